This design comes from an exercise in tuning for small area, a short achievable clock period and few clock cycles on the open sky130 flow, not from production work.
Function was checked by simulation only, so behaviour that the tests miss may differ from the original.
Order is by start time. A run may have started before the one above it ended, and the first run may already hold edits.
Not every run is shown, and edits may drop behaviour that the tests do not exercise.

### flow/config.mk
export PLATFORM = sky130hd
export DESIGN_NAME = csa_core
export DESIGN_NICKNAME = csa_core
export VERILOG_FILES = /design/flow/design.v
export SDC_FILE = /design/flow/constraint.sdc
export NUM_CORES = 4
export LEC_CHECK = 0
export CAP_MARGIN = 20
export CORE_MARGIN = 2
export CORE_UTILIZATION = 40
export SLEW_MARGIN = 20
### flow/constraint.sdc
create_clock -name core_clock -period 7.0 [get_ports {clk}]
set_input_delay 1.4000 -clock core_clock [delete_from_list [all_inputs] [get_ports {clk}]]
set_output_delay 1.4000 -clock core_clock [all_outputs]
set_load 0.01 [all_outputs]
### flow/design.v
module csa_core (
    input  wire        clk,
    input  wire        rst,           
    input  wire [15:0] limit,         
    output wire [4:0]  pmem_addr,
    input  wire [47:0] pmem_rdata,
    input  wire        in_valid,      
    input  wire [31:0] in_tick,       
    input  wire [31:0] in_code,       
    output wire        in_pop,        
    output reg         out_valid,
    output reg  [31:0] out_data,
    output wire        done,
    output reg  [3:0]  status,
    output reg  [31:0] tick,
    output reg  [15:0] icount,
    output reg  [31:0] acc,
    output reg  [31:0] pc
);
    localparam ST_RUN     = 4'd0;
    localparam ST_HALT    = 4'd1;
    localparam ST_INEXH   = 4'd2;
    localparam ST_LIMIT   = 4'd3;
    localparam ST_F_AOB   = 4'd9;    
    localparam ST_F_UNK   = 4'd10;
    localparam ST_F_AM    = 4'd11;
    localparam ST_F_STACK = 4'd12;
    localparam ST_F_PC    = 4'd13;
    localparam ST_F_MISS  = 4'd14;
    localparam ST_F_RSV   = 4'd15;
    localparam OP_LOAD = 8'h00, OP_ST  = 8'h01, OP_ADD  = 8'h02, OP_CMP  = 8'h03;
    localparam OP_NOP  = 8'h04, OP_EI  = 8'h05, OP_DI   = 8'h06, OP_CALL = 8'h07;
    localparam OP_RET  = 8'h08, OP_IRET= 8'h09, OP_HALT = 8'h0A, OP_JUMP = 8'h0B;
    localparam OP_JZ   = 8'h0C, OP_JNZ = 8'h0D, OP_JBE  = 8'h0E, OP_JEV  = 8'h0F;
    localparam M_N = 3'd0, M_I = 3'd1, M_D = 3'd2, M_X = 3'd3, M_PI = 3'd4, M_PD = 3'd5;
    localparam S_FETCH   = 4'd0;
    localparam S_DECODE  = 4'd1;
    localparam S_IMM     = 4'd2;    
    localparam S_AR_ARG  = 4'd3;    
    localparam S_READ1   = 4'd4;    
    localparam S_AR_DR   = 4'd5;    
    localparam S_READ2   = 4'd6;    
    localparam S_ADJ     = 4'd7;    
    localparam S_WB      = 4'd8;    
    localparam S_AR_INV  = 4'd9;    
    localparam S_EXEC    = 4'd10;
    localparam S_ST2     = 4'd11;   
    localparam S_INTCHK  = 4'd12;
    localparam S_STOP    = 4'd13;
    reg [3:0]  state;
    reg [47:0] cr;
    reg [31:0] ar, dr;
    reg [4:0]  sp;
    reg        ie, be;
    reg [31:0] dmem  [0:31];
    reg [31:0] stack [0:31];
    wire [7:0]  cr_op   = cr[47:40];
    wire [2:0]  cr_mode = cr[39:37];
    wire        cr_argp = cr[36];
    wire [3:0]  cr_rsv  = cr[35:32];
    wire [31:0] cr_arg  = cr[31:0];
    assign done      = (status != ST_RUN);
    assign pmem_addr = (state == S_INTCHK) ? 5'd0 : pc[4:0];
    function in_bounds(input [31:0] v);
        in_bounds = (v[31:5] == 27'd0);
    endfunction
    wire op_data    = (cr_op == OP_LOAD) || (cr_op == OP_ADD) || (cr_op == OP_CMP);
    wire op_xfer    = (cr_op == OP_CALL) || (cr_op == OP_JUMP) || (cr_op == OP_JZ) ||
                      (cr_op == OP_JNZ)  || (cr_op == OP_JBE)  || (cr_op == OP_JEV);
    wire mode_mem   = (cr_mode == M_D) || (cr_mode == M_X) || (cr_mode == M_PI) || (cr_mode == M_PD);
    wire mismatch   = op_data            ? (cr_mode == M_N) :
                      (cr_op == OP_ST)   ? !mode_mem :
                                           (cr_mode != M_N);
    wire needs_arg  = (cr_mode != M_N) || op_xfer;
    wire [31:0] mem_rd  = (ar == 32'd0) ? in_code : dmem[ar[4:0]];
    wire        rd_stop = (ar == 32'd0) && !in_valid;
    wire [31:0] diff    = acc - dr;
    wire        reading = (state == S_READ1) || (state == S_READ2);
    assign in_pop = reading && (ar == 32'd0) && in_valid;
    wire        irq     = ie && in_valid && (in_tick <= tick);
    integer i;
    always @(posedge clk) begin
        out_valid <= 1'b0;
        if (rst) begin
            state    <= S_FETCH;
            status   <= ST_RUN;
            tick     <= 32'd0;
            icount   <= 16'd0;
            acc      <= 32'd0;
            pc       <= 32'd2;
            cr       <= 48'd0;
            ar       <= 32'd0;
            dr       <= 32'd0;
            sp       <= 5'd0;
            ie       <= 1'b0;
            be       <= 1'b0;
            out_data <= 32'd0;
            for (i = 0; i < 32; i = i + 1)
                dmem[i] <= 32'd0;
        end else begin
            case (state)
            S_FETCH: begin
                if (icount >= limit) begin
                    status <= ST_LIMIT;
                    state  <= S_STOP;
                end else if (pc[31:5] != 27'd0) begin
                    status <= ST_F_PC;
                    state  <= S_STOP;
                end else begin
                    cr    <= pmem_rdata;
                    tick  <= tick + 32'd1;
                    state <= S_DECODE;
                end
            end
            S_DECODE: begin
                if (cr_op > 8'h0F) begin
                    status <= ST_F_UNK;
                    state  <= S_STOP;
                end else if (cr_mode > M_PD || cr_rsv != 4'd0) begin
                    status <= ST_F_RSV;
                    state  <= S_STOP;
                end else if (mismatch) begin
                    status <= ST_F_AM;
                    state  <= S_STOP;
                end else if (needs_arg && !cr_argp) begin
                    status <= ST_F_MISS;
                    state  <= S_STOP;
                end else begin
                    case (cr_mode)
                    M_N:     state <= S_EXEC;
                    M_I:     state <= S_IMM;
                    default: state <= S_AR_ARG;
                    endcase
                end
            end
            S_IMM: begin
                dr    <= cr_arg;
                tick  <= tick + 32'd1;
                state <= S_EXEC;
            end
            S_AR_ARG: begin
                if (!in_bounds(cr_arg)) begin
                    status <= ST_F_AOB;
                    state  <= S_STOP;
                end else begin
                    ar    <= cr_arg;
                    tick  <= tick + 32'd1;
                    state <= S_READ1;
                end
            end
            S_READ1: begin
                if (rd_stop) begin
                    status <= ST_INEXH;
                    state  <= S_STOP;
                end else begin
                    dr     <= mem_rd;
                    tick   <= tick + 32'd1;
                    case (cr_mode)
                    M_D:     state <= S_EXEC;
                    M_X:     state <= S_AR_DR;
                    default: state <= S_ADJ;
                    endcase
                end
            end
            S_AR_DR: begin
                if (!in_bounds(dr)) begin
                    status <= ST_F_AOB;
                    state  <= S_STOP;
                end else begin
                    ar    <= dr;
                    tick  <= tick + 32'd1;
                    state <= S_READ2;
                end
            end
            S_READ2: begin
                if (rd_stop) begin
                    status <= ST_INEXH;
                    state  <= S_STOP;
                end else begin
                    dr     <= mem_rd;
                    tick   <= tick + 32'd1;
                    state  <= S_EXEC;
                end
            end
            S_ADJ: begin
                dr    <= (cr_mode == M_PI) ? dr + 32'd1 : dr - 32'd1;
                tick  <= tick + 32'd1;
                state <= S_WB;
            end
            S_WB: begin
                dmem[ar[4:0]] <= dr;
                if (ar == 32'd1) begin
                    out_valid <= 1'b1;
                    out_data  <= dr;
                end
                tick  <= tick + 32'd1;
                state <= S_AR_INV;
            end
            S_AR_INV: begin
                if (!in_bounds((cr_mode == M_PI) ? dr - 32'd1 : dr + 32'd1)) begin
                    status <= ST_F_AOB;
                    state  <= S_STOP;
                end else begin
                    ar    <= (cr_mode == M_PI) ? dr - 32'd1 : dr + 32'd1;
                    tick  <= tick + 32'd1;
                    state <= S_READ2;
                end
            end
            S_EXEC: begin
                state <= S_INTCHK;
                case (cr_op)
                OP_LOAD: begin acc <= dr;       tick <= tick + 32'd1; end
                OP_ADD:  begin acc <= acc + dr; tick <= tick + 32'd1; end
                OP_CMP:  begin be <= !diff[31]; tick <= tick + 32'd1; end
                OP_ST: begin
                    dr    <= acc;
                    tick  <= tick + 32'd1;
                    state <= S_ST2;
                end
                OP_NOP: ;
                OP_EI:   begin ie <= 1'b1; tick <= tick + 32'd1; end
                OP_DI:   begin ie <= 1'b0; tick <= tick + 32'd1; end
                OP_CALL: begin
                    if (sp == 5'd31) begin
                        status <= ST_F_STACK;
                        state  <= S_STOP;
                    end else begin
                        stack[sp] <= pc;
                        sp   <= sp + 5'd1;
                        pc   <= cr_arg - 32'd1;
                        tick <= tick + 32'd1;
                    end
                end
                OP_RET, OP_IRET: begin
                    if (sp == 5'd0) begin
                        status <= ST_F_STACK;
                        state  <= S_STOP;
                    end else begin
                        sp   <= sp - 5'd1;
                        pc   <= stack[sp - 5'd1];
                        if (cr_op == OP_IRET)
                            ie <= 1'b1;
                        tick <= tick + 32'd1;
                    end
                end
                OP_HALT: begin
                    status <= ST_HALT;
                    state  <= S_STOP;
                end
                OP_JUMP: begin pc <= cr_arg - 32'd1; tick <= tick + 32'd1; end
                OP_JZ: begin
                    if (acc == 32'd0) pc <= cr_arg - 32'd1;
                    tick <= tick + 32'd1;
                end
                OP_JNZ: begin
                    if (acc != 32'd0) pc <= cr_arg - 32'd1;
                    tick <= tick + 32'd1;
                end
                OP_JBE: begin
                    if (be) pc <= cr_arg - 32'd1;
                    tick <= tick + 32'd1;
                end
                OP_JEV: begin
                    if (!acc[0]) pc <= cr_arg - 32'd1;
                    tick <= tick + 32'd1;
                end
                default: ;
                endcase
            end
            S_ST2: begin
                dmem[ar[4:0]] <= dr;
                if (ar == 32'd1) begin
                    out_valid <= 1'b1;
                    out_data  <= dr;
                end
                tick  <= tick + 32'd1;
                state <= S_INTCHK;
            end
            S_INTCHK: begin
                if (irq && !pmem_rdata[36]) begin
                    status <= ST_F_MISS;
                    state  <= S_STOP;
                end else if (irq && sp == 5'd31) begin
                    status <= ST_F_STACK;
                    state  <= S_STOP;
                end else begin
                    if (irq) begin
                        stack[sp] <= pc;
                        sp <= sp + 5'd1;
                        ie <= 1'b0;
                        pc <= pmem_rdata[31:0];
                    end else begin
                        pc <= pc + 32'd1;
                    end
                    tick   <= tick + 32'd1;
                    icount <= icount + 16'd1;
                    state  <= S_FETCH;
                end
            end
            default: state <= S_STOP;    
            endcase
        end
    end
endmodule
### flow/run.sh
#!/bin/bash
# synth_recipe.tcl (not shown) runs the flow's synth.tcl, then flattens the netlist and writes it again
# the make line also repeats each setting of config.mk as NAME=value (left out here)
make -C /OpenROAD-flow-scripts/flow DESIGN_CONFIG=/design/flow/config.mk WORK_HOME=/design/flow/orfs CLKGATE_MAP_FILE= SYNTH_SCRIPT=/design/flow/synth_recipe.tcl finish
==> run summary, run 1 <==
- The flow ran to the end and the layout has no timing, DRC or antenna violations.
- The data required time of the worst path is 7.48 ns.
- The number of failing setup endpoints in the final timing report is 0.
- The die is 515 um wide.
- The maximum buffer depth of the clock tree is 3.
- The category of the most critical setup path is in -> reg.
- The via count of the first global-routing pass was 66953.
- The final-layout setup total negative slack is 0 ns.
- The worst hold path class is reg -> reg.
- The worst-case reg-to-reg path depth is 15.
- In the global route stage, overall resource usage came out at 25.6%.
- Row generation in the floorplan step produced 187 rows.
- The final route contains 68778 vias.
- The root buffer cell chosen for the clock tree is sky130_fd_sc_hd__clkbuf_16.
- The leading area contributor after synthesis is sky130_fd_sc_hd__edfxtp_1.
- Routability-driven placement finished with a final weighted congestion of 0.949.
- Buffers inserted during clock tree synthesis total 239.
- The pin count of the biggest net entering global routing is 135.
- The launching element of the worst setup path is in_tick[5].
- Measured along the y axis, the die boundary spans 515 um.
- The count of pins over their slew limit is 0.
- The number of different library cells used by synthesis comes to 88.
- The max-cap check violation count is 0.
- At the end of the flow, the number of nets in the layout was 7713.
- Among all cell types in the netlist, the one instantiated most often is sky130_fd_sc_hd__edfxtp_1.
- The critical path depth in cells is 15.
- STA classifies the critical path startpoint as an input pin.
- The core region is 260000 um2.
- After synthesis, the cell types taking the most area are sky130_fd_sc_hd__edfxtp_1, sky130_fd_sc_hd__mux4_2, sky130_fd_sc_hd__dfxtp_1, sky130_fd_sc_hd__nor3_1, sky130_fd_sc_hd__clkbuf_1.
- The cell type group with the largest total delay on the critical path is simple AND/OR/NAND/NOR gates.
- From synthesis to final layout, the design area changed by 14.4%.
- The count of hold-fix buffers inserted at cts is 0.
- The clock net sink count is 2325.
- Traced cell by cell, the critical path runs through clkdlybuf4s50_1 > ha_1 > a21o_1 > a21o_1 > a21oi_1 > o21ai_0 > o31ai_1 > a21boi_0 > nor2_4 > a32oi_1 > nor3_1 > nand2_1 > buf_4 > nor2_4 > buf_4.
- Sorting the synthesized cells by how often they occur yields sky130_fd_sc_hd__edfxtp_1, sky130_fd_sc_hd__nor3_1, sky130_fd_sc_hd__clkbuf_1.
- The clock tree from TritonCTS is done.
- The total wirelength of the detailed-routed design is 346000 um.
- The buffers inserted during post-CTS setup optimization is 0.
- The number of nets with antenna violations after detailed routing is 0.
- The clock transition at the registers of the reported paths is 0.06 ns.
- The first routing iteration left 8657 violations.
- The final routed wire length divided by cell count is 31.2 um.
- Measured against its own limit, the worst slew margin works out to 25.3%.
- The first TritonRoute pass finished after 8 iterations.
- The sequential element share of the synthesized area is 64.1%.
- Derived from the worst setup path, the maximum achievable clock frequency is 0.171 GHz.
- The synthesized flop and latch total is 2325.
- The endpoint of the worst-slack reg-to-reg timing path is tick[5].
- The slowest cell on the critical path is sky130_fd_sc_hd__nor3_1.
- The post-synthesis instance total is 7409.
- The number of antenna violations at the first check in global routing is 22.
- At the worst endpoint, the arrival time is 6.34 ns.
- The proportion of layout cells with a drive suffix above 1 is 17.0%.
- The largest stage delay on the critical path is 0.81 ns.
- The count of final hold-check violations is 0.
- The fraction of synthesis flops using an asynchronous set or reset pin is 0%.
- The effective utilization at floorplan is 40.2%.
- Using the TritonRoute via totals, the vias-per-cell ratio works out to 6.20.
- Gates resized during post-CTS repair numbered 0.
- The worst slack after detailed placement is 0.363 ns.
- After detailed routing, the number of remaining DRC violations is 0.
- 287 I/O pins were placed.
- The actual transition at the worst max-transition pin is 1.11 ns.
- Setup repair after global routing left no endpoint under its margin.
- CTS built an H-tree with a depth of 4.
- The count of warnings emitted by yosys is 1.
- The worst clock skew is 0.131 ns.
- The netlist area before placement is 105000 um2.
- Once detailed placement completed, the half-perimeter wirelength came to 214000 um.
- The number of synthesized flops with an enable pin is 2048.
- The final worst setup slack is 1.14 ns.
- The number of buffers and inverters on the critical path is 3.
- Setup slack on the worst reg-to-reg path comes out at 1.52 ns.
- Averaged over all synthesized cells, the footprint is 14.1 um2.
- In this run the critical register-to-register path is launched from dr[0].
- The first global-routing pass estimated 493000 um of wire.
- The portion of synthesized cell area occupied by the leading cell type is 58.8%.
- The critical path capture point is stack[30][15].
- Buffers placed on the I/O ports in this run total 286.
- The main flop type after synthesis is sky130_fd_sc_hd__edfxtp_1.
- The full die area is 265000 um2.
- The type of destination of the critical path is a flop.
- The routed design could run at a clock period as short as 5.86 ns.
- After global routing the overflow that remains totals 0.
- The clock reaches the later pin of the worst-skew pair after 0.98 ns.
- The maximum fanout along the worst path is 23.
- After layout, the worst path uses 83.6% of the clock period.
[through the flow]
stage	util [%]	hold WS, ns	cell area [um2]	cells
final	46.1	0.458	120000	11093
after floorplan	-	0.430	105000	7409
after global routing	46.1	0.477	120000	11092
after global placement	42.8	0.443	111000	10600
after detailed placement	43.0	0.447	112000	10613
after CTS	46.0	0.464	119000	11062
[worst reg2reg max path, delay by kind of cell, from the launching register on]
kind | cells | cell delay [ns]
compound gates | 5 | 1.15
fa+ha+maj | 1 | 0.34
buf+inv | 3 | 0.82
flops | 1 | 0.43
simple gates | 6 | 2.61
[kinds of logic (layout without fill, tap and decap cells)]
group	count (synthesis)	count (layout)	share of synthesized area, %
AO/OA/AOI/OAI	826	826	5.22
XOR/XNOR	138	138	1.16
adder cells (fa/ha/maj)	124	124	1.49
buffers and inverters	836	1094	3.02
flip-flops	2325	2325	64.1
multiplexers	686	686	13.5
other	0	24	0
AND/OR/NAND/NOR	2474	2474	11.5
[metal layers]
metal | GRT usage (%) | share of wire, % | vias to the layer above
met2 | 40.4 | 47 | 3730
met5 | 0 | 0.0078 | -
li1 | - | - | 28966
met4 | 11.1 | 4.7 | 4
met3 | 4.91 | 9.1 | 639
met1 | 34.6 | 39 | 35439
[area by class of cell]
class                      count  area, um2
fill                       22815     140000
sequential                  2325      67100
multi-input combinational   4248      34800
clock buffer                 296       6280
timing repair buffer         510       5090
tap                         3402       4260
clock inverter               153       1520
inverter                     135        507
antenna                       24       60.1
[placed cells by master (no fill, tap or decap), drive strengths merged, types with 36 or more instances in the layout]
cell           Yosys  final
nor3            1056   1056
nand4             45     45
a211oi            57     57
ha               122    122
o211ai            70     70
nand3             99     99
buf              120    225
mux2i             97     97
a31oi             36     36
nand2            463    463
nor4              80     80
and2              93     93
and3              37     37
dfxtp            277    277
a21oi            277    277
clkbuf           581    296
or2               41     41
edfxtp          2048   2048
mux4             578    578
clkinv            11    126
nor2             445    445
xor2              44     44
xnor2             94     94
clkdlybuf4s50      0    285
o21ai            117    117
inv              124    131
[worst min-delay path by stage]
stage	depth (start not counted)	slack (ns)	to	start
after CTS	1	0.46	ar[15]	ar[15]
after detailed placement	1	0.45	ar[23]	ar[23]
final	1	0.46	ar[15]	ar[15]
after global routing	1	0.48	ar[26]	ar[26]
after global placement	1	0.44	ar[7]	ar[7]
after floorplan	1	0.43	ar[15]	ar[15]
[flip-flops by register name (all words and copies together) (netlist names), named ones only]
signal     count
dmem        1024
dr            32
stack       1024
acc           32
sp             5
icount        16
cr            48
be             1
tick          32
pc            32
out_data      32
ar            32
out_valid      1
state          4
ie             1
status         4
Testbench counts, summed over its fixed seeds: cycles 416,039.
Power of run 1 is not shown: the default activity estimate is doubtful for this run.
==> inputs of run 2 (changes only) <==
==> flow/design.v (replaced) <==
module csa_core (
    input  wire        clk,
    input  wire        rst,           
    input  wire [15:0] limit,         
    output wire [4:0]  pmem_addr,
    input  wire [47:0] pmem_rdata,
    input  wire        in_valid,      
    input  wire [31:0] in_tick,       
    input  wire [31:0] in_code,       
    output wire        in_pop,        
    output reg         out_valid,
    output wire [31:0] out_data,
    output wire        done,
    output reg  [3:0]  status,
    output wire [31:0] tick,
    output reg  [15:0] icount,
    output reg  [31:0] acc,
    output reg  [31:0] pc
);
    localparam ST_RUN     = 4'd0;
    localparam ST_HALT    = 4'd1;
    localparam ST_INEXH   = 4'd2;
    localparam ST_LIMIT   = 4'd3;
    localparam ST_F_AOB   = 4'd9;
    localparam ST_F_UNK   = 4'd10;
    localparam ST_F_AM    = 4'd11;
    localparam ST_F_STACK = 4'd12;
    localparam ST_F_PC    = 4'd13;
    localparam ST_F_MISS  = 4'd14;
    localparam ST_F_RSV   = 4'd15;
    localparam OP_LOAD = 4'h0, OP_ST  = 4'h1, OP_ADD  = 4'h2, OP_CMP  = 4'h3;
    localparam OP_NOP  = 4'h4, OP_EI  = 4'h5, OP_DI   = 4'h6, OP_CALL = 4'h7;
    localparam OP_RET  = 4'h8, OP_IRET= 4'h9, OP_HALT = 4'hA, OP_JUMP = 4'hB;
    localparam OP_JZ   = 4'hC, OP_JNZ = 4'hD, OP_JBE  = 4'hE, OP_JEV  = 4'hF;
    localparam M_N = 3'd0, M_I = 3'd1, M_D = 3'd2, M_X = 3'd3, M_PI = 3'd4, M_PD = 3'd5;
    localparam S_FETCH  = 3'd0;    
    localparam S_EX     = 3'd1;    
    localparam S_INTCHK = 3'd2;    
    localparam S_IRQ    = 3'd3;    
    localparam S_LDPC   = 3'd4;    
    localparam S_STOP   = 3'd5;
    reg [2:0]  state;
    reg [19:0] tick_r;
    reg [4:0]  sp;
    reg        ie, be;
    reg        lim_hit;               
    reg        cont;                  
    reg [3:0]  cr_op;
    reg [2:0]  cr_mode;
    reg [3:0]  cr_fault;              
    reg [31:0] cr_arg;
    reg        cr_inb;                
    reg        cr_a0;                 
    reg        pc_unk;                
    reg [4:0]  pc_src;
    reg        pc_dec;                
    reg [3:0]  pend;                  
    reg        vc_valid, vc_argp, vc_inr;
    reg [4:0]  vc_v;
    reg [31:0] dmem  [1:31];
    reg [31:1] dvalid;
    reg [5:0]  stack [0:30];
    assign tick     = {12'd0, tick_r};
    assign done     = (status != ST_RUN);
    assign out_data = dmem[1];
    wire [7:0]  f_op   = pmem_rdata[47:40];
    wire [2:0]  f_mode = pmem_rdata[39:37];
    wire        f_argp = pmem_rdata[36];
    wire        f_data = (f_op == 8'h00) || (f_op == 8'h02) || (f_op == 8'h03);
    wire        f_xfer = (f_op == 8'h07) || (f_op == 8'h0B) || (f_op == 8'h0C) ||
                         (f_op == 8'h0D) || (f_op == 8'h0E) || (f_op == 8'h0F);
    wire        f_mmem = (f_mode == M_D) || (f_mode == M_X) || (f_mode == M_PI) || (f_mode == M_PD);
    wire        f_mism = f_data            ? (f_mode == M_N) :
                         (f_op == 8'h01)   ? !f_mmem :
                                             (f_mode != M_N);
    wire [3:0]  f_fault = (f_op > 8'h0F)                                ? ST_F_UNK :
                          (f_mode > M_PD || pmem_rdata[35:32] != 4'd0)  ? ST_F_RSV :
                          f_mism                                        ? ST_F_AM  :
                          (((f_mode != M_N) || f_xfer) && !f_argp)      ? ST_F_MISS :
                                                                          4'd0;
    wire op_load = (cr_op == OP_LOAD), op_st  = (cr_op == OP_ST);
    wire op_add  = (cr_op == OP_ADD),  op_cmp = (cr_op == OP_CMP);
    wire op_nop  = (cr_op == OP_NOP),  op_ei  = (cr_op == OP_EI),  op_di = (cr_op == OP_DI);
    wire op_call = (cr_op == OP_CALL), op_ret = (cr_op == OP_RET), op_iret = (cr_op == OP_IRET);
    wire op_halt = (cr_op == OP_HALT);
    wire op_rets = op_ret || op_iret;
    wire m_none = (cr_mode == M_N), m_imm = (cr_mode == M_I), m_dir = (cr_mode == M_D);
    wire m_x    = (cr_mode == M_X), m_pi  = (cr_mode == M_PI), m_pd = (cr_mode == M_PD);
    wire m_mem  = !m_none && !m_imm;
    wire acc_z = (acc == 32'd0);
    wire taken = (cr_op == OP_JUMP) || (cr_op == OP_CALL) ||
                 ((cr_op == OP_JZ)  &&  acc_z) ||
                 ((cr_op == OP_JNZ) && !acc_z) ||
                 ((cr_op == OP_JBE) &&  be) ||
                 ((cr_op == OP_JEV) && !acc[0]);
    wire [31:0] rd_mem = dvalid[cr_arg[4:0]] ? dmem[cr_arg[4:0]] : 32'd0;
    wire [31:0] rd     = cr_a0 ? in_code : rd_mem;           
    wire [31:0] opnd   = m_imm ? cr_arg : rd;
    wire [31:0] sum    = acc + opnd;
    wire [31:0] diff   = acc - opnd;
    wire [5:0]  top    = stack[sp - 5'd1];
    wire        sp_max = (sp == 5'd31);
    wire        sp_z   = (sp == 5'd0);
    wire        pc_oor = (pc[31:5] != 27'd0);
    wire ex_lim   = !cont && lim_hit;
    wire ex_pcf   = !cont && pc_oor;
    wire ex_dec   = !cont && (cr_fault != 4'd0);
    wire ex_aob   = m_mem && !cr_inb;
    wire ex_inx   = m_mem && cr_a0 && !in_valid;
    wire ex_stk   = (op_call && sp_max) || (op_rets && sp_z);
    wire ex_stop  = ex_lim || ex_pcf || ex_dec || ex_aob || ex_inx || ex_stk || op_halt;
    wire [3:0] ex_status = ex_lim ? ST_LIMIT :
                           ex_pcf ? ST_F_PC  :
                           ex_dec ? cr_fault :
                           ex_aob ? ST_F_AOB :
                           ex_inx ? ST_INEXH :
                           ex_stk ? ST_F_STACK : ST_HALT;
    wire [2:0] ex_stop_ticks = (ex_lim || ex_pcf) ? 3'd0 :
                               (ex_dec || ex_aob || ex_stk || op_halt) ? {2'd0, !cont} :
                               {1'b0, !cont, cont};           
    wire ex_first = m_x || m_pi || m_pd;                      
    wire [2:0] first_ticks = m_x ? 3'd3 : 3'd5;
    wire [1:0] mode_ticks = m_imm ? 2'd1 : m_mem ? 2'd2 : 2'd0;
    wire [1:0] exec_ticks = op_st ? 2'd2 : op_nop ? 2'd0 : 2'd1;
    wire [2:0] k = {2'd0, !cont} + {1'b0, mode_ticks} + {1'b0, exec_ticks};
    wire ie_eff = op_ei || op_iret || (ie && !op_di);
    wire polls  = m_mem && cr_a0;                             
    wire [19:0] tick_k = tick_r + {17'd0, k};
    wire        due    = in_valid && (in_tick <= {12'd0, tick_k});
    wire        defer  = polls && ie_eff;
    wire        irq    = ie_eff && due && !polls;
    wire        ret_ptr = top[5];
    wire [5:0]  ret_np  = {1'b0, top[4:0]} + 6'd1;
    wire [31:0] npc     = taken   ? cr_arg :
                          op_rets ? {26'd0, ret_np} :
                                    {26'd0, {1'b0, pc[4:0]} + 6'd1};
    wire [31:0] am1     = cr_arg - 32'd1;
    wire [31:0] pc_x    = taken   ? am1 :
                          op_rets ? {27'd0, top[4:0]} : pc;
    wire irq2 = ie && in_valid && (in_tick <= {12'd0, tick_r});
    wire [5:0] irq_entry = (!pc_unk && !pc_oor) ? {1'b0, pc[4:0]} : {1'b1, pc_src};
    wire ex_go    = (state == S_EX) && !ex_stop;
    wire ex_half  = ex_go && ex_first;                         
    wire ex_done  = ex_go && !ex_first;                        
    wire ex_next  = ex_done && !defer && !irq;                 
    wire ic_next  = (state == S_INTCHK) && !irq2;
    wire irq_ok   = (state == S_IRQ) && vc_valid && vc_argp && !sp_max;
    wire [31:0] adj   = m_pi ? rd + 32'd1 : rd - 32'd1;
    wire        wr_st = ex_done && op_st;
    wire        wr_pp = ex_half && !m_x;
    wire        wr    = wr_st || wr_pp;
    wire [31:0] wdata = wr_pp ? adj : acc;
    assign in_pop = (state == S_EX) && !ex_lim && !ex_pcf && !ex_dec && m_mem && cr_inb &&
                    cr_a0 && in_valid;
    assign pmem_addr = (state == S_FETCH)  ? pc[4:0] :
                       (state == S_INTCHK) ? pc[4:0] + 5'd1 :
                       (state == S_IRQ)    ? (vc_valid ? vc_v : 5'd0) :
                       (state == S_LDPC)   ? pc_src :
                                             npc[4:0];
    wire        icnt_inc = ex_next || ic_next || irq_ok;
    wire [15:0] icount_1 = icount + 16'd1;
    integer i;
    always @(posedge clk) begin
        if (wr && cr_arg[4:0] != 5'd0)
            dmem[cr_arg[4:0]] <= wdata;
    end
    always @(posedge clk) begin
        if (state == S_IRQ && irq_ok)
            stack[sp] <= irq_entry;
        else if (ex_done && op_call)
            stack[sp] <= {1'b0, pc[4:0]};
    end
    always @(posedge clk) begin
        if (ex_half) begin
            cr_mode  <= M_D;
            cr_fault <= 4'd0;
            cr_arg   <= rd;
            cr_inb   <= (rd[31:5] == 27'd0);
            cr_a0    <= (rd == 32'd0);
        end else begin
            cr_op    <= pmem_rdata[43:40];
            cr_mode  <= f_mode;
            cr_fault <= f_fault;
            cr_arg   <= pmem_rdata[31:0];
            cr_inb   <= (pmem_rdata[31:5] == 27'd0);
            cr_a0    <= (pmem_rdata[31:0] == 32'd0);
        end
    end
    always @(posedge clk) begin
        out_valid <= 1'b0;
        if (rst) begin
            state    <= S_FETCH;
            status   <= ST_RUN;
            tick_r   <= 20'd0;
            icount   <= 16'd0;
            acc      <= 32'd0;
            pc       <= 32'd2;
            sp       <= 5'd0;
            ie       <= 1'b0;
            be       <= 1'b0;
            lim_hit  <= (limit == 16'd0);
            cont     <= 1'b0;
            pc_unk   <= 1'b0;
            vc_valid <= 1'b0;
            dvalid   <= 31'd0;
        end else begin
            if (wr && cr_arg[4:0] != 5'd0)
                dvalid[cr_arg[4:0]] <= 1'b1;
            if (wr && cr_arg[4:0] == 5'd1)
                out_valid <= 1'b1;
            if (icnt_inc) begin
                icount  <= icount_1;
                lim_hit <= (icount_1 >= limit);
            end
            case (state)
            S_FETCH: state <= S_EX;
            S_EX: begin
                if (ex_stop) begin
                    status <= ex_status;
                    tick_r <= tick_r + {17'd0, ex_stop_ticks};
                    state  <= S_STOP;
                end else if (ex_first) begin
                    tick_r <= tick_r + {17'd0, first_ticks};
                    cont   <= 1'b1;
                end else begin
                    cont <= 1'b0;
                    if (op_load) acc <= opnd;
                    if (op_add)  acc <= sum;
                    if (op_cmp)  be  <= !diff[31];
                    ie <= ie_eff;
                    if (op_call) sp <= sp + 5'd1;
                    if (op_rets) sp <= sp - 5'd1;
                    if (defer) begin
                        tick_r <= tick_k;
                        state  <= S_INTCHK;
                    end else if (irq) begin
                        tick_r <= tick_k;
                        pc     <= pc_x;
                        pc_unk <= op_rets && ret_ptr;
                        pc_src <= op_rets ? top[4:0] : pc[4:0];
                        state  <= S_IRQ;
                    end else begin
                        tick_r <= tick_k + 20'd1;
                        if (op_rets && ret_ptr) begin
                            pc_src <= top[4:0];
                            pc_dec <= 1'b0;
                            pend   <= ST_RUN;
                            state  <= S_LDPC;
                        end else begin
                            pc <= npc;
                        end
                    end
                end
            end
            S_INTCHK: begin
                if (irq2) begin
                    state <= S_IRQ;
                end else begin
                    pc     <= pc + 32'd1;
                    tick_r <= tick_r + 20'd1;
                    state  <= S_EX;
                end
            end
            S_IRQ: begin
                if (!vc_valid) begin
                    vc_valid <= 1'b1;
                    vc_argp  <= pmem_rdata[36];
                    vc_inr   <= (pmem_rdata[31:5] == 27'd0);
                    vc_v     <= pmem_rdata[4:0];
                end else if (!vc_argp || sp_max) begin
                    if (pc_unk) begin
                        pc_dec <= 1'b1;
                        pend   <= vc_argp ? ST_F_STACK : ST_F_MISS;
                        state  <= S_LDPC;
                    end else begin
                        status <= vc_argp ? ST_F_STACK : ST_F_MISS;
                        state  <= S_STOP;
                    end
                end else begin
                    sp     <= sp + 5'd1;
                    ie     <= 1'b0;
                    tick_r <= tick_r + 20'd1;
                    pc_unk <= 1'b0;
                    if (vc_inr) begin
                        pc    <= {27'd0, vc_v};
                        state <= S_EX;
                    end else begin
                        pc_src <= 5'd0;
                        pc_dec <= 1'b0;
                        pend   <= ST_RUN;
                        state  <= S_LDPC;
                    end
                end
            end
            S_LDPC: begin
                pc     <= pmem_rdata[31:0] - {31'd0, pc_dec};
                pc_unk <= 1'b0;
                if (pend != ST_RUN) begin
                    status <= pend;
                    state  <= S_STOP;
                end else begin
                    state  <= S_FETCH;
                end
            end
            default: state <= S_STOP;
            endcase
        end
    end
endmodule
==> run summary, run 2 <==
- The DRC violation total after the first TritonRoute iteration is 5893.
- The leading area contributor after synthesis is sky130_fd_sc_hd__edfxtp_1.
- The count of final hold-check violations was 0.
- Setup repair after global routing left no endpoint under its margin.
- The via count of the first global-routing pass was 45072.
- In this run the register-to-register setup slack is 0.28 ns.
- Counting flops with a built-in enable in the synthesized netlist gives 1197.
- The worst register-to-register path has a depth of 21.
- The data arrival time at the worst-slack endpoint is 5.40 ns.
- The die covers 170000 um2.
- In the layout the commonest cells are sky130_fd_sc_hd__edfxtp_1, sky130_fd_sc_hd__nor2_1, sky130_fd_sc_hd__a21oi_1.
- The synthesized flop and latch total is 1386.
- The placed cell count is 7335.
- In this run the standard cell core region covers 165000 um2.
- Clock-pin slew was measured on the worst setup and hold paths at 0.06 ns.
- Registers take 39700 um2.
- STA classifies the critical path endpoint as a primary output.
- The met1 usage in global routing is 34.9%.
- The count of pins over their slew limit is 0.
- The final net count is 5633.
- The count of warnings emitted by yosys is 1.
- Tracing the worst setup path back leads to its startpoint at acc[25].
- Buffers placed on the I/O ports in this run total 274.
- By startpoint and endpoint, the worst setup path is classified as reg -> out.
- After detailed placement, the total cell area comes to 73300 um2.
- The clock root buffer master is sky130_fd_sc_hd__clkbuf_16.
- The first detailed-routing pass took 6 iterations.
- The number of failing setup endpoints in the final timing report is 0.
- The number of antenna violations at the first check in global routing is 11.
- The first global-routing pass estimated 320000 um of wire.
- The portion of synthesized cell area occupied by the leading cell type is 53.9%.
- The worst clock skew is 0.0785 ns.
- The number of vias in the routed layout is 46654.
- The startpoint identified for the worst hold timing path is dvalid[18].
- The count of unique library cells instantiated by Yosys is 90.
- The clock net sink count is 1386.
- The final instance area is 78600 um2.
- The most common cell in the synthesized netlist is sky130_fd_sc_hd__edfxtp_1.
- The worst hold path class is reg -> reg.
- After clock tree synthesis, the flow added hold-fix buffers numbering 0.
- The netlist area before placement is 66700 um2.
- The endpoint identified for the worst register-to-register timing path is pc[18].
- TritonCTS created 151 clock buffers.
- The final-layout setup total negative slack is 0 ns.
- The die is 412 um wide.
- The count of cells in the finished layout, fillers not included, comes to 7619.
- After synthesis, the cell types taking the most area are sky130_fd_sc_hd__edfxtp_1, sky130_fd_sc_hd__mux4_2, sky130_fd_sc_hd__dfxtp_1, sky130_fd_sc_hd__ha_1, sky130_fd_sc_hd__a21oi_1.
- The worst slew margin relative to its limit is 25.1%.
- The number of nets with antenna violations after detailed routing is 0.
- The total routing resource utilization after global routing is 25.8%.
- After floorplanning, the core was divided into 149 placement rows.
- The clock period minus worst slack is 6.80 ns.
- After filler insertion, the fill cell instance count of the layout stands at 14481.
- The total wirelength of the detailed-routed design is 223000 um.
- The main flop type after synthesis is sky130_fd_sc_hd__edfxtp_1.
- In the global route stage, met2 resource usage came out at 41.4%.
- The multi-input gate area in the final layout is 25500 um2.
- Measured along the y axis, the die boundary spans 412 um.
- The mean area per synthesized cell is 13.5 um2.
- The latest clock arrival within the worst-skew pair is 0.83 ns.
- Counting instances, the worst hold path has a depth of 2.
- The worst min-delay path endpoint is dvalid[18].
- Leaving out fill and tap cells, the most frequent cell in the layout is sky130_fd_sc_hd__edfxtp_1.
- At the end of routability-driven placement, the weighted congestion stood at 0.929.
- The area growth from synthesis to layout is 17.8%.
- The HPWL after detailed placement is 150000 um.
- By count the netlist is led by sky130_fd_sc_hd__edfxtp_1, sky130_fd_sc_hd__nor2_1, sky130_fd_sc_hd__a21oi_1.
- The pin count of the biggest net entering global routing is 126.
- Of all flip-flops after synthesis, the portion carrying an async set or reset was 0%.
- The maximum fanout along the worst path is 14.
- The busiest layer in global routing is met2.
- For this run, global-route usage on met3 was measured as 5.22%.
- The clock tree from TritonCTS is done.
- The effective utilization at floorplan is 40.4%.
- The sequential element share of the synthesized area is 59.6%.
- The flow ran to the end and the layout has no timing, DRC or antenna violations.
- The register with the most flip-flops in the layout has 992 of them.
- The data required time of the worst path is 5.60 ns.
- At the pin with the least slew margin, the transition time is 1.12 ns.
- The maximum buffer depth of the clock tree is 3.
- Hold is met by 0.463 ns.
- In the finished design, the share of the clock period the worst path needs comes to 97.2%.
- The post-synthesis instance total is 4939.
- The H-tree generated during clock tree synthesis spans 4 levels.
- In the routed design, unresolved DRC markers number 0.
- STA classifies the critical path startpoint as a flop.
- The worst reg2reg path startpoint is cr_op[1].
- The timing-limited maximum frequency is 0.147 GHz.
- The max-cap check violation count is 0.
- The proportion of layout cells with a drive suffix above 1 is 16.9%.
- The final global-route overflow total is 0.
- Dividing the detail-routed wire length by the instance count gives 29.3 um.
- The I/O pin count is 287.
- The per-cell via count in the routed design is 6.12.
[run 2: layer usage]
layer | wire length [um] | share of wire (%)
met1 | 89200 | 40
met2 | 104000 | 47
met3 | 21400 | 9.6
met4 | 8090 | 3.6
met5 | 49 | 0.022
[run 2: stage by stage]
step	utilization [%]	setup WS (ns)
after floorplan	-	0.0516
after global placement	44.4	0.561
after detailed placement	44.4	0.391
after CTS	47.5	0.147
after global routing	47.6	0.00201
final	47.6	0.198
[run 2: logic make-up (layout without fill, tap and decap cells)]
kind of cell,Yosys count,in the layout,synth area share [%]
xor gates and xnor gates,193,193,2.55
adders and majority gates,200,200,3.83
DFF,1386,1386,59.6
buffers and inverters,433,911,2.87
AOI/OAI and AO/OA,1009,1009,9.68
other,1,14,0.00562
muxes,435,435,12.0
and+or+nand+nor,1282,1282,9.53
[run 2: worst max-delay path, stage by stage (launching register included)]
cell and delay (ns):
sky130_fd_sc_hd__dfxtp_1 0.29, sky130_fd_sc_hd__buf_4 0.16, sky130_fd_sc_hd__nor4_1 0.57, sky130_fd_sc_hd__nand4_1 0.54, sky130_fd_sc_hd__or4_1 0.67, sky130_fd_sc_hd__a41oi_1 0.37
sky130_fd_sc_hd__nor2_2 0.24, sky130_fd_sc_hd__nor2_1 0.22, sky130_fd_sc_hd__a21oi_1 0.08, sky130_fd_sc_hd__a211oi_1 0.32, sky130_fd_sc_hd__a311oi_1 0.09, sky130_fd_sc_hd__a21oi_1 0.41
sky130_fd_sc_hd__clkdlybuf4s50_1 0.63
[run 2: what timing repair did]
item,4_1_cts,5_1_grt
setup buffers,0,3
setup endpoints to repair,4,4
gates resized for setup,2,1
endpoints found under the hold margin,0,0
pin swaps,0,2
[run 2: how the worst max path moves through the flow]
stage / endpoint / slack (ns)
finish: pmem_addr[1] / 0.20
global route: pc[17] / 0.002
CTS: pmem_addr[1] / 0.15
detailed placement: icount[10] / 0.39
global placement: icount[7] / 0.56
floorplan: dmem[10][27] / 0.05
[run 2: area by class of cell]
cell class,instances,share of cell area (%)
inverter,138,0.659
timing repair buffer,494,6.17
sequential,1386,50.6
multi-input combinational,3131,32.5
clock buffer,190,5.06
antenna,2,0.00637
clock inverter,89,1.52
tap,2189,3.49
Testbench counts for the RTL of run 2, summed over its fixed seeds: cycles 91,179.
Power of run 2 is not shown: the default activity estimate is doubtful for this run.
==> inputs of run 3 (changes only) <==
==> flow/design.v (replaced) <==
module csa_core (
    input  wire        clk,
    input  wire        rst,           
    input  wire [15:0] limit,         
    output wire [4:0]  pmem_addr,
    input  wire [47:0] pmem_rdata,
    input  wire        in_valid,      
    input  wire [31:0] in_tick,       
    input  wire [31:0] in_code,       
    output wire        in_pop,        
    output reg         out_valid,
    output wire [31:0] out_data,
    output wire        done,
    output reg  [3:0]  status,
    output wire [31:0] tick,
    output reg  [15:0] icount,
    output reg  [31:0] acc,
    output reg  [31:0] pc
);
    localparam ST_RUN     = 4'd0;
    localparam ST_HALT    = 4'd1;
    localparam ST_INEXH   = 4'd2;
    localparam ST_LIMIT   = 4'd3;
    localparam ST_F_AOB   = 4'd9;
    localparam ST_F_UNK   = 4'd10;
    localparam ST_F_AM    = 4'd11;
    localparam ST_F_STACK = 4'd12;
    localparam ST_F_PC    = 4'd13;
    localparam ST_F_MISS  = 4'd14;
    localparam ST_F_RSV   = 4'd15;
    localparam OP_LOAD = 4'h0, OP_ST  = 4'h1, OP_ADD  = 4'h2, OP_CMP  = 4'h3;
    localparam OP_NOP  = 4'h4, OP_EI  = 4'h5, OP_DI   = 4'h6, OP_CALL = 4'h7;
    localparam OP_RET  = 4'h8, OP_IRET= 4'h9, OP_HALT = 4'hA, OP_JUMP = 4'hB;
    localparam OP_JZ   = 4'hC, OP_JNZ = 4'hD, OP_JBE  = 4'hE, OP_JEV  = 4'hF;
    localparam M_N = 3'd0, M_I = 3'd1, M_D = 3'd2, M_X = 3'd3, M_PI = 3'd4, M_PD = 3'd5;
    localparam S_FETCH  = 3'd0;    
    localparam S_EX     = 3'd1;    
    localparam S_INTCHK = 3'd2;    
    localparam S_IRQ    = 3'd3;    
    localparam S_LDPC   = 3'd4;    
    localparam S_STOP   = 3'd5;
    localparam S_FIN    = 3'd6;    
    reg [2:0]  state;
    reg [19:0] tick_r;
    reg [2:0]  tk_p;                  
    reg [3:0]  fin_st;                
    reg [4:0]  sp;
    reg        sp_z, sp_max;          
    reg        ie, be;
    reg        acc_z;                 
    reg        pc_oor;                
    reg        lim_hit;               
    reg        cont;                  
    reg [3:0]  cr_op;
    reg [3:0]  cr_fault;              
    reg        cr_dec;                
    reg [15:0] cr_oh;                 
    reg        cr_imm;                
    reg        cr_mem;                
    reg        cr_first;              
    reg        cr_x;                  
    reg        cr_pi;                 
    reg [2:0]  cr_k;                  
    reg [31:0] cr_arg;
    reg        cr_inb;                
    reg        cr_a0;                 
    reg [31:0] opr;                   
    reg        stale;                 
    reg        hv_r;
    reg        ht_hi;                 
    reg [20:0] gap;                   
    reg [5:0]  tos;                   
    reg [5:0]  nos;                   
    reg [4:0]  fa;                    
    reg        pc_unk;                
    reg [4:0]  pc_src;
    reg        vc_valid, vc_argp, vc_inr;
    reg [4:0]  vc_v;
    reg [31:0] dmem  [1:31];
    reg [31:1] dvalid;
    reg [5:0]  stack [0:30];
    assign tick     = {12'd0, tick_r};
    assign done     = (status != ST_RUN);
    assign out_data = dmem[1];
    integer i;
    function [32:0] ks_add(input [31:0] a, input [31:0] b, input cin);
        reg [31:0] g, p, gn, pn;
        integer d, j;
        begin
            g = a & b;
            p = a ^ b;
            g[0] = g[0] | (p[0] & cin);
            for (d = 1; d < 32; d = d * 2) begin
                gn = g;
                pn = p;
                for (j = d; j < 32; j = j + 1) begin
                    gn[j] = g[j] | (p[j] & g[j - d]);
                    pn[j] = p[j] & p[j - d];
                end
                g = gn;
                p = pn;
            end
            ks_add = {g[31], (a ^ b) ^ {g[30:0], cin}};
        end
    endfunction
    wire [7:0]  f_op   = pmem_rdata[47:40];
    wire [2:0]  f_mode = pmem_rdata[39:37];
    wire        f_argp = pmem_rdata[36];
    wire        f_data = (f_op == 8'h00) || (f_op == 8'h02) || (f_op == 8'h03);
    wire        f_xfer = (f_op == 8'h07) || (f_op == 8'h0B) || (f_op == 8'h0C) ||
                         (f_op == 8'h0D) || (f_op == 8'h0E) || (f_op == 8'h0F);
    wire        f_mmem = (f_mode == M_D) || (f_mode == M_X) || (f_mode == M_PI) || (f_mode == M_PD);
    wire        f_mism = f_data            ? (f_mode == M_N) :
                         (f_op == 8'h01)   ? !f_mmem :
                                             (f_mode != M_N);
    wire [3:0]  f_fault = (f_op > 8'h0F)                                ? ST_F_UNK :
                          (f_mode > M_PD || pmem_rdata[35:32] != 4'd0)  ? ST_F_RSV :
                          f_mism                                        ? ST_F_AM  :
                          (((f_mode != M_N) || f_xfer) && !f_argp)      ? ST_F_MISS :
                                                                          4'd0;
    wire [2:0]  f_k = 3'd1 + ((f_mode == M_I) ? 3'd1 : (f_mode == M_D) ? 3'd2 : 3'd0) +
                      ((f_op == 8'h01) ? 3'd2 : (f_op == 8'h04) ? 3'd0 : 3'd1);
    wire op_load = cr_oh[OP_LOAD], op_st  = cr_oh[OP_ST];
    wire op_add  = cr_oh[OP_ADD],  op_cmp = cr_oh[OP_CMP];
    wire op_ei   = cr_oh[OP_EI],   op_di  = cr_oh[OP_DI];
    wire op_call = cr_oh[OP_CALL], op_iret = cr_oh[OP_IRET];
    wire op_rets = cr_oh[OP_RET] || op_iret;
    wire op_halt = cr_oh[OP_HALT];
    wire taken = cr_oh[OP_JUMP] || cr_oh[OP_CALL] ||
                 (cr_oh[OP_JZ]  &&  acc_z) ||
                 (cr_oh[OP_JNZ] && !acc_z) ||
                 (cr_oh[OP_JBE] &&  be) ||
                 (cr_oh[OP_JEV] && !acc[0]);
    wire        polls = cr_mem && cr_a0;                      
    wire [31:0] rd    = opr;                                  
    wire [31:0] opnd  = opr;
    wire [31:0] sum;
    wire        ge;                                       
    csa_core_add u_add (.a(acc), .b(opnd), .s(sum));
    csa_core_cmp u_cmp (.a(acc), .b(opnd), .ge(ge));
    wire [31:0] zx    = (acc ^ opnd) ^ {acc[30:0] | opnd[30:0], 1'b0};
    wire        sum_z = (zx == 32'd0);
    wire        opnd_z = (opnd == 32'd0);
    wire ex_lim   = !cont && lim_hit;
    wire ex_pcf   = !cont && pc_oor;
    wire ex_dec   = !cont && cr_dec;
    wire ex_aob   = cr_mem && !cr_inb;
    wire ex_inx   = polls && !hv_r;
    wire ex_stk   = (op_call && sp_max) || (op_rets && sp_z);
    wire ex_stop  = ex_lim || ex_pcf || ex_dec || ex_aob || ex_inx || ex_stk || op_halt;
    wire [3:0] ex_status = ex_lim ? ST_LIMIT :
                           ex_pcf ? ST_F_PC  :
                           ex_dec ? cr_fault :
                           ex_aob ? ST_F_AOB :
                           ex_inx ? ST_INEXH :
                           ex_stk ? ST_F_STACK : ST_HALT;
    wire [2:0] ex_stop_ticks = (ex_lim || ex_pcf) ? 3'd0 :
                               (ex_dec || ex_aob || ex_stk || op_halt) ? {2'd0, !cont} :
                               {1'b0, !cont, cont};           
    wire ie_eff = op_ei || op_iret || (ie && !op_di);
    wire stall  = stale && (((state == S_EX) && (polls || (ie_eff && !cr_first))) ||
                            (state == S_INTCHK));
    wire [3:0]  kk     = {1'b0, tk_p} + {1'b0, cr_k};           
    wire        gap_le = gap[20] || ((gap[19:4] == 16'd0) && (gap[3:0] <= kk));
    wire        due    = hv_r && !ht_hi && gap_le;
    wire        defer  = polls && ie_eff;
    wire        irq    = ie_eff && due && !polls;
    wire        ret_ptr = tos[5];
    wire [5:0]  ret_np  = {1'b0, tos[4:0]} + 6'd1;
    wire [5:0]  pc_np   = {1'b0, pc[4:0]} + 6'd1;
    wire [31:0] npc     = taken   ? cr_arg :
                          op_rets ? {26'd0, ret_np} :
                                    {26'd0, pc_np};
    wire irq2 = ie && hv_r && !ht_hi && (gap[20] || ((gap[19:3] == 17'd0) && (gap[2:0] <= tk_p)));
    wire [32:0] pm1_c     = ks_add(pc, 32'hFFFFFFFF, 1'b0);
    wire [31:0] pm1       = pm1_c[31:0];
    wire        pm1_inr   = (!pc_oor && pc[4:0] != 5'd0) || (pc == 32'd32);    
    wire [4:0]  pm1_lo    = pc[4:0] - 5'd1;
    wire [5:0]  irq_entry = (!pc_unk && pm1_inr) ? {1'b0, pm1_lo} : {1'b1, pc_src};
    wire ex_act   = (state == S_EX) && !stall;
    wire ex_go    = ex_act && !ex_stop;
    wire ex_half  = ex_go && cr_first;                         
    wire ex_done  = ex_go && !cr_first;                        
    wire ic_act   = (state == S_INTCHK) && !stall;
    wire irq_ok   = (state == S_IRQ) && vc_valid && vc_argp && !sp_max;
    wire irq_bad  = (state == S_IRQ) && vc_valid && !(vc_argp && !sp_max);
    wire [31:0] adj;                                         
    csa_core_incdec u_adj (.a(opr), .inc(cr_pi), .s(adj));
    wire        wr_st = ex_act && !cr_first && op_st && !ex_lim && !ex_pcf && !ex_dec &&
                        !ex_aob && !ex_inx;
    wire        wr_pp = ex_half && !cr_x;                      
    wire        wr    = wr_st || wr_pp;
    wire [4:0]  wa    = cr_arg[4:0];
    wire [31:0] wdata = cr_first ? adj : acc;
    wire [31:1] dvalid_nx;
    genvar g;
    generate
        for (g = 1; g < 32; g = g + 1) begin : g_dv
            assign dvalid_nx[g] = dvalid[g] || (wr && wa == g);
        end
    endgenerate
    wire        cr_hold = (state == S_EX) && stall;           
    wire        cr_ptr  = (state == S_EX) && cr_first && !(stale && polls);
    wire [4:0]  sel_a   = cr_ptr ? rd[4:0] : cr_hold ? cr_arg[4:0] : pmem_rdata[4:0];
    wire        sel_en  = cr_ptr ? 1'b1 : cr_hold ? cr_mem : f_mmem;
    wire [31:1] sel_nx;
    generate
        for (g = 1; g < 32; g = g + 1) begin : g_sel
            assign sel_nx[g] = sel_en && (sel_a == g) && dvalid[g];    
        end
    endgenerate
    reg  [31:0] rd_nx;
    always @(*) begin
        rd_nx = 32'd0;
        for (i = 1; i < 32; i = i + 1)
            rd_nx = rd_nx | ({32{sel_nx[i]}} & dmem[i]);
    end
    wire        imm_nx  = cr_ptr ? 1'b0 : cr_hold ? cr_imm : (f_mode == M_I);
    wire [31:0] arg_nx  = cr_ptr ? rd : cr_hold ? cr_arg : pmem_rdata[31:0];
    wire        poll_nx = sel_en && (sel_a == 5'd0);
    wire        fwd     = wr && (wa == sel_a);
    wire [31:0] opr_nx  = imm_nx  ? arg_nx :
                          poll_nx ? in_code :
                          fwd     ? wdata : rd_nx;
    assign in_pop = (state == S_EX) && !stale && !ex_lim && !ex_pcf && !ex_dec &&
                    polls && hv_r;
    wire [4:0] pa_cur = (state == S_FETCH)  ? pc[4:0] :
                        (state == S_INTCHK) ? pc_np[4:0] :
                        (state == S_IRQ)    ? (vc_valid ? vc_v : 5'd0) :
                        (state == S_LDPC)   ? pc_src :
                                              npc[4:0];
    assign pmem_addr = (state == S_IRQ) ? (vc_v & {5{vc_valid}}) : fa;
    wire        az_nx  = (ex_done && op_load) ? opnd_z : (ex_done && op_add) ? sum_z : acc_z;
    wire        a0_nx  = (ex_done && op_load) ? opnd[0] : (ex_done && op_add) ? sum[0] : acc[0];
    wire        be_nx  = (ex_done && op_cmp) ? ge : be;
    wire [4:0]  tos_nx = (ex_done && op_call) ? pc[4:0] :
                         (ex_done && op_rets) ? nos[4:0] :
                         irq_ok ? irq_entry[4:0] : tos[4:0];
    wire [4:0]  pcf    = (state == S_IRQ) ? vc_v : pa_cur;
    wire [3:0]  w_op   = pmem_rdata[43:40];
    wire        w_tk   = (w_op == OP_JUMP) || (w_op == OP_CALL) ||
                         ((w_op == OP_JZ)  &&  az_nx) ||
                         ((w_op == OP_JNZ) && !az_nx) ||
                         ((w_op == OP_JBE) &&  be_nx) ||
                         ((w_op == OP_JEV) && !a0_nx);
    wire        w_rt   = (w_op == OP_RET) || (w_op == OP_IRET);
    wire [4:0]  w_npc  = w_tk ? pmem_rdata[4:0] : w_rt ? tos_nx + 5'd1 : pcf + 5'd1;
    wire [4:0]  fa_nx  =
        (state == S_FETCH)                   ? w_npc :
        (state == S_EX) ?
            ((stall || ex_half || ex_stop) ? fa :
             defer                               ? pc_np[4:0] :
             (op_rets && ret_ptr)                ? tos[4:0] : w_npc) :
        (state == S_INTCHK) ?
            (stall                               ? fa : w_npc) :
        (state == S_IRQ) ?
            (!vc_valid                           ? pmem_rdata[4:0] :
             !irq_ok                             ? fa :
             vc_inr                              ? w_npc : 5'd0) :
        (state == S_LDPC)                    ? pmem_rdata[4:0] : fa;
    wire        icnt_inc = (ex_done && !defer) || ic_act;
    wire [2:0]  tk_inc = !ex_act  ? 3'd0 :
                         ex_stop  ? ex_stop_ticks :
                         cr_first ? (cr_x ? 3'd3 : 3'd5) : cr_k;
    wire        tk_cin = (ex_done && !defer && !irq) || (ic_act && !irq2) || irq_ok;
    wire [19:0] tick_nx;
    csa_core_tick u_tick (.t(tick_r), .inc(tk_p), .s(tick_nx));
    wire [20:0] gap_nx;
    csa_core_gap u_gap (.h(in_tick[19:0]), .t(tick_nx), .d(gap_nx));
    wire [15:0] icount_1 = icount + 16'd1;
    wire [15:0] icount_m = icount - 16'd1;
    always @(posedge clk) begin
        if (wr && wa != 5'd0)
            dmem[wa] <= wdata;
    end
    always @(posedge clk) begin
        if (irq_ok)
            stack[sp] <= irq_entry;
        else if (ex_done && op_call)
            stack[sp] <= {1'b0, pc[4:0]};
    end
    always @(posedge clk) begin
        if (irq_ok) begin
            tos <= irq_entry;
            nos <= tos;
        end else if (ex_done && op_call) begin
            tos <= {1'b0, pc[4:0]};
            nos <= tos;
        end else if (ex_done && op_rets) begin
            tos <= nos;
            nos <= stack[sp - 5'd3];
        end
    end
    always @(posedge clk) begin
        stale <= rst || in_pop;
        hv_r  <= in_valid;
        fa    <= rst ? 5'd2 : fa_nx;
        ht_hi <= (in_tick[31:20] != 12'd0);
        gap   <= gap_nx;
    end
    always @(posedge clk) begin
        opr <= opr_nx;
        if (cr_ptr) begin
            cr_imm   <= 1'b0;
            cr_mem   <= 1'b1;
            cr_first <= 1'b0;
            cr_k     <= op_st ? 3'd4 : 3'd3;
            cr_fault <= 4'd0;
            cr_dec   <= 1'b0;
            cr_arg   <= rd;
            cr_inb   <= (rd[31:5] == 27'd0);
            cr_a0    <= (rd == 32'd0);
        end else if (!cr_hold) begin
            cr_op    <= pmem_rdata[43:40];
            for (i = 0; i < 16; i = i + 1)
                cr_oh[i] <= (pmem_rdata[43:40] == i);
            cr_dec   <= (f_fault != 4'd0);
            cr_imm   <= (f_mode == M_I);
            cr_mem   <= f_mmem;
            cr_first <= (f_mode == M_X) || (f_mode == M_PI) || (f_mode == M_PD);
            cr_x     <= (f_mode == M_X);
            cr_pi    <= (f_mode == M_PI);
            cr_k     <= f_k;
            cr_fault <= f_fault;
            cr_arg   <= pmem_rdata[31:0];
            cr_inb   <= (pmem_rdata[31:5] == 27'd0);
            cr_a0    <= (pmem_rdata[31:0] == 32'd0);
        end
    end
    always @(posedge clk) begin
        out_valid <= 1'b0;
        if (rst) begin
            state    <= S_FETCH;
            status   <= ST_RUN;
            tick_r   <= 20'd0;
            tk_p     <= 3'd0;
            icount   <= 16'd0;
            acc      <= 32'd0;
            acc_z    <= 1'b1;
            pc       <= 32'd2;
            pc_oor   <= 1'b0;
            sp       <= 5'd0;
            sp_z     <= 1'b1;
            sp_max   <= 1'b0;
            ie       <= 1'b0;
            be       <= 1'b0;
            lim_hit  <= (limit == 16'd0);
            cont     <= 1'b0;
            pc_unk   <= 1'b0;
            vc_valid <= 1'b0;
            dvalid   <= 31'd0;
        end else begin
            dvalid <= dvalid_nx;
            tick_r <= tick_nx;
            tk_p   <= tk_inc + {2'd0, tk_cin};
            if (wr && wa == 5'd1)
                out_valid <= 1'b1;
            if (icnt_inc) begin
                icount  <= icount_1;
                lim_hit <= (icount_1 >= limit);
            end
            if (irq_bad) begin
                icount  <= icount_m;
                lim_hit <= 1'b0;              
            end
            case (state)
            S_FETCH: state <= S_EX;
            S_EX: begin
                if (stall) begin
                end else if (ex_stop) begin
                    fin_st <= ex_status;
                    state  <= S_FIN;
                end else if (cr_first) begin
                    cont <= 1'b1;
                end else begin
                    cont <= 1'b0;
                    if (op_load) begin acc <= opnd; acc_z <= opnd_z; end
                    if (op_add)  begin acc <= sum;  acc_z <= sum_z;  end
                    if (op_cmp)  be  <= ge;
                    ie <= ie_eff;
                    if (op_call) begin
                        sp     <= sp + 5'd1;
                        sp_z   <= 1'b0;
                        sp_max <= (sp == 5'd30);
                    end
                    if (op_rets) begin
                        sp     <= sp - 5'd1;
                        sp_z   <= (sp == 5'd1);
                        sp_max <= 1'b0;
                    end
                    if (defer) begin
                        state  <= S_INTCHK;
                    end else begin
                        pc     <= npc;
                        pc_oor <= taken ? !cr_inb : op_rets ? ret_np[5] : pc_np[5];
                        pc_unk <= op_rets && ret_ptr;
                        pc_src <= op_rets ? tos[4:0] : pc[4:0];
                        state  <= irq ? S_IRQ : (op_rets && ret_ptr) ? S_LDPC : S_EX;
                    end
                end
            end
            S_INTCHK: begin
                if (!stall) begin
                    pc     <= {26'd0, pc_np};
                    pc_oor <= pc_np[5];
                    pc_unk <= 1'b0;
                    if (irq2) begin
                        state  <= S_IRQ;
                    end else begin
                        state  <= S_EX;
                    end
                end
            end
            S_IRQ: begin
                if (!vc_valid) begin
                    vc_valid <= 1'b1;
                    vc_argp  <= pmem_rdata[36];
                    vc_inr   <= (pmem_rdata[31:5] == 27'd0);
                    vc_v     <= pmem_rdata[4:0];
                end else if (!vc_argp || sp_max) begin
                    pc     <= pm1;
                    pc_oor <= !pm1_inr;
                    fin_st <= vc_argp ? ST_F_STACK : ST_F_MISS;
                    state  <= S_FIN;
                end else begin
                    sp     <= sp + 5'd1;
                    sp_z   <= 1'b0;
                    sp_max <= (sp == 5'd30);
                    ie     <= 1'b0;
                    pc_unk <= 1'b0;
                    if (vc_inr) begin
                        pc    <= {27'd0, vc_v};
                        pc_oor <= 1'b0;
                        state <= S_EX;
                    end else begin
                        pc_src <= 5'd0;
                        state  <= S_LDPC;
                    end
                end
            end
            S_LDPC: begin
                pc     <= pmem_rdata[31:0];
                pc_oor <= (pmem_rdata[31:5] != 27'd0);
                pc_unk <= 1'b0;
                state  <= S_FETCH;
            end
            S_FIN: begin
                status <= fin_st;
                state  <= S_STOP;
            end
            default: state <= S_STOP;
            endcase
        end
    end
endmodule
module csa_core_add (
    input  wire [31:0] a,
    input  wire [31:0] b,
    output wire [31:0] s
);
    assign s = a + b;
endmodule
module csa_core_cmp (
    input  wire [31:0] a,
    input  wire [31:0] b,
    output wire        ge
);
    wire [31:0] d = a - b;
    assign ge = !d[31];
endmodule
module csa_core_incdec (
    input  wire [31:0] a,
    input  wire        inc,
    output wire [31:0] s
);
    wire [31:0] t = inc ? a : ~a;
    reg  [31:0] c;
    integer i;
    always @(*) begin
        c[0] = 1'b1;
        for (i = 1; i < 32; i = i + 1)
            c[i] = c[i - 1] & t[i - 1];
    end
    assign s = a ^ c;
endmodule
module csa_core_tick (
    input  wire [19:0] t,
    input  wire [2:0]  inc,
    output wire [19:0] s
);
    assign s = t + {17'd0, inc};
endmodule
module csa_core_gap (
    input  wire [19:0] h,
    input  wire [19:0] t,
    output wire [20:0] d
);
    assign d = {1'b0, h} - {1'b0, t};
endmodule
--- a/flow/config.mk
+++ b/flow/config.mk
@@ -8,4 +8,7 @@
 export CAP_MARGIN = 20
 export CORE_MARGIN = 2
-export CORE_UTILIZATION = 40
+export CORE_UTILIZATION = 50
+export SETUP_SLACK_MARGIN = 3.5
 export SLEW_MARGIN = 20
+export SYNTH_HIERARCHICAL = 1
+export TNS_END_PERCENT = 5
==> run summary, run 3 <==
- The flow ran to the end and the layout has no timing, DRC or antenna violations.
- In this run the deepest clock path goes through 3 buffers.
- The busiest layer in global routing is met2.
- TritonCTS built the clock tree.
- The count of warnings emitted by yosys is 8.
- The count of unique library cells instantiated by Yosys is 117.
- Leaving out fill and tap cells, the most frequent cells in the layout are sky130_fd_sc_hd__edfxtp_1, sky130_fd_sc_hd__buf_4, sky130_fd_sc_hd__nor2_1.
- Summing the areas of all xor and xnor instances in the mapped netlist gives 2.42% of the synthesized area.
- The HPWL after detailed placement is 150000 um.
- From left edge to right edge, the die measures 367 um.
- At the pin with the least slew margin, the transition time is 1.18 ns.
- The effective utilization at floorplan is 50.2%.
- In the routed design, unresolved DRC markers number 0.
- The filler cells instantiated in the layout total 10050.
- The clock reaches the later pin of the worst-skew pair after 0.83 ns.
- The ratio of final minimum period to clock period is 55.4%.
- The I/O pin count is 287.
- Entering global routing, the biggest net connects 92 pins.
- The maximum fanout along the worst path is 32.
- The synthesized netlist devotes 3.13% of its cell area to adder and majority cells.
- The number of rows in the core area is 133.
- CTS saw 1485 sinks.
- The main combinational cell family by area after synthesis is compound AO/OA/AOI/OAI gates.
- For this run, global-route usage on met1 was measured as 49.9%.
- The clock period minus worst slack is 3.88 ns.
- The count of pins over their slew limit is 0.
- The synthesized flop and latch total is 1485.
- In this run the worst hold path is classified as reg -> reg.
- The H-tree was split into 4 levels.
- The slowest cell on the critical path is sky130_fd_sc_hd__a222oi_1.
- The full die area is 135000 um2.
- In the global route stage, overall resource usage came out at 36.2%.
- The clock transition at the registers of the reported paths is 0.06 ns.
- The category of the most critical setup path is in -> reg.
- The most common cell after layout, fill and taps aside is sky130_fd_sc_hd__edfxtp_1.
- Across all register-to-register paths, the minimum setup slack is 3.14 ns.
- On the final layout, the worst clock skew is 0.0451 ns.
- The via count of the first global-routing pass is 46919.
- The cell with the most instances after synthesis is sky130_fd_sc_hd__edfxtp_1.
- The dominant cell type by count on the critical path is sky130_fd_sc_hd__nand4_1.
- The final net count is 5986.
- The netlist area before placement is 65900 um2.
- At the worst endpoint, the required time is 7.68 ns.
- The simple-gate share of the synthesized area is 9.71%.
- The portion of synthesized cell area occupied by the leading cell type is 56.0%.
- For this run, global-route usage on met3 was measured as 9.64%.
- Clock tree synthesis inserted a total of 158 buffers.
- The placed cell count is 6963.
- The final-layout setup total negative slack is 0 ns.
- The post-layout instance count excluding filler cells is 7585.
- The type of origin of the critical path is an input pin.
- The leading area contributor after synthesis is sky130_fd_sc_hd__edfxtp_1.
- After technology mapping, the gate count stands at 5068.
- The sequential element share of the synthesized area is 63.8%.
- In the post-route analysis, the smallest setup slack over all paths is 3.12 ns.
- The tree is rooted in a sky130_fd_sc_hd__clkbuf_16.
- Yosys attributes the largest share of cell area to sky130_fd_sc_hd__edfxtp_1, sky130_fd_sc_hd__dfxtp_1, sky130_fd_sc_hd__a22oi_1, sky130_fd_sc_hd__ha_1, sky130_fd_sc_hd__nor2_1.
- The die extent in y is 367 um.
- The number of buffers added on ports is 274.
- Broken down by cell family, the worst path's largest delay share belongs to compound AO/OA/AOI/OAI gates.
- The global-route track usage on met2 is 53.7%.
- Using the TritonRoute via totals, the vias-per-cell ratio works out to 6.66.
- Yosys mapped a number of flops with a built-in enable equal to 1229.
- The first global-routing pass estimated 350000 um of wire.
- Traced cell by cell, the critical path runs through clkdlybuf4s50_1 > buf_6 > nand2_2 > o31ai_4 > a221oi_4 > buf_12 > inv_2 > nand4_1 > nor4b_4 > buf_8 > a222oi_1 > nand4_1 > o31a_1.
- The mean area per synthesized cell is 13.0 um2.
- The register with the most flip-flops in the layout has 992 of them.
- The compound-cell area share of the yosys netlist is 14.7%.
- Relative to the synthesized area, the layout overhead comes to 24.3%.
- In this run the standard cell core region covers 131000 um2.
- The final global-route overflow total is 0.
- The type of destination of the critical path is a flop.
- The critical path contains buffers and inverters numbering 5 combined.
- The final routed wire length divided by cell count is 33.2 um.
- The data arrival time at the worst-slack endpoint is 4.56 ns.
- Setup violations remaining at the end of the flow were counted as 0.
- The first routing iteration left 7475 violations.
- The portion of netlist area occupied by mux cells is 2.95%.
- The number of antenna violations at the first check in global routing is 10.
- Ranked by instance count, the synthesized netlist is headed by sky130_fd_sc_hd__edfxtp_1, sky130_fd_sc_hd__nor2_1, sky130_fd_sc_hd__nand2_1.
- The first detailed-routing pass took 8 iterations.
- Setup repair after global routing could not meet its margin everywhere.
- After detailed routing, the total wire length is 252000 um.
- The placer's final routability congestion estimate is 0.995.
- The number of nets with antenna violations after detailed routing is 0.
- The worst slew margin relative to its limit is 21.5%.
- The count of final hold-check violations is 0.
- For this run, the top clock speed supported by timing is 0.258 GHz.
- Counting flops with an async set or reset pin after synthesis yields a share of 0%.
- Across all layers, the routed design uses 50542 vias.
- The largest single stage delay on the critical path is 0.59 ns.
- The worst slack after detailed placement is 1.38 ns.
- The max-cap check violation count is 0.
- The main flop type after synthesis is sky130_fd_sc_hd__edfxtp_1.
- The proportion of layout cells with a drive suffix above 1 is 21.0%.
- For this design, the CTS-stage hold fixing added 0 buffers.
## run 3: cell types whose count changed after synthesis, moves of 40 or more
| cell | previous run | this run |
|---|---|---|
| sky130_fd_sc_hd__dfxtp_1 | 189 | 256 |
| sky130_fd_sc_hd__o31ai_1 | 50 | 10 |
| sky130_fd_sc_hd__mux2_2 | 75 | 7 |
| sky130_fd_sc_hd__or4_1 | 54 | 10 |
| sky130_fd_sc_hd__o22ai_1 | 151 | 13 |
| sky130_fd_sc_hd__a22oi_1 | 9 | 261 |
| sky130_fd_sc_hd__inv_1 | 137 | 185 |
| sky130_fd_sc_hd__mux4_2 | 282 | 50 |
| sky130_fd_sc_hd__xnor2_1 | 137 | 88 |
| sky130_fd_sc_hd__a21oi_1 | 301 | 208 |
| sky130_fd_sc_hd__a221oi_1 | 10 | 145 |
| sky130_fd_sc_hd__a22o_1 | 1 | 142 |
## run 3: stage by stage
| stage | hold slack [ns] | utilization (%) | instance area (um2) |
|---|---|---|---|
| after CTS | 0.477 | 61.4 | 80500 |
| after floorplan | 0.425 | - | 66000 |
| final | 0.473 | 62.4 | 81800 |
| after global routing | 0.489 | 62.4 | 81800 |
| after detailed placement | 0.451 | 54.4 | 71300 |
| after global placement | 0.441 | 54.3 | 71200 |
## run 3: per-module statistics from Yosys, one instance, submodules excluded
module | cell area, um2 | times used | cells | flip-flops and latches
csa_core_tick | 419 | 1 | 53 | 0
csa_core_gap | 1210 | 1 | 179 | 0
csa_core | 60800 | 1 | 4370 | 1485
csa_core_add | 1710 | 1 | 236 | 0
csa_core_incdec | 976 | 1 | 122 | 0
csa_core_cmp | 773 | 1 | 108 | 0
## run 3: cell families after synthesis
kind of cell / after synthesis
compound gates: 1329
xor+xnor: 182
fa+ha+maj: 162
buf+inv: 506
flops: 1485
mux: 127
other cells: 1
simple gates: 1276
## run 3: metal layers
layer / wire (um) / part of all wire, %
met1: 95700 / 38
met2: 110000 / 44
met3: 32200 / 13
met4: 14300 / 5.7
met5: 105 / 0.042
## run 3: layout make-up
cell class                 instances  area, um2  area share, %
multi-input combinational       3111      24300           29.7
clock inverter                    73        744          0.910
antenna                            5       12.5         0.0153
tap                             1755       2200           2.68
inverter                         189        753          0.920
clock buffer                     218       4350           5.31
timing repair buffer             749       7420           9.06
sequential                      1485      42100           51.4
## run 3: final timing paths
kind	cells past startpoint	startpoint	to
max	13	pmem_rdata[2]	opr[27]
min	2	cr_fault[1]	cr_fault[1]
max reg2reg	14	state[0]	opr[27]
min reg2reg	2	cr_fault[1]	cr_fault[1]
## run 3: timing repair
item	CTS	global route
gates cloned	22	7
endpoints found under the setup margin	1507	1232
pin swaps	144	73
setup buffers	227	70
resized for setup	459	138
## run 3: worst min-delay path, cell delays in order (launching register included)
cell and delay (ns):
sky130_fd_sc_hd__dfxtp_1 0.33, sky130_fd_sc_hd__nand2_1 0.06, sky130_fd_sc_hd__nand2_1 0.04
Testbench counts for the RTL of run 3, summed over its fixed seeds: cycles 92,080.
Power of run 3 is not shown: the default activity estimate is doubtful for this run.
==> inputs of run 4 (changes only) <==
--- a/flow/design.v
+++ b/flow/design.v
@@ -11,5 +11,5 @@
     output reg         out_valid,
     output wire [31:0] out_data,
-    output wire        done,
+    output reg         done,
     output reg  [3:0]  status,
     output wire [31:0] tick,
@@ -44,4 +44,5 @@
     reg [19:0] tick_r;
     reg [2:0]  tk_p;                  
+    reg [3:0]  kk;                    
     reg [3:0]  fin_st;                
     reg [4:0]  sp;
@@ -65,4 +66,5 @@
     reg        cr_inb;                
     reg        cr_a0;                 
+    reg        cr_pollok;             
     reg [31:0] opr;                   
     reg        stale;                 
@@ -73,4 +75,5 @@
     reg [5:0]  nos;                   
     reg [4:0]  fa;                    
+    reg        pred;                  
     reg        pc_unk;                
     reg [4:0]  pc_src;
@@ -81,5 +84,4 @@
     reg [5:0]  stack [0:30];
     assign tick     = {12'd0, tick_r};
-    assign done     = (status != ST_RUN);
     assign out_data = dmem[1];
     integer i;
@@ -119,6 +121,17 @@
                           (((f_mode != M_N) || f_xfer) && !f_argp)      ? ST_F_MISS :
                                                                           4'd0;
-    wire [2:0]  f_k = 3'd1 + ((f_mode == M_I) ? 3'd1 : (f_mode == M_D) ? 3'd2 : 3'd0) +
-                      ((f_op == 8'h01) ? 3'd2 : (f_op == 8'h04) ? 3'd0 : 3'd1);
+    reg  [2:0]  f_k;
+    always @(*) begin
+        case ({f_mode == M_I, f_mode == M_D, f_op == 8'h01, f_op == 8'h04})
+            4'b0000: f_k = 3'd2;      
+            4'b0001: f_k = 3'd1;      
+            4'b0010: f_k = 3'd3;      
+            4'b1000: f_k = 3'd3;      
+            4'b1010: f_k = 3'd4;      
+            4'b0100: f_k = 3'd4;      
+            4'b0110: f_k = 3'd5;      
+            default: f_k = 3'd1;      
+        endcase
+    end
     wire op_load = cr_oh[OP_LOAD], op_st  = cr_oh[OP_ST];
     wire op_add  = cr_oh[OP_ADD],  op_cmp = cr_oh[OP_CMP];
@@ -161,5 +174,4 @@
     wire stall  = stale && (((state == S_EX) && (polls || (ie_eff && !cr_first))) ||
                             (state == S_INTCHK));
-    wire [3:0]  kk     = {1'b0, tk_p} + {1'b0, cr_k};           
     wire        gap_le = gap[20] || ((gap[19:4] == 16'd0) && (gap[3:0] <= kk));
     wire        due    = hv_r && !ht_hi && gap_le;
@@ -182,4 +194,9 @@
     wire ex_half  = ex_go && cr_first;                         
     wire ex_done  = ex_go && !cr_first;                        
+    wire        irq_fast = ex_done && irq && pred && vc_valid && vc_argp && vc_inr && !sp_max;
+    wire        irq_slow = irq && !irq_fast;
+    wire        am1_inr  = (cr_inb && !cr_a0) || (cr_arg == 32'd32);
+    wire [4:0]  am1_lo   = cr_arg[4:0] - 5'd1;
+    wire [5:0]  fast_entry = !taken ? {1'b0, pc[4:0]} : am1_inr ? {1'b0, am1_lo} : {1'b1, pc[4:0]};
     wire ic_act   = (state == S_INTCHK) && !stall;
     wire irq_ok   = (state == S_IRQ) && vc_valid && vc_argp && !sp_max;
@@ -201,11 +218,17 @@
     endgenerate
     wire        cr_hold = (state == S_EX) && stall;           
+    wire [2:0]  cr_k_d;                                        
     wire        cr_ptr  = (state == S_EX) && cr_first && !(stale && polls);
+    assign      cr_k_d  = cr_ptr ? (op_st ? 3'd4 : 3'd3) : cr_hold ? cr_k : f_k;
     wire [4:0]  sel_a   = cr_ptr ? rd[4:0] : cr_hold ? cr_arg[4:0] : pmem_rdata[4:0];
     wire        sel_en  = cr_ptr ? 1'b1 : cr_hold ? cr_mem : f_mmem;
+    wire        src_f   = !cr_ptr && !cr_hold;               
     wire [31:1] sel_nx;
     generate
         for (g = 1; g < 32; g = g + 1) begin : g_sel
-            assign sel_nx[g] = sel_en && (sel_a == g) && dvalid[g];    
+            assign sel_nx[g] = dvalid[g] &&                         
+                               ((cr_ptr && (rd[4:0] == g)) ||
+                                (cr_hold && cr_mem && (cr_arg[4:0] == g)) ||
+                                (src_f && f_mmem && (pmem_rdata[4:0] == g)));
         end
     endgenerate
@@ -223,6 +246,6 @@
                           poll_nx ? in_code :
                           fwd     ? wdata : rd_nx;
-    assign in_pop = (state == S_EX) && !stale && !ex_lim && !ex_pcf && !ex_dec &&
-                    polls && hv_r;
+    assign in_pop = (state == S_EX) && !stale && hv_r && cr_pollok &&
+                    (cont || (!lim_hit && !pc_oor));
     wire [4:0] pa_cur = (state == S_FETCH)  ? pc[4:0] :
                         (state == S_INTCHK) ? pc_np[4:0] :
@@ -230,12 +253,16 @@
                         (state == S_LDPC)   ? pc_src :
                                               npc[4:0];
-    assign pmem_addr = (state == S_IRQ) ? (vc_v & {5{vc_valid}}) : fa;
+    assign pmem_addr = fa;
     wire        az_nx  = (ex_done && op_load) ? opnd_z : (ex_done && op_add) ? sum_z : acc_z;
     wire        a0_nx  = (ex_done && op_load) ? opnd[0] : (ex_done && op_add) ? sum[0] : acc[0];
     wire        be_nx  = (ex_done && op_cmp) ? ge : be;
-    wire [4:0]  tos_nx = (ex_done && op_call) ? pc[4:0] :
-                         (ex_done && op_rets) ? nos[4:0] :
-                         irq_ok ? irq_entry[4:0] : tos[4:0];
-    wire [4:0]  pcf    = (state == S_IRQ) ? vc_v : pa_cur;
+    wire        fast_push = irq_fast && !op_rets;
+    wire [4:0]  tos1_b = (ex_done && op_call && !irq_fast) ? pc[4:0] + 5'd1 :
+                         (ex_done && op_rets && !irq_fast) ? nos[4:0] + 5'd1 :
+                         irq_ok ? irq_entry[4:0] + 5'd1 : tos[4:0] + 5'd1;
+    wire [4:0]  tos1_nx = fast_push ? fast_entry[4:0] + 5'd1 : tos1_b;
+    wire [4:0]  pa1    = pa_cur + 5'd1;
+    wire [4:0]  vc1    = vc_v + 5'd1;
+    wire [4:0]  pcf1   = ((state == S_IRQ) || irq_fast) ? vc1 : pa1;
     wire [3:0]  w_op   = pmem_rdata[43:40];
     wire        w_tk   = (w_op == OP_JUMP) || (w_op == OP_CALL) ||
@@ -245,13 +272,32 @@
                          ((w_op == OP_JEV) && !a0_nx);
     wire        w_rt   = (w_op == OP_RET) || (w_op == OP_IRET);
-    wire [4:0]  w_npc  = w_tk ? pmem_rdata[4:0] : w_rt ? tos_nx + 5'd1 : pcf + 5'd1;
-    wire [4:0]  fa_nx  =
+    wire [4:0]  w_npc  = w_tk ? pmem_rdata[4:0] : w_rt ? tos1_nx : pcf1;
+    wire        w_plain = (f_fault == 4'd0) &&
+                          (((w_op == OP_NOP) || (w_op == OP_EI) || (w_op == OP_DI) ||
+                            (w_op == OP_JUMP) || (w_op == OP_JZ) || (w_op == OP_JNZ) ||
+                            (w_op == OP_JBE) || (w_op == OP_JEV) ||
+                            (w_op == OP_RET) || (w_op == OP_IRET)) ||
+                           (((w_op == OP_LOAD) || (w_op == OP_ST) || (w_op == OP_ADD) ||
+                             (w_op == OP_CMP)) &&
+                            ((f_mode == M_I) || ((f_mode == M_D) && (pmem_rdata[31:5] == 27'd0) &&
+                                                 (pmem_rdata[4:0] != 5'd0)))));
+    wire        ie_nx   = irq_ok ? 1'b0 : ex_done ? (ie_eff && !irq_fast) : ie;
+    wire        w_ie    = (w_op == OP_EI) || (w_op == OP_IRET) || (ie_nx && (w_op != OP_DI));
+    wire        w_due   = !stale && hv_r && !ht_hi &&
+                          (gap[20] || ((gap[19:3] == 17'd0) && (gap[2:0] <= f_k)));
+    wire        fresh   = (state == S_FETCH) ||
+                          (ex_done && !defer && !irq_slow && !(op_rets && ret_ptr && !irq_fast)) ||
+                          (ic_act && !irq2) || (irq_ok && vc_inr);
+    wire        pred_nx = fresh && w_plain && w_ie && w_due && !in_pop && vc_valid;
+    wire [4:0]  fa_nx  = pred_nx ? vc_v :
         (state == S_FETCH)                   ? w_npc :
         (state == S_EX) ?
             ((stall || ex_half || ex_stop) ? fa :
              defer                               ? pc_np[4:0] :
-             (op_rets && ret_ptr)                ? tos[4:0] : w_npc) :
+             irq_slow                            ? (vc_v & {5{vc_valid}}) :
+             (op_rets && ret_ptr && !irq_fast)   ? tos[4:0] : w_npc) :
         (state == S_INTCHK) ?
-            (stall                               ? fa : w_npc) :
+            (stall                               ? fa :
+             irq2                                ? (vc_v & {5{vc_valid}}) : w_npc) :
         (state == S_IRQ) ?
             (!vc_valid                           ? pmem_rdata[4:0] :
@@ -263,5 +309,5 @@
                          ex_stop  ? ex_stop_ticks :
                          cr_first ? (cr_x ? 3'd3 : 3'd5) : cr_k;
-    wire        tk_cin = (ex_done && !defer && !irq) || (ic_act && !irq2) || irq_ok;
+    wire        tk_cin = (ex_done && !defer && !irq_slow) || (ic_act && !irq2) || irq_ok;
     wire [19:0] tick_nx;
     csa_core_tick u_tick (.t(tick_r), .inc(tk_p), .s(tick_nx));
@@ -277,4 +323,6 @@
         if (irq_ok)
             stack[sp] <= irq_entry;
+        else if (fast_push)
+            stack[sp] <= fast_entry;
         else if (ex_done && op_call)
             stack[sp] <= {1'b0, pc[4:0]};
@@ -284,4 +332,9 @@
             tos <= irq_entry;
             nos <= tos;
+        end else if (irq_fast) begin
+            if (!op_rets) begin
+                tos <= fast_entry;
+                nos <= tos;
+            end
         end else if (ex_done && op_call) begin
             tos <= {1'b0, pc[4:0]};
@@ -296,4 +349,5 @@
         hv_r  <= in_valid;
         fa    <= rst ? 5'd2 : fa_nx;
+        pred  <= !rst && pred_nx;
         ht_hi <= (in_tick[31:20] != 12'd0);
         gap   <= gap_nx;
@@ -311,4 +365,5 @@
             cr_inb   <= (rd[31:5] == 27'd0);
             cr_a0    <= (rd == 32'd0);
+            cr_pollok <= (rd == 32'd0);
         end else if (!cr_hold) begin
             cr_op    <= pmem_rdata[43:40];
@@ -326,4 +381,5 @@
             cr_inb   <= (pmem_rdata[31:5] == 27'd0);
             cr_a0    <= (pmem_rdata[31:0] == 32'd0);
+            cr_pollok <= f_mmem && (pmem_rdata[31:0] == 32'd0) && (f_fault == 4'd0);
         end
     end
@@ -333,4 +389,5 @@
             state    <= S_FETCH;
             status   <= ST_RUN;
+            done     <= 1'b0;
             tick_r   <= 20'd0;
             tk_p     <= 3'd0;
@@ -354,4 +411,5 @@
             tick_r <= tick_nx;
             tk_p   <= tk_inc + {2'd0, tk_cin};
+            kk     <= {1'b0, tk_inc} + {3'd0, tk_cin} + {1'b0, cr_k_d};
             if (wr && wa == 5'd1)
                 out_valid <= 1'b1;
@@ -378,11 +436,11 @@
                     if (op_add)  begin acc <= sum;  acc_z <= sum_z;  end
                     if (op_cmp)  be  <= ge;
-                    ie <= ie_eff;
-                    if (op_call) begin
+                    ie <= ie_eff && !irq_fast;
+                    if (op_call || fast_push) begin
                         sp     <= sp + 5'd1;
                         sp_z   <= 1'b0;
                         sp_max <= (sp == 5'd30);
                     end
-                    if (op_rets) begin
+                    if (op_rets && !irq_fast) begin
                         sp     <= sp - 5'd1;
                         sp_z   <= (sp == 5'd1);
@@ -391,4 +449,8 @@
                     if (defer) begin
                         state  <= S_INTCHK;
+                    end else if (irq_fast) begin
+                        pc     <= {27'd0, vc_v};
+                        pc_oor <= 1'b0;
+                        pc_unk <= 1'b0;
                     end else begin
                         pc     <= npc;
@@ -447,4 +509,5 @@
             S_FIN: begin
                 status <= fin_st;
+                done   <= 1'b1;
                 state  <= S_STOP;
             end
==> run summary, run 4 <==
- The run finished with no timing, DRC or antenna violations.
- After layout, the worst path uses 58.6% of the clock period.
- For this configuration, the core starts out at a cell density of 50.3%.
- The cell depth of the worst min-delay path is 2.
- The number of hold buffers added after CTS was 0.
- Entering global routing, the biggest net connects 66 pins.
- The floorplan step defined a die boundary enclosing 137000 um2.
- 287 I/O pins were placed.
- Detailed routing placed a total of 113000 um of wire on met2.
- Of the cells placed in the final design, the portion with a size suffix greater than 1 is 18.3%.
- The largest total area in the synthesized netlist belongs to sky130_fd_sc_hd__edfxtp_1.
- The share of the core filled with cells is 61.5%.
- The worst slew margin relative to its limit is 19.4%.
- The total core area is 133000 um2.
- After detailed routing, the total wire length is 266000 um.
- The worst register-to-register path begins at cr_a0.
- The post-synthesis instance total is 5299.
- The final global-route overflow total is 0.
- The main flop type after synthesis is sky130_fd_sc_hd__edfxtp_1.
- The count of warnings emitted by yosys is 8.
- The clock transition at the registers of the reported paths is 0.06 ns.
- The worst hold path class is reg -> reg.
- Summing every instance area after synthesis gives 67100 um2.
- The maximum buffer depth of the clock tree is 3.
- For this design, the sink count on the clock tree is 1492.
- Across the whole layout, storage elements account for 42300 um2.
- By area the synthesized netlist is led by sky130_fd_sc_hd__edfxtp_1, sky130_fd_sc_hd__dfxtp_1, sky130_fd_sc_hd__ha_1, sky130_fd_sc_hd__a22oi_1, sky130_fd_sc_hd__nand2_1.
- Dividing the detail-routed wire length by the instance count gives 34.5 um.
- CTS placed an instance of sky130_fd_sc_hd__clkbuf_16 at the clock tree root.
- The register with the most flip-flops in the layout has 992 of them.
- The area growth from synthesis to layout is 22.2%.
- The share of the Yosys chip area taken by registers is 62.9%.
- The slack of the worst reg-to-reg path is 2.89 ns.
- Sorting the synthesized cells by how often they occur yields sky130_fd_sc_hd__edfxtp_1, sky130_fd_sc_hd__nand2_1, sky130_fd_sc_hd__nor2_1.
- The count of pins over their slew limit came to 0.
- After synthesis, the share of flip-flops with an asynchronous set or reset is 0%.
- The final net count is 6113.
- The endpoint of the worst-slack reg-to-reg timing path is opr[28].
- The via count of the first global-routing pass was 48386.
- For this run, the total global-route usage over all layers was measured as 37.2%.
- The signal on the critical path passes through nand2_1 > nand2_2 > o21a_1 > buf_4 > buf_6 > o31ai_4 > or4_4 > buf_8 > nand4_1 > nor3_2 > nand2_1 > o211ai_1 > a31oi_1.
- The top cell types in the final layout, fill and taps aside, are sky130_fd_sc_hd__edfxtp_1, sky130_fd_sc_hd__nand2_1, sky130_fd_sc_hd__nor2_1.
- The number of antenna violations at the first check in global routing is 15.
- The number of nets with antenna violations after detailed routing is 0.
- Averaged over all synthesized cells, the footprint is 12.7 um2.
- Static timing analysis puts the maximum clock frequency at 0.244 GHz.
- On the final layout, the worst clock skew is 0.0749 ns.
- STA puts the critical path data required time at 7.65 ns.
- The placer's final routability congestion estimate is 0.972.
- The dominant cell type by count on the critical path is sky130_fd_sc_hd__nand2_1.
- For the worst-skew pair, the clock arrives at the later sink with an insertion delay of 0.81 ns.
- The actual transition at the worst max-transition pin is 1.21 ns.
- The CTS H-tree depth is 4.
- Counting flops with a built-in enable in the synthesized netlist gives 1231.
- STA classifies the critical path endpoint as a flop.
- Counting the buffers created by CTS gives 157.
- The startpoint of the most critical hold path is fin_st[1].
- Setup repair after global routing could not meet its margin everywhere.
- The count of final hold-check violations is 0.
- In the routed design, unresolved DRC markers number 0.
- The portion of synthesized cell area occupied by the leading cell type is 55.1%.
- For the worst setup path, the data arrival time is 4.76 ns.
- Leaving out fill and tap cells, the most frequent cell in the layout is sky130_fd_sc_hd__edfxtp_1.
- The first detailed-routing pass took 8 iterations.
- The per-cell via count in the routed design is 6.80.
- The worst-case reg-to-reg path depth is 13.
- The detailed router used layers up to and including met5.
- The number of rows in the core area is 134.
- Setup violations remaining at the end of the flow were counted as 0.
- Input and output buffers added on the ports amount to 274.
- The largest single stage delay on the critical path is 0.61 ns.
- The synthesized flop and latch total is 1492.
- On the critical path, the stage with the largest delay is an instance of sky130_fd_sc_hd__o31ai_4.
- The multi-input gate area in the final layout is 25200 um2.
- The critical path is of the reg -> reg type.
- The detailed-route wire length on metal 1 is 103000 um.
- The filler cells instantiated in the layout total 10380.
- The cell with the most instances after synthesis is sky130_fd_sc_hd__edfxtp_1.
- On the final layout, the worst hold slack is 0.481 ns.
- TritonCTS built the clock tree.
- Measured along the x axis, the die boundary spans 370 um.
- The maximum fanout along the worst path is 35.
- The clock period could shrink to 4.11 ns.
- STA classifies the critical path startpoint as a flop.
- The die is 370 um tall.
- The path with the worst hold slack has its endpoint at status[1].
- The max-cap check violation count is 0.
- Wire segments on met3 add up to 37500 um in the final route.
- The final-layout setup total negative slack is 0 ns.
- After legalization and detailed placement, the total HPWL measured 168000 um.
- The DRC violation total after the first TritonRoute iteration is 8160.
- For this block, the via count after detailed routing is 52487.
- The first-pass GRT wire length is 364000 um.
- After synthesis, the netlist uses 121 different library cells.
[run 4: cell count changes in the layout (fill, tap and decap cells not counted), sizes merged, moves of 19 or more]
cell,change
nand2,+105
buf,-92
o21a,+72
a22oi,-48
and3,-45
o211ai,+40
o22ai,+36
xnor2,+33
nor3,+28
o21ai,-27
or3,+22
nand3,+20
o31a,-19
[run 4: worst max path at each step]
stage	end	cells past startpoint	startpoint	slack, ns
floorplan	fa[4]	17	pmem_rdata[46]	2.85
CTS	fa[3]	18	opr[1]	3.04
finish	opr[28]	13	cr_a0	2.89
detailed placement	opr[28]	12	pmem_rdata[39]	1.21
global route	fa[3]	14	tk_p[1]	2.79
global placement	opr[28]	12	pmem_rdata[39]	1.18
[run 4: area by class of cell]
class                   instances  share of cell area, %
multi-input cells            3324                   30.7
diodes                          6                 0.0183
inverters                     191                  0.901
clock inverters                82                   1.10
repair buffers                650                   7.81
well taps                    1768                   2.70
flip-flops and latches       1492                   51.6
clock buffers                 205                   5.18
[run 4: critical path, delay by kind of cell (launching register included)]
kind                   cells  cell delay [ns]
AO/OA/AOI/OAI              4             1.43
buffers and inverters      3             0.58
flip-flops                 1             0.48
AND/OR/NAND/NOR            6             1.45
[run 4: per-layer routing]
| layer | track usage (%) | up-vias |
|---|---|---|
| met5 | 0 | - |
| met4 | 13.4 | 16 |
| met3 | 10.2 | 724 |
| met2 | 54.8 | 3966 |
| met1 | 52.8 | 26036 |
| li1 | - | 21745 |
[run 4: logic make-up (layout without fill, tap and decap cells)]
group	Yosys count	in the layout	share of synthesized area, %
other	1	18	0.00559
DFF	1492	1492	62.9
buffers and inverters	505	1128	2.99
adders and majority gates	166	166	3.15
and+or+nand+nor	1404	1409	10.2
muxes	124	124	2.93
xor gates and xnor gates	201	201	2.62
AOI/OAI and AO/OA	1406	1412	15.2
[run 4: modules after synthesis, one instance, submodules excluded]
module	cells inside	area (um2)	copies in the design	flops+latches
csa_core	4615	62000	1	1492
csa_core_add	236	1710	1	0
csa_core_gap	165	1170	1	0
csa_core_incdec	122	976	1	0
csa_core_cmp	108	773	1	0
csa_core_tick	53	432	1	0
[run 4: repair_timing]
| action | in CTS | in global routing |
|---|---|---|
| resized for setup | 234 | 214 |
| gates cloned | 4 | 10 |
| endpoints found under the setup margin | 1564 | 1173 |
| pin swaps | 69 | 60 |
| setup buffers | 103 | 64 |
[run 4: stage by stage]
| step | worst slack (ns) | instances | cell area, um2 |
|---|---|---|---|
| 2_1_floorplan | 2.85 | 5310 | 67200 |
| 3_3_place_gp | 1.18 | 7239 | 73100 |
| 3_5_place_dp | 1.21 | 7243 | 73200 |
| 4_1_cts | 3.04 | 7637 | 80300 |
| 5_1_grt | 2.79 | 7713 | 82000 |
| 6_report | 2.89 | 7718 | 82000 |
Testbench counts for the RTL of run 4, summed over its fixed seeds: cycles 89,648.
Power of run 4 is not shown: the default activity estimate is doubtful for this run.
==> inputs of run 5 (changes only) <==
--- a/flow/design.v
+++ b/flow/design.v
@@ -253,5 +253,5 @@
                         (state == S_LDPC)   ? pc_src :
                                               npc[4:0];
-    assign pmem_addr = fa;
+    assign pmem_addr = (state == S_IRQ) ? (vc_v & {5{vc_valid}}) : fa;
     wire        az_nx  = (ex_done && op_load) ? opnd_z : (ex_done && op_add) ? sum_z : acc_z;
     wire        a0_nx  = (ex_done && op_load) ? opnd[0] : (ex_done && op_add) ? sum[0] : acc[0];
@@ -295,9 +295,7 @@
             ((stall || ex_half || ex_stop) ? fa :
              defer                               ? pc_np[4:0] :
-             irq_slow                            ? (vc_v & {5{vc_valid}}) :
              (op_rets && ret_ptr && !irq_fast)   ? tos[4:0] : w_npc) :
         (state == S_INTCHK) ?
-            (stall                               ? fa :
-             irq2                                ? (vc_v & {5{vc_valid}}) : w_npc) :
+            (stall                               ? fa : w_npc) :
         (state == S_IRQ) ?
             (!vc_valid                           ? pmem_rdata[4:0] :
==> run summary, run 5 <==
- Of the cells placed in the final design, the portion with a size suffix greater than 1 is 17.1%.
- Summed over all instances, the cell type with the most area after synthesis is sky130_fd_sc_hd__edfxtp_1.
- The run finished with no timing, DRC or antenna violations.
- The first global-routing pass estimated 344000 um of wire.
- Entering global routing, the biggest net connects 65 pins.
- During I/O placement, the number of pins put on the boundary was 287.
- The maximum buffer depth of the clock tree is 3.
- In the layout the commonest cells are sky130_fd_sc_hd__edfxtp_1, sky130_fd_sc_hd__nor2_1, sky130_fd_sc_hd__nand2_1, sky130_fd_sc_hd__buf_4, sky130_fd_sc_hd__clkdlybuf4s50_1.
- The actual transition at the worst max-transition pin is 1.17 ns.
- The slowest cell on the critical path is sky130_fd_sc_hd__or4_4.
- The clock transition at the registers of the reported paths is 0.06 ns.
- In this design, the stage delay of the slowest critical-path cell is 0.54 ns.
- The worst pin sits at a relative slew slack of 22.0%.
- The most common cell in the synthesized netlist is sky130_fd_sc_hd__edfxtp_1.
- Once detailed placement completed, the half-perimeter wirelength came to 155000 um.
- The path class of the tightest hold or removal check is reg -> reg.
- The tool flagged a number of max-cap violations equal to 0.
- For this block, the via count after detailed routing is 50728.
- The worst reg2reg path startpoint is opr[2].
- The count of final hold-check violations was 0.
- In this run the number of H-tree levels came out at 4.
- For this configuration, the core starts out at a cell density of 50.3%.
- The final global-route overflow total is 0.
- In the post-synthesis netlist, the biggest area contributors are sky130_fd_sc_hd__edfxtp_1, sky130_fd_sc_hd__dfxtp_1, sky130_fd_sc_hd__ha_1, sky130_fd_sc_hd__a22oi_1, sky130_fd_sc_hd__nor2_1.
- The count of pins over their slew limit is 0.
- The via count of the first global-routing pass is 46801.
- In this run the tool buffered the top-level ports with 274 buffer cells.
- The synthesized flop and latch total is 1492.
- The die extent in y is 370 um.
- The clock tree from TritonCTS is done.
- For this run, asynchronously set or reset flops after synthesis account for 0%.
- The worst path uses 59.5% of the clock period.
- Leaving out fill and tap cells, the most frequent cell in the layout is sky130_fd_sc_hd__edfxtp_1.
- The netlist area before placement is 66900 um2.
- TritonCTS created 156 clock buffers.
- The worst path in the final design needs a cycle of 4.16 ns, including I/O delays and setup.
- After floorplanning, the core was sized to cover 133000 um2.
- The type of destination of the critical path is a flop.
- The startpoint of the most critical hold path is dvalid[10].
- For this block, the routed nets add up to 244000 um of wire.
- The antenna diode count is 0.
- At the end of the flow, the number of nets in the layout was 6032.
- In the synthesized netlist the dominant register cell turns out to be sky130_fd_sc_hd__edfxtp_1.
- The number of nets with antenna violations after detailed routing is 0.
- Data on the critical path is required at its endpoint by 7.66 ns.
- The tree is rooted in a sky130_fd_sc_hd__clkbuf_16.
- For this design, the sink count on the clock tree is 1492.
- The number of failing setup endpoints in the final timing report is 0.
- Ranked by instance count, the synthesized netlist is headed by sky130_fd_sc_hd__edfxtp_1, sky130_fd_sc_hd__nor2_1, sky130_fd_sc_hd__nand2_1.
- On the final layout, the worst clock skew is 0.0509 ns.
- In this run the mean area of a mapped cell was 12.8 um2.
- The count of unique library cells instantiated by Yosys is 119.
- The critical path goes through buf_6 > or4_4 > or4_4 > a22oi_2 > or2_4 > ha_4 > o21a_1 > o21ai_2 > a21oi_2 > a2111oi_2 > o211ai_1 > a2111oi_4 > or2_4 > nor3_2 > a221oi_2 > a21oi_1.
- The share of synthesized area in the top cell type comes to 55.3%.
- The launching element of the worst setup path is pmem_rdata[45].
- From left edge to right edge, the die measures 370 um.
- The flip-flop count of the largest register after layout is 992.
- The sequential element share of the synthesized area is 63.1%.
- Compared with the post-synthesis result, the final layout area differs by 20.2%.
- Summed over all failing endpoints, the final setup total negative slack is 0 ns.
- Setup repair after global routing could not meet its margin everywhere.
- The number of buffers and inverters on the critical path is 1.
- The worst setup path is launched from an input pin.
- Based on the critical path, the design can be clocked at up to 0.240 GHz.
- The number of antenna violations at the first check in global routing is 5.
- Counting flops with a built-in enable in the synthesized netlist gives 1231.
- After floorplanning, the core was divided into 134 placement rows.
- The cell type group with the largest total delay on the critical path is compound AO/OA/AOI/OAI gates.
- The number of iterations in the first detailed-routing pass is 9.
- The per-cell via count in the routed design is 6.65.
- At the end of routability-driven placement, the weighted congestion stood at 0.963.
- The maximum fanout along the worst path is 4.
- Buffers inserted to repair hold after CTS numbered 0.
- The category of the most critical setup path is in -> reg.
- The count of warnings emitted by yosys is 8.
- The latest clock arrival within the worst-skew pair is 0.81 ns.
- The data arrival time at the worst-slack endpoint is 4.82 ns.
- The full die area is 137000 um2.
- In the synthesized netlist, the number of instances is 5245.
- In the routed design, unresolved DRC markers number 0.
- After the first detailed-routing iteration, the DRC count stood at 7733.
- The total routing resource utilization after global routing is 34.9%.
- After detailed routing, the average wire length per cell comes to 32.0 um.
[run 5: final timing paths]
| check | end | slack [ns] | cells after the start |
|---|---|---|---|
| worst max-delay path | fa[0] | 2.84 | 16 |
| worst min-delay path | dvalid[10] | 0.47 | 1 |
| worst max register to register | fa[1] | 2.90 | 16 |
| worst min register to register | dvalid[10] | 0.47 | 1 |
[run 5: through the flow]
step	util (%)	cells	hold WS, ns	setup slack (ns)	cell area (um2)
global route	60.4	7632	0.483	2.75	80400
global placement	54.4	7141	0.439	0.887	72400
CTS	59.9	7599	0.468	2.63	79800
detailed placement	54.5	7144	0.445	0.878	72500
floorplan	-	5256	0.425	2.24	67000
finish	60.4	7632	0.468	2.84	80400
[run 5: cells by family after synthesis]
family                     share of synthesized area (%)
adders and majority gates                           3.18
other                                            0.00561
buffers and inverters                               3.07
DFF                                                 63.1
muxes                                               3.05
xor gates and xnor gates                            2.64
AOI/OAI and AO/OA                                   14.8
and+or+nand+nor                                     10.2
[run 5: repair_timing]
action                                   CTS  global route
pin swaps                                 85            22
cloned                                    18             2
gates resized for setup                  287            82
endpoints found under the setup margin  1656          1462
setup buffers                            150            30
hold endpoints to repair                   0             0
[run 5: area by class of cell]
class / instances / area [um2]
fillers: 10435 / 52700
multi-input cells: 3262 / 24400
inverters: 187 / 711
repair buffers: 636 / 6000
clock buffers: 203 / 4170
clock inverters: 84 / 662
flip-flops and latches: 1492 / 42200
well taps: 1768 / 2210
[run 5: per-layer routing]
metal	track usage, %	wire length (um)	vias to the layer above
li1	-	-	21541
met3	8.75	30100	548
met2	51.5	106000	3360
met4	13.4	10500	10
met5	0	114	-
met1	49.8	97800	25269
[run 5: per-module statistics from Yosys, one instance, submodules excluded]
module | flip-flops and latches | times used | cell area [um2]
csa_core_gap | 0 | 1 | 1170
csa_core_add | 0 | 1 | 1710
csa_core_cmp | 0 | 1 | 773
csa_core_incdec | 0 | 1 | 976
csa_core | 1492 | 1 | 61800
csa_core_tick | 0 | 1 | 432
Testbench counts for the RTL of run 5, summed over its fixed seeds: cycles 89,648.
Power of run 5 is not shown: the default activity estimate is doubtful for this run.
==> inputs of run 6 (changes only) <==
--- a/flow/design.v
+++ b/flow/design.v
@@ -284,6 +284,12 @@
     wire        ie_nx   = irq_ok ? 1'b0 : ex_done ? (ie_eff && !irq_fast) : ie;
     wire        w_ie    = (w_op == OP_EI) || (w_op == OP_IRET) || (ie_nx && (w_op != OP_DI));
-    wire        w_due   = !stale && hv_r && !ht_hi &&
-                          (gap[20] || ((gap[19:3] == 17'd0) && (gap[2:0] <= f_k)));
+    wire        gap_sm  = gap[20] || (gap[19:0] == 20'd0);         
+    wire [5:1]  gle;                                             
+    generate
+        for (g = 1; g < 6; g = g + 1) begin : g_gle
+            assign gle[g] = gap_sm || ((gap[19:3] == 17'd0) && (gap[2:0] <= g));
+        end
+    endgenerate
+    wire        w_due   = !stale && hv_r && !ht_hi && gle[f_k];
     wire        fresh   = (state == S_FETCH) ||
                           (ex_done && !defer && !irq_slow && !(op_rets && ret_ptr && !irq_fast)) ||
==> run summary, run 6 <==
- The flow ran to the end and the layout has no timing, DRC or antenna violations.
- The number of vias in the routed layout is 52571.
- After synthesis, the share of cell area in mux cells is 2.93%.
- The initialized floorplan defines 134 standard-cell rows.
- After synthesis, the largest area contributor takes up 54.9% of total cell area.
- The top cell types in the final layout, fill and taps aside, are sky130_fd_sc_hd__edfxtp_1, sky130_fd_sc_hd__nor2_1, sky130_fd_sc_hd__nand2_1.
- The flip-flop count of the largest register after layout is 992.
- The pin count of the biggest net entering global routing is 66.
- The final global-route overflow total is 0.
- In the routed design, unresolved DRC markers number 0.
- The synthesized netlist devotes 15.5% of its cell area to compound gates.
- The netlist area before placement is 67400 um2.
- The worst reg2reg path startpoint is cr_oh[8].
- The finished layout holds 7722 standard cells, fillers aside.
- The CTS H-tree depth is 4.
- After synthesis, the most frequently instantiated cells are sky130_fd_sc_hd__edfxtp_1, sky130_fd_sc_hd__nor2_1, sky130_fd_sc_hd__nand2_1.
- The synthesized-area fraction occupied by adder cells is 3.12%.
- The HPWL after detailed placement is 161000 um.
- After Yosys synthesis, XOR and XNOR cells account for 2.64% of the synthesized area.
- The number of iterations in the first detailed-routing pass is 7.
- The I/O pin count is 287.
- The die extent in y is 371 um.
- The max-cap check violation count is 0.
- The first global-routing pass estimated 363000 um of wire.
- The worst register-to-register path has a setup slack of 3.08 ns.
- Summing the sequential cell areas from Yosys gives 62.6% of the chip area.
- Once detail routing completed, the nets flagged for antenna violations numbered 0.
- The worst setup path is of the reg -> reg kind.
- The count of warnings emitted by yosys is 8.
- The total core area is 134000 um2.
- The placer's final routability congestion estimate is 0.994.
- The type of destination of the critical path is a flop.
- For this block, the routed nets add up to 261000 um of wire.
- The clock period minus worst slack is 3.92 ns.
- The maximum buffer depth of the clock tree is 3.
- The number of clock buffers added by TritonCTS is 156.
- The via count of the first global-routing pass is 48654.
- Hold is met by 0.445 ns.
- For the worst setup path, the data arrival time is 4.39 ns.
- The worst register-to-register path ends at dmem[5][12].
- The proportion of layout cells with a drive suffix above 1 is 17.6%.
- The number of antenna violations at the first check in global routing is 9.
- The library cell used most frequently in the layout, excluding fill and tap cells, is sky130_fd_sc_hd__edfxtp_1.
- The most common cell in the synthesized netlist is sky130_fd_sc_hd__edfxtp_1.
- The net count of the finished layout is 6119.
- Based on the critical path, the design can be clocked at up to 0.255 GHz.
- The simple-gate share of the synthesized area is 10.1%.
- STA puts the critical path data required time at 7.47 ns.
- In this run the worst path has a maximum fanout of 25.
- The leading area contributor after synthesis is sky130_fd_sc_hd__edfxtp_1.
- Among all flip-flop cells after synthesis, the most frequent one is sky130_fd_sc_hd__edfxtp_1.
- Headroom to the max-slew limit came out at 15.6%.
- Yosys mapped a number of flops with a built-in enable equal to 1231.
- The count of final hold-check violations was 0.
- The count of pins over their slew limit is 0.
- The full die area is 138000 um2.
- Counting cells, the worst reg-to-reg path comes to 9.
- The effective utilization at floorplan is 50.4%.
- The clock transition at the registers of the reported paths is 0.06 ns.
- The ratio of final minimum period to clock period is 56.0%.
- On the final layout, the worst clock skew is 0.0580 ns.
- The type of origin of the critical path is a flop.
- From synthesis to final layout, the design area changed by 21.4%.
- The min-delay analysis places its worst path in the category reg -> reg.
- The number of failing setup endpoints in the final timing report is 0.
- The latest clock arrival within the worst-skew pair is 0.81 ns.
- In the routed layout, each cell is associated on average with a via count of 6.81.
- Counting the fill cells in the layout gives 10443.
- The actual transition at the worst max-transition pin is 1.26 ns.
- The final routed wire length divided by cell count is 33.8 um.
- Of all flip-flops after synthesis, the portion carrying an async set or reset was 0%.
- The die is 371 um wide.
- The placed cell count is 7247.
- The worst hold path begins at done.
- The synthesized design contains 1492 register bits.
- After synthesis, the largest family of logic cells by area is compound AO/OA/AOI/OAI gates.
- The DRC violation total after the first TritonRoute iteration is 9048.
- The clock net sink count is 1492.
- The path with the worst hold slack has its endpoint at done.
- TritonCTS built the clock tree.
- The mean area per synthesized cell is 12.6 um2.
- Setup repair after global routing could not meet its margin everywhere.
- The cell depth of the worst min-delay path is 2.
- Ranked by total cell area, the synthesized netlist is headed by sky130_fd_sc_hd__edfxtp_1, sky130_fd_sc_hd__dfxtp_1, sky130_fd_sc_hd__ha_1, sky130_fd_sc_hd__a22oi_1, sky130_fd_sc_hd__nor2_1.
- The count of hold-fix buffers inserted at cts is 0.
- The count of unique library cells instantiated by Yosys is 122.
- Clock tree synthesis selected as its root buffer the cell sky130_fd_sc_hd__clkbuf_16.
- Global routing used 37.1% of the available tracks.
- The post-synthesis instance total is 5342.
- The final-layout setup total negative slack is 0 ns.
- In this run the tool buffered the top-level ports with 274 buffer cells.
-- run 6: kinds of logic after synthesis --
group                      after synthesis
muxes                                  128
DFF                                   1492
adders and majority gates              165
other                                    1
buffers and inverters                  523
and+or+nand+nor                       1375
xor gates and xnor gates               203
AOI/OAI and AO/OA                     1455
-- run 6: area by class of cell --
type / instances / area [um2] / share of cell area [%]
sequential: 1492 / 42200 / 51.6
multi-input combinational: 3352 / 25300 / 31.0
timing repair buffer: 622 / 6020 / 7.36
clock buffer: 194 / 4140 / 5.06
tap: 1768 / 2210 / 2.70
clock inverter: 94 / 1120 / 1.37
inverter: 199 / 751 / 0.917
antenna: 1 / 2.50 / 0.00306
-- run 6: stage by stage --
| step | worst slack, ns | utilization, % | cell area, um2 |
|---|---|---|---|
| detailed placement | 0.976 | 54.9 | 73400 |
| finish | 3.08 | 61.2 | 81800 |
| global route | 3.02 | 61.2 | 81800 |
| CTS | 3.18 | 60.9 | 81300 |
| global placement | 0.987 | 54.9 | 73400 |
| floorplan | 2.96 | - | 67500 |
-- run 6: critical path: stages, from the launching register on --
cell	delay, ns
sky130_fd_sc_hd__edfxtp_1	0.41
sky130_fd_sc_hd__or2_1	0.27
sky130_fd_sc_hd__buf_4	0.26
sky130_fd_sc_hd__a221oi_1	0.28
sky130_fd_sc_hd__a32oi_1	0.20
sky130_fd_sc_hd__nor4_4	0.34
sky130_fd_sc_hd__buf_12	0.18
sky130_fd_sc_hd__nand2_2	0.39
sky130_fd_sc_hd__nor2_4	0.84
sky130_fd_sc_hd__buf_4	0.40
-- run 6: Yosys stat by module (local to each module, per instance) --
module,cells,flip-flops and latches,area [um2],copies in the design
csa_core,4658,1492,62300,1
csa_core_add,236,0,1710,1
csa_core_gap,165,0,1170,1
csa_core_incdec,122,0,976,1
csa_core_cmp,108,0,773,1
csa_core_tick,53,0,432,1
-- run 6: timing repair --
item	4_1_cts	5_1_grt
pin swaps	82	23
setup buffers	141	22
resized for setup	341	46
endpoints found under the setup margin	1551	1125
gates cloned	16	4
-- run 6: routing by layer --
layer | global-route usage, % | vias to the layer above | routed length [um]
met2 | 53.8 | 3968 | 110000
li1 | - | 21826 | -
met4 | 14.4 | 8 | 12200
met1 | 52.2 | 26044 | 99900
met3 | 11.4 | 725 | 38300
met5 | 0 | - | 55
-- run 6: worst max-delay path by stage --
| stage | start | end | slack (ns) | depth (start not counted) |
|---|---|---|---|---|
| after floorplan | pmem_rdata[45] | fa[4] | 2.96 | 12 |
| after global placement | pmem_rdata[39] | opr[1] | 0.99 | 12 |
| after detailed placement | pmem_rdata[39] | opr[1] | 0.98 | 12 |
| after CTS | pmem_rdata[47] | fa[4] | 3.18 | 12 |
| after global routing | opr[29] | fa[0] | 3.02 | 15 |
| final | cr_oh[8] | dmem[5][12] | 3.08 | 9 |
Testbench counts for the RTL of run 6, summed over its fixed seeds: cycles 89,648.
Power of run 6 is not shown: the default activity estimate is doubtful for this run.
==> inputs of run 7 (changes only) <==
--- a/flow/design.v
+++ b/flow/design.v
@@ -44,5 +44,4 @@
     reg [19:0] tick_r;
     reg [2:0]  tk_p;                  
-    reg [3:0]  kk;                    
     reg [3:0]  fin_st;                
     reg [4:0]  sp;
@@ -75,5 +74,4 @@
     reg [5:0]  nos;                   
     reg [4:0]  fa;                    
-    reg        pred;                  
     reg        pc_unk;                
     reg [4:0]  pc_src;
@@ -121,17 +119,6 @@
                           (((f_mode != M_N) || f_xfer) && !f_argp)      ? ST_F_MISS :
                                                                           4'd0;
-    reg  [2:0]  f_k;
-    always @(*) begin
-        case ({f_mode == M_I, f_mode == M_D, f_op == 8'h01, f_op == 8'h04})
-            4'b0000: f_k = 3'd2;      
-            4'b0001: f_k = 3'd1;      
-            4'b0010: f_k = 3'd3;      
-            4'b1000: f_k = 3'd3;      
-            4'b1010: f_k = 3'd4;      
-            4'b0100: f_k = 3'd4;      
-            4'b0110: f_k = 3'd5;      
-            default: f_k = 3'd1;      
-        endcase
-    end
+    wire [2:0]  f_k = 3'd1 + ((f_mode == M_I) ? 3'd1 : (f_mode == M_D) ? 3'd2 : 3'd0) +
+                      ((f_op == 8'h01) ? 3'd2 : (f_op == 8'h04) ? 3'd0 : 3'd1);
     wire op_load = cr_oh[OP_LOAD], op_st  = cr_oh[OP_ST];
     wire op_add  = cr_oh[OP_ADD],  op_cmp = cr_oh[OP_CMP];
@@ -174,4 +161,5 @@
     wire stall  = stale && (((state == S_EX) && (polls || (ie_eff && !cr_first))) ||
                             (state == S_INTCHK));
+    wire [3:0]  kk     = {1'b0, tk_p} + {1'b0, cr_k};           
     wire        gap_le = gap[20] || ((gap[19:4] == 16'd0) && (gap[3:0] <= kk));
     wire        due    = hv_r && !ht_hi && gap_le;
@@ -194,9 +182,4 @@
     wire ex_half  = ex_go && cr_first;                         
     wire ex_done  = ex_go && !cr_first;                        
-    wire        irq_fast = ex_done && irq && pred && vc_valid && vc_argp && vc_inr && !sp_max;
-    wire        irq_slow = irq && !irq_fast;
-    wire        am1_inr  = (cr_inb && !cr_a0) || (cr_arg == 32'd32);
-    wire [4:0]  am1_lo   = cr_arg[4:0] - 5'd1;
-    wire [5:0]  fast_entry = !taken ? {1'b0, pc[4:0]} : am1_inr ? {1'b0, am1_lo} : {1'b1, pc[4:0]};
     wire ic_act   = (state == S_INTCHK) && !stall;
     wire irq_ok   = (state == S_IRQ) && vc_valid && vc_argp && !sp_max;
@@ -218,7 +201,5 @@
     endgenerate
     wire        cr_hold = (state == S_EX) && stall;           
-    wire [2:0]  cr_k_d;                                        
     wire        cr_ptr  = (state == S_EX) && cr_first && !(stale && polls);
-    assign      cr_k_d  = cr_ptr ? (op_st ? 3'd4 : 3'd3) : cr_hold ? cr_k : f_k;
     wire [4:0]  sel_a   = cr_ptr ? rd[4:0] : cr_hold ? cr_arg[4:0] : pmem_rdata[4:0];
     wire        sel_en  = cr_ptr ? 1'b1 : cr_hold ? cr_mem : f_mmem;
@@ -257,12 +238,8 @@
     wire        a0_nx  = (ex_done && op_load) ? opnd[0] : (ex_done && op_add) ? sum[0] : acc[0];
     wire        be_nx  = (ex_done && op_cmp) ? ge : be;
-    wire        fast_push = irq_fast && !op_rets;
-    wire [4:0]  tos1_b = (ex_done && op_call && !irq_fast) ? pc[4:0] + 5'd1 :
-                         (ex_done && op_rets && !irq_fast) ? nos[4:0] + 5'd1 :
-                         irq_ok ? irq_entry[4:0] + 5'd1 : tos[4:0] + 5'd1;
-    wire [4:0]  tos1_nx = fast_push ? fast_entry[4:0] + 5'd1 : tos1_b;
-    wire [4:0]  pa1    = pa_cur + 5'd1;
-    wire [4:0]  vc1    = vc_v + 5'd1;
-    wire [4:0]  pcf1   = ((state == S_IRQ) || irq_fast) ? vc1 : pa1;
+    wire [4:0]  tos_nx = (ex_done && op_call) ? pc[4:0] :
+                         (ex_done && op_rets) ? nos[4:0] :
+                         irq_ok ? irq_entry[4:0] : tos[4:0];
+    wire [4:0]  pcf    = (state == S_IRQ) ? vc_v : pa_cur;
     wire [3:0]  w_op   = pmem_rdata[43:40];
     wire        w_tk   = (w_op == OP_JUMP) || (w_op == OP_CALL) ||
@@ -272,34 +249,11 @@
                          ((w_op == OP_JEV) && !a0_nx);
     wire        w_rt   = (w_op == OP_RET) || (w_op == OP_IRET);
-    wire [4:0]  w_npc  = w_tk ? pmem_rdata[4:0] : w_rt ? tos1_nx : pcf1;
-    wire        w_plain = (f_fault == 4'd0) &&
-                          (((w_op == OP_NOP) || (w_op == OP_EI) || (w_op == OP_DI) ||
-                            (w_op == OP_JUMP) || (w_op == OP_JZ) || (w_op == OP_JNZ) ||
-                            (w_op == OP_JBE) || (w_op == OP_JEV) ||
-                            (w_op == OP_RET) || (w_op == OP_IRET)) ||
-                           (((w_op == OP_LOAD) || (w_op == OP_ST) || (w_op == OP_ADD) ||
-                             (w_op == OP_CMP)) &&
-                            ((f_mode == M_I) || ((f_mode == M_D) && (pmem_rdata[31:5] == 27'd0) &&
-                                                 (pmem_rdata[4:0] != 5'd0)))));
-    wire        ie_nx   = irq_ok ? 1'b0 : ex_done ? (ie_eff && !irq_fast) : ie;
-    wire        w_ie    = (w_op == OP_EI) || (w_op == OP_IRET) || (ie_nx && (w_op != OP_DI));
-    wire        gap_sm  = gap[20] || (gap[19:0] == 20'd0);         
-    wire [5:1]  gle;                                             
-    generate
-        for (g = 1; g < 6; g = g + 1) begin : g_gle
-            assign gle[g] = gap_sm || ((gap[19:3] == 17'd0) && (gap[2:0] <= g));
-        end
-    endgenerate
-    wire        w_due   = !stale && hv_r && !ht_hi && gle[f_k];
-    wire        fresh   = (state == S_FETCH) ||
-                          (ex_done && !defer && !irq_slow && !(op_rets && ret_ptr && !irq_fast)) ||
-                          (ic_act && !irq2) || (irq_ok && vc_inr);
-    wire        pred_nx = fresh && w_plain && w_ie && w_due && !in_pop && vc_valid;
-    wire [4:0]  fa_nx  = pred_nx ? vc_v :
+    wire [4:0]  w_npc  = w_tk ? pmem_rdata[4:0] : w_rt ? tos_nx + 5'd1 : pcf + 5'd1;
+    wire [4:0]  fa_nx  =
         (state == S_FETCH)                   ? w_npc :
         (state == S_EX) ?
             ((stall || ex_half || ex_stop) ? fa :
              defer                               ? pc_np[4:0] :
-             (op_rets && ret_ptr && !irq_fast)   ? tos[4:0] : w_npc) :
+             (op_rets && ret_ptr)                ? tos[4:0] : w_npc) :
         (state == S_INTCHK) ?
             (stall                               ? fa : w_npc) :
@@ -313,5 +267,5 @@
                          ex_stop  ? ex_stop_ticks :
                          cr_first ? (cr_x ? 3'd3 : 3'd5) : cr_k;
-    wire        tk_cin = (ex_done && !defer && !irq_slow) || (ic_act && !irq2) || irq_ok;
+    wire        tk_cin = (ex_done && !defer && !irq) || (ic_act && !irq2) || irq_ok;
     wire [19:0] tick_nx;
     csa_core_tick u_tick (.t(tick_r), .inc(tk_p), .s(tick_nx));
@@ -327,6 +281,4 @@
         if (irq_ok)
             stack[sp] <= irq_entry;
-        else if (fast_push)
-            stack[sp] <= fast_entry;
         else if (ex_done && op_call)
             stack[sp] <= {1'b0, pc[4:0]};
@@ -336,9 +288,4 @@
             tos <= irq_entry;
             nos <= tos;
-        end else if (irq_fast) begin
-            if (!op_rets) begin
-                tos <= fast_entry;
-                nos <= tos;
-            end
         end else if (ex_done && op_call) begin
             tos <= {1'b0, pc[4:0]};
@@ -353,5 +300,4 @@
         hv_r  <= in_valid;
         fa    <= rst ? 5'd2 : fa_nx;
-        pred  <= !rst && pred_nx;
         ht_hi <= (in_tick[31:20] != 12'd0);
         gap   <= gap_nx;
@@ -415,5 +361,4 @@
             tick_r <= tick_nx;
             tk_p   <= tk_inc + {2'd0, tk_cin};
-            kk     <= {1'b0, tk_inc} + {3'd0, tk_cin} + {1'b0, cr_k_d};
             if (wr && wa == 5'd1)
                 out_valid <= 1'b1;
@@ -440,11 +385,11 @@
                     if (op_add)  begin acc <= sum;  acc_z <= sum_z;  end
                     if (op_cmp)  be  <= ge;
-                    ie <= ie_eff && !irq_fast;
-                    if (op_call || fast_push) begin
+                    ie <= ie_eff;
+                    if (op_call) begin
                         sp     <= sp + 5'd1;
                         sp_z   <= 1'b0;
                         sp_max <= (sp == 5'd30);
                     end
-                    if (op_rets && !irq_fast) begin
+                    if (op_rets) begin
                         sp     <= sp - 5'd1;
                         sp_z   <= (sp == 5'd1);
@@ -453,8 +398,4 @@
                     if (defer) begin
                         state  <= S_INTCHK;
-                    end else if (irq_fast) begin
-                        pc     <= {27'd0, vc_v};
-                        pc_oor <= 1'b0;
-                        pc_unk <= 1'b0;
                     end else begin
                         pc     <= npc;
==> run summary, run 7 <==
- The number of buffers added on ports is 274.
- The data required time of the worst path is 7.66 ns.
- The placer's final routability congestion estimate is 0.950.
- The largest stage delay on the critical path is 0.57 ns.
- The data arrival time at the worst-slack endpoint is 4.50 ns.
- The CTS H-tree depth is 4.
- After global routing the overflow that remains totals 0.
- The worst setup path is captured at a flop.
- Setup repair after global routing could not meet its margin everywhere.
- For the finished layout, the period the worst path requires is 3.84 ns.
- The number of buffers and inverters on the critical path is 3.
- The clock net sink count is 1487.
- After synthesis, the largest area contributor takes up 55.7% of total cell area.
- The clock root buffer master is sky130_fd_sc_hd__clkbuf_16.
- The total core area is 132000 um2.
- The number of buffers created by CTS is 155.
- The die covers 136000 um2.
- The die is 368 um tall.
- The maximum buffer depth of the clock tree is 3.
- By instance count, the leading cell after synthesis is sky130_fd_sc_hd__edfxtp_1.
- Dividing the detail-routed via count by the number of cells gives 6.63.
- The total routing resource utilization after global routing is 35.8%.
- The count of pins over their slew limit is 0.
- The final net count is 6001.
- The worst setup path is of the reg -> reg kind.
- The ratio of final minimum period to clock period is 54.9%.
- The library cells used most frequently in the layout, excluding fill and tap cells, are sky130_fd_sc_hd__edfxtp_1, sky130_fd_sc_hd__nand2_1, sky130_fd_sc_hd__buf_4.
- The max-cap check violation count is 0.
- For this run, design rule violations remaining after detail routing come to 0.
- At the pin with the least slew margin, the transition time is 1.13 ns.
- The effective utilization at floorplan is 50.4%.
- The I/O pin count is 287.
- Among cell families on the critical path, the largest total delay comes from compound AO/OA/AOI/OAI gates.
- The number of rows in the core area is 133.
- The path class of the tightest hold or removal check is reg -> reg.
- Fill cells in the final layout number 10240.
- The first global-routing pass estimated 349000 um of wire.
- The clock transition at the registers of the reported paths is 0.07 ns.
- From synthesis to final layout, the design area changed by 22.0%.
- Before CTS, the worst setup slack after placement is 1.18 ns.
- The slowest cell on the critical path is sky130_fd_sc_hd__or4_4.
- Hold repair after CTS inserted 0 buffers.
- Dividing the detail-routed wire length by the instance count gives 32.5 um.
- Leaving out fill and tap cells, the most frequent cell in the layout is sky130_fd_sc_hd__edfxtp_1.
- The netlist area before placement is 66300 um2.
- For this block, the initial DRC count from the detailed router was 7194.
- After synthesis, the cell types taking the most area are sky130_fd_sc_hd__edfxtp_1, sky130_fd_sc_hd__dfxtp_1, sky130_fd_sc_hd__ha_1, sky130_fd_sc_hd__a22oi_1, sky130_fd_sc_hd__nor2_1.
- The HPWL after detailed placement is 157000 um.
- Synthesis produced a netlist whose cell count is 5178.
- The maximum fanout along the worst path is 5.
- The number of vias in the routed layout is 50383.
- The flip-flop count of the largest register after layout is 992.
- The synthesized flop and latch total is 1487.
- The number of iterations in the first detailed-routing pass is 10.
- Traced cell by cell, the critical path runs through or2_4 > buf_12 > a221o_1 > or4_4 > nor2_4 > buf_6 > a21oi_4 > a221o_1 > o22ai_2 > inv_2 > ha_4 > mux2_4 > a2111oi_4 > a211oi_2.
- After detailed placement, the design holds a cell count of 7094.
- The via count of the first global-routing pass is 47369.
- Derived from the worst setup path, the maximum achievable clock frequency is 0.260 GHz.
- The latest clock arrival within the worst-skew pair is 0.82 ns.
- Counting stages on the worst path, the most repeated cell is sky130_fd_sc_hd__a221o_1.
- The largest total area in the synthesized netlist belongs to sky130_fd_sc_hd__edfxtp_1.
- In this run, distinct cell masters in the synthesized netlist total 115.
- The total wirelength of the detailed-routed design is 247000 um.
- After synthesis, flip-flops and latches occupy 63.5% of the total area.
- The main flop type after synthesis is sky130_fd_sc_hd__edfxtp_1.
- The worst clock skew is 0.0308 ns.
- The worst path meets setup with 3.16 ns of slack.
- The count of final hold-check violations is 0.
- The proportion of layout cells with a drive suffix above 1 is 18.1%.
- The flow ran to the end and the layout has no timing, DRC or antenna violations.
- The worst setup path is launched from a flop.
- Once detail routing completed, the nets flagged for antenna violations numbered 0.
- The number of synthesized flops with an enable pin is 1230.
- Setup total negative slack on the finished layout was measured at 0 ns.
- Counting instances in the post-synthesis netlist gives the leading cell types as sky130_fd_sc_hd__edfxtp_1, sky130_fd_sc_hd__nor2_1, sky130_fd_sc_hd__nand2_1.
- The mean area per synthesized cell is 12.8 um2.
- The number of antenna violations at the first check in global routing is 8.
- The post-layout instance count excluding filler cells is 7601.
- Setup violations remaining at the end of the flow were counted as 0.
- Measured against its own limit, the worst slew margin works out to 24.0%.
- Entering global routing, the biggest net connects 76 pins.
- The clock tree from TritonCTS is done.
- For this run, the number of Yosys warnings is 8.
- The fraction of synthesis flops using an asynchronous set or reset pin is 0%.
- The share of the core filled with cells is 61.5%.
- The horizontal extent of the die is 368 um.
## run 7: cell types whose count changed after synthesis, sizes merged, moves of 15 or more
cell	delta
a22oi	+27
a211oi	+19
nor4	-17
and3	+15
o21ai	-54
xor2	-21
a21oi	-65
o22ai	+23
clkbuf	-18
nor2	-20
## run 7: final cells by class
cell class / instances / area (um2) / share of cell area (%)
inverter: 187 / 724 / 0.895
clock inverter: 91 / 973 / 1.20
multi-input combinational: 3207 / 24100 / 29.8
sequential: 1487 / 42200 / 52.1
antenna: 5 / 12.5 / 0.0155
timing repair buffer: 668 / 6450 / 7.98
clock buffer: 199 / 4300 / 5.31
tap: 1755 / 2200 / 2.71
timing repair inverter: 2 / 15.0 / 0.0186
## run 7: timing repair
action / 4_1_cts / 5_1_grt
resized for setup: 298 / 78
setup buffers: 175 / 21
pin swaps: 104 / 26
setup endpoints to repair: 1506 / 1236
cloned: 15 / 1
## run 7: per-module statistics from Yosys (local to each module, per instance)
| module | copies in the design | flops+latches | area [um2] |
|---|---|---|---|
| csa_core | 1 | 1487 | 61300 |
| csa_core_add | 1 | 0 | 1710 |
| csa_core_gap | 1 | 0 | 1170 |
| csa_core_incdec | 1 | 0 | 976 |
| csa_core_cmp | 1 | 0 | 773 |
| csa_core_tick | 1 | 0 | 419 |
## run 7: per-stage QoR
stage | hold slack, ns | cell area [um2]
finish | 0.467 | 80900
CTS | 0.466 | 80400
detailed placement | 0.453 | 72300
floorplan | 0.434 | 66400
global route | 0.479 | 80900
global placement | 0.449 | 72200
## run 7: layer usage
layer / part of all wire (%) / GRT usage, % / vias to the layer above
met5: 0.021 / 0.0712 / -
met4: 5.2 / 16.2 / 8
met3: 12 / 8.41 / 638
met2: 45 / 54.3 / 3423
met1: 38 / 49.0 / 25003
li1: - / - / 21311
## run 7: worst paths after layout
| path | slack, ns | endpoint | depth (start not counted) | start |
|---|---|---|---|---|
| worst max-delay path | 3.16 | fa[1] | 14 | cr_oh[9] |
| worst min-delay path | 0.47 | dvalid[20] | 1 | dvalid[20] |
| worst max register to register | 3.16 | fa[1] | 14 | cr_oh[9] |
| worst min register to register | 0.47 | dvalid[20] | 1 | dvalid[20] |
## run 7: logic make-up after synthesis
kind of cell / share of synthesized area, %
flops: 63.5
xor+xnor: 2.52
fa+ha+maj: 3.13
mux: 2.89
other cells: 0.00566
buf+inv: 3.04
compound gates: 14.8
simple gates: 10.2
Testbench counts for the RTL of run 7, summed over its fixed seeds: cycles 92,080.
Power of run 7 is not shown: the default activity estimate is doubtful for this run.
==> inputs of run 8 (changes only) <==
==> flow/design.v: back to that of run 6 <==
--- a/flow/config.mk
+++ b/flow/config.mk
@@ -9,5 +9,5 @@
 export CORE_MARGIN = 2
 export CORE_UTILIZATION = 50
-export SETUP_SLACK_MARGIN = 3.5
+export SETUP_SLACK_MARGIN = 3.75
 export SLEW_MARGIN = 20
 export SYNTH_HIERARCHICAL = 1
==> run summary, run 8 <==
- The final global-route overflow total is 0.
- The post-route worst hold slack is 0.451 ns.
- The mean area per synthesized cell is 12.6 um2.
- The pin count of the biggest net entering global routing is 65.
- The die extent in y is 371 um.
- The number of antenna violations at the first check in global routing is 15.
- Routability-driven placement finished with a final weighted congestion of 0.979.
- The proportion of layout cells with a drive suffix above 1 is 21.0%.
- The critical path is of the reg -> reg type.
- Port buffering added 274 buffers.
- The flow ran to the end and the layout has no timing, DRC or antenna violations.
- The count of hold-fix buffers inserted at cts is 0.
- The final layout contains 6276 nets.
- The latest clock arrival within the worst-skew pair is 0.82 ns.
- The final routed wire length divided by cell count is 34.7 um.
- The final instance area is 84500 um2.
- Across the run, the number of max-cap violations was 0.
- The clock period minus worst slack is 3.91 ns.
- In this run, synthesis produced a sequential element count of 1492.
- The HPWL after detailed placement is 165000 um.
- The core region is 134000 um2.
- The leading area contributor after synthesis is sky130_fd_sc_hd__edfxtp_1.
- The total wirelength of the detailed-routed design is 274000 um.
- Ranked by instance count, the synthesized netlist is headed by sky130_fd_sc_hd__edfxtp_1, sky130_fd_sc_hd__nor2_1, sky130_fd_sc_hd__nand2_1.
- The clock transition at the registers of the reported paths is 0.06 ns.
- The timing-limited maximum frequency is 0.255 GHz.
- The number of failing setup endpoints in the final timing report is 0.
- Leaving out fill and tap cells, the most frequent cells in the layout are sky130_fd_sc_hd__edfxtp_1, sky130_fd_sc_hd__buf_4, sky130_fd_sc_hd__nand2_1.
- The portion of synthesized cell area occupied by the leading cell type is 54.9%.
- Yosys instantiated no cell more often than sky130_fd_sc_hd__edfxtp_1.
- The synthesized netlist occupies a cell area of 67400 um2.
- During synthesis, Yosys emitted a total of 8 warnings.
- The number of different library cells used by synthesis comes to 122.
- The total routing resource utilization after global routing is 39.1%.
- TritonCTS built the clock tree.
- The count of nets left with antenna violations once routing finished came out at 0.
- The ratio of final minimum period to clock period is 55.9%.
- The effective utilization at floorplan is 50.4%.
- In the synthesized netlist the dominant register cell turns out to be sky130_fd_sc_hd__edfxtp_1.
- For the pin with the worst max-slew slack, the measured transition is 1.30 ns.
- In this run the horizontal extent of the chip is 371 um.
- Ranked by total cell area, the synthesized netlist is headed by sky130_fd_sc_hd__edfxtp_1, sky130_fd_sc_hd__dfxtp_1, sky130_fd_sc_hd__ha_1, sky130_fd_sc_hd__a22oi_1, sky130_fd_sc_hd__nor2_1.
- The count of final hold-check violations was 0.
- The worst setup path is launched from a flop.
- The number of vias in the routed layout is 53839.
- The final-layout setup total negative slack is 0 ns.
- From synthesis to final layout, the design area changed by 25.4%.
- In this run, CTS created clock tree buffers numbering 158.
- The cell area after placement is 73400 um2.
- The data arrival time at the worst-slack endpoint is 4.54 ns.
- The tree is rooted in a sky130_fd_sc_hd__clkbuf_16.
- The worst slew margin relative to its limit is 13.1%.
- The via count of the first global-routing pass is 50377.
- The DRC violation total after the first TritonRoute iteration is 8910.
- Along the worst path, the maximum fanout reaches 6.
- The flip-flop count of the largest register after layout is 992.
- The multi-input gate area in the final layout is 26000 um2.
- Counting flops with an async set or reset pin after synthesis yields a share of 0%.
- The data required time of the worst path is 7.63 ns.
- Using the TritonRoute via totals, the vias-per-cell ratio works out to 6.83.
- Setup repair after global routing could not meet its margin everywhere.
- The CTS H-tree depth is 4.
- In the final layout, flip-flops and latches occupy 42200 um2.
- Leaving out fill and tap cells, the most frequent cell in the layout is sky130_fd_sc_hd__edfxtp_1.
- The count of pins over their slew limit came to 0.
- The number of iterations in the first detailed-routing pass is 9.
- The clock net sink count is 1492.
- No sink is reached through more buffers than the 3 on the longest clock path.
- The worst hold path class is reg -> reg.
- The post-synthesis instance total is 5342.
- The number of synthesized flops with an enable pin is 1231.
- Row generation in the floorplan step produced 134 rows.
- The sequential element share of the synthesized area is 62.6%.
- Cells fill 63.3% of the core in the end.
- The first global-routing pass estimated 380000 um of wire.
- The type of destination of the critical path is a flop.
- Clock skew on the completed layout was measured at 0.0442 ns.
- The number of fillers in the final layout is 10222.
- The post-detailed-route DRC marker count is 0.
- The full die area is 138000 um2.
- The I/O pin count is 287.
[run 8: worst paths after layout]
check / slack [ns] / startpoint / to / cells after the start
worst min register to register: 0.45 / done / done / 2
worst min-delay path: 0.45 / done / done / 2
worst max-delay path: 3.09 / cr_oh[9] / opr[22] / 16
worst max register to register: 3.09 / cr_oh[9] / opr[22] / 16
[run 8: layer usage]
layer  vias up  share of wire (%)  track usage, %
met1     26869                 38            53.5
met5         -              0.035               0
li1      22195                  -               -
met2      3922                 42            56.0
met3       837                 15            13.1
met4        16                5.8            18.6
[run 8: area by class of cell]
class | count | area share (%)
Clock buffer | 221 | 5.14
Inverter | 199 | 0.913
Multi-Input combinational cell | 3352 | 30.8
Sequential cell | 1492 | 50.0
Timing Repair Buffer | 777 | 9.54
Antenna cell | 6 | 0.0178
Tap cell | 1768 | 2.62
Clock inverter | 73 | 1.02
[run 8: stage by stage]
stage,worst slack (ns),instances
floorplan,2.96,5353
global placement,1.57,7256
detailed placement,1.62,7259
CTS,3.23,7833
global route,3.02,7882
finish,3.09,7888
[run 8: timing repair]
action                                 4_1_cts  5_1_grt
endpoints found under the hold margin        0        0
cloned                                      26        7
setup buffers                              254       41
pin swaps                                  146       28
gates resized for setup                    514      104
setup endpoints to repair                 1810     1364
[run 8: cells by family after synthesis]
| kind of cell | Yosys count | synth area share, % |
|---|---|---|
| AND/OR/NAND/NOR | 1375 | 10.1 |
| multiplexers | 128 | 2.93 |
| flip-flops | 1492 | 62.6 |
| adder cells (fa/ha/maj) | 165 | 3.12 |
| XOR/XNOR | 203 | 2.64 |
| AO/OA/AOI/OAI | 1455 | 15.5 |
| buffers and inverters | 523 | 3.09 |
| other | 1 | 0.00556 |
[run 8: worst max-delay path, stage by stage, from the launching register on]
cell                         delay, ns
sky130_fd_sc_hd__edfxtp_1         0.39
sky130_fd_sc_hd__buf_4            0.12
sky130_fd_sc_hd__buf_4            0.10
sky130_fd_sc_hd__nor2_2           0.06
sky130_fd_sc_hd__a21o_1           0.20
sky130_fd_sc_hd__a211oi_4         0.30
sky130_fd_sc_hd__clkinvlp_4       0.25
sky130_fd_sc_hd__buf_8            0.19
sky130_fd_sc_hd__buf_6            0.12
sky130_fd_sc_hd__a311oi_2         0.20
sky130_fd_sc_hd__buf_4            0.18
sky130_fd_sc_hd__nor2_4           0.04
sky130_fd_sc_hd__and3_4           0.19
sky130_fd_sc_hd__buf_4            0.14
sky130_fd_sc_hd__buf_4            0.13
sky130_fd_sc_hd__a31oi_1          0.95
sky130_fd_sc_hd__o21ai_1          0.18
[run 8: per-module statistics from Yosys, one instance, submodules excluded]
module           flip-flops and latches  cells  times used
csa_core_add                          0    236           1
csa_core_tick                         0     53           1
csa_core                           1492   4658           1
csa_core_incdec                       0    122           1
csa_core_cmp                          0    108           1
csa_core_gap                          0    165           1
Testbench counts for the RTL of run 8, summed over its fixed seeds: cycles 89,648.
Power of run 8 is not shown: the default activity estimate is doubtful for this run.
==> inputs of run 9 (changes only) <==
--- a/flow/config.mk
+++ b/flow/config.mk
@@ -9,6 +9,6 @@
 export CORE_MARGIN = 2
 export CORE_UTILIZATION = 50
-export SETUP_SLACK_MARGIN = 3.75
+export SETUP_SLACK_MARGIN = 3.5
 export SLEW_MARGIN = 20
 export SYNTH_HIERARCHICAL = 1
-export TNS_END_PERCENT = 5
+export TNS_END_PERCENT = 20
==> run summary, run 9 <==
- The number of fillers in the final layout is 10439.
- The first-pass GRT wire length is 369000 um.
- sky130_fd_sc_hd__edfxtp_1 is the most common cell in the netlist.
- Data on the critical path arrives at its endpoint at 4.48 ns.
- After detailed routing, the number of vias per cell comes to 6.83.
- The number of buffers added on ports is 274.
- The multi-input gate area in the final layout is 25600 um2.
- STA classifies the critical path startpoint as a flop.
- The die extent in y is 371 um.
- In this run the critical register-to-register path is captured at opr[18].
- Clock-pin slew was measured on the worst setup and hold paths at 0.06 ns.
- The net count of the finished layout is 6121.
- In this run the count of I/O pins placed on the die edge is 287.
- In the synthesized netlist, the number of instances is 5342.
- Leaving out fill and tap cells, the most frequent cell in the layout is sky130_fd_sc_hd__edfxtp_1.
- The worst path needs 3.81 ns of the cycle, external delays included.
- After floorplanning, the core was divided into 134 placement rows.
- The final global-route overflow total is 0.
- From synthesis to final layout, the design area changed by 21.9%.
- The type of destination of the critical path is a flop.
- For this block, the via count after detailed routing is 52689.
- The final routed wire length divided by cell count is 34.3 um.
- The Yosys step of the flow raised 8 warnings.
- The placer's final routability congestion estimate is 0.996.
- The max-cap check violation count is 0.
- Hold repair after CTS inserted 0 buffers.
- The post-route netlist has 17.9% of its cells at a drive strength greater than 1.
- The total core area is 134000 um2.
- The DRC violation total after the first TritonRoute iteration is 8630.
- The full die area is 138000 um2.
- The fraction of synthesis flops using an asynchronous set or reset pin is 0%.
- The run finished with no timing, DRC or antenna violations.
- The via count of the first global-routing pass is 48970.
- After synthesis, the mean cell area works out to 12.6 um2.
- The data required time of the worst path is 7.66 ns.
- The critical path capture point is opr[18].
- The ratio of final minimum period to clock period is 54.5%.
- The share of synthesized area in the top cell type comes to 54.9%.
- The CTS H-tree depth is 4.
- The critical path starts at stale.
- The count of pins over their slew limit came to 0.
- The worst hold path class is reg -> reg.
- The worst slew margin relative to its limit is 17.0%.
- The worst-case reg-to-reg path depth is 14.
- The number of clock buffers added by TritonCTS is 154.
- Of all cell types, the one taking the most synthesized area is sky130_fd_sc_hd__edfxtp_1.
- For the pin with the worst max-slew slack, the measured transition is 1.25 ns.
- The number of failing setup endpoints in the final timing report is 0.
- The sequential element share of the synthesized area is 62.6%.
- The number of antenna violations at the first check in global routing is 14.
- Ranked by total cell area, the synthesized netlist is headed by sky130_fd_sc_hd__edfxtp_1, sky130_fd_sc_hd__dfxtp_1, sky130_fd_sc_hd__ha_1, sky130_fd_sc_hd__a22oi_1, sky130_fd_sc_hd__nor2_1.
- CTS saw 1492 sinks.
- The timing-limited maximum frequency is 0.262 GHz.
- Setup slack on the worst reg-to-reg path comes out at 3.19 ns.
- Setup repair after global routing could not meet its margin everywhere.
- The number of synthesized flops with an enable pin is 1231.
- The pin count of the biggest net entering global routing is 65.
- Counting flops and latches in the post-synthesis netlist gives 1492.
- The maximum buffer depth of the clock tree is 3.
- Of all nets on the critical path, the largest fanout is 33.
- The library cells used most frequently in the layout, excluding fill and tap cells, are sky130_fd_sc_hd__edfxtp_1, sky130_fd_sc_hd__nand2_1, sky130_fd_sc_hd__nor2_1.
- The count of final hold-check violations is 0.
- Among all flip-flop cells after synthesis, the most frequent one is sky130_fd_sc_hd__edfxtp_1.
- The netlist uses 122 different library cells.
- The total wirelength of the detailed-routed design is 265000 um.
- Adding up every negative setup slack in the final design gives 0 ns.
- In this run the critical register-to-register path is launched from stale.
- The effective utilization at floorplan is 50.4%.
- After detailed routing, the number of remaining DRC violations is 0.
- The storage element area is 42200 um2.
- The worst clock skew is 0.0368 ns.
- The netlist area before placement is 67400 um2.
- The critical path is of the reg -> reg type.
- The total routing resource utilization after global routing is 37.8%.
- In this run the clock root is driven by a sky130_fd_sc_hd__clkbuf_16.
- Once detailed placement completed, the half-perimeter wirelength came to 165000 um.
- Sorting the synthesized cells by how often they occur yields sky130_fd_sc_hd__edfxtp_1, sky130_fd_sc_hd__nor2_1, sky130_fd_sc_hd__nand2_1.
- The clock tree from TritonCTS is done.
- The flip-flop count of the largest register after layout is 992.
- The horizontal extent of the die is 371 um.
- Clock latency on the worst-skew pair, taken at its later pin, is 0.82 ns.
- The number of iterations in the first detailed-routing pass is 9.
- The number of nets with antenna violations after detailed routing is 0.
run 9: cell counts after synthesis:
Identical to the previous run, type by type.
run 9: how the worst min path moves through the flow:
stage / endpoint / from / slack (ns) / cells after the start
after detailed placement: done / done / 0.44 / 2
after CTS: done / done / 0.45 / 2
after floorplan: dvalid[1] / dvalid[1] / 0.42 / 1
after global placement: done / done / 0.44 / 2
after global routing: done / done / 0.48 / 2
final: done / done / 0.44 / 2
run 9: per-module statistics from Yosys (local to each module, per instance):
| module | cell area (um2) | times used | cells | flip-flops and latches |
|---|---|---|---|---|
| csa_core | 62300 | 1 | 4658 | 1492 |
| csa_core_incdec | 976 | 1 | 122 | 0 |
| csa_core_tick | 432 | 1 | 53 | 0 |
| csa_core_gap | 1170 | 1 | 165 | 0 |
| csa_core_add | 1710 | 1 | 236 | 0 |
| csa_core_cmp | 773 | 1 | 108 | 0 |
run 9: metrics by stage:
| stage | instance area, um2 | hold WS, ns | setup slack [ns] | std cells | utilization (%) |
|---|---|---|---|---|---|
| finish | 82200 | 0.442 | 3.19 | 7719 | 61.5 |
| floorplan | 67700 | 0.419 | 2.96 | 5353 | - |
| CTS | 81400 | 0.445 | 3.22 | 7688 | 60.9 |
| detailed placement | 73400 | 0.437 | 1.46 | 7256 | 54.9 |
| global route | 82200 | 0.480 | 3.08 | 7717 | 61.5 |
| global placement | 73400 | 0.435 | 1.49 | 7255 | 54.9 |
run 9: area by class of cell:
class	count	share of cell area [%]
timing repair buffer	634	7.74
multi-input combinational	3344	31.2
tap	1768	2.69
clock buffer	204	5.06
clock inverter	74	0.959
inverter	199	0.929
antenna	4	0.0122
sequential	1492	51.4
run 9: cells by family after synthesis:
group	Yosys count	share of synthesized area (%)
AO/OA/AOI/OAI	1455	15.5
XOR/XNOR	203	2.64
adder cells (fa/ha/maj)	165	3.12
buffers and inverters	523	3.09
flip-flops	1492	62.6
multiplexers	128	2.93
other	1	0.00556
AND/OR/NAND/NOR	1375	10.1
run 9: timing repair:
item / CTS / global route
setup buffers: 143 / 26
endpoints found under the setup margin: 758 / 782
pin swaps: 87 / 25
resized for setup: 376 / 101
cloned: 11 / 1
run 9: critical path, stage by stage, from the launching register on:
cell,delay (ns)
sky130_fd_sc_hd__dfxtp_2,0.58
sky130_fd_sc_hd__nand3_1,0.37
sky130_fd_sc_hd__nand2_4,0.32
sky130_fd_sc_hd__buf_6,0.29
sky130_fd_sc_hd__nor2_1,0.07
sky130_fd_sc_hd__a311oi_1,0.21
sky130_fd_sc_hd__buf_4,0.18
sky130_fd_sc_hd__nor2_1,0.06
sky130_fd_sc_hd__and3_1,0.18
sky130_fd_sc_hd__buf_4,0.25
sky130_fd_sc_hd__and3_1,0.26
sky130_fd_sc_hd__a21oi_4,0.39
sky130_fd_sc_hd__nand2_1,0.21
sky130_fd_sc_hd__nor4_2,0.21
sky130_fd_sc_hd__a21oi_1,0.07
run 9: per-layer routing:
metal	routed length [um]	track usage, %	vias to the layer above
met5	241	0	-
met4	12300	14.9	18
met3	37100	10.7	732
met2	114000	56.1	3940
met1	101000	52.6	26147
li1	-	-	21852
Power of run 9 is not shown: the default activity estimate is doubtful for this run.
==> inputs of run 10 (changes only) <==
==> flow/design.v: back to that of run 7 <==
==> run summary, run 10 <==
- The data required time of the worst path is 7.66 ns.
- Derived from the worst setup path, the maximum achievable clock frequency is 0.267 GHz.
- The most common cell after layout, fill and taps aside is sky130_fd_sc_hd__edfxtp_1.
- Including well taps, the total number of placed cells is 7080.
- The worst register-to-register path has a depth of 11.
- The post-route netlist has 17.9% of its cells at a drive strength greater than 1.
- The die covers 136000 um2.
- In this run, post-CTS hold repair placed 0 buffers.
- Setup repair after global routing could not meet its margin everywhere.
- From bottom edge to top edge, the die measures 368 um.
- The CTS H-tree depth is 4.
- The area growth from synthesis to layout is 22.4%.
- The clock period minus worst slack is 3.75 ns.
- The pin count of the biggest net entering global routing is 65.
- The count of pins over their slew limit is 0.
- The count of final hold-check violations is 0.
- The final global-route overflow total is 0.
- The number of failing setup endpoints in the final timing report is 0.
- The post-layout instance count excluding filler cells is 7577.
- The DRC violation total after the first TritonRoute iteration is 7576.
- The via count of the first global-routing pass is 47121.
- TritonCTS built the clock tree.
- The main flop type after synthesis is sky130_fd_sc_hd__edfxtp_1.
- The root buffer cell chosen for the clock tree is sky130_fd_sc_hd__clkbuf_16.
- In the global route stage, overall resource usage came out at 35.8%.
- In this run the tightest slew margin relative to its limit is 21.9%.
- The multi-input combinational cells in the finished layout cover a total of 24400 um2.
- The cell with the most instances after synthesis is sky130_fd_sc_hd__edfxtp_1.
- The floorplan step defined a core boundary enclosing 132000 um2.
- The type of destination of the critical path is a flop.
- The cell depth of the worst min-delay path is 1.
- The latest clock arrival within the worst-skew pair is 0.82 ns.
- By count the netlist is led by sky130_fd_sc_hd__edfxtp_1, sky130_fd_sc_hd__nor2_1, sky130_fd_sc_hd__nand2_1.
- Dividing the detail-routed wire length by the instance count gives 32.7 um.
- The first-pass GRT wire length is 349000 um.
- The worst path uses 53.6% of the clock period.
- The pre-antenna-repair detailed-routing pass consisted of 6 iterations.
- Measured along the x axis, the die boundary spans 368 um.
- In this run the count of I/O pins placed on the die edge is 287.
- The storage element area is 42100 um2.
- Counting flops with a built-in enable in the synthesized netlist gives 1230.
- The library cells used most frequently in the layout, excluding fill and tap cells, are sky130_fd_sc_hd__edfxtp_1, sky130_fd_sc_hd__nand2_1, sky130_fd_sc_hd__nor2_1.
- The number of fillers in the final layout is 10168.
- The netlist area before placement is 66300 um2.
- For the worst setup path, the data arrival time is 4.41 ns.
- The repair_antennas step left the layout with diodes totalling 0.
- After synthesis, the largest area contributor takes up 55.7% of total cell area.
- On the final layout, the worst hold slack is 0.470 ns.
- The number of clock buffers added by TritonCTS is 158.
- The leading area contributor after synthesis is sky130_fd_sc_hd__edfxtp_1.
- The total wirelength of the detailed-routed design is 248000 um.
- The effective utilization at floorplan is 50.4%.
- In this run the worst hold path is classified as reg -> reg.
- The placer's final routability congestion estimate is 0.948.
- The number of buffers added on ports is 274.
- Yosys attributes the largest share of cell area to sky130_fd_sc_hd__edfxtp_1, sky130_fd_sc_hd__dfxtp_1, sky130_fd_sc_hd__ha_1, sky130_fd_sc_hd__a22oi_1, sky130_fd_sc_hd__nor2_1.
- The final net count is 5986.
- The clock net sink count is 1487.
- Detailed placement finished with a half-perimeter wire length of 154000 um.
- The clock transition at the registers of the reported paths is 0.06 ns.
- The critical path in this run is classified as reg -> reg.
- Of all nets on the critical path, the largest fanout is 5.
- The mean area per synthesized cell is 12.8 um2.
- The per-cell via count in the routed design is 6.62.
- The run finished with no timing, DRC or antenna violations.
- The number of antenna violations at the first check in global routing is 6.
- The fraction of synthesis flops using an asynchronous set or reset pin is 0%.
- The post-synthesis instance total is 5178.
- The floorplan has 133 rows.
- The count of unique library cells instantiated by Yosys is 115.
- The actual transition at the worst max-transition pin is 1.16 ns.
- After synthesis, flip-flops and latches occupy 63.5% of the total area.
- The worst setup path is launched from a flop.
- In this run the deepest clock path goes through 3 buffers.
- The flip-flop count of the largest register after layout is 992.
- The tool flagged a number of max-cap violations equal to 0.
- The number of vias in the routed layout is 50138.
- After detailed routing, the number of remaining DRC violations is 0.
- The count of warnings emitted by yosys is 8.
- For the final database, setup skew stands at 0.0337 ns.
- The synthesized design contains 1487 register bits.
- The final-layout setup total negative slack is 0 ns.
- The number of nets with antenna violations after detailed routing is 0.
==> run 10: cell count changes after synthesis, sizes merged, moves of 14 or more <==
| cell | previous run | this run |
|---|---|---|
| o21ai | 233 | 179 |
| a22oi | 234 | 261 |
| a211oi | 70 | 89 |
| a222oi | 35 | 21 |
| clkbuf | 263 | 245 |
| nor4 | 62 | 45 |
| and3 | 47 | 62 |
| xor2 | 102 | 81 |
| a21oi | 256 | 191 |
| nor3 | 99 | 113 |
| a21boi | 18 | 32 |
| o22ai | 19 | 42 |
| nor2 | 379 | 359 |
==> run 10: worst max-delay path, cell delays in order (launching register included) <==
cell                        delay (ns)
sky130_fd_sc_hd__dfxtp_1          0.58
sky130_fd_sc_hd__inv_1            0.15
sky130_fd_sc_hd__ha_1             0.33
sky130_fd_sc_hd__xor2_1           0.33
sky130_fd_sc_hd__nand4_1          0.37
sky130_fd_sc_hd__nor4b_4          0.55
sky130_fd_sc_hd__o21a_1           0.19
sky130_fd_sc_hd__or4_1            0.13
sky130_fd_sc_hd__and3_4           0.24
sky130_fd_sc_hd__mux2_4           0.33
sky130_fd_sc_hd__a2111oi_4        0.30
sky130_fd_sc_hd__a211oi_1         0.08
==> run 10: what timing repair did <==
item                       in CTS  in global routing
setup buffers                 144                 37
resized for setup             259                127
setup endpoints to repair    1493                734
gates cloned                   24                  3
pin swaps                      86                 26
hold endpoints to repair        0                  0
==> run 10: kinds of logic after synthesis <==
| family | share of synthesized area [%] |
|---|---|
| flops | 63.5 |
| mux | 2.89 |
| fa+ha+maj | 3.13 |
| xor+xnor | 2.52 |
| simple gates | 10.2 |
| buf+inv | 3.04 |
| compound gates | 14.8 |
| other cells | 0.00566 |
==> run 10: final timing paths <==
path,from,endpoint,slack [ns]
setup / recovery,acc[26],fa[1],3.25
hold / removal,dvalid[26],dvalid[26],0.47
setup reg to reg,acc[26],fa[1],3.25
hold reg to reg,dvalid[26],dvalid[26],0.47
==> run 10: per-stage QoR <==
step / util [%] / cell area, um2 / setup slack (ns)
finish: 61.7 / 81200 / 3.25
global route: 61.7 / 81200 / 3.22
CTS: 61.0 / 80300 / 3.16
detailed placement: 54.9 / 72300 / 1.15
global placement: 54.9 / 72300 / 1.23
floorplan: - / 66500 / 3.03
==> run 10: area by class of cell <==
type,count,share of cell area [%]
clock buffers,201,5.20
inverters,187,0.879
flip-flops and latches,1487,51.9
well taps,1755,2.71
multi-input cells,3212,30.1
clock inverters,88,1.18
repair buffers,647,8.05
==> run 10: routing by layer <==
metal  vias up  wire (um)  GRT usage [%]
met3       576      27200           7.67
met2      3180     112000           55.1
li1      21315          -              -
met5         -         94              0
met1     25057      97000           49.4
met4        10      12000           15.0
==> run 10: per-module statistics from Yosys, one instance, submodules excluded <==
| module | copies in the design | cells inside |
|---|---|---|
| csa_core_gap | 1 | 165 |
| csa_core_add | 1 | 236 |
| csa_core | 1 | 4494 |
| csa_core_tick | 1 | 53 |
| csa_core_cmp | 1 | 108 |
| csa_core_incdec | 1 | 122 |
Testbench counts for the RTL of run 10, summed over its fixed seeds: cycles 92,080.
Power of run 10 is not shown: the default activity estimate is doubtful for this run.

re-timing with driven ports:
Ports are ideal in the flow. The routed layouts listed here were re-timed in OpenROAD. Step 1 (the two cells are an assumption about what drives the block):
set clk [get_ports {clk}]
set_driving_cell -lib_cell sky130_fd_sc_hd__clkbuf_16 $clk
set_driving_cell -lib_cell sky130_fd_sc_hd__buf_2 [delete_from_list [all_inputs] $clk]
Step 2 also shifts input and output timing later by t, the mid clock arrival at the registers, as if the neighbouring blocks saw the same clock. Slacks: ideal / step 1 / step 2; pairs: ideal / step 1.
| run | t, ns | slack for setup (ns) | clock arrival spread, ns | worst register clock-pin slew, ns | pins driven straight from the clock port |
|---|---|---|---|---|---|
| run 1 | 0.990 | 1.145 / 1.210 / 0.220 | 0.163 / 0.163 | 0.07 / 0.07 | 1 |
| run 2 | 0.877 | 0.198 / 0.114 / 0.276 | 0.079 / 0.079 | 0.07 / 0.07 | 1 |
| run 3 | 0.890 | 3.124 / 3.137 / 2.290 | 0.047 / 0.048 | 0.07 / 0.07 | 1 |
| run 4 | 0.853 | 2.895 / 2.895 / 2.157 | 0.075 / 0.075 | 0.07 / 0.07 | 1 |
| run 5 | 0.865 | 2.838 / 2.881 / 2.017 | 0.051 / 0.051 | 0.07 / 0.07 | 1 |
| run 6 | 0.861 | 3.083 / 3.083 / 2.322 | 0.059 / 0.059 | 0.07 / 0.07 | 1 |
| run 7 | 0.876 | 3.160 / 3.160 / 2.302 | 0.032 / 0.032 | 0.07 / 0.07 | 1 |
| run 8 | 0.877 | 3.086 / 3.086 / 2.367 | 0.046 / 0.045 | 0.07 / 0.07 | 1 |
| run 9 | 0.883 | 3.188 / 3.174 / 2.411 | 0.037 / 0.037 | 0.07 / 0.07 | 1 |
| run 10 | 0.885 | 3.250 / 3.250 / 2.493 | 0.035 / 0.035 | 0.07 / 0.07 | 1 |
After both steps every run listed still meets setup and hold. For run 1, which loses most, drivers alone change the setup slack by +0.065 ns; drivers and shift together by -0.925 ns.
